Context: an optimization exercise on an open-source flow, tuned for small area, a short achievable clock period and few clock cycles. The choices shown serve that exercise and are no tape-out recipe. Where RTL was checked, it was by simulation tests only, not by an equivalence proof against the original. Order is by start time. A run may have started before the one above it ended, and the first run may already hold edits. The series may have gaps, and a smaller design here may also do less where the tests do not look. Function not checked in runs 3 to 5, 8 to 10, 12 to 16 and 19: the RTL went through the layout flow alone.

==> design.v <==
module bdd_dec #(
    parameter MAX_FRAME = 32,
    parameter MIN_FRAME = 4
) (
    input  wire       clk,
    input  wire       rst,
    input  wire       clr,        
    input  wire       step,       
    input  wire       d,
    output wire       fe,         
    output wire       ce,         
    output wire       good,       
    output wire [5:0] len,        
    input  wire [4:0] rd_idx,
    output wire [7:0] rd_data
);
    localparam [15:0] CRC_POLY_R = 16'h8408;
    localparam [15:0] CRC_INIT   = 16'hFFFF;
    localparam [15:0] CRC_GOOD   = 16'hF0B8;
    reg  [7:0]  w;
    reg         in_frame;
    reg  [7:0]  acc;
    reg  [2:0]  nbits;
    reg  [5:0]  count;
    reg  [15:0] crc;
    reg  [7:0]  buf_mem [0:MAX_FRAME-1];
    function [15:0] crc_update;
        input [15:0] c;
        input [7:0]  b;
        integer k;
        begin
            crc_update = c ^ {8'h00, b};
            for (k = 0; k < 8; k = k + 1) begin
                if (crc_update[0])
                    crc_update = (crc_update >> 1) ^ CRC_POLY_R;
                else
                    crc_update = crc_update >> 1;
            end
        end
    endfunction
    wire [7:0] w_new   = {d, w[7:1]};
    wire       is_flag = (w_new == 8'h7E);
    wire       is_stuf = ((w_new & 8'hFE) == 8'h7C);
    wire       is_inv  = (w_new == 8'hFE);
    wire op_open  = !in_frame && is_flag;
    wire op_close =  in_frame && is_flag;
    wire op_abort =  in_frame && is_inv;
    wire op_data  =  in_frame && !is_flag && !is_stuf && !is_inv;
    wire long_enough = (count >= MIN_FRAME);
    wire crc_ok      = (count >= 2) && long_enough && (crc == CRC_GOOD);
    assign good = step && op_close && crc_ok;
    assign fe   = step && ((op_close && !crc_ok) || op_abort);
    assign ce   = step && op_close && !crc_ok && long_enough;
    assign len  = count - 6'd2;
    assign rd_data = buf_mem[rd_idx];
    wire [7:0] acc_new = {d, acc[7:1]};
    always @(posedge clk) begin
        if (rst) begin
            w        <= 8'h00;
            in_frame <= 1'b0;
            nbits    <= 3'd0;
            count    <= 6'd0;
            crc      <= CRC_INIT;
        end else if (clr) begin
            w        <= 8'h00;
            in_frame <= 1'b0;
        end else if (step) begin
            w <= w_new;
            if (op_open || op_close) begin
                in_frame <= 1'b1;
                count    <= 6'd0;
                crc      <= CRC_INIT;
                nbits    <= 3'd0;
            end else if (op_abort) begin
                in_frame <= 1'b0;
            end else if (op_data) begin
                acc <= acc_new;
                if (nbits == 3'd7) begin
                    if (count < MAX_FRAME) begin
                        buf_mem[count[4:0]] <= acc_new;
                        crc   <= crc_update(crc, acc_new);
                        count <= count + 6'd1;
                    end
                    nbits <= 3'd0;
                end else begin
                    nbits <= nbits + 3'd1;
                end
            end
        end
    end
endmodule
module bdd_deframer (
    input  wire        clk,
    input  wire        rst,
    input  wire        in_valid,
    input  wire [7:0]  in_data,
    output wire        in_ready,
    output wire        out_valid,
    output reg  [7:0]  out_data,
    input  wire        out_ready,
    output reg         chunk_done,
    output reg         locked,
    output reg         sel,
    output reg  [15:0] frame_count,
    output reg  [15:0] fcs_err_count,
    output reg  [15:0] in_byte_count,
    output reg  [15:0] out_byte_count
);
    localparam MAX_FRAME     = 32;
    localparam MIN_FRAME     = 4;
    localparam CHUNK_SIZE    = 34;
    localparam RESYNC_PERIOD = 4;
    localparam [2:0] S_IDLE   = 3'd0,
                     S_BIT    = 3'd1,
                     S_EMIT_H = 3'd2,
                     S_EMIT_L = 3'd3,
                     S_EMIT_D = 3'd4,
                     S_END    = 3'd5;
    reg  [2:0] state;
    reg  [2:0] ret_state;
    reg  [7:0] byte_r;
    reg  [2:0] bit_idx;
    reg  [5:0] byte_idx;
    reg  [1:0] phase;
    reg        slot;
    reg  [8:0] hist0 [0:1];
    reg  [8:0] hist1 [0:1];
    reg  [4:0] emit_len;
    reg  [4:0] emit_idx;
    wire eval = (phase == 2'd0);
    wire       d0 = byte_r[bit_idx];
    wire       in_bit_state = (state == S_BIT);
    wire       step0 = in_bit_state && (eval || sel == 1'b0);
    wire       step1 = in_bit_state && (eval || sel == 1'b1);
    wire       chunk_start = (state == S_IDLE) && in_valid && (byte_idx == 6'd0) && eval;
    wire       clr0 = chunk_start && (sel != 1'b0);
    wire       clr1 = chunk_start && (sel != 1'b1);
    wire       fe0, ce0, good0, fe1, ce1, good1;
    wire [5:0] len0, len1;
    wire [7:0] rd0, rd1;
    bdd_dec #(.MAX_FRAME(MAX_FRAME), .MIN_FRAME(MIN_FRAME)) u_dec0 (
        .clk(clk), .rst(rst), .clr(clr0), .step(step0), .d(d0),
        .fe(fe0), .ce(ce0), .good(good0), .len(len0),
        .rd_idx(emit_idx), .rd_data(rd0)
    );
    bdd_dec #(.MAX_FRAME(MAX_FRAME), .MIN_FRAME(MIN_FRAME)) u_dec1 (
        .clk(clk), .rst(rst), .clr(clr1), .step(step1), .d(~d0),
        .fe(fe1), .ce(ce1), .good(good1), .len(len1),
        .rd_idx(emit_idx), .rd_data(rd1)
    );
    wire       ce_sel   = sel ? ce1   : ce0;
    wire       good_sel = sel ? good1 : good0;
    wire [5:0] len_sel  = sel ? len1  : len0;
    reg  [2:0] next_after_bit;
    always @(*) begin
        if (bit_idx != 3'd0)
            next_after_bit = S_BIT;
        else if (byte_idx == CHUNK_SIZE - 1)
            next_after_bit = S_END;
        else
            next_after_bit = S_IDLE;
    end
    wire [9:0] tot0 = hist0[0] + hist0[1];
    wire [9:0] tot1 = hist1[0] + hist1[1];
    wire       do_switch = sel ? (tot0 < tot1) : (tot1 < tot0);
    assign in_ready  = (state == S_IDLE);
    assign out_valid = (state == S_EMIT_H) || (state == S_EMIT_L) || (state == S_EMIT_D);
    always @(*) begin
        case (state)
            S_EMIT_H: out_data = 8'h00;
            S_EMIT_L: out_data = {3'b000, emit_len};
            S_EMIT_D: out_data = sel ? rd1 : rd0;
            default:  out_data = 8'h00;
        endcase
    end
    always @(posedge clk) begin
        if (rst) begin
            state          <= S_IDLE;
            ret_state      <= S_IDLE;
            bit_idx        <= 3'd0;
            byte_idx       <= 6'd0;
            phase          <= 2'd0;
            slot           <= 1'b0;
            hist0[0]       <= 9'd0;
            hist0[1]       <= 9'd0;
            hist1[0]       <= 9'd0;
            hist1[1]       <= 9'd0;
            sel            <= 1'b0;
            locked         <= 1'b0;
            frame_count    <= 16'd0;
            fcs_err_count  <= 16'd0;
            in_byte_count  <= 16'd0;
            out_byte_count <= 16'd0;
            emit_len       <= 5'd0;
            emit_idx       <= 5'd0;
            chunk_done     <= 1'b0;
        end else begin
            chunk_done <= 1'b0;
            case (state)
                S_IDLE: begin
                    if (in_valid) begin
                        byte_r  <= in_data;
                        bit_idx <= 3'd7;
                        if (chunk_start) begin
                            hist0[slot] <= 9'd0;
                            hist1[slot] <= 9'd0;
                        end
                        state <= S_BIT;
                    end
                end
                S_BIT: begin
                    if (eval) begin
                        hist0[slot] <= hist0[slot] + {8'd0, fe0};
                        hist1[slot] <= hist1[slot] + {8'd0, fe1};
                    end
                    fcs_err_count <= fcs_err_count + {15'd0, ce_sel};
                    bit_idx <= bit_idx - 3'd1;
                    if (bit_idx == 3'd0 && byte_idx != CHUNK_SIZE - 1)
                        byte_idx <= byte_idx + 6'd1;
                    if (good_sel) begin
                        locked         <= 1'b1;
                        frame_count    <= frame_count + 16'd1;
                        out_byte_count <= out_byte_count + {10'd0, len_sel};
                        emit_len       <= len_sel[4:0];
                        emit_idx       <= 5'd0;
                        ret_state      <= next_after_bit;
                        state          <= S_EMIT_H;
                    end else begin
                        state <= next_after_bit;
                    end
                end
                S_EMIT_H: begin
                    if (out_ready)
                        state <= S_EMIT_L;
                end
                S_EMIT_L: begin
                    if (out_ready)
                        state <= (emit_len == 5'd0) ? ret_state : S_EMIT_D;
                end
                S_EMIT_D: begin
                    if (out_ready) begin
                        emit_idx <= emit_idx + 5'd1;
                        if (emit_idx == emit_len - 5'd1)
                            state <= ret_state;
                    end
                end
                S_END: begin
                    byte_idx      <= 6'd0;
                    in_byte_count <= in_byte_count + CHUNK_SIZE;
                    phase         <= (phase == RESYNC_PERIOD - 1) ? 2'd0 : phase + 2'd1;
                    if (eval) begin
                        slot <= slot + 1'b1;
                        if (do_switch) begin
                            sel    <= ~sel;
                            locked <= 1'b0;
                        end
                    end
                    chunk_done <= 1'b1;
                    state      <= S_IDLE;
                end
                default: state <= S_IDLE;
            endcase
        end
    end
endmodule
==> config.mk <==
export PLATFORM = sky130hd
export DESIGN_NAME = bdd_deframer
export DESIGN_NICKNAME = bdd_deframer
export VERILOG_FILES = /design/flow/design.v
export SDC_FILE = /design/flow/constraint.sdc
export NUM_CORES = 4
export LEC_CHECK = 0
export CAP_MARGIN = 20
export CORE_MARGIN = 2
export CORE_UTILIZATION = 40
export SLEW_MARGIN = 20
==> constraint.sdc <==
create_clock -name core_clock -period 10.0 [get_ports {clk}]
set_input_delay 2.0000 -clock core_clock [delete_from_list [all_inputs] [get_ports {clk}]]
set_output_delay 2.0000 -clock core_clock [all_outputs]
set_load 0.01 [all_outputs]
==> run.sh <==
#!/bin/bash
# synth_recipe.tcl (not shown) runs the flow's synth.tcl, then flattens the netlist and writes it again
# the make line also repeats each setting of config.mk as NAME=value (left out here)
make -C /OpenROAD-flow-scripts/flow DESIGN_CONFIG=/design/flow/config.mk WORK_HOME=/design/flow/orfs CLKGATE_MAP_FILE= SYNTH_SCRIPT=/design/flow/synth_recipe.tcl finish
==> results of run 1 <==
cell usage after synthesis, drive strengths merged, types with 11 or more instances:
cell type,instances
nand2,174
mux2i,42
o22ai,29
edfxtp,570
nor2b,25
a211oi,16
and3,22
xor2,69
nor2,173
and2,11
a31oi,11
nand3,50
mux4,149
buf,49
o31ai,13
inv,38
ha,67
clkbuf,60
or3,20
xnor2,56
nor3,37
mux2,14
dfxtp,165
nand2b,14
nor4,12
or4,14
a21oi,93
o21ai,47
nand4,28
cells by family after synthesis:
logic type	share of synthesized area (%)
AOI/OAI and AO/OA	5.752
adders and majority gates	2.817
buffers and inverters	1.922
xor gates and xnor gates	3.433
and+or+nand+nor	9.702
DFF	64.03
other	0.01176
muxes	12.33
state kept, by name, indices dropped and copies added, names as in the netlist, 8 cells and up, named ones only:
name            flops
u_dec0.buf_mem    256
fcs_err_count      16
frame_count        16
u_dec1.buf_mem    256
u_dec1.crc         16
hist1              18
out_byte_count     16
u_dec0.crc         16
byte_r              8
in_byte_count      15
hist0              18
layout by cell type, fill, tap and decap left out, types with 6 or more instances in the layout:
| cell | count |
|---|---|
| edfxtp_1 | 570 |
| nand2_1 | 174 |
| nor2_1 | 165 |
| dfxtp_1 | 161 |
| mux4_2 | 149 |
| a21oi_1 | 92 |
| clkdlybuf4s50_1 | 86 |
| clkbuf_16 | 77 |
| xor2_1 | 69 |
| ha_1 | 67 |
| xnor2_1 | 56 |
| o21ai_0 | 45 |
| nand3_1 | 45 |
| mux2i_1 | 42 |
| inv_1 | 38 |
| nor3_1 | 36 |
| o22ai_1 | 29 |
| nand4_1 | 28 |
| nor2b_1 | 25 |
| buf_4 | 23 |
| and3_1 | 22 |
| or3_1 | 20 |
| a211oi_1 | 16 |
| clkbuf_1 | 16 |
| clkinv_1 | 15 |
| mux2_2 | 14 |
| nand2b_1 | 14 |
| or4_1 | 14 |
| o31ai_1 | 13 |
| and2_1 | 11 |
| a31oi_1 | 11 |
| clkinv_2 | 11 |
| a21o_1 | 9 |
| bufinv_16 | 9 |
| nor4_1 | 8 |
| nor2_2 | 7 |
| a22oi_1 | 6 |
| buf_8 | 6 |
worst paths after layout:
path / startpoint / end / slack (ns)
min reg2reg: ret_state[2] / ret_state[2] / 0.46
min: ret_state[2] / ret_state[2] / 0.46
max reg2reg: state[0] / hist0[0][8] / 5.56
max: flip-flop / out_data[2] / 3.43
through the flow:
| stage | instances | setup slack [ns] | util [%] | hold WS, ns |
|---|---|---|---|---|
| after floorplan | 2189 | 5.721 | - | 0.4284 |
| after CTS | 3377 | 3.326 | 46.05 | 0.4589 |
| after global routing | 3388 | 3.194 | 46.23 | 0.4820 |
| after global placement | 3237 | 4.046 | 42.78 | 0.4371 |
| after detailed placement | 3238 | 4.006 | 42.82 | 0.4506 |
| final | 3388 | 3.434 | 46.23 | 0.4591 |
layer usage:
layer | vias to the layer above | share of wire, % | global-route usage [%]
met2 | 556 | 49 | 31.00
li1 | 8596 | - | -
met1 | 9698 | 43 | 25.37
met3 | 100 | 5.3 | 2.432
met5 | - | 0 | 0
met4 | 0 | 2.4 | 5.955
final cells by class:
| type | count | area share, % |
|---|---|---|
| clock buffers | 97 | 5.574 |
| clock inverters | 42 | 1.405 |
| inverters | 39 | 0.4008 |
| multi-input cells | 1306 | 29.82 |
| flip-flops and latches | 735 | 55.94 |
| well taps | 1050 | 3.597 |
| repair buffers | 119 | 3.268 |
worst max-delay path: stages (launching register included):
cell and delay, ns:
dfxtp_4 0.97, buf_4 0.93, mux4_2 0.43, mux4_2 0.52, a22oi_1 0.31, nand3_1 0.18, clkdlybuf4s50_1 0.52
==> Flow_metrics.wiki, run 1 <==
{| class="wikitable"
! Metric !! Value
|-
| HP Class || flip-flop to flip-flop
|-
| Outcome || complete, no violations
|-
| Wire per inst || about 22 um
|-
| Post-DP Area || 33,830 um2
|-
| Period utilisation layout || 65.66%
|-
| Half-perimeter wire length of the detailed placement result || 48.77 mm
|-
| Netlist Area Pre-Place || around 32,000 um2
|-
| Area delta synth->final || 14.52%
|-
| Maximum number of pins on one net before global-route repair || 82
|-
| Area used by multi-input combinational logic || roughly 11,000 um2
|-
| Die outline width || 286.4 um
|-
| Initial antenna violation count || 0
|-
| Number of top-level pins || 89
|-
| Number of buffers inserted by post-CTS setup repair || 0
|-
| Yosys reg bits || roughly 740
|-
| First-pass GRT wire length || ~120 mm
|-
| Share of async-settable or async-resettable flops after synthesis || 0%
|-
| Effective utilization at floorplan || 40.37%
|-
| TritonCTS clock tree || built
|-
| Number of instances in the synthesized netlist || 2,189
|-
| Global placer's final weighted congestion || 0.8223
|-
| Post-synth top flop || edfxtp_1
|-
| Final antenna diode count || 0
|-
| Actual slew at the worst max-slew pin || 1.166 ns
|-
| Num Clock Sinks || 735
|-
| CP arrival || 4.57 ns
|-
| Combined flip-flop and latch cell area || 20,430 um2
|-
| Netlist cell types || slightly above 80
|-
| Critical path class || flip-flop to output port
|-
| Hold path depth || 2
|-
| Setup clock skew after layout || 0.02845 ns
|-
| Final wirelength || 76.22 mm
|-
| Data required time of the worst path || 8.00 ns
|-
| Post-synthesis net count || between 2k and 2.5k
|-
| Final TNS setup || 0 ns
|-
| Level count of the clock H-tree || 3
|-
| Vias after detailed routing || 18.95k
|-
| Highest Clock Rate || 0.1523 GHz
|-
| Number of iterations in the first detailed-routing pass || 5
|-
| Filler cells || 6,716
|-
| Cells taking the most area after synthesis || edfxtp_1 (54%), mux4_2 (11%), dfxtp_1 (10%), ha_1 (2.6%), nand2_1 (2.0%)
|-
| Peak fanout along the critical path || 71
|-
| Finished layout cell area || 36,520 um2
|-
| Number of hold buffers added after CTS || 0
|-
| # port buffers || 87
|-
| Sum of overflow across all layers after global routing || 0
|-
| Number of buffers inserted during clock tree synthesis || 76
|-
| R2R depth || 11
|-
| Cell Rows || 103
|-
| Final critical-path required period || around 6.6 ns
|-
| Source-to-sink clock delay at the later pin of the worst-skew pair || 0.63 ns
|-
| Syn. warnings || 2
|-
| Routed Antenna Nets || 0
|-
| Max-cap violation count || 0
|-
| Die outline height || 286.4 um
|-
| DRC viols || 0
|-
| Post-detailed-route via-to-cell ratio || 5.593
|-
| Core region area || roughly 80,000 um2
|-
| Share of the synthesized area in the top cell type || 53.67%
|-
| Number of enable flip-flop cells after synthesis || between 500 and 600
|-
| Startpoint type of the worst setup path || flip-flop
|-
| Gr usage total || 18.60%
|-
| Final setup viols || 0
|-
| Worst slew slack as a fraction of its limit || 21.95%
|-
| Deepest clock path buffer count || 3
|-
| Share of layout cells above drive strength 1 || 14.59%
|-
| Clock-pin slew reported for the worst setup and hold paths after clock tree synthesis || 0.06 ns
|-
| Final number of hold-violating endpoints || 0
|-
| Total Nets Final || ~2.4k
|-
| Slew Viols, Final || 0
|-
| RSZ-0062 raised after global routing || false
|-
| Sequential area share after synthesis || 64.03%
|-
| Cell taking the most area after synthesis || edfxtp_1
|-
| Vias in the first global route || 18.78k
|-
| Die Area || 82,000 um2
|-
| Mean post-synth cell area || 14.57 um2
|-
| DR iter-0 viols || 1,801
|-
| Cells resized by post-CTS repair || 0
|-
| CTS root buf || clkbuf_16
|-
| Kind of end point of the critical path || output port
|}
Testbench counts, summed over its fixed seeds: cycles 61,955.
Power of run 1 is not shown: the default activity estimate is doubtful for this run.
==> run 2, diff against run 1 <==
==> design.v (replaced) <==
module bdd_dec #(
    parameter MAX_FRAME = 32,
    parameter MIN_FRAME = 4
) (
    input  wire       clk,
    input  wire       rst,
    input  wire       adv,        
    input  wire       step,       
    input  wire       clr,        
    input  wire [7:0] bits,       
    input  wire       commit,     
    output wire       good,       
    output wire       ce,         
    output wire [1:0] fe,         
    output wire [4:0] len,        
    output wire [5:0] count_o,    
    output wire [4:0] base_o,     
    input  wire [4:0] rd_idx,
    output wire [7:0] rd_data
);
    localparam [15:0] CRC_POLY_R = 16'h8408;
    localparam [15:0] CRC_INIT   = 16'hFFFF;
    localparam [15:0] CRC_GOOD   = 16'hF0B8;
    function [15:0] crc_update;
        input [15:0] c;
        input [7:0]  b;
        integer k;
        begin
            crc_update = c ^ {8'h00, b};
            for (k = 0; k < 8; k = k + 1) begin
                if (crc_update[0])
                    crc_update = (crc_update >> 1) ^ CRC_POLY_R;
                else
                    crc_update = crc_update >> 1;
            end
        end
    endfunction
    reg  [7:1] w_r;         
    reg        in_frame;
    reg  [2:0] nbits;
    reg  [7:0] acc;
    reg  [7:0] w;
    reg        f;
    reg  [2:0] nb;
    reg  [7:0] a;
    reg        comp, ev1c, ev1a, ext, nev, rs;
    reg  [7:0] cb;
    reg        dbit;
    integer    i;
    always @(*) begin
        w    = clr ? 8'h00 : {w_r, 1'b0};
        f    = clr ? 1'b0 : in_frame;
        nb   = nbits;
        a    = acc;
        comp = 1'b0;
        cb   = acc;
        ev1c = 1'b0;
        ev1a = 1'b0;
        ext  = 1'b0;
        nev  = 1'b0;
        rs   = clr;
        for (i = 0; i < 8; i = i + 1) begin
            dbit = bits[7-i];
            w    = {dbit, w[7:1]};
            if (w == 8'h7E) begin
                if (f) begin
                    if (nev) ext = 1'b1; else ev1c = 1'b1;
                    nev = 1'b1;
                end
                f  = 1'b1;
                nb = 3'd0;
                rs = 1'b1;
            end else if (f && w == 8'hFE) begin
                if (nev) ext = 1'b1; else ev1a = 1'b1;
                nev = 1'b1;
                f   = 1'b0;
                rs  = 1'b1;
            end else if (f && ((w & 8'hFE) != 8'h7C)) begin
                a = {dbit, a[7:1]};
                if (nb == 3'd7) begin
                    comp = 1'b1;
                    cb   = a;
                    nb   = 3'd0;
                end else begin
                    nb = nb + 3'd1;
                end
            end
        end
    end
    reg        p_step, p_comp, p_ev1c, p_ev1a, p_ext, p_rs;
    reg  [7:0] p_cb;
    always @(posedge clk) begin
        if (rst) begin
            w_r      <= 7'd0;
            in_frame <= 1'b0;
            nbits    <= 3'd0;
            p_step   <= 1'b0;
        end else if (adv) begin
            p_step <= step;
            if (step) begin
                w_r      <= w[7:1];
                in_frame <= f;
                nbits    <= nb;
                acc      <= a;
                p_comp   <= comp;
                p_cb     <= cb;
                p_ev1c   <= ev1c;
                p_ev1a   <= ev1a;
                p_ext    <= ext;
                p_rs     <= rs;
            end
        end
    end
    reg  [5:0]  count;
    reg  [15:0] crc;
    reg  [4:0]  base;
    reg  [4:0]  wp;
    reg  [7:0]  ring [0:31];
    wire        wr        = p_comp && (count < MAX_FRAME);
    wire [5:0]  count_mid = count + {5'd0, wr};
    wire [15:0] crc_mid   = wr ? crc_update(crc, p_cb) : crc;
    wire [4:0]  wp_mid    = wp + {4'd0, wr};
    wire        long_en   = (count_mid >= MIN_FRAME);
    wire        crc_ok    = (crc_mid == CRC_GOOD);
    wire        is_good   = p_ev1c && long_en && crc_ok;
    assign good = p_step && is_good;
    assign ce   = p_step && p_ev1c && long_en && !crc_ok;
    assign fe   = p_step ? ({1'b0, p_ev1a | (p_ev1c & !is_good)} + {1'b0, p_ext}) : 2'd0;
    assign len  = count_mid[4:0] - 5'd2;
    assign count_o = count;
    assign base_o  = base;
    assign rd_data = ring[rd_idx];
    wire [4:0] base_n = (is_good && commit) ? (wp_mid - 5'd2) : base;
    always @(posedge clk) begin
        if (rst) begin
            count <= 6'd0;
            crc   <= CRC_INIT;
            base  <= 5'd0;
            wp    <= 5'd0;
        end else if (adv && p_step) begin
            if (p_rs) begin
                count <= 6'd0;
                crc   <= CRC_INIT;
                base  <= base_n;
                wp    <= base_n;
            end else begin
                count <= count_mid;
                crc   <= crc_mid;
                wp    <= wp_mid;
            end
        end
    end
    always @(posedge clk) begin
        if (adv && p_step && wr)
            ring[wp] <= p_cb;
    end
endmodule
module bdd_deframer (
    input  wire        clk,
    input  wire        rst,
    input  wire        in_valid,
    input  wire [7:0]  in_data,
    output wire        in_ready,
    output wire        out_valid,
    output wire [7:0]  out_data,
    input  wire        out_ready,
    output reg         chunk_done,
    output reg         locked,
    output reg         sel,
    output reg  [15:0] frame_count,
    output reg  [15:0] fcs_err_count,
    output reg  [15:0] in_byte_count,
    output reg  [15:0] out_byte_count
);
    localparam MAX_FRAME     = 32;
    localparam MIN_FRAME     = 4;
    localparam CHUNK_SIZE    = 34;
    localparam RESYNC_PERIOD = 4;
    localparam QD            = 4;    
    wire [5:0] count0, count1;
    wire [4:0] base0, base1;
    reg  [4:0] rp0, rp1;             
    reg  [2:0] q_cnt;
    wire [4:0] u0 = base0 - rp0;     
    wire [4:0] u1 = base1 - rp1;
    wire [5:0] s0 = count0[4:0] + u0;
    wire [5:0] s1 = count1[4:0] + u1;
    wire stall = (!count0[5] && s0[5]) || (!count1[5] && s1[5]) || (q_cnt == QD);
    wire adv   = !stall;
    reg  [5:0] byte_idx;
    reg  [1:0] phase;
    reg        r_v, r_first, r_last, r_eval;
    reg  [7:0] r_byte;
    wire blk    = r_v && r_last && r_eval;    
    assign in_ready = adv && !blk;
    wire take   = in_valid && in_ready;
    always @(posedge clk) begin
        if (rst) begin
            byte_idx <= 6'd0;
            phase    <= 2'd0;
            r_v      <= 1'b0;
        end else if (adv) begin
            r_v <= take;
            if (take) begin
                r_byte  <= in_data;
                r_first <= (byte_idx == 6'd0);
                r_last  <= (byte_idx == CHUNK_SIZE - 1);
                r_eval  <= (phase == 2'd0);
                if (byte_idx == CHUNK_SIZE - 1) begin
                    byte_idx <= 6'd0;
                    phase    <= phase + 2'd1;
                end else begin
                    byte_idx <= byte_idx + 6'd1;
                end
            end
        end
    end
    wire step0 = r_v && (r_eval || !sel);
    wire step1 = r_v && (r_eval ||  sel);
    wire clr0  = r_v && r_eval && r_first &&  sel;
    wire clr1  = r_v && r_eval && r_first && !sel;
    wire       good0, good1, ce0, ce1;
    wire [1:0] fe0, fe1;
    wire [4:0] len0, len1;
    wire [7:0] rd0, rd1;
    bdd_dec #(.MAX_FRAME(MAX_FRAME), .MIN_FRAME(MIN_FRAME)) u_dec0 (
        .clk(clk), .rst(rst), .adv(adv),
        .step(step0), .clr(clr0), .bits(r_byte),
        .commit(!sel), .good(good0), .ce(ce0), .fe(fe0), .len(len0),
        .count_o(count0), .base_o(base0),
        .rd_idx(rp0), .rd_data(rd0)
    );
    bdd_dec #(.MAX_FRAME(MAX_FRAME), .MIN_FRAME(MIN_FRAME)) u_dec1 (
        .clk(clk), .rst(rst), .adv(adv),
        .step(step1), .clr(clr1), .bits(~r_byte),
        .commit(sel), .good(good1), .ce(ce1), .fe(fe1), .len(len1),
        .count_o(count1), .base_o(base1),
        .rd_idx(rp1), .rd_data(rd1)
    );
    reg p_v, p_first, p_last, p_eval;
    always @(posedge clk) begin
        if (rst) begin
            p_v <= 1'b0;
        end else if (adv) begin
            p_v     <= r_v;
            p_first <= r_first;
            p_last  <= r_last;
            p_eval  <= r_eval;
        end
    end
    wire       good_sel = sel ? good1 : good0;
    wire       ce_sel   = sel ? ce1   : ce0;
    wire [4:0] len_sel  = sel ? len1  : len0;
    reg  [7:0] d_prev, d_cur;
    wire [7:0] d_cur_n = (p_first ? 8'd0 : d_cur) + {6'd0, fe1} - {6'd0, fe0};
    wire [8:0] d_tot   = {d_prev[7], d_prev} + {d_cur_n[7], d_cur_n};
    wire do_switch = sel ? (!d_tot[8] && (d_tot != 9'd0)) : d_tot[8];
    wire push = adv && good_sel;
    always @(posedge clk) begin
        if (rst) begin
            sel            <= 1'b0;
            locked         <= 1'b0;
            frame_count    <= 16'd0;
            fcs_err_count  <= 16'd0;
            in_byte_count  <= 16'd0;
            out_byte_count <= 16'd0;
            d_prev         <= 8'd0;
            d_cur          <= 8'd0;
            chunk_done     <= 1'b0;
        end else begin
            chunk_done <= 1'b0;
            if (adv && p_v) begin
                if (good_sel) begin
                    frame_count    <= frame_count + 16'd1;
                    out_byte_count <= out_byte_count + {11'd0, len_sel};
                end
                if (ce_sel)
                    fcs_err_count <= fcs_err_count + 16'd1;
                if (p_eval)
                    d_cur <= d_cur_n;
                if (p_last) begin
                    in_byte_count <= in_byte_count + CHUNK_SIZE;
                    chunk_done    <= 1'b1;
                end
                if (p_last && p_eval) begin
                    d_prev <= d_cur_n;
                    if (do_switch) begin
                        sel    <= ~sel;
                        locked <= 1'b0;
                    end else if (good_sel) begin
                        locked <= 1'b1;
                    end
                end else if (good_sel) begin
                    locked <= 1'b1;
                end
            end
        end
    end
    reg  [5:0] q_mem [0:QD-1];      
    reg  [1:0] q_wr, q_rd;
    wire       q_pop;
    always @(posedge clk) begin
        if (push)
            q_mem[q_wr] <= {sel, len_sel};
    end
    always @(posedge clk) begin
        if (rst) begin
            q_wr  <= 2'd0;
            q_rd  <= 2'd0;
            q_cnt <= 3'd0;
        end else begin
            if (push)  q_wr <= q_wr + 2'd1;
            if (q_pop) q_rd <= q_rd + 2'd1;
            q_cnt <= q_cnt + {2'd0, push} - {2'd0, q_pop};
        end
    end
    localparam [1:0] E_IDLE = 2'd0, E_LEN = 2'd1, E_PAY = 2'd2;
    reg  [1:0] e_st;
    reg        e_dec;
    reg  [4:0] e_len;
    reg  [4:0] e_rem;
    reg        o_valid;
    reg  [7:0] o_data;
    assign out_valid = o_valid;
    assign out_data  = o_data;
    wire load = !o_valid || out_ready;
    assign q_pop = load && (e_st == E_IDLE) && (q_cnt != 3'd0);
    wire [5:0] q_head = q_mem[q_rd];
    always @(posedge clk) begin
        if (rst) begin
            e_st    <= E_IDLE;
            o_valid <= 1'b0;
            rp0     <= 5'd0;
            rp1     <= 5'd0;
        end else if (load) begin
            case (e_st)
                E_PAY: begin
                    o_valid <= 1'b1;
                    o_data  <= e_dec ? rd1 : rd0;
                    if (e_dec) rp1 <= rp1 + 5'd1;
                    else       rp0 <= rp0 + 5'd1;
                    e_rem <= e_rem - 5'd1;
                    if (e_rem == 5'd1)
                        e_st <= E_IDLE;
                end
                E_LEN: begin
                    o_valid <= 1'b1;
                    o_data  <= {3'b000, e_len};
                    e_rem   <= e_len;
                    e_st    <= E_PAY;
                end
                default: begin
                    if (q_cnt != 3'd0) begin
                        o_valid <= 1'b1;
                        o_data  <= 8'h00;
                        e_dec   <= q_head[5];
                        e_len   <= q_head[4:0];
                        e_st    <= E_LEN;
                    end else begin
                        o_valid <= 1'b0;
                    end
                end
            endcase
        end
    end
endmodule
==> run 2 against run 1 <==
- hold slack got worse by 0.0026 ns
- via count grew 44%
- utilization down 1.2 points
==> Flow_metrics.wiki, run 2 <==
{| class="wikitable"
! Metric !! Value
|-
| Outcome || complete, no violations
|-
| DRC viols || 0
|-
| Yosys reg bits || 821
|-
| Startpoint type of the worst setup path || flip-flop
|-
| HP Class || flip-flop to flip-flop
|-
| Number of top-level pins || 89
|-
| Vias after detailed routing || 27.37k
|-
| Worst slew slack as a fraction of its limit || 27.87%
|-
| Clock-pin slew reported for the worst setup and hold paths after clock tree synthesis || 0.06 ns
|-
| DR iter-0 viols || 2,198
|-
| Sequential area share after synthesis || 54.34%
|-
| Final TNS setup || 0 ns
|-
| Initial antenna violation count || 1
|-
| Sum of overflow across all layers after global routing || 0
|-
| CP most frequent cell || ha_1
|-
| Kind of end point of the critical path || flip-flop
|-
| Number of enable flip-flop cells after synthesis || 611
|-
| Final antenna diode count || 0
|-
| Cell types with the highest counts after synthesis || edfxtp_1 (611), nor2_1 (390), nand2_1 (224)
|-
| Mean post-synth cell area || 12.19 um2
|-
| Vias in the first global route || 26.96k
|-
| Critical path's slowest cell || nor4_2
|-
| RSZ-0062 raised after global routing || false
|-
| Final setup viols || 0
|-
| Cell Rows || 118
|-
| Hold_ws || about 0.46 ns
|-
| CP bufs+invs || 0
|-
| Number of iterations in the first detailed-routing pass || 6
|-
| Num Clock Sinks || 821
|-
| Maximum number of pins on one net before global-route repair || roughly 140
|-
| Setup clock skew after layout || 0.06314 ns
|-
| Cell taking the most area after synthesis || edfxtp_1
|-
| Finished layout cell area || ~47,000 um2
|-
| Post-synth top flop || edfxtp_1
|-
| Flop-to-flop setup slack || 0.71 ns
|-
| Post-synthesis net count || 3,527
|-
| Post-placement cell count || between 4k and 5k
|-
| TritonCTS clock tree || built
|-
| Die outline height || 326.1 um
|-
| Area delta synth->final || 12.09%
|-
| Source-to-sink clock delay at the later pin of the worst-skew pair || 0.68 ns
|-
| Half-perimeter wire length of the detailed placement result || 68.80 mm
|-
| Routed Antenna Nets || 0
|-
| Total Nets Final || 3,556
|-
| Netlist cell types || between 100 and 150
|-
| Critical path class || flip-flop to flip-flop
|-
| Syn. warnings || 2
|-
| Family of cells with the greatest summed delay on the critical path || adder cells
|-
| Post-detailed-route via-to-cell ratio || roughly 5.6
|-
| Share of layout cells above drive strength 1 || 13.55%
|-
| Netlist Area Pre-Place || 41,500 um2
|-
| Most common cell after layout, fill and taps aside || edfxtp_1
|-
| Number of hold buffers added after CTS || 0
|-
| Final cell count without fillers || 4,886
|-
| Deepest clock path buffer count || 3
|-
| Final wirelength || between 100 and 150 mm
|-
| Period utilisation layout || 92.89%
|-
| Final critical-path required period || between 9 and 10 ns
|-
| Level count of the clock H-tree || 3
|-
| Global placer's final weighted congestion || 0.8991
|-
| Slew Viols, Final || 0
|-
| Max-cap violation count || 0
|-
| Dominant cell by count in the synthesized netlist || edfxtp_1
|-
| Core region area || ~100,000 um2
|-
| First-pass GRT wire length || 158.5 mm
|-
| Gr usage total || 18.83%
|-
| Actual slew at the worst max-slew pin || between 1 and 1.5 ns
|-
| # port buffers || 87
|-
| Number of buffers inserted during clock tree synthesis || 84
|-
| Top library cells by usage in the layout, fill and taps aside || edfxtp_1 (611), nor2_1 (388), nand2_1 (224)
|-
| Slowest cell delay on critical path || 0.71 ns
|-
| CTS root buf || clkbuf_16
|-
| Final number of hold-violating endpoints || 0
|-
| Data required time of the worst path || between 10 and 15 ns
|-
| Peak fanout along the critical path || 13
|-
| Post-DP Area || 43,700 um2
|-
| Highest Clock Rate || around 0.11 GHz
|-
| Cells taking the most area after synthesis || edfxtp_1 (44%), dfxtp_1 (10%), mux4_2 (9.0%), nor2_1 (3.5%), ha_1 (3.1%)
|-
| Cells resized by post-CTS repair || 0
|-
| Die outline width || between 300 and 400 um
|-
| Die Area || approximately 110,000 um2
|-
| Share of the synthesized area in the top cell type || 44.21%
|-
| Number of instances in the synthesized netlist || approximately 3.4k
|-
| Number of buffers inserted by post-CTS setup repair || 0
|-
| Share of async-settable or async-resettable flops after synthesis || 0%
|-
| Wire per inst || 20.70 um
|-
| CP arrival || 9.65 ns
|-
| Effective utilization at floorplan || 40.22%
|}
run 2: path summary, 6_finish.rpt:
kind | from | end | cells after the start
max | r_eval | u_dec1.p_comp | 35
min | d_cur[5] | d_cur[5] | 2
max reg2reg | r_eval | u_dec1.p_comp | 35
min reg2reg | d_cur[5] | d_cur[5] | 2
run 2: per-stage QoR:
| stage | worst slack [ns] | util, % |
|---|---|---|
| 4_1_cts | 0.8161 | 45.04 |
| 5_1_grt | 0.1745 | 45.08 |
| 3_3_place_gp | 1.128 | 42.32 |
| 3_5_place_dp | 0.8728 | 42.34 |
| 6_report | 0.7109 | 45.08 |
| 2_1_floorplan | 2.153 | - |
run 2: area by class of cell:
type | count | area [um2]
Timing Repair Buffer | 134 | 1256
Fill cell | 9317 | 56680
Tap cell | 1380 | 1727
Inverter | 89 | 336.6
Clock buffer | 109 | 2268
Multi-Input combinational cell | 2305 | 17850
Sequential cell | 821 | 22560
Clock inverter | 48 | 516.7
run 2: logic make-up after synthesis:
logic type	synth area share, %
xor gates and xnor gates	3.883
adders and majority gates	3.413
muxes	12.25
DFF	54.34
buffers and inverters	2.737
and+or+nand+nor	13.18
AOI/OAI and AO/OA	10.19
other	0.009035
run 2: worst reg2reg max path: cells and delay by family (launching register included):
family | cells | cell delay [ns]
compound gates | 8 | 1.56
mux | 2 | 0.24
flops | 1 | 0.50
simple gates | 11 | 3.24
fa+ha+maj | 14 | 3.44
run 2: metal layers:
metal | global-route usage, % | share of wire [%] | up-vias
met1 | 27.00 | 46 | 13480
met3 | 2.649 | 5.0 | 167
li1 | - | - | 12971
met5 | 0 | 0.0069 | -
met2 | 29.71 | 46 | 751
met4 | 5.660 | 2.7 | 2
Testbench counts for the RTL of run 2, summed over its fixed seeds: cycles 6,677.
Power of run 2 is not shown: the default activity estimate is doubtful for this run.
==> run 3, diff against run 2 <==
--- a/design.v
+++ b/design.v
@@ -11,7 +11,7 @@
     input  wire       commit,     
     output wire       good,       
     output wire       ce,         
-    output wire [1:0] fe,         
+    output wire [1:0] nev,        
     output wire [4:0] len,        
     output wire [5:0] count_o,    
     output wire [4:0] base_o,     
@@ -35,57 +35,119 @@
             end
         end
     endfunction
+    function [5:0] add6;
+        input [5:0] a;
+        input [5:0] b;
+        input       ci;
+        reg   [5:0] g, p, gg, pp;
+        integer     k, d;
+        begin
+            g  = a & b;
+            p  = a ^ b;
+            gg = g;
+            pp = p;
+            gg[0] = g[0] | (p[0] & ci);
+            for (d = 1; d < 6; d = d * 2)
+                for (k = 5; k >= d; k = k - 1) begin
+                    gg[k] = gg[k] | (pp[k] & gg[k-d]);
+                    pp[k] = pp[k] & pp[k-d];
+                end
+            add6 = p ^ {gg[4:0], ci};
+        end
+    endfunction
     reg  [7:1] w_r;         
     reg        in_frame;
-    reg  [2:0] nbits;
-    reg  [7:0] acc;
-    reg  [7:0] w;
-    reg        f;
+    reg  [2:0] nbits;       
+    reg  [7:0] acc;         
+    wire [14:0] e;
+    assign e[6:0] = clr ? 7'd0 : w_r[7:1];
+    genvar gi;
+    generate
+        for (gi = 0; gi < 8; gi = gi + 1) begin : g_bits
+            assign e[7+gi] = bits[7-gi];
+        end
+    endgenerate
+    wire       f0 = clr ? 1'b0 : in_frame;
+    reg  [7:0] flag, inv, stuf, evm;
+    reg  [8:0] fr;            
+    reg  [7:0] evc, eva;
+    reg  [2:0] ns [0:8];      
+    reg  [7:0] dnew;          
+    reg  [15:0] x;
+    reg  [7:0] nboh;
+    reg  [7:0] first_ev;      
+    reg  [7:0] last_fl;       
+    reg  [3:0] m_pre;         
+    reg  [2:0] m_post;        
+    reg        comp, ev1c, ev1a, ext, rs, anyflag, anyev;
+    reg  [7:0] cb, a;
     reg  [2:0] nb;
-    reg  [7:0] a;
-    reg        comp, ev1c, ev1a, ext, nev, rs;
-    reg  [7:0] cb;
-    reg        dbit;
-    integer    i;
+    reg        seen;
+    integer    i, j;
     always @(*) begin
-        w    = clr ? 8'h00 : {w_r, 1'b0};
-        f    = clr ? 1'b0 : in_frame;
-        nb   = nbits;
-        a    = acc;
-        comp = 1'b0;
-        cb   = acc;
-        ev1c = 1'b0;
-        ev1a = 1'b0;
-        ext  = 1'b0;
-        nev  = 1'b0;
-        rs   = clr;
         for (i = 0; i < 8; i = i + 1) begin
-            dbit = bits[7-i];
-            w    = {dbit, w[7:1]};
-            if (w == 8'h7E) begin
-                if (f) begin
-                    if (nev) ext = 1'b1; else ev1c = 1'b1;
-                    nev = 1'b1;
-                end
-                f  = 1'b1;
-                nb = 3'd0;
-                rs = 1'b1;
-            end else if (f && w == 8'hFE) begin
-                if (nev) ext = 1'b1; else ev1a = 1'b1;
-                nev = 1'b1;
-                f   = 1'b0;
-                rs  = 1'b1;
-            end else if (f && ((w & 8'hFE) != 8'h7C)) begin
-                a = {dbit, a[7:1]};
-                if (nb == 3'd7) begin
-                    comp = 1'b1;
-                    cb   = a;
-                    nb   = 3'd0;
-                end else begin
-                    nb = nb + 3'd1;
-                end
-            end
+            flag[i] = !e[i+7] && (&e[i+6 -: 6]) && !e[i];
+            inv[i]  = (&e[i+7 -: 7]) && !e[i];
+            stuf[i] = !e[i+7] && (&e[i+6 -: 5]) && !e[i+1];
+            evm[i]  = flag[i] | inv[i];
+        end
+        anyflag = |flag;
+        anyev   = |evm;
+        fr[0] = f0;
+        for (i = 0; i < 8; i = i + 1)
+            fr[i+1] = flag[i] | (fr[i] & !inv[i]);
+        for (i = 0; i < 8; i = i + 1) begin
+            evc[i] = fr[i] & flag[i];
+            eva[i] = fr[i] & inv[i];
         end
+        ev1c = (evc[0] | eva[0]) ? evc[0] : |evc;
+        ev1a = (evc[0] | eva[0]) ? eva[0] : |eva;
+        ext  = (evc[0] | eva[0]) && (evc[7] | eva[7]);
+        rs   = clr | anyflag | (|eva);
+        ns[0] = 3'b001;           
+        for (i = 0; i < 8; i = i + 1)
+            ns[i+1] = stuf[i] ? {ns[i][1:0], 1'b0} : ns[i];
+        for (j = 0; j < 8; j = j + 1) begin
+            dnew[j] = !stuf[j] & ns[j][0] & e[7+j];
+            if (j + 1 < 8) dnew[j] = dnew[j] | (!stuf[j+1] & ns[j+1][1] & e[8+j]);
+            if (j + 2 < 8) dnew[j] = dnew[j] | (!stuf[j+2] & ns[j+2][2] & e[9+j]);
+        end
+        seen = 1'b0;
+        for (i = 0; i < 8; i = i + 1) begin
+            first_ev[i] = evm[i] & !seen;
+            seen = seen | evm[i];
+        end
+        seen = 1'b0;
+        for (i = 7; i >= 0; i = i - 1) begin
+            last_fl[i] = flag[i] & !seen;
+            seen = seen | flag[i];
+        end
+        m_pre = 4'd0;
+        for (i = 0; i < 8; i = i + 1)
+            if (first_ev[i])
+                m_pre = i - (ns[i][1] ? 1 : ns[i][2] ? 2 : 0);
+        if (!anyev)
+            m_pre = 8 - (ns[8][1] ? 1 : ns[8][2] ? 2 : 0);
+        m_post = 3'd0;
+        for (i = 0; i < 8; i = i + 1)
+            if (last_fl[i])
+                m_post = (7 - i) - ((ns[8][1] & !ns[i+1][1]) ? 1 :
+                                    (ns[8][2] & ns[i+1][0]) ? 2 :
+                                    (ns[8][2] & ns[i+1][1]) ? 1 : 0);
+        for (j = 0; j < 8; j = j + 1)
+            nboh[j] = (nbits == j);
+        x = {dnew, acc};
+        cb = 8'd0;
+        for (j = 0; j < 8; j = j + 1)
+            cb = cb | ({8{nboh[j]}} & x[15-j -: 8]);
+        a = ns[8][0] ? dnew : ns[8][1] ? {dnew[6:0], acc[7]} : {dnew[5:0], acc[7:6]};
+        comp = 1'b0;
+        for (i = 0; i < 8; i = i + 1)
+            for (j = 0; j < 9; j = j + 1)
+                if (i + j >= 8)
+                    comp = comp | (nboh[i] & (m_pre == j));
+        comp = comp & f0;
+        nb = anyflag ? m_post : (nbits - (ns[8][1] ? 3'd1 : ns[8][2] ? 3'd2 : 3'd0));
     end
     reg        p_step, p_comp, p_ev1c, p_ev1a, p_ext, p_rs;
     reg  [7:0] p_cb;
@@ -98,8 +160,8 @@
         end else if (adv) begin
             p_step <= step;
             if (step) begin
-                w_r      <= w[7:1];
-                in_frame <= f;
+                w_r      <= e[14:8];
+                in_frame <= fr[8];
                 nbits    <= nb;
                 acc      <= a;
                 p_comp   <= comp;
@@ -116,21 +178,25 @@
     reg  [4:0]  base;
     reg  [4:0]  wp;
     reg  [7:0]  ring [0:31];
-    wire        wr        = p_comp && (count < MAX_FRAME);
-    wire [5:0]  count_mid = count + {5'd0, wr};
-    wire [15:0] crc_mid   = wr ? crc_update(crc, p_cb) : crc;
-    wire [4:0]  wp_mid    = wp + {4'd0, wr};
-    wire        long_en   = (count_mid >= MIN_FRAME);
-    wire        crc_ok    = (crc_mid == CRC_GOOD);
+    wire        wr        = p_comp && !count[5];
+    wire [5:0]  count_mid = add6(count, 6'd0, wr);
+    wire [15:0] crc_new   = crc_update(crc, p_cb);
+    wire [15:0] crc_mid   = wr ? crc_new : crc;
+    wire [5:0]  wp_mid    = add6({1'b0, wp}, 6'd0, wr);
+    wire        long_en   = (count >= MIN_FRAME) || (wr && count == MIN_FRAME - 1);
+    wire        crc_ok    = wr ? (crc_new == CRC_GOOD) : (crc == CRC_GOOD);
     wire        is_good   = p_ev1c && long_en && crc_ok;
+    wire [5:0]  len_w     = add6(count, 6'h3F, 1'b0);      
+    wire [5:0]  len_n     = add6(count, 6'h3E, 1'b0);      
+    wire [5:0]  wp_back   = add6(wp_mid, 6'h3E, 1'b0);     
     assign good = p_step && is_good;
     assign ce   = p_step && p_ev1c && long_en && !crc_ok;
-    assign fe   = p_step ? ({1'b0, p_ev1a | (p_ev1c & !is_good)} + {1'b0, p_ext}) : 2'd0;
-    assign len  = count_mid[4:0] - 5'd2;
+    assign nev  = p_step ? {p_ext, (p_ev1c | p_ev1a) & !p_ext} : 2'd0;
+    assign len  = wr ? len_w[4:0] : len_n[4:0];
     assign count_o = count;
     assign base_o  = base;
     assign rd_data = ring[rd_idx];
-    wire [4:0] base_n = (is_good && commit) ? (wp_mid - 5'd2) : base;
+    wire [4:0] base_n = (is_good && commit) ? wp_back[4:0] : base;
     always @(posedge clk) begin
         if (rst) begin
             count <= 6'd0;
@@ -146,7 +212,7 @@
             end else begin
                 count <= count_mid;
                 crc   <= crc_mid;
-                wp    <= wp_mid;
+                wp    <= wp_mid[4:0];
             end
         end
     end
@@ -177,15 +243,41 @@
     localparam CHUNK_SIZE    = 34;
     localparam RESYNC_PERIOD = 4;
     localparam QD            = 4;    
+    function [15:0] add16;
+        input [15:0] a;
+        input [15:0] b;
+        input        ci;
+        reg   [15:0] g, p, gg, pp;
+        integer      k, d;
+        begin
+            g  = a & b;
+            p  = a ^ b;
+            gg = g;
+            pp = p;
+            gg[0] = g[0] | (p[0] & ci);
+            for (d = 1; d < 16; d = d * 2)
+                for (k = 15; k >= d; k = k - 1) begin
+                    gg[k] = gg[k] | (pp[k] & gg[k-d]);
+                    pp[k] = pp[k] & pp[k-d];
+                end
+            add16 = p ^ {gg[14:0], ci};
+        end
+    endfunction
     wire [5:0] count0, count1;
     wire [4:0] base0, base1;
     reg  [4:0] rp0, rp1;             
     reg  [2:0] q_cnt;
-    wire [4:0] u0 = base0 - rp0;     
-    wire [4:0] u1 = base1 - rp1;
-    wire [5:0] s0 = count0[4:0] + u0;
-    wire [5:0] s1 = count1[4:0] + u1;
-    wire stall = (!count0[5] && s0[5]) || (!count1[5] && s1[5]) || (q_cnt == QD);
+    wire [15:0] u0 = add16({11'd0, base0}, {11'h7FF, ~rp0}, 1'b1);    
+    wire [15:0] u1 = add16({11'd0, base1}, {11'h7FF, ~rp1}, 1'b1);
+    wire [15:0] s0 = add16({10'd0, count0}, {11'd0, u0[4:0]}, 1'b0);
+    wire [15:0] s1 = add16({10'd0, count1}, {11'd0, u1[4:0]}, 1'b0);
+    wire full0 = (u0[4:0] != 5'd0) && (s0[5:0] >= 6'd30);
+    wire full1 = (u1[4:0] != 5'd0) && (s1[5:0] >= 6'd30);
+    reg  stall;
+    always @(posedge clk) begin
+        if (rst) stall <= 1'b0;
+        else     stall <= full0 || full1 || (q_cnt >= QD - 1);
+    end
     wire adv   = !stall;
     reg  [5:0] byte_idx;
     reg  [1:0] phase;
@@ -194,6 +286,7 @@
     wire blk    = r_v && r_last && r_eval;    
     assign in_ready = adv && !blk;
     wire take   = in_valid && in_ready;
+    wire [15:0] bidx_inc = add16({10'd0, byte_idx}, 16'd0, 1'b1);
     always @(posedge clk) begin
         if (rst) begin
             byte_idx <= 6'd0;
@@ -210,7 +303,7 @@
                     byte_idx <= 6'd0;
                     phase    <= phase + 2'd1;
                 end else begin
-                    byte_idx <= byte_idx + 6'd1;
+                    byte_idx <= bidx_inc[5:0];
                 end
             end
         end
@@ -220,20 +313,20 @@
     wire clr0  = r_v && r_eval && r_first &&  sel;
     wire clr1  = r_v && r_eval && r_first && !sel;
     wire       good0, good1, ce0, ce1;
-    wire [1:0] fe0, fe1;
+    wire [1:0] nev0, nev1;
     wire [4:0] len0, len1;
     wire [7:0] rd0, rd1;
     bdd_dec #(.MAX_FRAME(MAX_FRAME), .MIN_FRAME(MIN_FRAME)) u_dec0 (
         .clk(clk), .rst(rst), .adv(adv),
         .step(step0), .clr(clr0), .bits(r_byte),
-        .commit(!sel), .good(good0), .ce(ce0), .fe(fe0), .len(len0),
+        .commit(!sel), .good(good0), .ce(ce0), .nev(nev0), .len(len0),
         .count_o(count0), .base_o(base0),
         .rd_idx(rp0), .rd_data(rd0)
     );
     bdd_dec #(.MAX_FRAME(MAX_FRAME), .MIN_FRAME(MIN_FRAME)) u_dec1 (
         .clk(clk), .rst(rst), .adv(adv),
         .step(step1), .clr(clr1), .bits(~r_byte),
-        .commit(sel), .good(good1), .ce(ce1), .fe(fe1), .len(len1),
+        .commit(sel), .good(good1), .ce(ce1), .nev(nev1), .len(len1),
         .count_o(count1), .base_o(base1),
         .rd_idx(rp1), .rd_data(rd1)
     );
@@ -252,9 +345,35 @@
     wire       ce_sel   = sel ? ce1   : ce0;
     wire [4:0] len_sel  = sel ? len1  : len0;
     reg  [7:0] d_prev, d_cur;
-    wire [7:0] d_cur_n = (p_first ? 8'd0 : d_cur) + {6'd0, fe1} - {6'd0, fe0};
-    wire [8:0] d_tot   = {d_prev[7], d_prev} + {d_cur_n[7], d_cur_n};
-    wire do_switch = sel ? (!d_tot[8] && (d_tot != 9'd0)) : d_tot[8];
+    reg  [8:0] d_tot;
+    wire [1:0] nv1 = nev1, nv0 = nev0;
+    wire [15:0] d_e  = (nv1 == nv0) ? 16'd0 :
+                       (nv1 == 2'd2 && nv0 == 2'd0) ? 16'd2 :
+                       (nv1 == 2'd0 && nv0 == 2'd2) ? 16'hFFFE :
+                       (nv1 > nv0) ? 16'd1 : 16'hFFFF;
+    wire [15:0] c_b  = p_first ? 16'd0 : {{8{d_cur[7]}}, d_cur};
+    wire [15:0] t_b  = p_first ? {{8{d_prev[7]}}, d_prev} : {{7{d_tot[8]}}, d_tot};
+    wire [15:0] c_e  = add16(c_b, d_e, 1'b0);
+    wire [15:0] t_e  = add16(t_b, d_e, 1'b0);
+    wire [15:0] c_m  = add16(c_e, 16'hFFFF, 1'b0);
+    wire [15:0] c_p  = add16(c_e, 16'd0, 1'b1);
+    wire [15:0] t_m  = add16(t_e, 16'hFFFF, 1'b0);
+    wire [15:0] t_p  = add16(t_e, 16'd0, 1'b1);
+    wire       g_dn  = good1 && !good0;       
+    wire       g_up  = good0 && !good1;       
+    wire [7:0] d_cur_n = g_dn ? c_m[7:0] : g_up ? c_p[7:0] : c_e[7:0];
+    wire [8:0] d_tot_n = g_dn ? t_m[8:0] : g_up ? t_p[8:0] : t_e[8:0];
+    wire       y_neg  = t_e[8];
+    wire       y_zero = (t_e[8:0] == 9'd0);
+    wire       y_one  = (t_e[8:0] == 9'd1);
+    wire       y_mone = (t_e[8:0] == 9'h1FF);
+    wire sw_from0 = g_dn ? (y_neg || y_zero) : g_up ? (y_neg && !y_mone) : y_neg;
+    wire sw_from1 = g_dn ? (!y_neg && !y_zero && !y_one) : g_up ? !y_neg : (!y_neg && !y_zero);
+    wire do_switch = sel ? sw_from1 : sw_from0;
+    wire [15:0] fc_inc = add16(frame_count, 16'd0, 1'b1);
+    wire [15:0] ec_inc = add16(fcs_err_count, 16'd0, 1'b1);
+    wire [15:0] ob_add = add16(out_byte_count, {11'd0, len_sel}, 1'b0);
+    wire [15:0] ib_add = add16(in_byte_count, CHUNK_SIZE, 1'b0);
     wire push = adv && good_sel;
     always @(posedge clk) begin
         if (rst) begin
@@ -266,20 +385,23 @@
             out_byte_count <= 16'd0;
             d_prev         <= 8'd0;
             d_cur          <= 8'd0;
+            d_tot          <= 9'd0;
             chunk_done     <= 1'b0;
         end else begin
             chunk_done <= 1'b0;
             if (adv && p_v) begin
                 if (good_sel) begin
-                    frame_count    <= frame_count + 16'd1;
-                    out_byte_count <= out_byte_count + {11'd0, len_sel};
+                    frame_count    <= fc_inc;
+                    out_byte_count <= ob_add;
                 end
                 if (ce_sel)
-                    fcs_err_count <= fcs_err_count + 16'd1;
-                if (p_eval)
+                    fcs_err_count <= ec_inc;
+                if (p_eval) begin
                     d_cur <= d_cur_n;
+                    d_tot <= d_tot_n;
+                end
                 if (p_last) begin
-                    in_byte_count <= in_byte_count + CHUNK_SIZE;
+                    in_byte_count <= ib_add;
                     chunk_done    <= 1'b1;
                 end
                 if (p_last && p_eval) begin
@@ -311,7 +433,10 @@
         end else begin
             if (push)  q_wr <= q_wr + 2'd1;
             if (q_pop) q_rd <= q_rd + 2'd1;
-            q_cnt <= q_cnt + {2'd0, push} - {2'd0, q_pop};
+            if (push && !q_pop)
+                q_cnt <= q_cnt + 3'd1;
+            else if (q_pop && !push)
+                q_cnt <= q_cnt - 3'd1;
         end
     end
     localparam [1:0] E_IDLE = 2'd0, E_LEN = 2'd1, E_PAY = 2'd2;
@@ -324,6 +449,9 @@
     assign out_valid = o_valid;
     assign out_data  = o_data;
     wire load = !o_valid || out_ready;
+    wire [15:0] rp0_inc   = add16({11'd0, rp0}, 16'd0, 1'b1);
+    wire [15:0] rp1_inc   = add16({11'd0, rp1}, 16'd0, 1'b1);
+    wire [15:0] e_rem_dec = add16({11'd0, e_rem}, 16'hFFFF, 1'b0);
     assign q_pop = load && (e_st == E_IDLE) && (q_cnt != 3'd0);
     wire [5:0] q_head = q_mem[q_rd];
     always @(posedge clk) begin
@@ -337,9 +465,9 @@
                 E_PAY: begin
                     o_valid <= 1'b1;
                     o_data  <= e_dec ? rd1 : rd0;
-                    if (e_dec) rp1 <= rp1 + 5'd1;
-                    else       rp0 <= rp0 + 5'd1;
-                    e_rem <= e_rem - 5'd1;
+                    if (e_dec) rp1 <= rp1_inc[4:0];
+                    else       rp0 <= rp0_inc[4:0];
+                    e_rem <= e_rem_dec[4:0];
                     if (e_rem == 5'd1)
                         e_st <= E_IDLE;
                 end
==> run 3 against run 2 <==
- setup slack better by 3.8 ns
- critical path depth is 20 lower
- die area is 1.8% lower
- design area is 1.4% lower
- highest routed layer is now met4
- via count is 2.1% lower
- utilization is 0.14 points higher
- global-route usage is 0.24 points lower
- first-iteration DRC count is 9.4% higher
- area after synthesis is 1.8% lower
- register-to-register slack better by 3.8 ns
==> Flow_metrics.wiki, run 3 <==
{| class="wikitable"
! Metric !! Value
|-
| Outcome || complete, no violations
|-
| CP arrival || 5.88 ns
|-
| Mean post-synth cell area || 12.25 um2
|-
| Area delta synth->final || 12.53%
|-
| Cell-by-cell listing of the critical path || nand4b_1 > nand4_1 > nor3b_1 > and3_1 > inv_1 > ha_1 > a211oi_1 > a21oi_2 > a21oi_4 > inv_2 > or4_4 > o311ai_2 > o31ai_1 > a31oi_1 > a21oi_1
|-
| Post-detailed-route via-to-cell ratio || approximately 5.6
|-
| Setup clock skew after layout || 0.02074 ns
|-
| Top library cells by usage in the layout, fill and taps aside || edfxtp_1 (609), nor2_1 (350), nand2_1 (274)
|-
| R2R depth || 15
|-
| Level count of the clock H-tree || 3
|-
| Count of cell instances traversed by the critical path || 15
|-
| Number of buffers inserted by post-CTS setup repair || 0
|-
| Crit. Startpoint || sel
|-
| Final critical-path required period || approximately 5.5 ns
|-
| Most common cell after layout, fill and taps aside || edfxtp_1
|-
| Sum of overflow across all layers after global routing || 0
|-
| Number of buffers inserted during clock tree synthesis || 89
|-
| Initial antenna violation count || 0
|-
| Highest Clock Rate || 0.1825 GHz
|-
| Half-perimeter wire length of the detailed placement result || ~66 mm
|-
| RSZ-0062 raised after global routing || false
|-
| Sequential area share after synthesis || 55.66%
|-
| Netlist cell types || roughly 100
|-
| Period utilisation layout || 54.81%
|-
| Grt met2 use || around 30%
|-
| Vias in the first global route || 26.00k
|-
| Worst slew slack as a fraction of its limit || 31.24%
|-
| Met1 track demand over resource || 26.27%
|-
| CTS root buf || clkbuf_16
|-
| Dominant cell by count in the synthesized netlist || edfxtp_1
|-
| Source-to-sink clock delay at the later pin of the worst-skew pair || 0.65 ns
|-
| Kind of end point of the critical path || flip-flop
|-
| Number of enable flip-flop cells after synthesis || just over 600
|-
| Share of the synthesized area in the top cell type || 44.86%
|-
| Syn. warnings || 3
|-
| Number of hold buffers added after CTS || 0
|-
| Filler cells || between 9k and 10k
|-
| Number of instances in the synthesized netlist || 3,329
|-
| Post-synthesis net count || approximately 3.5k
|-
| # port buffers || 87
|-
| Final setup viols || 0
|-
| Wire per inst || ~20 um
|-
| Core region area || between 100,000 and 150,000 um2
|-
| DR iter-0 viols || around 2.4k
|-
| Layer with the highest usage || met2
|-
| Deepest clock path buffer count || 3
|-
| Maximum number of pins on one net before global-route repair || 89
|-
| Global placer's final weighted congestion || approximately 0.9
|-
| Slowest cell delay on critical path || around 0.9 ns
|-
| Yosys reg bits || 829
|-
| TritonCTS clock tree || built
|-
| Cells taking the most area after synthesis || edfxtp_1 (45%), dfxtp_1 (11%), mux4_2 (9.3%), nor2_1 (3.3%), ha_1 (3.1%)
|-
| Data required time of the worst path || 10.40 ns
|-
| Die outline width || 323.2 um
|-
| Number of iterations in the first detailed-routing pass || 6
|-
| Critical path's slowest cell || dfxtp_1
|-
| Number of top-level pins || between 80 and 90
|-
| Actual slew at the worst max-slew pin || 1.021 ns
|-
| Cell taking the most area after synthesis || edfxtp_1
|-
| Vias after detailed routing || 26.80k
|-
| Startpoint type of the worst setup path || flip-flop
|-
| Family of cells with the greatest summed delay on the critical path || simple AND/OR/NAND/NOR gates
|-
| Peak fanout along the critical path || 25
|-
| Die outline height || 323.2 um
|-
| Share of async-settable or async-resettable flops after synthesis || 0%
|-
| Max-cap violation count || 0
|-
| DRC viols || 0
|-
| CP bufs+invs || 2
|-
| Share of layout cells above drive strength 1 || between 10% and 20%
|-
| Final wirelength || 97.08 mm
|-
| Routed Antenna Nets || 0
|-
| Cells resized by post-CTS repair || 0
|-
| Post-synth top flop || edfxtp_1
|-
| Critical path class || flip-flop to flip-flop
|-
| Final number of hold-violating endpoints || 0
|-
| Num Clock Sinks || 829
|-
| Slew Viols, Final || 0
|-
| Die Area || ~100,000 um2
|-
| Gr usage total || 18.60%
|-
| GR Layer Usage met3 || 2.573%
|-
| Clock-pin slew reported for the worst setup and hold paths after clock tree synthesis || ~0.06 ns
|-
| First-pass GRT wire length || between 150 and 200 mm
|-
| Total Nets Final || between 3k and 4k
|-
| Hold path depth || 2
|-
| Cell types with the highest counts after synthesis || edfxtp_1 (609), nor2_1 (354), nand2_1 (274)
|-
| Launch point of the worst hold path || d_cur[5]
|-
| Effective utilization at floorplan || 40.18%
|-
| Final TNS setup || 0 ns
|-
| Cell Rows || about 120
|-
| Crit Reg-Reg Startpoint || sel
|-
| HP Class || flip-flop to flip-flop
|-
| Netlist Area Pre-Place || 40,770 um2
|}
## run 3: changes by cell type in the layout (fill, tap and decap cells not counted), moves of 11 or more
cell      previous run  this run
a21oi_1            173       160
and3_1              40        29
mux2i_1             94        58
nand2_1            224       274
nand2b_1            47        22
nand3_1            106        87
nor2_1             388       350
o211ai_1            27        42
o22ai_1             47        10
or3_1               18        34
xnor2_1             90       113
## run 3: tightest hold or removal path, delay by kind of cell, from the launching register on
kind	cells	cell delay (ns)
flops	1	0.31
simple gates	1	0.05
compound gates	1	0.05
## run 3: cell families after synthesis
logic type	count (synthesis)	share of synthesized area, %
AND/OR/NAND/NOR	1093	13.07
flip-flops	829	55.66
AO/OA/AOI/OAI	578	9.364
buffers and inverters	285	2.784
multiplexers	250	11.40
XOR/XNOR	182	4.119
adder cells (fa/ha/maj)	111	3.591
other	1	0.009199
## run 3: stage by stage
step	worst slack (ns)	std cells	instance area (um2)	hold slack (ns)	utilization, %
final	4.519	4808	45880	0.4510	45.22
after global routing	4.105	4807	45870	0.4733	45.22
after CTS	4.630	4803	45800	0.4517	45.15
after detailed placement	4.654	4639	42900	0.4438	42.29
after global placement	4.803	4639	42900	0.4380	42.29
after floorplan	5.859	3329	40770	0.4206	-
## run 3: area by class of cell
class / count / area [um2] / area share [%]
Antenna cell: 1 / 2.502 / 0.005455
Sequential cell: 829 / 22700 / 49.49
Clock inverter: 49 / 457.9 / 0.9982
Clock buffer: 115 / 2440 / 5.318
Inverter: 102 / 382.9 / 0.8346
Tap cell: 1368 / 1712 / 3.731
Timing Repair Buffer: 129 / 1217 / 2.654
Multi-Input combinational cell: 2215 / 16960 / 36.97
## run 3: worst paths after layout
kind / endpoint / slack [ns]
min: d_cur[5] / 0.45
max: u_dec1.p_comp / 4.52
max reg2reg: u_dec1.p_comp / 4.52
min reg2reg: d_cur[5] / 0.45
## run 3: per-layer routing
metal  routed length, um  share of wire [%]
met1               44280                 46
met4                2407                2.5
met3                4733                4.9
met5                   0                  0
met2               45660                 47
Power of run 3 is not shown: the default activity estimate is doubtful for this run.
==> run 4, diff against run 3 <==
--- a/design.v
+++ b/design.v
@@ -5,9 +5,11 @@
     input  wire       clk,
     input  wire       rst,
     input  wire       adv,        
-    input  wire       step,       
+    input  wire       a_v,        
+    input  wire       b_v,        
     input  wire       clr,        
     input  wire [7:0] bits,       
+    input  wire       step,       
     input  wire       commit,     
     output wire       good,       
     output wire       ce,         
@@ -57,8 +59,6 @@
     endfunction
     reg  [7:1] w_r;         
     reg        in_frame;
-    reg  [2:0] nbits;       
-    reg  [7:0] acc;         
     wire [14:0] e;
     assign e[6:0] = clr ? 7'd0 : w_r[7:1];
     genvar gi;
@@ -73,15 +73,11 @@
     reg  [7:0] evc, eva;
     reg  [2:0] ns [0:8];      
     reg  [7:0] dnew;          
-    reg  [15:0] x;
-    reg  [7:0] nboh;
     reg  [7:0] first_ev;      
     reg  [7:0] last_fl;       
     reg  [3:0] m_pre;         
     reg  [2:0] m_post;        
-    reg        comp, ev1c, ev1a, ext, rs, anyflag, anyev;
-    reg  [7:0] cb, a;
-    reg  [2:0] nb;
+    reg        ev1c, ev1a, ext, rs, anyflag, anyev;
     reg        seen;
     integer    i, j;
     always @(*) begin
@@ -134,43 +130,73 @@
                 m_post = (7 - i) - ((ns[8][1] & !ns[i+1][1]) ? 1 :
                                     (ns[8][2] & ns[i+1][0]) ? 2 :
                                     (ns[8][2] & ns[i+1][1]) ? 1 : 0);
-        for (j = 0; j < 8; j = j + 1)
-            nboh[j] = (nbits == j);
-        x = {dnew, acc};
-        cb = 8'd0;
-        for (j = 0; j < 8; j = j + 1)
-            cb = cb | ({8{nboh[j]}} & x[15-j -: 8]);
-        a = ns[8][0] ? dnew : ns[8][1] ? {dnew[6:0], acc[7]} : {dnew[5:0], acc[7:6]};
-        comp = 1'b0;
-        for (i = 0; i < 8; i = i + 1)
-            for (j = 0; j < 9; j = j + 1)
-                if (i + j >= 8)
-                    comp = comp | (nboh[i] & (m_pre == j));
-        comp = comp & f0;
-        nb = anyflag ? m_post : (nbits - (ns[8][1] ? 3'd1 : ns[8][2] ? 3'd2 : 3'd0));
     end
-    reg        p_step, p_comp, p_ev1c, p_ev1a, p_ext, p_rs;
-    reg  [7:0] p_cb;
+    reg  [7:0] q_dnew;
+    reg  [2:0] q_ns;           
+    reg  [3:0] q_mpre;
+    reg  [2:0] q_mpost;
+    reg        q_anyflag, q_f0, q_ev1c, q_ev1a, q_ext, q_rs;
     always @(posedge clk) begin
         if (rst) begin
             w_r      <= 7'd0;
             in_frame <= 1'b0;
-            nbits    <= 3'd0;
-            p_step   <= 1'b0;
-        end else if (adv) begin
-            p_step <= step;
-            if (step) begin
-                w_r      <= e[14:8];
-                in_frame <= fr[8];
-                nbits    <= nb;
-                acc      <= a;
-                p_comp   <= comp;
-                p_cb     <= cb;
-                p_ev1c   <= ev1c;
-                p_ev1a   <= ev1a;
-                p_ext    <= ext;
-                p_rs     <= rs;
+        end else if (adv && a_v) begin
+            w_r      <= e[14:8];
+            in_frame <= fr[8];
+        end
+    end
+    always @(posedge clk) begin
+        if (adv) begin
+            q_dnew    <= dnew;
+            q_ns      <= ns[8];
+            q_mpre    <= m_pre;
+            q_mpost   <= m_post;
+            q_anyflag <= anyflag;
+            q_f0      <= f0;
+            q_ev1c    <= ev1c;
+            q_ev1a    <= ev1a;
+            q_ext     <= ext;
+            q_rs      <= rs;
+        end
+    end
+    reg  [2:0] nbits;       
+    reg  [7:0] acc;         
+    reg  [15:0] x;
+    reg  [7:0] nboh;
+    reg        comp;
+    reg  [7:0] cb, a;
+    reg  [2:0] nb;
+    integer    ib, jb;
+    always @(*) begin
+        for (jb = 0; jb < 8; jb = jb + 1)
+            nboh[jb] = (nbits == jb);
+        x = {q_dnew, acc};
+        cb = 8'd0;
+        for (jb = 0; jb < 8; jb = jb + 1)
+            cb = cb | ({8{nboh[jb]}} & x[15-jb -: 8]);
+        a = q_ns[0] ? q_dnew : q_ns[1] ? {q_dnew[6:0], acc[7]} : {q_dnew[5:0], acc[7:6]};
+        comp = 1'b0;
+        for (ib = 0; ib < 8; ib = ib + 1)
+            for (jb = 0; jb < 9; jb = jb + 1)
+                if (ib + jb >= 8)
+                    comp = comp | (nboh[ib] & (q_mpre == jb));
+        comp = comp & q_f0;
+        nb = q_anyflag ? q_mpost : (nbits - (q_ns[1] ? 3'd1 : q_ns[2] ? 3'd2 : 3'd0));
+    end
+    reg        p_comp, p_ev1c, p_ev1a, p_ext, p_rs;
+    reg  [7:0] p_cb;
+    always @(posedge clk) begin
+        if (adv) begin
+            if (b_v) begin
+                nbits <= nb;
+                acc   <= a;
             end
+            p_comp <= comp;
+            p_cb   <= cb;
+            p_ev1c <= q_ev1c;
+            p_ev1a <= q_ev1a;
+            p_ext  <= q_ext;
+            p_rs   <= q_rs;
         end
     end
     reg  [5:0]  count;
@@ -179,6 +205,7 @@
     reg  [4:0]  wp;
     reg  [7:0]  ring [0:31];
     wire        wr        = p_comp && !count[5];
+    wire        p_step    = step;
     wire [5:0]  count_mid = add6(count, 6'd0, wr);
     wire [15:0] crc_new   = crc_update(crc, p_cb);
     wire [15:0] crc_mid   = wr ? crc_new : crc;
@@ -199,15 +226,16 @@
     wire [4:0] base_n = (is_good && commit) ? wp_back[4:0] : base;
     always @(posedge clk) begin
         if (rst) begin
-            count <= 6'd0;
-            crc   <= CRC_INIT;
-            base  <= 5'd0;
-            wp    <= 5'd0;
-        end else if (adv && p_step) begin
+            base <= 5'd0;
+        end else if (adv && p_step && p_rs) begin
+            base <= base_n;
+        end
+    end
+    always @(posedge clk) begin
+        if (adv && p_step) begin
             if (p_rs) begin
                 count <= 6'd0;
                 crc   <= CRC_INIT;
-                base  <= base_n;
                 wp    <= base_n;
             end else begin
                 count <= count_mid;
@@ -283,8 +311,7 @@
     reg  [1:0] phase;
     reg        r_v, r_first, r_last, r_eval;
     reg  [7:0] r_byte;
-    wire blk    = r_v && r_last && r_eval;    
-    assign in_ready = adv && !blk;
+    assign in_ready = adv;
     wire take   = in_valid && in_ready;
     wire [15:0] bidx_inc = add16({10'd0, byte_idx}, 16'd0, 1'b1);
     always @(posedge clk) begin
@@ -295,10 +322,6 @@
         end else if (adv) begin
             r_v <= take;
             if (take) begin
-                r_byte  <= in_data;
-                r_first <= (byte_idx == 6'd0);
-                r_last  <= (byte_idx == CHUNK_SIZE - 1);
-                r_eval  <= (phase == 2'd0);
                 if (byte_idx == CHUNK_SIZE - 1) begin
                     byte_idx <= 6'd0;
                     phase    <= phase + 2'd1;
@@ -308,68 +331,85 @@
             end
         end
     end
-    wire step0 = r_v && (r_eval || !sel);
-    wire step1 = r_v && (r_eval ||  sel);
-    wire clr0  = r_v && r_eval && r_first &&  sel;
-    wire clr1  = r_v && r_eval && r_first && !sel;
+    always @(posedge clk) begin
+        if (adv) begin
+            r_byte  <= in_data;
+            r_first <= (byte_idx == 6'd0);
+            r_last  <= (byte_idx == CHUNK_SIZE - 1);
+            r_eval  <= (phase == 2'd0);
+        end
+    end
+    reg  q_v, q_first, q_last, q_eval;      
+    reg  p_v, p_first, p_last, p_eval;      
+    wire clr0  = r_eval && r_first &&  sel;
+    wire clr1  = r_eval && r_first && !sel;
+    wire step0 = p_v && (p_eval || !sel);
+    wire step1 = p_v && (p_eval ||  sel);
     wire       good0, good1, ce0, ce1;
     wire [1:0] nev0, nev1;
     wire [4:0] len0, len1;
     wire [7:0] rd0, rd1;
     bdd_dec #(.MAX_FRAME(MAX_FRAME), .MIN_FRAME(MIN_FRAME)) u_dec0 (
         .clk(clk), .rst(rst), .adv(adv),
-        .step(step0), .clr(clr0), .bits(r_byte),
-        .commit(!sel), .good(good0), .ce(ce0), .nev(nev0), .len(len0),
+        .a_v(r_v), .b_v(q_v), .clr(clr0), .bits(r_byte),
+        .step(step0), .commit(!sel), .good(good0), .ce(ce0), .nev(nev0), .len(len0),
         .count_o(count0), .base_o(base0),
         .rd_idx(rp0), .rd_data(rd0)
     );
     bdd_dec #(.MAX_FRAME(MAX_FRAME), .MIN_FRAME(MIN_FRAME)) u_dec1 (
         .clk(clk), .rst(rst), .adv(adv),
-        .step(step1), .clr(clr1), .bits(~r_byte),
-        .commit(sel), .good(good1), .ce(ce1), .nev(nev1), .len(len1),
+        .a_v(r_v), .b_v(q_v), .clr(clr1), .bits(~r_byte),
+        .step(step1), .commit(sel), .good(good1), .ce(ce1), .nev(nev1), .len(len1),
         .count_o(count1), .base_o(base1),
         .rd_idx(rp1), .rd_data(rd1)
     );
-    reg p_v, p_first, p_last, p_eval;
     always @(posedge clk) begin
         if (rst) begin
+            q_v <= 1'b0;
             p_v <= 1'b0;
         end else if (adv) begin
-            p_v     <= r_v;
-            p_first <= r_first;
-            p_last  <= r_last;
-            p_eval  <= r_eval;
+            q_v <= r_v;
+            p_v <= q_v;
+        end
+    end
+    always @(posedge clk) begin
+        if (adv) begin
+            q_first <= r_first;
+            q_last  <= r_last;
+            q_eval  <= r_eval;
+            p_first <= q_first;
+            p_last  <= q_last;
+            p_eval  <= q_eval;
         end
     end
     wire       good_sel = sel ? good1 : good0;
     wire       ce_sel   = sel ? ce1   : ce0;
     wire [4:0] len_sel  = sel ? len1  : len0;
-    reg  [7:0] d_prev, d_cur;
+    reg  [7:0] d_prev;
     reg  [8:0] d_tot;
+    reg        d_fix;
     wire [1:0] nv1 = nev1, nv0 = nev0;
-    wire [15:0] d_e  = (nv1 == nv0) ? 16'd0 :
-                       (nv1 == 2'd2 && nv0 == 2'd0) ? 16'd2 :
-                       (nv1 == 2'd0 && nv0 == 2'd2) ? 16'hFFFE :
-                       (nv1 > nv0) ? 16'd1 : 16'hFFFF;
-    wire [15:0] c_b  = p_first ? 16'd0 : {{8{d_cur[7]}}, d_cur};
-    wire [15:0] t_b  = p_first ? {{8{d_prev[7]}}, d_prev} : {{7{d_tot[8]}}, d_tot};
-    wire [15:0] c_e  = add16(c_b, d_e, 1'b0);
-    wire [15:0] t_e  = add16(t_b, d_e, 1'b0);
-    wire [15:0] c_m  = add16(c_e, 16'hFFFF, 1'b0);
-    wire [15:0] c_p  = add16(c_e, 16'd0, 1'b1);
-    wire [15:0] t_m  = add16(t_e, 16'hFFFF, 1'b0);
-    wire [15:0] t_p  = add16(t_e, 16'd0, 1'b1);
+    wire [2:0] d_e = (nv1 == nv0) ? 3'd0 :
+                     (nv1 == 2'd2 && nv0 == 2'd0) ? 3'd2 :
+                     (nv1 == 2'd0 && nv0 == 2'd2) ? 3'd6 :
+                     (nv1 > nv0) ? 3'd1 : 3'd7;       
+    wire [2:0] d_em = d_e - 3'd1;                     
+    wire [2:0] d_ep = d_e + 3'd1;                     
+    wire [15:0] t_b = p_first ? {{8{d_prev[7]}}, d_prev} : {{7{d_tot[8]}}, d_tot};
+    wire [15:0] t_e = add16(t_b, {{13{d_e[2]}},  d_e},  1'b0);
+    wire [15:0] t_m = add16(t_b, {{13{d_em[2]}}, d_em}, 1'b0);
+    wire [15:0] t_p = add16(t_b, {{13{d_ep[2]}}, d_ep}, 1'b0);
     wire       g_dn  = good1 && !good0;       
     wire       g_up  = good0 && !good1;       
-    wire [7:0] d_cur_n = g_dn ? c_m[7:0] : g_up ? c_p[7:0] : c_e[7:0];
     wire [8:0] d_tot_n = g_dn ? t_m[8:0] : g_up ? t_p[8:0] : t_e[8:0];
-    wire       y_neg  = t_e[8];
-    wire       y_zero = (t_e[8:0] == 9'd0);
-    wire       y_one  = (t_e[8:0] == 9'd1);
-    wire       y_mone = (t_e[8:0] == 9'h1FF);
-    wire sw_from0 = g_dn ? (y_neg || y_zero) : g_up ? (y_neg && !y_mone) : y_neg;
-    wire sw_from1 = g_dn ? (!y_neg && !y_zero && !y_one) : g_up ? !y_neg : (!y_neg && !y_zero);
+    wire       neg_e = t_e[8], neg_m = t_m[8], neg_p = t_p[8];
+    wire       pos_e = !t_e[8] && (t_e[8:0] != 9'd0);
+    wire       pos_m = !t_m[8] && (t_m[8:0] != 9'd0);
+    wire       pos_p = !t_p[8] && (t_p[8:0] != 9'd0);
+    wire sw_from0 = g_dn ? neg_m : g_up ? neg_p : neg_e;
+    wire sw_from1 = g_dn ? pos_m : g_up ? pos_p : pos_e;
     wire do_switch = sel ? sw_from1 : sw_from0;
+    wire [15:0] d_cur = add16({{7{d_tot[8]}}, d_tot}, {8'hFF, ~d_prev}, 1'b1);    
     wire [15:0] fc_inc = add16(frame_count, 16'd0, 1'b1);
     wire [15:0] ec_inc = add16(fcs_err_count, 16'd0, 1'b1);
     wire [15:0] ob_add = add16(out_byte_count, {11'd0, len_sel}, 1'b0);
@@ -384,11 +424,14 @@
             in_byte_count  <= 16'd0;
             out_byte_count <= 16'd0;
             d_prev         <= 8'd0;
-            d_cur          <= 8'd0;
             d_tot          <= 9'd0;
+            d_fix          <= 1'b0;
             chunk_done     <= 1'b0;
         end else begin
             chunk_done <= 1'b0;
+            d_fix      <= 1'b0;
+            if (d_fix)
+                d_prev <= d_cur[7:0];
             if (adv && p_v) begin
                 if (good_sel) begin
                     frame_count    <= fc_inc;
@@ -396,16 +439,14 @@
                 end
                 if (ce_sel)
                     fcs_err_count <= ec_inc;
-                if (p_eval) begin
-                    d_cur <= d_cur_n;
+                if (p_eval)
                     d_tot <= d_tot_n;
-                end
                 if (p_last) begin
                     in_byte_count <= ib_add;
                     chunk_done    <= 1'b1;
                 end
                 if (p_last && p_eval) begin
-                    d_prev <= d_cur_n;
+                    d_fix <= 1'b1;
                     if (do_switch) begin
                         sel    <= ~sel;
                         locked <= 1'b0;
@@ -464,29 +505,38 @@
             case (e_st)
                 E_PAY: begin
                     o_valid <= 1'b1;
-                    o_data  <= e_dec ? rd1 : rd0;
                     if (e_dec) rp1 <= rp1_inc[4:0];
                     else       rp0 <= rp0_inc[4:0];
-                    e_rem <= e_rem_dec[4:0];
                     if (e_rem == 5'd1)
                         e_st <= E_IDLE;
                 end
                 E_LEN: begin
                     o_valid <= 1'b1;
-                    o_data  <= {3'b000, e_len};
-                    e_rem   <= e_len;
                     e_st    <= E_PAY;
                 end
                 default: begin
-                    if (q_cnt != 3'd0) begin
-                        o_valid <= 1'b1;
-                        o_data  <= 8'h00;
-                        e_dec   <= q_head[5];
-                        e_len   <= q_head[4:0];
-                        e_st    <= E_LEN;
-                    end else begin
-                        o_valid <= 1'b0;
-                    end
+                    o_valid <= (q_cnt != 3'd0);
+                    if (q_cnt != 3'd0)
+                        e_st <= E_LEN;
+                end
+            endcase
+        end
+    end
+    always @(posedge clk) begin
+        if (load) begin
+            case (e_st)
+                E_PAY: begin
+                    o_data <= e_dec ? rd1 : rd0;
+                    e_rem  <= e_rem_dec[4:0];
+                end
+                E_LEN: begin
+                    o_data <= {3'b000, e_len};
+                    e_rem  <= e_len;
+                end
+                default: begin
+                    o_data <= 8'h00;
+                    e_dec  <= q_head[5];
+                    e_len  <= q_head[4:0];
                 end
             endcase
         end
==> run 4 against run 3 <==
- setup slack gained 0.35 ns
- non-clock buffer count decreased by 1
- via count down 4.3%
- still clean
- sequential cell count increased by 43
- fmax increased by 6.8%
- first-iteration DRC count fell by 19%
- routed wire length down 1.1%
- critical endpoint is now locked
- area after synthesis increased by 2.2%
- die area is 2.1% higher
- clock-buffer cell count is the same
- utilization increased by 0.46 points
- critical path type unchanged
- highest routed layer unchanged
- design area rose by 2.9%
==> Flow_metrics.wiki, run 4 <==
{| class="wikitable"
! Metric !! Value
|-
| RSZ-0062 raised after global routing || false
|-
| First-pass GRT wire length || about 150 mm
|-
| Source-to-sink clock delay at the later pin of the worst-skew pair || 0.68 ns
|-
| Critical path class || flip-flop to flip-flop
|-
| Period utilisation layout || 51.31%
|-
| Netlist Area Pre-Place || 41,650 um2
|-
| Routed length on met1 || 43.72 mm
|-
| Final wirelength || 96.02 mm
|-
| Number of hold buffers added after CTS || 0
|-
| Critical path's slowest cell || dfxtp_2
|-
| HP Class || flip-flop to flip-flop
|-
| Worst slew slack as a fraction of its limit || 24.16%
|-
| Level count of the clock H-tree || 3
|-
| Number of instances in the synthesized netlist || 3,177
|-
| Share of the synthesized area in the top cell type || 51.91%
|-
| Top library cells by usage in the layout, fill and taps aside || edfxtp_1 (720), nor2_1 (284), nand2_1 (266)
|-
| Netlist cell types || 99
|-
| Crit Reg-Reg Startpoint || sel
|-
| Amount of wire on met3 after detailed routing || 4.743 mm
|-
| DRC viols || 0
|-
| Core region area || 103,300 um2
|-
| Slowest cell delay on critical path || a little over 0.7 ns
|-
| Die outline width || approximately 330 um
|-
| Syn. warnings || 3
|-
| Startpoint type of the worst setup path || flip-flop
|-
| Die Area || 106,700 um2
|-
| CP arrival || 5.67 ns
|-
| Highest Clock Rate || 0.1949 GHz
|-
| Initial antenna violation count || 1
|-
| Total Nets Final || 3,386
|-
| Cell Rows || 118
|-
| Cell-by-cell listing of the critical path || or2_2 > nand3_1 > ha_1 > o21ai_0 > a21o_1 > and2_1 > xor2_1 > ha_1 > a21o_1 > a21oi_1 > nor2_1 > o311ai_0 > a21oi_1 > xnor2_1 > a311oi_1 > o21ai_0 > a311oi_1
|-
| Vias after detailed routing || between 20k and 30k
|-
| Post-synth top flop || edfxtp_1
|-
| Family of cells with the greatest summed delay on the critical path || compound AO/OA/AOI/OAI gates
|-
| Global placer's final weighted congestion || around 0.9
|-
| DR iter-0 viols || 1,938
|-
| Post-synthesis net count || 3,314
|-
| Mean post-synth cell area || 13.11 um2
|-
| Actual slew at the worst max-slew pin || 1.133 ns
|-
| Kind of end point of the critical path || flip-flop
|-
| Final critical-path required period || 5.131 ns
|-
| Number of buffers inserted during clock tree synthesis || between 90 and 100
|-
| Launch point of the worst hold path || u_dec1.q_ext
|-
| Setup clock skew after layout || approximately 0.047 ns
|-
| Maximum number of pins on one net before global-route repair || 80
|-
| Crit. Startpoint || sel
|-
| Post-DP Area || 43,950 um2
|-
| Cell types with the highest counts after synthesis || edfxtp_1 (720), nor2_1 (286), nand2_1 (266)
|-
| Die outline height || about 330 um
|-
| Post-detailed-route via-to-cell ratio || between 5 and 6
|-
| Dominant cell by count in the synthesized netlist || edfxtp_1
|-
| Area delta synth->final || 13.37%
|-
| CTS root buf || clkbuf_16
|-
| Final setup viols || 0
|-
| Final antenna diode count || 0
|-
| Outcome || complete, no violations
|-
| Half-perimeter wire length of the detailed placement result || about 65 mm
|-
| Num Clock Sinks || 872
|-
| Clock-pin slew reported for the worst setup and hold paths after clock tree synthesis || 0.06 ns
|-
| Deepest clock path buffer count || 3
|-
| Gr usage total || between 10% and 20%
|-
| Final number of hold-violating endpoints || 0
|-
| TritonCTS clock tree || built
|-
| Sum of overflow across all layers after global routing || 0
|-
| Number of iterations in the first detailed-routing pass || 5
|-
| Data required time of the worst path || roughly 11 ns
|-
| Finished layout cell area || about 47,000 um2
|-
| Routed Antenna Nets || 0
|-
| Most common cell after layout, fill and taps aside || edfxtp_1
|-
| Number of buffers inserted by post-CTS setup repair || 0
|-
| Max Used Layer || met4
|-
| Cells taking the most area after synthesis || edfxtp_1 (52%), mux4_2 (9.1%), dfxtp_1 (7.3%), ha_1 (3.4%), nor2_1 (2.6%)
|-
| Met2 wirelength from detailed routing || 45.38 mm
|-
| Yosys reg bits || roughly 870
|-
| Wire per inst || 20.40 um
|-
| Number of top-level pins || 89
|-
| Sequential area share after synthesis || 59.22%
|-
| Max-cap violation count || 0
|-
| Share of layout cells above drive strength 1 || 13.11%
|-
| Slew Viols, Final || 0
|-
| Cells resized by post-CTS repair || 0
|-
| Number of enable flip-flop cells after synthesis || 720
|-
| Peak fanout along the critical path || 28
|-
| Final TNS setup || 0 ns
|-
| Share of async-settable or async-resettable flops after synthesis || 0%
|-
| Vias in the first global route || 25.30k
|-
| Effective utilization at floorplan || 40.30%
|-
| # port buffers || between 80 and 90
|-
| CP bufs+invs || 0
|-
| Cell taking the most area after synthesis || edfxtp_1
|}
-- run 4: changes by cell type after synthesis, moves of 14 or more --
cell	delta
nor3_1	-16
nand3_1	-19
edfxtp_1	+111
or2_2	+16
dfxtp_1	-68
xor2_1	+19
xnor2_1	-23
o211ai_1	-17
inv_1	+19
o21ai_0	+14
nor2_1	-68
a211oi_1	-17
clkbuf_1	-26
buf_2	-14
-- run 4: worst register-to-register path, stage by stage, from the launching register on --
cell and delay [ns]:
dfxtp_2 0.71, or2_2 0.30, nand3_1 0.09, ha_1 0.36
o21ai_0 0.20, a21o_1 0.12, and2_1 0.39, xor2_1 0.48
ha_1 0.36, a21o_1 0.19, a21oi_1 0.27, nor2_1 0.06
o311ai_0 0.51, a21oi_1 0.17, xnor2_1 0.18, a311oi_1 0.25
o21ai_0 0.17, a311oi_1 0.23
-- run 4: cells by family (layout without fill, tap and decap cells) --
kind of cell | after synthesis | in the layout | share of synthesized area (%)
adder cells (fa/ha/maj) | 126 | 126 | 3.996
multiplexers | 260 | 260 | 11.38
XOR/XNOR | 177 | 177 | 3.876
other | 1 | 1 | 0.009004
AND/OR/NAND/NOR | 952 | 952 | 11.00
buffers and inverters | 271 | 420 | 2.494
flip-flops | 872 | 872 | 59.22
AO/OA/AOI/OAI | 518 | 518 | 8.024
-- run 4: path summary, 6_finish.rpt --
check | cells past startpoint | to | slack [ns]
worst max-delay path | 17 | locked | 4.87
worst min-delay path | 0 | u_dec1.p_ext | 0.42
worst max register to register | 17 | locked | 4.87
worst min register to register | 0 | u_dec1.p_ext | 0.42
-- run 4: layout make-up --
class	count	area, um2
Clock buffer	115	2457
Clock inverter	55	694.4
Fill cell	9208	56140
Inverter	122	460.4
Multi-Input combinational cell	2034	15980
Sequential cell	872	24680
Tap cell	1380	1727
Timing Repair Buffer	128	1221
-- run 4: through the flow --
step | util, % | worst slack, ns | std cells | hold WS (ns)
2_1_floorplan | - | 4.665 | 3177 | 0.4003
3_3_place_gp | 42.52 | 4.595 | 4529 | 0.4030
3_5_place_dp | 42.53 | 4.603 | 4529 | 0.4057
4_1_cts | 45.58 | 4.568 | 4699 | 0.4144
5_1_grt | 45.68 | 4.444 | 4706 | 0.4246
6_report | 45.68 | 4.869 | 4706 | 0.4173
-- run 4: routing by layer --
layer	vias up	track usage, %
li1	12145	-
met1	12704	24.78
met2	674	29.02
met3	137	2.714
met4	0	5.345
met5	-	0
Power of run 4 is not shown: the default activity estimate is doubtful for this run.
==> run 5, diff against run 4 <==
--- a/config.mk
+++ b/config.mk
@@ -8,4 +8,5 @@
 export CAP_MARGIN = 20
 export CORE_MARGIN = 2
 export CORE_UTILIZATION = 40
+export SETUP_SLACK_MARGIN = 5
 export SLEW_MARGIN = 20
==> run 5 against run 4 <==
- still clean on timing, DRC and antenna
- setup slack gained 0.36 ns
- clock-buffer cell count shrank 7
- area after synthesis is the same
- utilization is essentially flat
- fmax grew 7.5%
- critical path depth grew 2
- sequential share of layout area is essentially flat
- final cell count is essentially flat
- non-clock buffer count grew 2
- critical endpoint unchanged
==> Flow_metrics.wiki, run 5 <==
{| class="wikitable"
! Metric !! Value
|-
| Outcome || complete, no violations
|-
| Share of layout cells above drive strength 1 || between 10% and 20%
|-
| Number of buffers inserted during clock tree synthesis || 92
|-
| Filler cells || slightly above 9k
|-
| Number of enable flip-flop cells after synthesis || 720
|-
| Cell types with the highest counts after synthesis || edfxtp_1 (720), nor2_1 (286), nand2_1 (266)
|-
| Actual slew at the worst max-slew pin || ~1.1 ns
|-
| Level count of the clock H-tree || 3
|-
| Post-synthesis net count || 3,314
|-
| Worst slew slack as a fraction of its limit || between 20% and 30%
|-
| Share of async-settable or async-resettable flops after synthesis || 0%
|-
| Number of hold buffers added after CTS || 0
|-
| RSZ-0062 raised after global routing || true
|-
| CP arrival || 5.32 ns
|-
| First-pass GRT wire length || 150.9 mm
|-
| Critical path class || flip-flop to flip-flop
|-
| Vias in the first global route || 25.39k
|-
| Hold_ws || between 0.4 and 0.5 ns
|-
| Final antenna diode count || 0
|-
| Yosys reg bits || between 800 and 900
|-
| Num Clock Sinks || ~870
|-
| Peak fanout along the critical path || 6
|-
| Setup clock skew after layout || 0.03565 ns
|-
| Final TNS setup || 0 ns
|-
| Syn. warnings || 3
|-
| Core region area || 103,300 um2
|-
| Vias after detailed routing || 25.77k
|-
| Max-cap violation count || 0
|-
| Gr usage total || 18.03%
|-
| Half-perimeter wire length of the detailed placement result || about 65 mm
|-
| Final setup viols || 0
|-
| Number of top-level pins || 89
|-
| Final wirelength || 97.39 mm
|-
| CTS root buf || clkbuf_16
|-
| Mean post-synth cell area || 13.11 um2
|-
| Top library cells by usage in the layout, fill and taps aside || edfxtp_1 (720), nor2_1 (282), nand2_1 (266)
|-
| DRC viols || 0
|-
| Routed Antenna Nets || 0
|-
| Number of iterations in the first detailed-routing pass || 5
|-
| Area delta synth->final || 13.35%
|-
| Wire per inst || around 21 um
|-
| Period utilisation layout || 47.74%
|-
| Initial antenna violation count || 1
|-
| Netlist Area Pre-Place || about 42,000 um2
|-
| Post-detailed-route via-to-cell ratio || 5.470
|-
| Source-to-sink clock delay at the later pin of the worst-skew pair || 0.68 ns
|-
| Kind of end point of the critical path || flip-flop
|-
| Cell taking the most area after synthesis || edfxtp_1
|-
| # port buffers || 87
|-
| Netlist cell types || 99
|-
| HP Class || flip-flop to flip-flop
|-
| Post-synth top flop || edfxtp_1
|-
| Clock-pin slew reported for the worst setup and hold paths after clock tree synthesis || 0.06 ns
|-
| Number of instances in the synthesized netlist || roughly 3.2k
|-
| Cell Rows || 118
|-
| Die outline width || 326.7 um
|-
| TritonCTS clock tree || built
|-
| Die outline height || 326.7 um
|-
| Slew Viols, Final || 0
|-
| Effective utilization at floorplan || 40.30%
|-
| Die Area || between 100,000 and 150,000 um2
|-
| Final critical-path required period || approximately 4.8 ns
|-
| Most common cell after layout, fill and taps aside || edfxtp_1
|-
| Final number of hold-violating endpoints || 0
|-
| Sequential area share after synthesis || between 50% and 60%
|-
| Highest Clock Rate || 0.2095 GHz
|-
| DR iter-0 viols || 2,190
|-
| Dominant cell by count in the synthesized netlist || edfxtp_1
|-
| Share of the synthesized area in the top cell type || 51.91%
|-
| Global placer's final weighted congestion || 0.8922
|-
| Cells taking the most area after synthesis || edfxtp_1 (52%), mux4_2 (9.1%), dfxtp_1 (7.3%), ha_1 (3.4%), nor2_1 (2.6%)
|-
| Sum of overflow across all layers after global routing || 0
|-
| Total Nets Final || approximately 3.4k
|-
| Deepest clock path buffer count || 3
|-
| Data required time of the worst path || 10.55 ns
|-
| Maximum number of pins on one net before global-route repair || 73
|-
| Startpoint type of the worst setup path || flip-flop
|}
## run 5: worst max-delay path, cell delays in order, from the launching register on
cell and delay, ns:
edfxtp_1 0.44, or4b_1 0.56, nand2_1 0.12, a22o_1 0.12, nand2_1 0.09, a21o_1 0.21
a22o_1 0.21, inv_1 0.09, ha_1 0.22, xor2_2 0.33, ha_1 0.34, a21o_1 0.19
a21oi_1 0.29, nor2_1 0.07, o311ai_1 0.38, a21oi_1 0.15, xnor2_1 0.17, a311oi_1 0.27
o21ai_0 0.16, a311oi_1 0.25
## run 5: cell families (layout without fill, tap and decap cells)
group | Yosys count | count (layout) | synth area share, %
fa+ha+maj | 126 | 126 | 3.996
mux | 260 | 260 | 11.38
other cells | 1 | 1 | 0.009004
buf+inv | 271 | 424 | 2.494
xor+xnor | 177 | 177 | 3.876
flops | 872 | 872 | 59.22
simple gates | 952 | 952 | 11.00
compound gates | 518 | 518 | 8.024
## run 5: routing by layer
layer | track usage (%) | vias up | routed length, um
met4 | 5.614 | 0 | 2360
met3 | 2.890 | 144 | 4941
li1 | - | 12180 | -
met2 | 29.16 | 663 | 45890
met1 | 24.99 | 12779 | 44190
met5 | 0 | - | 0
## run 5: cell type report
| cell class | count | area (um2) | area share, % |
|---|---|---|---|
| multi-input cells | 2034 | 16010 | 33.91 |
| well taps | 1380 | 1727 | 3.658 |
| clock inverters | 64 | 690.7 | 1.463 |
| flip-flops and latches | 872 | 24670 | 52.27 |
| repair buffers | 130 | 1245 | 2.637 |
| clock buffers | 108 | 2404 | 5.092 |
| inverters | 122 | 461.7 | 0.9780 |
## run 5: timing repair
| action | 4_1_cts | 5_1_grt |
|---|---|---|
| pin swaps | 0 | 0 |
| gates resized for setup | 1 | 5 |
| setup buffers | 0 | 5 |
| setup endpoints to repair | 1 | 5 |
## run 5: stage by stage
stage	instances	setup slack, ns	area [um2]	util (%)
final	4710	5.226	47210	45.68
after global routing	4710	4.947	47210	45.68
after CTS	4702	5.075	47070	45.54
after detailed placement	4530	5.001	43960	42.54
after global placement	4529	5.112	43950	42.52
after floorplan	3177	5.586	41650	-
## run 5: final timing paths
path	startpoint	end	slack (ns)	cells after the start
max	u_dec1.p_ext	locked	5.23	19
min	r_last	q_last	0.42	0
max reg2reg	u_dec1.p_ext	locked	5.23	19
min reg2reg	r_last	q_last	0.42	0
Power of run 5 is not shown: the default activity estimate is doubtful for this run.
==> run 6, diff against run 5 <==
--- a/design.v
+++ b/design.v
@@ -14,6 +14,7 @@
     output wire       good,       
     output wire       ce,         
     output wire [1:0] nev,        
+    output wire       good_raw,   
     output wire [4:0] len,        
     output wire [5:0] count_o,    
     output wire [4:0] base_o,     
@@ -218,7 +219,8 @@
     wire [5:0]  wp_back   = add6(wp_mid, 6'h3E, 1'b0);     
     assign good = p_step && is_good;
     assign ce   = p_step && p_ev1c && long_en && !crc_ok;
-    assign nev  = p_step ? {p_ext, (p_ev1c | p_ev1a) & !p_ext} : 2'd0;
+    assign nev  = {p_ext, (p_ev1c | p_ev1a) & !p_ext};
+    assign good_raw = is_good;
     assign len  = wr ? len_w[4:0] : len_n[4:0];
     assign count_o = count;
     assign base_o  = base;
@@ -299,12 +301,13 @@
     wire [15:0] u1 = add16({11'd0, base1}, {11'h7FF, ~rp1}, 1'b1);
     wire [15:0] s0 = add16({10'd0, count0}, {11'd0, u0[4:0]}, 1'b0);
     wire [15:0] s1 = add16({10'd0, count1}, {11'd0, u1[4:0]}, 1'b0);
-    wire full0 = (u0[4:0] != 5'd0) && (s0[5:0] >= 6'd30);
-    wire full1 = (u1[4:0] != 5'd0) && (s1[5:0] >= 6'd30);
+    wire full0 = (u0[4:0] != 5'd0) && (s0[5:0] >= 6'd31);
+    wire full1 = (u1[4:0] != 5'd0) && (s1[5:0] >= 6'd31);
+    wire q_full;
     reg  stall;
     always @(posedge clk) begin
         if (rst) stall <= 1'b0;
-        else     stall <= full0 || full1 || (q_cnt >= QD - 1);
+        else     stall <= full0 || full1 || q_full;
     end
     wire adv   = !stall;
     reg  [5:0] byte_idx;
@@ -345,21 +348,21 @@
     wire clr1  = r_eval && r_first && !sel;
     wire step0 = p_v && (p_eval || !sel);
     wire step1 = p_v && (p_eval ||  sel);
-    wire       good0, good1, ce0, ce1;
+    wire       good0, good1, ce0, ce1, gr0, gr1;
     wire [1:0] nev0, nev1;
     wire [4:0] len0, len1;
     wire [7:0] rd0, rd1;
     bdd_dec #(.MAX_FRAME(MAX_FRAME), .MIN_FRAME(MIN_FRAME)) u_dec0 (
         .clk(clk), .rst(rst), .adv(adv),
         .a_v(r_v), .b_v(q_v), .clr(clr0), .bits(r_byte),
-        .step(step0), .commit(!sel), .good(good0), .ce(ce0), .nev(nev0), .len(len0),
+        .step(step0), .commit(!sel), .good(good0), .ce(ce0), .nev(nev0), .good_raw(gr0), .len(len0),
         .count_o(count0), .base_o(base0),
         .rd_idx(rp0), .rd_data(rd0)
     );
     bdd_dec #(.MAX_FRAME(MAX_FRAME), .MIN_FRAME(MIN_FRAME)) u_dec1 (
         .clk(clk), .rst(rst), .adv(adv),
         .a_v(r_v), .b_v(q_v), .clr(clr1), .bits(~r_byte),
-        .step(step1), .commit(sel), .good(good1), .ce(ce1), .nev(nev1), .len(len1),
+        .step(step1), .commit(sel), .good(good1), .ce(ce1), .nev(nev1), .good_raw(gr1), .len(len1),
         .count_o(count1), .base_o(base1),
         .rd_idx(rp1), .rd_data(rd1)
     );
@@ -399,72 +402,102 @@
     wire [15:0] t_e = add16(t_b, {{13{d_e[2]}},  d_e},  1'b0);
     wire [15:0] t_m = add16(t_b, {{13{d_em[2]}}, d_em}, 1'b0);
     wire [15:0] t_p = add16(t_b, {{13{d_ep[2]}}, d_ep}, 1'b0);
-    wire       g_dn  = good1 && !good0;       
-    wire       g_up  = good0 && !good1;       
+    wire       g_dn  = gr1 && !gr0;           
+    wire       g_up  = gr0 && !gr1;           
     wire [8:0] d_tot_n = g_dn ? t_m[8:0] : g_up ? t_p[8:0] : t_e[8:0];
-    wire       neg_e = t_e[8], neg_m = t_m[8], neg_p = t_p[8];
-    wire       pos_e = !t_e[8] && (t_e[8:0] != 9'd0);
-    wire       pos_m = !t_m[8] && (t_m[8:0] != 9'd0);
-    wire       pos_p = !t_p[8] && (t_p[8:0] != 9'd0);
+    wire [15:0] t_k [0:6];
+    wire [6:0] neg_k, pos_k;
+    genvar gk;
+    generate
+        for (gk = 0; gk < 7; gk = gk + 1) begin : g_k
+            assign t_k[gk]  = add16(t_b, gk - 3, 1'b0);
+            assign neg_k[gk] = t_k[gk][8];
+            assign pos_k[gk] = !t_k[gk][8] && (t_k[gk][8:0] != 9'd0);
+        end
+    endgenerate
+    wire [2:0] e_i = d_e + 3'd3;                      
+    wire neg_m = neg_k[e_i - 3'd1], neg_e = neg_k[e_i], neg_p = neg_k[e_i + 3'd1];
+    wire pos_m = pos_k[e_i - 3'd1], pos_e = pos_k[e_i], pos_p = pos_k[e_i + 3'd1];
     wire sw_from0 = g_dn ? neg_m : g_up ? neg_p : neg_e;
     wire sw_from1 = g_dn ? pos_m : g_up ? pos_p : pos_e;
     wire do_switch = sel ? sw_from1 : sw_from0;
     wire [15:0] d_cur = add16({{7{d_tot[8]}}, d_tot}, {8'hFF, ~d_prev}, 1'b1);    
+    always @(posedge clk) begin
+        if (rst) begin
+            sel    <= 1'b0;
+            d_prev <= 8'd0;
+            d_tot  <= 9'd0;
+            d_fix  <= 1'b0;
+        end else begin
+            d_fix <= 1'b0;
+            if (d_fix)
+                d_prev <= d_cur[7:0];
+            if (adv && p_v && p_eval) begin
+                d_tot <= d_tot_n;
+                if (p_last) begin
+                    d_fix <= 1'b1;
+                    if (do_switch)
+                        sel <= ~sel;
+                end
+            end
+        end
+    end
+    reg        s_v, s_good, s_ce, s_last, s_sw, s_dec;
+    reg  [4:0] s_len;
+    always @(posedge clk) begin
+        if (rst)
+            s_v <= 1'b0;
+        else
+            s_v <= adv && p_v;
+    end
+    always @(posedge clk) begin
+        s_good <= good_sel;
+        s_ce   <= ce_sel;
+        s_len  <= len_sel;
+        s_last <= p_last;
+        s_sw   <= p_last && p_eval && do_switch;
+        s_dec  <= sel;
+    end
     wire [15:0] fc_inc = add16(frame_count, 16'd0, 1'b1);
     wire [15:0] ec_inc = add16(fcs_err_count, 16'd0, 1'b1);
-    wire [15:0] ob_add = add16(out_byte_count, {11'd0, len_sel}, 1'b0);
+    wire [15:0] ob_add = add16(out_byte_count, {11'd0, s_len}, 1'b0);
     wire [15:0] ib_add = add16(in_byte_count, CHUNK_SIZE, 1'b0);
-    wire push = adv && good_sel;
+    wire push = s_v && s_good;
+    assign q_full = (q_cnt == QD) || ((q_cnt == QD - 1) && (push || (adv && p_v && good_sel)));
     always @(posedge clk) begin
         if (rst) begin
-            sel            <= 1'b0;
             locked         <= 1'b0;
             frame_count    <= 16'd0;
             fcs_err_count  <= 16'd0;
             in_byte_count  <= 16'd0;
             out_byte_count <= 16'd0;
-            d_prev         <= 8'd0;
-            d_tot          <= 9'd0;
-            d_fix          <= 1'b0;
             chunk_done     <= 1'b0;
         end else begin
-            chunk_done <= 1'b0;
-            d_fix      <= 1'b0;
-            if (d_fix)
-                d_prev <= d_cur[7:0];
-            if (adv && p_v) begin
-                if (good_sel) begin
+            chunk_done <= s_v && s_last;
+            if (s_v) begin
+                if (s_good) begin
                     frame_count    <= fc_inc;
                     out_byte_count <= ob_add;
                 end
-                if (ce_sel)
+                if (s_ce)
                     fcs_err_count <= ec_inc;
-                if (p_eval)
-                    d_tot <= d_tot_n;
-                if (p_last) begin
+                if (s_last)
                     in_byte_count <= ib_add;
-                    chunk_done    <= 1'b1;
-                end
-                if (p_last && p_eval) begin
-                    d_fix <= 1'b1;
-                    if (do_switch) begin
-                        sel    <= ~sel;
-                        locked <= 1'b0;
-                    end else if (good_sel) begin
-                        locked <= 1'b1;
-                    end
-                end else if (good_sel) begin
+                if (s_sw)
+                    locked <= 1'b0;
+                else if (s_good)
                     locked <= 1'b1;
-                end
             end
         end
     end
     reg  [5:0] q_mem [0:QD-1];      
     reg  [1:0] q_wr, q_rd;
     wire       q_pop;
+    wire [15:0] q_cnt_inc = add16({13'd0, q_cnt}, 16'd0, 1'b1);
+    wire [15:0] q_cnt_dec = add16({13'd0, q_cnt}, 16'hFFFF, 1'b0);
     always @(posedge clk) begin
         if (push)
-            q_mem[q_wr] <= {sel, len_sel};
+            q_mem[q_wr] <= {s_dec, s_len};
     end
     always @(posedge clk) begin
         if (rst) begin
@@ -475,9 +508,9 @@
             if (push)  q_wr <= q_wr + 2'd1;
             if (q_pop) q_rd <= q_rd + 2'd1;
             if (push && !q_pop)
-                q_cnt <= q_cnt + 3'd1;
+                q_cnt <= q_cnt_inc;
             else if (q_pop && !push)
-                q_cnt <= q_cnt - 3'd1;
+                q_cnt <= q_cnt_dec;
         end
     end
     localparam [1:0] E_IDLE = 2'd0, E_LEN = 2'd1, E_PAY = 2'd2;
--- a/config.mk
+++ b/config.mk
@@ -7,6 +7,6 @@
 export LEC_CHECK = 0
 export CAP_MARGIN = 20
 export CORE_MARGIN = 2
-export CORE_UTILIZATION = 40
+export CORE_UTILIZATION = 60
 export SETUP_SLACK_MARGIN = 5
 export SLEW_MARGIN = 20
==> run 6 against run 5 <==
- still clean on timing, DRC and antenna
- register-to-register slack got worse by 0.07 ns
- via count rose by 2.8%
- critical path depth rose by 3
- synthesized cell count rose by 0.57%
- sequential cell count rose by 11
- hold slack got worse by 0.014 ns
- utilization rose by 22 points
- final cell count fell by 9.0%
- design area fell by 0.58%
- setup slack got worse by 0.069 ns
- critical endpoint is now d_tot[8]
- largest cell class unchanged
==> Flow_metrics.wiki, run 6 <==
{| class="wikitable"
! Metric !! Value
|-
| CP bufs+invs || 3
|-
| Clock-pin slew reported for the worst setup and hold paths after clock tree synthesis || 0.06 ns
|-
| Share of async-settable or async-resettable flops after synthesis || 0%
|-
| CP arrival || around 5.4 ns
|-
| Peak fanout along the critical path || 8
|-
| Vias in the first global route || ~26k
|-
| Final critical-path required period || 4.843 ns
|-
| Final antenna diode count || 0
|-
| Slowest cell delay on critical path || 0.44 ns
|-
| Level count of the clock H-tree || 3
|-
| Mean post-synth cell area || 13.18 um2
|-
| Total Nets Final || ~3.4k
|-
| Deepest clock path buffer count || 3
|-
| Final setup viols || 0
|-
| Core region area || 69,790 um2
|-
| Num Clock Sinks || 883
|-
| Cells taking the most area after synthesis || edfxtp_1 (51%), mux4_2 (9.1%), dfxtp_1 (7.7%), ha_1 (3.6%), nor2_1 (2.8%)
|-
| Critical path class || flip-flop to flip-flop
|-
| Share of layout cells above drive strength 1 || 12.43%
|-
| Max-cap violation count || 0
|-
| Data required time of the worst path || 10.54 ns
|-
| Netlist Area Pre-Place || 42,110 um2
|-
| Half-perimeter wire length of the detailed placement result || around 64 mm
|-
| First-pass GRT wire length || 149.1 mm
|-
| Global placer's final weighted congestion || 0.8839
|-
| Combined flip-flop and latch cell area || roughly 25,000 um2
|-
| Final number of hold-violating endpoints || 0
|-
| Die outline height || ~270 um
|-
| Initial antenna violation count || 2
|-
| Post-synth top flop || edfxtp_1
|-
| Maximum number of pins on one net before global-route repair || 89
|-
| Area delta synth->final || 11.44%
|-
| Cell Rows || 97
|-
| RSZ-0062 raised after global routing || true
|-
| Final wirelength || 96.50 mm
|-
| Cell taking the most area after synthesis || edfxtp_1
|-
| Number of buffers inserted during clock tree synthesis || 89
|-
| Family of cells with the greatest summed delay on the critical path || compound AO/OA/AOI/OAI gates
|-
| Top library cells by usage in the layout, fill and taps aside || edfxtp_1 (720), nor2_1 (312), nand2_1 (272)
|-
| Worst setup timing slack at the placement stage || 4.755 ns
|-
| Wire per inst || 22.50 um
|-
| Die Area || 72,320 um2
|-
| Effective utilization at floorplan || between 60% and 70%
|-
| Slew Viols, Final || 0
|-
| Gr usage total || 26.73%
|-
| Period utilisation layout || approximately half
|-
| Cell-by-cell listing of the critical path || o21bai_1 > ha_1 > a32oi_1 > nand2b_1 > inv_2 > a21o_1 > a22o_2 > inv_1 > ha_4 > inv_1 > fa_1 > a21oi_1 > nor2_1 > nor2_1 > o21bai_1 > a21oi_1 > o21bai_1 > a21oi_1 > xor2_1 > a211oi_1 > or3_1 > a311oi_1
|-
| Number of iterations in the first detailed-routing pass || 5
|-
| Filler cells || 4,997
|-
| TritonCTS clock tree || built
|-
| Netlist cell types || 90
|-
| Sequential area share after synthesis || 59.09%
|-
| Sum of overflow across all layers after global routing || 0
|-
| Syn. warnings || 3
|-
| DRC viols || 0
|-
| # port buffers || 87
|-
| CTS root buf || clkbuf_16
|-
| Minimum setup slack in the final design || around 5.2 ns
|-
| Highest Clock Rate || 0.2065 GHz
|-
| Number of instances in the synthesized netlist || 3,195
|-
| Dominant cell by count in the synthesized netlist || edfxtp_1
|-
| Setup clock skew after layout || 0.03636 ns
|-
| Outcome || complete, no violations
|-
| Worst slew slack as a fraction of its limit || 28.42%
|-
| Critical path's slowest cell || edfxtp_1
|-
| Routed Antenna Nets || 0
|-
| Area used by multi-input combinational logic || 16,280 um2
|-
| Most common cell after layout, fill and taps aside || edfxtp_1
|-
| Share of the synthesized area in the top cell type || ~51%
|-
| Cell types with the highest counts after synthesis || edfxtp_1 (720), nor2_1 (312), nand2_1 (272)
|-
| DR iter-0 viols || 2,301
|-
| Startpoint type of the worst setup path || flip-flop
|-
| Number of enable flip-flop cells after synthesis || 720
|-
| HP Class || flip-flop to flip-flop
|-
| Post-detailed-route via-to-cell ratio || 6.178
|-
| Source-to-sink clock delay at the later pin of the worst-skew pair || 0.64 ns
|-
| Yosys reg bits || 883
|-
| Kind of end point of the critical path || flip-flop
|-
| Vias after detailed routing || 26.49k
|-
| Actual slew at the worst max-slew pin || 1.069 ns
|-
| Final TNS setup || 0 ns
|-
| Number of top-level pins || between 80 and 90
|-
| Number of hold buffers added after CTS || 0
|-
| Post-synthesis net count || 3,339
|-
| Die outline width || 268.9 um
|}
## run 6: cell types whose count changed after synthesis, sizes merged, moves of 9 or more
cell,previous run,this run
nor2,288,312
dfxtp,152,163
or3,35,20
o21ai,129,107
o21a,14,4
o31ai,9,18
xnor3,3,15
o21bai,2,14
xnor2,91,100
## run 6: cells by family after synthesis
| family | after synthesis | synth area share [%] |
|---|---|---|
| AO/OA/AOI/OAI | 492 | 7.481 |
| XOR/XNOR | 193 | 4.700 |
| adder cells (fa/ha/maj) | 132 | 4.118 |
| buffers and inverters | 265 | 2.404 |
| flip-flops | 883 | 59.09 |
| multiplexers | 263 | 11.42 |
| other | 1 | 0.008905 |
| AND/OR/NAND/NOR | 966 | 10.78 |
## run 6: final timing paths
check	start	endpoint	slack, ns	cells past startpoint
setup / recovery	u_dec1.p_ext	d_tot[8]	5.16	22
hold reg to reg	u_dec0.q_ext	u_dec0.p_ext	0.40	0
hold / removal	u_dec0.q_ext	u_dec0.p_ext	0.40	0
setup reg to reg	u_dec1.p_ext	d_tot[8]	5.16	22
## run 6: final cells by class
type | instances | share of cell area (%)
Sequential cell | 883 | 53.05
Inverter | 118 | 0.9518
Multi-Input combinational cell | 2047 | 34.69
Timing Repair Buffer | 134 | 2.682
Tap cell | 940 | 2.506
Clock buffer | 111 | 4.988
Clock inverter | 55 | 1.133
## run 6: metrics by stage
step,utilization [%],cell area [um2],hold WS (ns),instances
2_1_floorplan,-,42120,0.3622,3195
3_5_place_dp,62.79,43820,0.4029,4104
5_1_grt,67.25,46930,0.4160,4288
3_3_place_gp,62.79,43820,0.3972,4104
4_1_cts,66.93,46710,0.4077,4270
6_report,67.25,46930,0.4026,4288
## run 6: worst reg2reg max path: stages (launching register included)
cell and delay [ns]:
edfxtp_1 0.44, o21bai_1 0.20, ha_1 0.34, a32oi_1 0.21
nand2b_1 0.14, inv_2 0.17, a21o_1 0.14, a22o_2 0.22
inv_1 0.16, ha_4 0.36, inv_1 0.11, fa_1 0.42
a21oi_1 0.15, nor2_1 0.05, nor2_1 0.14, o21bai_1 0.08
a21oi_1 0.22, o21bai_1 0.09, a21oi_1 0.17, xor2_1 0.19
a211oi_1 0.12, or3_1 0.40, a311oi_1 0.26
## run 6: repair_timing
action | in CTS | in global routing
setup buffers | 0 | 13
gates cloned | 0 | 0
resized for setup | 4 | 8
endpoints found under the setup margin | 2 | 9
pin swaps | 0 | 2
## run 6: layer usage
metal / GRT usage, % / wire length (um) / up-vias
li1: - / - / 12182
met1: 37.46 / 42090 / 13249
met2: 44.17 / 46860 / 889
met3: 3.416 / 5152 / 170
met4: 7.913 / 2399 / 0
met5: 0 / 0 / -
Testbench counts for the RTL of run 6, summed over its fixed seeds: cycles 6,653.
Power of run 6 is not shown: the default activity estimate is doubtful for this run.
==> run 7, diff against run 6 <==
--- a/config.mk
+++ b/config.mk
@@ -7,6 +7,6 @@
 export LEC_CHECK = 0
 export CAP_MARGIN = 20
 export CORE_MARGIN = 2
-export CORE_UTILIZATION = 60
+export CORE_UTILIZATION = 40
 export SETUP_SLACK_MARGIN = 5
 export SLEW_MARGIN = 20
==> run 7 against run 6 <==
- sequential cell count is the same
- routed wire length shrank 1.3%
- hold slack gained 0.019 ns
- clock-buffer cell count grew 4
- design area grew 1.6%
- setup slack gained 0.18 ns
- fmax grew 3.9%
- area after synthesis is the same
- sequential share of layout area shrank 0.82 points
- die area grew 49%
- global-route usage shrank 9.2 points
==> Flow_metrics.wiki, run 7 <==
{| class="wikitable"
! Metric !! Value
|-
| Crit Reg-Reg Startpoint || u_dec1.p_cb[2]
|-
| Share of the synthesized area in the top cell type || approximately half
|-
| Actual slew at the worst max-slew pin || a little over 1 ns
|-
| Gr usage total || 17.51%
|-
| Die Area || 107,900 um2
|-
| Data required time of the worst path || ~11 ns
|-
| Num Clock Sinks || 883
|-
| Kind of end point of the critical path || flip-flop
|-
| Netlist cell types || 90
|-
| Highest Clock Rate || around 0.21 GHz
|-
| End of the worst register-to-register path || sel
|-
| Cell taking the most area after synthesis || edfxtp_1
|-
| Effective utilization at floorplan || about 40%
|-
| # port buffers || 87
|-
| Hold path depth || 0
|-
| Yosys reg bits || about 880
|-
| Dominant cell by count in the synthesized netlist || edfxtp_1
|-
| CP arrival || 5.22 ns
|-
| Post-detailed-route via-to-cell ratio || 5.419
|-
| Vias after detailed routing || 25.75k
|-
| Number of iterations in the first detailed-routing pass || 8
|-
| Final TNS setup || 0 ns
|-
| RSZ-0062 raised after global routing || true
|-
| Sum of overflow across all layers after global routing || 0
|-
| R2R depth || 12
|-
| Die outline width || 328.5 um
|-
| DRC viols || 0
|-
| Number of instances in the synthesized netlist || 3,195
|-
| Cell Rows || between 100 and 150
|-
| Worst slew slack as a fraction of its limit || 31.56%
|-
| Die outline height || 328.5 um
|-
| Setup clock skew after layout || 0.03780 ns
|-
| TritonCTS clock tree || built
|-
| Wire per inst || 20.04 um
|-
| Mean post-synth cell area || 13.18 um2
|-
| Cell types with the highest counts after synthesis || edfxtp_1 (720), nor2_1 (312), nand2_1 (272)
|-
| Top library cells by usage in the layout, fill and taps aside || edfxtp_1 (720), nor2_1 (311), nand2_1 (272)
|-
| Critical path class || flip-flop to flip-flop
|-
| Number of buffers inserted during clock tree synthesis || 92
|-
| Share of async-settable or async-resettable flops after synthesis || 0%
|-
| Number of top-level pins || 89
|-
| Number of hold buffers added after CTS || 0
|-
| Level count of the clock H-tree || 3
|-
| Syn. warnings || 3
|-
| Clock-pin slew reported for the worst setup and hold paths after clock tree synthesis || roughly 0.060 ns
|-
| Source-to-sink clock delay at the later pin of the worst-skew pair || 0.67 ns
|-
| Maximum number of pins on one net before global-route repair || 79
|-
| Initial antenna violation count || 0
|-
| Netlist Area Pre-Place || 42,110 um2
|-
| Post-synthesis net count || 3,339
|-
| Global placer's final weighted congestion || ~0.87
|-
| Half-perimeter wire length of the detailed placement result || 63.64 mm
|-
| Startpoint type of the worst setup path || flip-flop
|-
| Routed Antenna Nets || 0
|-
| Most common cell after layout, fill and taps aside || edfxtp_1
|-
| Flop-to-flop setup slack || ~5.3 ns
|-
| First-pass GRT wire length || 148.2 mm
|-
| Post-synth top flop || edfxtp_1
|-
| Final critical-path required period || around 4.7 ns
|-
| Core region area || 104,800 um2
|-
| Cells taking the most area after synthesis || edfxtp_1 (51%), mux4_2 (9.1%), dfxtp_1 (7.7%), ha_1 (3.6%), nor2_1 (2.8%)
|-
| Area delta synth->final || 13.19%
|-
| Total Nets Final || 3,424
|-
| Deepest clock path buffer count || 3
|-
| Worst-case hold path end point || u_dec1.p_ext
|-
| Final antenna diode count || 0
|-
| HP Class || flip-flop to flip-flop
|-
| Sequential area share after synthesis || slightly below 60%
|-
| Vias in the first global route || 25.42k
|-
| Slew Viols, Final || 0
|-
| DR iter-0 viols || 2,107
|-
| Max-cap violation count || 0
|-
| Number of enable flip-flop cells after synthesis || 720
|-
| Final setup viols || 0
|-
| Launch point of the worst hold path || u_dec1.q_ext
|-
| Outcome || complete, no violations
|-
| Peak fanout along the critical path || 23
|-
| Share of layout cells above drive strength 1 || a little over an eighth
|-
| Period utilisation layout || a little under half
|-
| CTS root buf || clkbuf_16
|-
| Final wirelength || between 90 and 100 mm
|-
| Final number of hold-violating endpoints || 0
|}
[run 7: final cells by class]
cell class                 count  area [um2]
multi-input combinational   2047       16300
sequential                   883       24890
clock inverter                59       573.1
fill                        9425       57150
tap                         1391        1740
clock buffer                 115        2440
timing repair buffer         138        1270
inverter                     118       446.7
[run 7: timing repair]
| action | in CTS | in global routing |
|---|---|---|
| pin swaps | 0 | 1 |
| cloned | 0 | 0 |
| setup buffers | 0 | 10 |
| endpoints found under the setup margin | 2 | 8 |
| resized for setup | 4 | 13 |
[run 7: routing by layer]
metal	wire [um]	track usage [%]
met3	4357	2.195
met4	1865	4.636
met2	44870	28.28
met5	0	0
met1	44120	25.04
[run 7: cell families (layout without fill, tap and decap cells)]
group / Yosys count / after routing / share of synthesized area [%]
simple gates: 966 / 966 / 10.78
flops: 883 / 883 / 59.09
compound gates: 492 / 492 / 7.481
buf+inv: 265 / 430 / 2.404
mux: 263 / 263 / 11.42
xor+xnor: 193 / 193 / 4.700
fa+ha+maj: 132 / 132 / 4.118
other cells: 1 / 1 / 0.008905
[run 7: worst max path at each step]
stage	startpoint	to	slack [ns]	depth (start not counted)
CTS	u_dec1.p_cb[1]	sel	5.04	11
floorplan	u_dec1.p_ext	d_tot[8]	5.44	22
global route	u_dec1.p_ext	d_tot[8]	4.95	22
detailed placement	u_dec1.p_ev1c	d_tot[8]	4.73	22
finish	u_dec1.p_cb[2]	sel	5.34	12
global placement	u_dec1.p_ev1c	d_tot[8]	4.79	22
[run 7: worst max-delay path, cell delays in order, from the launching register on]
cell and delay (ns):
edfxtp_1 0.58, buf_8 0.25, xnor2_2 0.39, xor2_1 0.16, or4b_1 0.52, o21ai_0 0.29
and4b_1 0.75, xnor3_1 0.53, nor4_1 0.26, a311o_2 0.17, o21bai_2 0.08, a211oi_2 0.26
mux2_4 0.32
[run 7: metrics by stage]
stage | hold slack [ns] | utilization, % | cells | setup slack (ns) | instance area, um2
after global routing | 0.4424 | 45.47 | 4751 | 4.952 | 47670
final | 0.4218 | 45.47 | 4751 | 5.340 | 47670
after CTS | 0.4227 | 45.30 | 4738 | 5.035 | 47480
after detailed placement | 0.4107 | 42.41 | 4564 | 4.730 | 44450
after global placement | 0.4056 | 42.41 | 4564 | 4.790 | 44450
after floorplan | 0.3622 | - | 3195 | 5.438 | 42120
Power of run 7 is not shown: the default activity estimate is doubtful for this run.
==> run 8, diff against run 7 <==
--- a/design.v
+++ b/design.v
@@ -74,12 +74,10 @@
     reg  [7:0] evc, eva;
     reg  [2:0] ns [0:8];      
     reg  [7:0] dnew;          
-    reg  [7:0] first_ev;      
-    reg  [7:0] last_fl;       
-    reg  [3:0] m_pre;         
+    reg  [7:0] evb;
+    reg  [7:0] ok;            
     reg  [2:0] m_post;        
-    reg        ev1c, ev1a, ext, rs, anyflag, anyev;
-    reg        seen;
+    reg        ev1c, ev1a, ext, rs, anyflag;
     integer    i, j;
     always @(*) begin
         for (i = 0; i < 8; i = i + 1) begin
@@ -89,7 +87,6 @@
             evm[i]  = flag[i] | inv[i];
         end
         anyflag = |flag;
-        anyev   = |evm;
         fr[0] = f0;
         for (i = 0; i < 8; i = i + 1)
             fr[i+1] = flag[i] | (fr[i] & !inv[i]);
@@ -109,32 +106,25 @@
             if (j + 1 < 8) dnew[j] = dnew[j] | (!stuf[j+1] & ns[j+1][1] & e[8+j]);
             if (j + 2 < 8) dnew[j] = dnew[j] | (!stuf[j+2] & ns[j+2][2] & e[9+j]);
         end
-        seen = 1'b0;
-        for (i = 0; i < 8; i = i + 1) begin
-            first_ev[i] = evm[i] & !seen;
-            seen = seen | evm[i];
-        end
-        seen = 1'b0;
-        for (i = 7; i >= 0; i = i - 1) begin
-            last_fl[i] = flag[i] & !seen;
-            seen = seen | flag[i];
+        evb[0] = evm[0];
+        for (i = 1; i < 8; i = i + 1)
+            evb[i] = evb[i-1] | evm[i];
+        for (j = 1; j <= 8; j = j + 1) begin
+            ok[j-1] = 1'b0;
+            for (i = j - 1; i <= j + 1 && i < 8; i = i + 1)
+                ok[j-1] = ok[j-1] | (!stuf[i] & ns[i][i-j+1] & !evb[i]);
         end
-        m_pre = 4'd0;
-        for (i = 0; i < 8; i = i + 1)
-            if (first_ev[i])
-                m_pre = i - (ns[i][1] ? 1 : ns[i][2] ? 2 : 0);
-        if (!anyev)
-            m_pre = 8 - (ns[8][1] ? 1 : ns[8][2] ? 2 : 0);
         m_post = 3'd0;
-        for (i = 0; i < 8; i = i + 1)
-            if (last_fl[i])
-                m_post = (7 - i) - ((ns[8][1] & !ns[i+1][1]) ? 1 :
-                                    (ns[8][2] & ns[i+1][0]) ? 2 :
-                                    (ns[8][2] & ns[i+1][1]) ? 1 : 0);
+        for (i = 0; i < 7; i = i + 1)
+            if (flag[i])
+                m_post = m_post | ((7 - i) - ((i == 0) ? (stuf[6] | stuf[7]) :
+                                              (i == 1) ? stuf[7] : 1'b0));
+        if (flag[7])
+            m_post = 3'd0;
     end
     reg  [7:0] q_dnew;
     reg  [2:0] q_ns;           
-    reg  [3:0] q_mpre;
+    reg  [7:0] q_ok;
     reg  [2:0] q_mpost;
     reg        q_anyflag, q_f0, q_ev1c, q_ev1a, q_ext, q_rs;
     always @(posedge clk) begin
@@ -150,7 +140,7 @@
         if (adv) begin
             q_dnew    <= dnew;
             q_ns      <= ns[8];
-            q_mpre    <= m_pre;
+            q_ok      <= ok;
             q_mpost   <= m_post;
             q_anyflag <= anyflag;
             q_f0      <= f0;
@@ -176,12 +166,7 @@
         for (jb = 0; jb < 8; jb = jb + 1)
             cb = cb | ({8{nboh[jb]}} & x[15-jb -: 8]);
         a = q_ns[0] ? q_dnew : q_ns[1] ? {q_dnew[6:0], acc[7]} : {q_dnew[5:0], acc[7:6]};
-        comp = 1'b0;
-        for (ib = 0; ib < 8; ib = ib + 1)
-            for (jb = 0; jb < 9; jb = jb + 1)
-                if (ib + jb >= 8)
-                    comp = comp | (nboh[ib] & (q_mpre == jb));
-        comp = comp & q_f0;
+        comp = q_f0 & q_ok[7 - nbits];
         nb = q_anyflag ? q_mpost : (nbits - (q_ns[1] ? 3'd1 : q_ns[2] ? 3'd2 : 3'd0));
     end
     reg        p_comp, p_ev1c, p_ev1a, p_ext, p_rs;
@@ -307,7 +292,7 @@
     reg  stall;
     always @(posedge clk) begin
         if (rst) stall <= 1'b0;
-        else     stall <= full0 || full1 || q_full;
+        else     stall <= full0 || full1 || q_full || (adv && p_v && p_eval && p_last);
     end
     wire adv   = !stall;
     reg  [5:0] byte_idx;
@@ -390,59 +375,41 @@
     wire [4:0] len_sel  = sel ? len1  : len0;
     reg  [7:0] d_prev;
     reg  [8:0] d_tot;
-    reg        d_fix;
-    wire [1:0] nv1 = nev1, nv0 = nev0;
-    wire [2:0] d_e = (nv1 == nv0) ? 3'd0 :
-                     (nv1 == 2'd2 && nv0 == 2'd0) ? 3'd2 :
-                     (nv1 == 2'd0 && nv0 == 2'd2) ? 3'd6 :
-                     (nv1 > nv0) ? 3'd1 : 3'd7;       
-    wire [2:0] d_em = d_e - 3'd1;                     
-    wire [2:0] d_ep = d_e + 3'd1;                     
-    wire [15:0] t_b = p_first ? {{8{d_prev[7]}}, d_prev} : {{7{d_tot[8]}}, d_tot};
-    wire [15:0] t_e = add16(t_b, {{13{d_e[2]}},  d_e},  1'b0);
-    wire [15:0] t_m = add16(t_b, {{13{d_em[2]}}, d_em}, 1'b0);
-    wire [15:0] t_p = add16(t_b, {{13{d_ep[2]}}, d_ep}, 1'b0);
-    wire       g_dn  = gr1 && !gr0;           
-    wire       g_up  = gr0 && !gr1;           
-    wire [8:0] d_tot_n = g_dn ? t_m[8:0] : g_up ? t_p[8:0] : t_e[8:0];
-    wire [15:0] t_k [0:6];
-    wire [6:0] neg_k, pos_k;
-    genvar gk;
-    generate
-        for (gk = 0; gk < 7; gk = gk + 1) begin : g_k
-            assign t_k[gk]  = add16(t_b, gk - 3, 1'b0);
-            assign neg_k[gk] = t_k[gk][8];
-            assign pos_k[gk] = !t_k[gk][8] && (t_k[gk][8:0] != 9'd0);
-        end
-    endgenerate
-    wire [2:0] e_i = d_e + 3'd3;                      
-    wire neg_m = neg_k[e_i - 3'd1], neg_e = neg_k[e_i], neg_p = neg_k[e_i + 3'd1];
-    wire pos_m = pos_k[e_i - 3'd1], pos_e = pos_k[e_i], pos_p = pos_k[e_i + 3'd1];
-    wire sw_from0 = g_dn ? neg_m : g_up ? neg_p : neg_e;
-    wire sw_from1 = g_dn ? pos_m : g_up ? pos_p : pos_e;
-    wire do_switch = sel ? sw_from1 : sw_from0;
+    reg  [2:0] pend;
+    reg        sw_cyc, d_fix;
+    wire [2:0] fe_a = {1'b0, nev1} + {2'b00, gr0};     
+    wire [2:0] fe_b = {1'b0, nev0} + {2'b00, gr1};
+    wire [2:0] delta = fe_a - fe_b;                      
+    wire [15:0] d_app = add16({{7{d_tot[8]}}, d_tot}, {{13{pend[2]}}, pend}, 1'b0);
+    wire       d_neg  = d_app[8];
+    wire       d_zero = (d_app[8:0] == 9'd0);
+    wire do_switch = sw_cyc && (sel ? (!d_neg && !d_zero) : d_neg);
     wire [15:0] d_cur = add16({{7{d_tot[8]}}, d_tot}, {8'hFF, ~d_prev}, 1'b1);    
     always @(posedge clk) begin
         if (rst) begin
             sel    <= 1'b0;
             d_prev <= 8'd0;
             d_tot  <= 9'd0;
+            pend   <= 3'd0;
+            sw_cyc <= 1'b0;
             d_fix  <= 1'b0;
         end else begin
-            d_fix <= 1'b0;
+            sw_cyc <= adv && p_v && p_eval && p_last;
+            d_fix  <= sw_cyc;
             if (d_fix)
                 d_prev <= d_cur[7:0];
+            if (do_switch)
+                sel <= ~sel;
             if (adv && p_v && p_eval) begin
-                d_tot <= d_tot_n;
-                if (p_last) begin
-                    d_fix <= 1'b1;
-                    if (do_switch)
-                        sel <= ~sel;
-                end
+                d_tot <= p_first ? {d_prev[7], d_prev} : d_app[8:0];
+                pend  <= delta;
+            end else begin
+                d_tot <= d_app[8:0];
+                pend  <= 3'd0;
             end
         end
     end
-    reg        s_v, s_good, s_ce, s_last, s_sw, s_dec;
+    reg        s_v, s_good, s_ce, s_last, s_dec;
     reg  [4:0] s_len;
     always @(posedge clk) begin
         if (rst)
@@ -455,7 +422,6 @@
         s_ce   <= ce_sel;
         s_len  <= len_sel;
         s_last <= p_last;
-        s_sw   <= p_last && p_eval && do_switch;
         s_dec  <= sel;
     end
     wire [15:0] fc_inc = add16(frame_count, 16'd0, 1'b1);
@@ -483,11 +449,11 @@
                     fcs_err_count <= ec_inc;
                 if (s_last)
                     in_byte_count <= ib_add;
-                if (s_sw)
-                    locked <= 1'b0;
-                else if (s_good)
+                if (s_good)
                     locked <= 1'b1;
             end
+            if (do_switch)
+                locked <= 1'b0;
         end
     end
     reg  [5:0] q_mem [0:QD-1];      
==> run 8 against run 7 <==
- sequential share of layout area increased by 2.6 points
- design area shrank 3.6%
- critical path depth increased by 1
- utilization up 0.41 points
==> Flow_metrics.wiki, run 8 <==
{| class="wikitable"
! Metric !! Value
|-
| Worst slew slack as a fraction of its limit || about 25%
|-
| Final TNS setup || 0 ns
|-
| Outcome || complete, no violations
|-
| Maximum number of pins on one net before global-route repair || 85
|-
| Vias after detailed routing || 24.04k
|-
| Clock-pin slew reported for the worst setup and hold paths after clock tree synthesis || roughly 0.060 ns
|-
| Number of buffers inserted during clock tree synthesis || 93
|-
| Final critical-path required period || 4.313 ns
|-
| Filler cells || 8,784
|-
| Cells resized by post-CTS repair || 0
|-
| First-pass GRT wire length || 142.7 mm
|-
| DRC viols || 0
|-
| Minimum setup slack in the final design || 5.687 ns
|-
| Number of top-level pins || 89
|-
| Max-cap violation count || 0
|-
| Final antenna diode count || 0
|-
| Post-synth top flop || edfxtp_1
|-
| Critical path class || flip-flop to flip-flop
|-
| RSZ-0062 raised after global routing || false
|-
| R2R depth || 13
|-
| Most common cell after layout, fill and taps aside || edfxtp_1
|-
| Mean post-synth cell area || 13.77 um2
|-
| Die outline height || roughly 320 um
|-
| Number of buffers inserted by post-CTS setup repair || 0
|-
| Number of instances in the synthesized netlist || just under 3k
|-
| Deepest clock path buffer count || 3
|-
| # port buffers || 87
|-
| TritonCTS clock tree || built
|-
| Syn. warnings || 3
|-
| Cells taking the most area after synthesis || edfxtp_1 (54%), mux4_2 (9.7%), dfxtp_1 (8.2%), ha_1 (2.9%), nor2_1 (2.7%)
|-
| Core region area || 100,100 um2
|-
| Period utilisation layout || between 40 and 50%
|-
| Level count of the clock H-tree || 3
|-
| Final number of hold-violating endpoints || 0
|-
| Final wirelength || 91.15 mm
|-
| End of the worst register-to-register path || pend[2]
|-
| Setup clock skew after layout || 0.02492 ns
|-
| Crit Reg-Reg Startpoint || u_dec1.p_cb[2]
|-
| Peak fanout along the critical path || 33
|-
| Global placer's final weighted congestion || 0.8865
|-
| Dominant cell by count in the synthesized netlist || edfxtp_1
|-
| Initial antenna violation count || 0
|-
| Actual slew at the worst max-slew pin || 1.120 ns
|-
| Top library cells by usage in the layout, fill and taps aside || edfxtp_1 (728), nor2_1 (287), nand2_1 (230)
|-
| Number of iterations in the first detailed-routing pass || 5
|-
| Launch point of the worst hold path || u_dec0.q_rs
|-
| Slew Viols, Final || 0
|-
| Post-detailed-route via-to-cell ratio || 5.485
|-
| Flop-to-flop setup slack || 5.69 ns
|-
| Effective utilization at floorplan || 40.43%
|-
| Worst-case hold path end point || u_dec0.p_rs
|-
| Number of enable flip-flop cells after synthesis || ~730
|-
| Share of async-settable or async-resettable flops after synthesis || 0%
|-
| Share of layout cells above drive strength 1 || 13.26%
|-
| Sequential area share after synthesis || 62.20%
|-
| Final setup viols || 0
|-
| Area delta synth->final || 13.51%
|-
| Wire per inst || 20.80 um
|-
| Num Clock Sinks || roughly 890
|-
| Netlist Area Pre-Place || between 40,000 and 50,000 um2
|-
| DR iter-0 viols || around 2.2k
|-
| Die Area || 103,800 um2
|-
| Routed Antenna Nets || 0
|-
| Startpoint type of the worst setup path || flip-flop
|-
| Vias in the first global route || around 25k
|-
| Kind of end point of the critical path || flip-flop
|-
| Source-to-sink clock delay at the later pin of the worst-skew pair || 0.66 ns
|-
| Die outline width || 322.1 um
|-
| Number of hold buffers added after CTS || 0
|-
| Total Nets Final || about 3.1k
|-
| CP arrival || 4.82 ns
|-
| HP Class || flip-flop to flip-flop
|-
| Final core utilization || a little under half
|-
| Netlist cell types || 80
|-
| Gr usage total || between 15 and 20%
|-
| Yosys reg bits || 894
|-
| Post-synthesis net count || roughly 3.1k
|-
| Share of the synthesized area in the top cell type || between 50% and 60%
|-
| Hold_ws || 0.4184 ns
|-
| Sum of overflow across all layers after global routing || 0
|-
| Data required time of the worst path || approximately 11 ns
|-
| Worst setup timing slack at the placement stage || 5.692 ns
|-
| Cell Rows || 116
|-
| Cell types with the highest counts after synthesis || edfxtp_1 (728), nor2_1 (287), nand2_1 (230)
|-
| Cell taking the most area after synthesis || edfxtp_1
|-
| Hold path depth || 0
|-
| CTS root buf || clkbuf_16
|-
| Half-perimeter wire length of the detailed placement result || around 61 mm
|-
| Highest Clock Rate || 0.2319 GHz
|}
==> run 8: cell types whose count changed in the layout (fill, tap and decap cells not counted), moves of 11 or more <==
cell      before  now
o211ai_1      22    5
a21oi_1      147  134
ha_1         120   93
nor3_1        47   30
inv_1        111   86
o31ai_1       17    6
nor2_1       311  287
nand2_1      272  230
buf_4         49   25
==> run 8: kinds of logic after synthesis <==
group,count (synthesis),synth area share (%)
XOR/XNOR,171,3.953
flip-flops,894,62.20
other,1,0.009262
buffers and inverters,242,2.318
AND/OR/NAND/NOR,876,10.22
AO/OA/AOI/OAI,401,6.187
adder cells (fa/ha/maj),104,3.418
multiplexers,252,11.69
==> run 8: cell type report <==
cell class                      instances  area, um2  area share [%]
Sequential cell                       894      25190           54.82
Multi-Input combinational cell       1805      14370           31.27
Clock buffer                          116       2475           5.386
Tap cell                             1298       1624           3.534
Timing Repair Buffer                  121       1220           2.655
Clock inverter                         59      729.5           1.587
Inverter                               90      340.3          0.7406
==> run 8: stage by stage <==
stage,cells,area (um2)
2_1_floorplan,2941,40490
3_5_place_dp,4199,42590
4_1_cts,4374,45790
5_1_grt,4383,45950
3_3_place_gp,4199,42590
6_report,4383,45950
==> run 8: per-layer routing <==
metal / track usage (%) / up-vias / part of all wire, %
met3: 2.518 / 127 / 4.9
met1: 24.19 / 12050 / 44
met5: 0 / - / 0
li1: - / 11203 / -
met2: 29.38 / 660 / 49
met4: 5.088 / 0 / 2.2
==> run 8: critical path: stages (launching register included) <==
cell and delay (ns):
edfxtp_1 1.03, xnor2_1 0.39, xnor2_1 0.36, xnor2_1 0.18, or3_1 0.38, or3_1 0.35, a21oi_1 0.26, and2_1 0.20
fa_1 0.21, fa_1 0.39, inv_1 0.08, ha_1 0.17, xnor2_1 0.12, nor3_1 0.06
==> run 8: how the worst max path moves through the flow <==
stage                     cells past startpoint                 end  slack [ns]           start
final                                        13             pend[2]        5.69  u_dec1.p_cb[2]
after detailed placement                     13             pend[2]        5.69  u_dec1.p_cb[2]
after CTS                                    13             pend[2]        5.67  u_dec1.p_cb[2]
after global routing                         13             pend[2]        5.30  u_dec1.p_cb[2]
after global placement                       12             pend[2]        5.78  u_dec1.p_cb[0]
after floorplan                               6  u_dec0.ring[28][0]        5.13           stall
Power of run 8 is not shown: the default activity estimate is doubtful for this run.
==> run 9, diff against run 8 <==
--- a/design.v
+++ b/design.v
@@ -231,9 +231,22 @@
             end
         end
     end
+    reg        s_wr;
+    reg  [4:0] s_wp;
+    reg  [7:0] s_cb;
     always @(posedge clk) begin
-        if (adv && p_step && wr)
-            ring[wp] <= p_cb;
+        if (rst)
+            s_wr <= 1'b0;
+        else
+            s_wr <= adv && p_step && wr;
+    end
+    always @(posedge clk) begin
+        s_wp <= wp;
+        s_cb <= p_cb;
+    end
+    always @(posedge clk) begin
+        if (s_wr)
+            ring[s_wp] <= s_cb;
     end
 endmodule
 module bdd_deframer (
@@ -484,60 +497,73 @@
     reg        e_dec;
     reg  [4:0] e_len;
     reg  [4:0] e_rem;
-    reg        o_valid;
-    reg  [7:0] o_data;
-    assign out_valid = o_valid;
-    assign out_data  = o_data;
-    wire load = !o_valid || out_ready;
+    reg        f_v, g_v;
+    reg  [7:0] f_d, g_d;
+    reg  [7:0] nbyte;
+    assign out_valid = f_v;
+    assign out_data  = f_d;
+    wire make = !g_v && ((e_st != E_IDLE) || (q_cnt != 3'd0));
+    wire pop  = f_v && out_ready;
     wire [15:0] rp0_inc   = add16({11'd0, rp0}, 16'd0, 1'b1);
     wire [15:0] rp1_inc   = add16({11'd0, rp1}, 16'd0, 1'b1);
     wire [15:0] e_rem_dec = add16({11'd0, e_rem}, 16'hFFFF, 1'b0);
-    assign q_pop = load && (e_st == E_IDLE) && (q_cnt != 3'd0);
+    assign q_pop = make && (e_st == E_IDLE);
     wire [5:0] q_head = q_mem[q_rd];
+    always @(*) begin
+        case (e_st)
+            E_PAY:   nbyte = e_dec ? rd1 : rd0;
+            E_LEN:   nbyte = {3'b000, e_len};
+            default: nbyte = 8'h00;
+        endcase
+    end
     always @(posedge clk) begin
         if (rst) begin
-            e_st    <= E_IDLE;
-            o_valid <= 1'b0;
-            rp0     <= 5'd0;
-            rp1     <= 5'd0;
-        end else if (load) begin
+            e_st <= E_IDLE;
+            rp0  <= 5'd0;
+            rp1  <= 5'd0;
+        end else if (make) begin
             case (e_st)
                 E_PAY: begin
-                    o_valid <= 1'b1;
                     if (e_dec) rp1 <= rp1_inc[4:0];
                     else       rp0 <= rp0_inc[4:0];
                     if (e_rem == 5'd1)
                         e_st <= E_IDLE;
                 end
-                E_LEN: begin
-                    o_valid <= 1'b1;
-                    e_st    <= E_PAY;
-                end
-                default: begin
-                    o_valid <= (q_cnt != 3'd0);
-                    if (q_cnt != 3'd0)
-                        e_st <= E_LEN;
-                end
+                E_LEN:   e_st <= E_PAY;
+                default: e_st <= E_LEN;
             endcase
         end
     end
     always @(posedge clk) begin
-        if (load) begin
+        if (make) begin
             case (e_st)
-                E_PAY: begin
-                    o_data <= e_dec ? rd1 : rd0;
-                    e_rem  <= e_rem_dec[4:0];
-                end
-                E_LEN: begin
-                    o_data <= {3'b000, e_len};
-                    e_rem  <= e_len;
-                end
+                E_PAY:   e_rem <= e_rem_dec[4:0];
+                E_LEN:   e_rem <= e_len;
                 default: begin
-                    o_data <= 8'h00;
-                    e_dec  <= q_head[5];
-                    e_len  <= q_head[4:0];
+                    e_dec <= q_head[5];
+                    e_len <= q_head[4:0];
                 end
             endcase
         end
     end
+    always @(posedge clk) begin
+        if (rst) begin
+            f_v <= 1'b0;
+            g_v <= 1'b0;
+        end else if (pop && g_v) begin
+            g_v <= 1'b0;
+        end else if (pop || !f_v) begin
+            f_v <= make;
+        end else if (make) begin
+            g_v <= 1'b1;
+        end
+    end
+    always @(posedge clk) begin
+        if (pop && g_v)
+            f_d <= g_d;
+        else if (pop || !f_v)
+            f_d <= nbyte;
+        if (f_v && !pop && make)
+            g_d <= nbyte;
+    end
 endmodule
==> run 9 against run 8 <==
- highest routed layer unchanged
- routed wire length grew 0.70%
- clock-buffer cell count grew 7
- critical endpoint is now in_ready
- die area grew 2.0%
- utilization is essentially flat
- register-to-register slack gained 0.07 ns
- via count grew 1.2%
- clock skew grew 0.029 ns
- still clean on timing, DRC and antenna
==> Flow_metrics.wiki, run 9 <==
{| class="wikitable"
! Metric !! Value
|-
| Outcome || complete, no violations
|-
| Critical path's slowest cell || clkinvlp_4
|-
| Top library cells by usage in the layout, fill and taps aside || edfxtp_1 (736), nor2_1 (315), nand2_1 (209)
|-
| Cells resized by post-CTS repair || 0
|-
| Startpoint type of the worst setup path || flip-flop
|-
| Crit Reg-Reg Startpoint || u_dec0.p_cb[0]
|-
| Effective utilization at floorplan || roughly two fifths
|-
| Cell Rows || 117
|-
| Total Nets Final || roughly 3.1k
|-
| Crit. Startpoint || stall
|-
| Vias in the first global route || 24.68k
|-
| Highest Clock Rate || 0.2162 GHz
|-
| Area delta synth->final || 13.42%
|-
| DRC viols || 0
|-
| Most common cell after layout, fill and taps aside || edfxtp_1
|-
| Filler cells || 8,906
|-
| Data required time of the worst path || about 8.0 ns
|-
| Deepest clock path buffer count || 3
|-
| Global placer's final weighted congestion || 0.8737
|-
| Syn. warnings || 3
|-
| Initial antenna violation count || 0
|-
| Share of async-settable or async-resettable flops after synthesis || 0%
|-
| Yosys reg bits || slightly above 900
|-
| Wire per inst || 20.48 um
|-
| Peak fanout along the critical path || 30
|-
| Combined flip-flop and latch cell area || 26,030 um2
|-
| RSZ-0062 raised after global routing || false
|-
| Netlist cell types || 78
|-
| Post-DP Area || 43,520 um2
|-
| Setup clock skew after layout || ~0.054 ns
|-
| Period utilisation layout || a little under half
|-
| Die outline height || 325.3 um
|-
| Vias after detailed routing || 24.32k
|-
| Share of layout cells above drive strength 1 || 13.56%
|-
| # port buffers || 87
|-
| Kind of end point of the critical path || output port
|-
| Number of iterations in the first detailed-routing pass || 5
|-
| Die outline width || 325.3 um
|-
| Post-placement cell count || 4,302
|-
| Family of cells with the greatest summed delay on the critical path || buffers and inverters
|-
| Number of buffers inserted by post-CTS setup repair || 0
|-
| Number of hold buffers added after CTS || 0
|-
| Area used by multi-input combinational logic || around 14,000 um2
|-
| Cell types with the highest counts after synthesis || edfxtp_1 (736), nor2_1 (315), nand2_1 (209)
|-
| Cell taking the most area after synthesis || edfxtp_1
|-
| Cell-by-cell listing of the critical path || clkinvlp_4 > clkdlybuf4s50_1
|-
| Number of enable flip-flop cells after synthesis || between 700 and 800
|-
| Final TNS setup || 0 ns
|-
| Post-detailed-route via-to-cell ratio || 5.427
|-
| Post-synth top flop || edfxtp_1
|-
| Mean post-synth cell area || 13.94 um2
|-
| Gr usage total || 17.22%
|-
| CP arrival || 2.62 ns
|-
| Launch point of the worst hold path || u_dec0.p_cb[1]
|-
| Source-to-sink clock delay at the later pin of the worst-skew pair || roughly 0.68 ns
|-
| Sequential area share after synthesis || 62.97%
|-
| Sum of overflow across all layers after global routing || 0
|-
| Number of instances in the synthesized netlist || between 2k and 3k
|-
| CTS root buf || clkbuf_16
|-
| Half-perimeter wire length of the detailed placement result || 62.01 mm
|-
| Cells taking the most area after synthesis || edfxtp_1 (54%), mux4_2 (9.6%), dfxtp_1 (9.5%), nor2_1 (2.9%), ha_1 (2.8%)
|-
| Post-synthesis net count || 3,078
|-
| TritonCTS clock tree || built
|-
| Number of top-level pins || 89
|-
| Routed Antenna Nets || 0
|-
| Critical path class || flip-flop to output port
|-
| Final setup viols || 0
|-
| Slew Viols, Final || 0
|-
| HP Class || flip-flop to flip-flop
|-
| Final number of hold-violating endpoints || 0
|-
| Level count of the clock H-tree || 3
|-
| Netlist Area Pre-Place || a little over 40,000 um2
|-
| First-pass GRT wire length || 144.1 mm
|-
| Final wirelength || 91.79 mm
|-
| Clock-pin slew reported for the worst setup and hold paths after clock tree synthesis || 0.06 ns
|-
| Final antenna diode count || 0
|-
| Die Area || between 100,000 and 150,000 um2
|-
| Maximum number of pins on one net before global-route repair || 74
|-
| Minimum setup slack in the final design || 5.375 ns
|-
| Dominant cell by count in the synthesized netlist || edfxtp_1
|-
| Max-cap violation count || 0
|-
| Number of buffers inserted during clock tree synthesis || 95
|-
| Final cell count without fillers || roughly 4.5k
|-
| Worst slew slack as a fraction of its limit || 34.59%
|-
| DR iter-0 viols || 2,121
|-
| CP bufs+invs || 2
|-
| Share of the synthesized area in the top cell type || 53.52%
|-
| Slowest cell delay on critical path || about 0.7 ns
|-
| Actual slew at the worst max-slew pin || 0.9811 ns
|-
| Final critical-path required period || 4.625 ns
|-
| Num Clock Sinks || 931
|-
| Worst setup timing slack at the placement stage || between 5 and 6 ns
|-
| Finished layout cell area || 46,840 um2
|-
| Core region area || 102,000 um2
|}
## run 9: cell count changes after synthesis, moves of 9 or more
cell      before  now
mux2_2        16   28
clkbuf_1     106   97
inv_1         87   96
buf_1         31   16
dfxtp_1      166  195
a31oi_1       16   26
nor2_1       287  315
a21oi_1      134  120
nand2_1      230  209
## run 9: cells by family (layout without fill, tap and decap cells)
group	after synthesis	in the layout	share of synthesized area (%)
and+or+nand+nor	879	879	10.05
AOI/OAI and AO/OA	374	374	5.635
other	1	1	0.009081
xor gates and xnor gates	174	174	3.939
buffers and inverters	234	385	2.203
adders and majority gates	104	104	3.351
muxes	265	265	11.84
DFF	931	931	62.97
## run 9: routing by layer
layer  part of all wire [%]  GRT usage, %
met1                     45         23.85
met2                     48         28.37
met3                    4.7         2.207
met4                    2.3         5.123
met5                      0             0
## run 9: worst paths after layout
kind               endpoint  slack [ns]  cells past startpoint
min          u_dec0.s_cb[1]        0.39                      0
min reg2reg  u_dec0.s_cb[1]        0.39                      0
max reg2reg         pend[1]        5.76                     11
max                in_ready        5.38                      2
## run 9: layout make-up
cell class | count | share of cell area, %
inverters | 100 | 0.8094
multi-input cells | 1797 | 30.72
clock buffers | 123 | 5.540
clock inverters | 56 | 1.515
well taps | 1368 | 3.654
repair buffers | 106 | 2.185
flip-flops and latches | 931 | 55.57
## run 9: through the flow
step	hold WS [ns]	utilization (%)
2_1_floorplan	0.3521	-
3_3_place_gp	0.3775	42.63
5_1_grt	0.4073	45.90
4_1_cts	0.3930	45.89
3_5_place_dp	0.3823	42.65
6_report	0.3928	45.90
Power of run 9 is not shown: the default activity estimate is doubtful for this run.
==> run 10, diff against run 9 <==
--- a/design.v
+++ b/design.v
@@ -258,7 +258,7 @@
     output wire        out_valid,
     output wire [7:0]  out_data,
     input  wire        out_ready,
-    output reg         chunk_done,
+    output wire        chunk_done,
     output reg         locked,
     output reg         sel,
     output reg  [15:0] frame_count,
@@ -291,6 +291,9 @@
             add16 = p ^ {gg[14:0], ci};
         end
     endfunction
+    reg  rst_r;
+    always @(posedge clk)
+        rst_r <= rst;
     wire [5:0] count0, count1;
     wire [4:0] base0, base1;
     reg  [4:0] rp0, rp1;             
@@ -304,7 +307,7 @@
     wire q_full;
     reg  stall;
     always @(posedge clk) begin
-        if (rst) stall <= 1'b0;
+        if (rst_r) stall <= 1'b0;
         else     stall <= full0 || full1 || q_full || (adv && p_v && p_eval && p_last);
     end
     wire adv   = !stall;
@@ -312,11 +315,11 @@
     reg  [1:0] phase;
     reg        r_v, r_first, r_last, r_eval;
     reg  [7:0] r_byte;
-    assign in_ready = adv;
+    assign in_ready = adv && !rst_r;
     wire take   = in_valid && in_ready;
     wire [15:0] bidx_inc = add16({10'd0, byte_idx}, 16'd0, 1'b1);
     always @(posedge clk) begin
-        if (rst) begin
+        if (rst_r) begin
             byte_idx <= 6'd0;
             phase    <= 2'd0;
             r_v      <= 1'b0;
@@ -351,21 +354,21 @@
     wire [4:0] len0, len1;
     wire [7:0] rd0, rd1;
     bdd_dec #(.MAX_FRAME(MAX_FRAME), .MIN_FRAME(MIN_FRAME)) u_dec0 (
-        .clk(clk), .rst(rst), .adv(adv),
+        .clk(clk), .rst(rst_r), .adv(adv),
         .a_v(r_v), .b_v(q_v), .clr(clr0), .bits(r_byte),
         .step(step0), .commit(!sel), .good(good0), .ce(ce0), .nev(nev0), .good_raw(gr0), .len(len0),
         .count_o(count0), .base_o(base0),
         .rd_idx(rp0), .rd_data(rd0)
     );
     bdd_dec #(.MAX_FRAME(MAX_FRAME), .MIN_FRAME(MIN_FRAME)) u_dec1 (
-        .clk(clk), .rst(rst), .adv(adv),
+        .clk(clk), .rst(rst_r), .adv(adv),
         .a_v(r_v), .b_v(q_v), .clr(clr1), .bits(~r_byte),
         .step(step1), .commit(sel), .good(good1), .ce(ce1), .nev(nev1), .good_raw(gr1), .len(len1),
         .count_o(count1), .base_o(base1),
         .rd_idx(rp1), .rd_data(rd1)
     );
     always @(posedge clk) begin
-        if (rst) begin
+        if (rst_r) begin
             q_v <= 1'b0;
             p_v <= 1'b0;
         end else if (adv) begin
@@ -399,7 +402,7 @@
     wire do_switch = sw_cyc && (sel ? (!d_neg && !d_zero) : d_neg);
     wire [15:0] d_cur = add16({{7{d_tot[8]}}, d_tot}, {8'hFF, ~d_prev}, 1'b1);    
     always @(posedge clk) begin
-        if (rst) begin
+        if (rst_r) begin
             sel    <= 1'b0;
             d_prev <= 8'd0;
             d_tot  <= 9'd0;
@@ -425,7 +428,7 @@
     reg        s_v, s_good, s_ce, s_last, s_dec;
     reg  [4:0] s_len;
     always @(posedge clk) begin
-        if (rst)
+        if (rst_r)
             s_v <= 1'b0;
         else
             s_v <= adv && p_v;
@@ -441,18 +444,20 @@
     wire [15:0] ec_inc = add16(fcs_err_count, 16'd0, 1'b1);
     wire [15:0] ob_add = add16(out_byte_count, {11'd0, s_len}, 1'b0);
     wire [15:0] ib_add = add16(in_byte_count, CHUNK_SIZE, 1'b0);
+    reg  cd_r;
+    assign chunk_done = cd_r && !rst_r;
     wire push = s_v && s_good;
     assign q_full = (q_cnt == QD) || ((q_cnt == QD - 1) && (push || (adv && p_v && good_sel)));
     always @(posedge clk) begin
-        if (rst) begin
+        if (rst_r) begin
             locked         <= 1'b0;
             frame_count    <= 16'd0;
             fcs_err_count  <= 16'd0;
             in_byte_count  <= 16'd0;
             out_byte_count <= 16'd0;
-            chunk_done     <= 1'b0;
+            cd_r           <= 1'b0;
         end else begin
-            chunk_done <= s_v && s_last;
+            cd_r <= s_v && s_last;
             if (s_v) begin
                 if (s_good) begin
                     frame_count    <= fc_inc;
@@ -479,7 +484,7 @@
             q_mem[q_wr] <= {s_dec, s_len};
     end
     always @(posedge clk) begin
-        if (rst) begin
+        if (rst_r) begin
             q_wr  <= 2'd0;
             q_rd  <= 2'd0;
             q_cnt <= 3'd0;
@@ -500,10 +505,10 @@
     reg        f_v, g_v;
     reg  [7:0] f_d, g_d;
     reg  [7:0] nbyte;
-    assign out_valid = f_v;
+    assign out_valid = f_v && !rst_r;
     assign out_data  = f_d;
     wire make = !g_v && ((e_st != E_IDLE) || (q_cnt != 3'd0));
-    wire pop  = f_v && out_ready;
+    wire pop  = f_v && out_ready && !rst_r;
     wire [15:0] rp0_inc   = add16({11'd0, rp0}, 16'd0, 1'b1);
     wire [15:0] rp1_inc   = add16({11'd0, rp1}, 16'd0, 1'b1);
     wire [15:0] e_rem_dec = add16({11'd0, e_rem}, 16'hFFFF, 1'b0);
@@ -517,7 +522,7 @@
         endcase
     end
     always @(posedge clk) begin
-        if (rst) begin
+        if (rst_r) begin
             e_st <= E_IDLE;
             rp0  <= 5'd0;
             rp1  <= 5'd0;
@@ -547,7 +552,7 @@
         end
     end
     always @(posedge clk) begin
-        if (rst) begin
+        if (rst_r) begin
             f_v <= 1'b0;
             g_v <= 1'b0;
         end else if (pop && g_v) begin
==> run 10 against run 9 <==
- global-route usage decreased by 0.14 points
- final cell count increased by 0.85%
- die area about the same
- critical endpoint unchanged
- setup slack improved by 0.44 ns
- still clean
- area after synthesis about the same
- via count decreased by 1.1%
- critical path depth unchanged
- register-to-register slack improved by 0.21 ns
- clock-buffer cell count decreased by 7
- routed wire length decreased by 0.64%
==> Flow_metrics.wiki, run 10 <==
{| class="wikitable"
! Metric !! Value
|-
| Outcome || complete, no violations
|-
| Worst slew slack as a fraction of its limit || 31.71%
|-
| Final wirelength || between 90 and 100 mm
|-
| Share of the synthesized area in the top cell type || 53.46%
|-
| Cell Rows || 117
|-
| Cells resized by post-CTS repair || 0
|-
| Global placer's final weighted congestion || 0.8502
|-
| Netlist Area Pre-Place || roughly 41,000 um2
|-
| Final number of hold-violating endpoints || 0
|-
| Area delta synth->final || 14.03%
|-
| Level count of the clock H-tree || 3
|-
| Peak fanout along the critical path || 27
|-
| Number of enable flip-flop cells after synthesis || 736
|-
| Routed Antenna Nets || 0
|-
| Kind of end point of the critical path || output port
|-
| Vias in the first global route || 23.64k
|-
| Syn. warnings || 3
|-
| Hold_ws || 0.3939 ns
|-
| Number of hold buffers added after CTS || 0
|-
| Dominant cell by count in the synthesized netlist || edfxtp_1
|-
| Final TNS setup || 0 ns
|-
| Setup clock skew after layout || around 0.05 ns
|-
| Source-to-sink clock delay at the later pin of the worst-skew pair || ~0.7 ns
|-
| Number of top-level pins || 89
|-
| Share of async-settable or async-resettable flops after synthesis || 0%
|-
| Num Clock Sinks || around 930
|-
| Number of iterations in the first detailed-routing pass || 6
|-
| Final critical-path required period || 4.189 ns
|-
| Data required time of the worst path || about 8.0 ns
|-
| RSZ-0062 raised after global routing || false
|-
| Mean post-synth cell area || 13.88 um2
|-
| CP arrival || 2.19 ns
|-
| DR iter-0 viols || 1,990
|-
| Crit. Startpoint || rst_r
|-
| Effective utilization at floorplan || approximately two fifths
|-
| Cells taking the most area after synthesis || edfxtp_1 (53%), dfxtp_1 (9.5%), mux4_2 (9.3%), ha_1 (2.8%), nor2_1 (2.7%)
|-
| Gr usage total || 17.08%
|-
| Crit Reg-Reg Startpoint || u_dec0.p_cb[1]
|-
| Final setup viols || 0
|-
| Actual slew at the worst max-slew pin || 1.024 ns
|-
| Sum of overflow across all layers after global routing || 0
|-
| Deepest clock path buffer count || 3
|-
| Netlist cell types || 80
|-
| Cell types with the highest counts after synthesis || edfxtp_1 (736), nor2_1 (298), dfxtp_1 (196)
|-
| Number of instances in the synthesized netlist || around 3k
|-
| Period utilisation layout || 41.89%
|-
| Initial antenna violation count || 0
|-
| Number of buffers inserted during clock tree synthesis || 98
|-
| HP Class || flip-flop to flip-flop
|-
| Post-detailed-route via-to-cell ratio || between 5 and 6
|-
| Highest Clock Rate || 0.2387 GHz
|-
| Slew Viols, Final || 0
|-
| Top library cells by usage in the layout, fill and taps aside || edfxtp_1 (736), nor2_1 (298), nand2_1 (195)
|-
| TritonCTS clock tree || built
|-
| Max-cap violation count || 0
|-
| Core region area || 102,200 um2
|-
| Startpoint type of the worst setup path || flip-flop
|-
| Cell taking the most area after synthesis || edfxtp_1
|-
| Share of layout cells above drive strength 1 || 13.81%
|-
| First-pass GRT wire length || around 140 mm
|-
| DRC viols || 0
|-
| # port buffers || 87
|-
| Die Area || 105,900 um2
|-
| Most common cell after layout, fill and taps aside || edfxtp_1
|-
| Launch point of the worst hold path || u_dec0.p_cb[3]
|-
| Post-synth top flop || edfxtp_1
|-
| Half-perimeter wire length of the detailed placement result || 60.28 mm
|-
| Sequential area share after synthesis || 62.96%
|-
| Worst setup timing slack at the placement stage || about 5.9 ns
|-
| Number of buffers inserted by post-CTS setup repair || 0
|-
| Yosys reg bits || between 900 and 1k
|-
| Die outline height || 325.5 um
|-
| Maximum number of pins on one net before global-route repair || 85
|-
| Post-synthesis net count || 3,094
|-
| CTS root buf || clkbuf_16
|-
| Total Nets Final || 3,180
|-
| Critical path class || flip-flop to output port
|-
| Vias after detailed routing || 24.06k
|-
| Die outline width || 325.5 um
|-
| Minimum setup slack in the final design || 5.811 ns
|-
| Final core utilization || between 40 and 50%
|-
| Wire per inst || just over 20 um
|-
| Clock-pin slew reported for the worst setup and hold paths after clock tree synthesis || 0.06 ns
|}
[run 10: cell count changes after synthesis, sizes merged, moves of 6 or more]
cell	before	now
xor2	84	77
a22oi	1	7
nand2b	35	48
nand2	209	195
xnor2	84	100
inv	96	105
nor3	31	24
nor2	315	300
buf	37	44
o21a	4	12
o32ai	2	8
o31ai	11	5
mux2	28	19
[run 10: cell type report]
| type | count | area [um2] |
|---|---|---|
| fillers | 9053 | 55040 |
| diodes | 1 | 2.502 |
| repair buffers | 124 | 1169 |
| clock inverters | 70 | 869.6 |
| multi-input cells | 1799 | 14360 |
| clock buffers | 116 | 2571 |
| inverters | 109 | 411.6 |
| well taps | 1368 | 1712 |
| flip-flops and latches | 932 | 26040 |
[run 10: worst max-delay path, stage by stage (launching register included)]
cell and delay [ns]:
dfxtp_4 0.49, nor2_1 0.37, clkdlybuf4s50_1 0.64
[run 10: kinds of logic after synthesis]
kind of cell	count (synthesis)	share of synthesized area (%)
buf+inv	247	2.328
fa+ha+maj	105	3.372
mux	251	11.31
flops	932	62.96
other cells	1	0.009071
simple gates	859	9.994
compound gates	406	6.153
xor+xnor	177	3.877
[run 10: path summary, 6_finish.rpt]
kind / endpoint / slack, ns / depth (start not counted)
max: in_ready / 5.81 / 2
min: u_dec0.s_cb[3] / 0.39 / 0
max reg2reg: pend[2] / 5.97 / 12
min reg2reg: u_dec0.s_cb[3] / 0.39 / 0
[run 10: stage by stage]
stage | std cells | cell area, um2
floorplan | 2978 | 41340
detailed placement | 4331 | 43660
finish | 4519 | 47140
global route | 4518 | 47140
CTS | 4517 | 47100
global placement | 4331 | 43660
[run 10: layer usage]
| metal | track usage (%) | share of wire, % | up-vias |
|---|---|---|---|
| li1 | - | - | 11413 |
| met1 | 24.41 | 46 | 11909 |
| met2 | 26.24 | 45 | 599 |
| met3 | 3.208 | 5.5 | 138 |
| met4 | 5.710 | 2.8 | 0 |
| met5 | 0 | 0 | - |
Power of run 10 is not shown: the default activity estimate is doubtful for this run.
==> run 11, diff against run 10 <==
--- a/design.v
+++ b/design.v
@@ -258,7 +258,7 @@
     output wire        out_valid,
     output wire [7:0]  out_data,
     input  wire        out_ready,
-    output wire        chunk_done,
+    output reg         chunk_done,
     output reg         locked,
     output reg         sel,
     output reg  [15:0] frame_count,
@@ -291,9 +291,6 @@
             add16 = p ^ {gg[14:0], ci};
         end
     endfunction
-    reg  rst_r;
-    always @(posedge clk)
-        rst_r <= rst;
     wire [5:0] count0, count1;
     wire [4:0] base0, base1;
     reg  [4:0] rp0, rp1;             
@@ -307,7 +304,7 @@
     wire q_full;
     reg  stall;
     always @(posedge clk) begin
-        if (rst_r) stall <= 1'b0;
+        if (rst) stall <= 1'b0;
         else     stall <= full0 || full1 || q_full || (adv && p_v && p_eval && p_last);
     end
     wire adv   = !stall;
@@ -315,11 +312,11 @@
     reg  [1:0] phase;
     reg        r_v, r_first, r_last, r_eval;
     reg  [7:0] r_byte;
-    assign in_ready = adv && !rst_r;
+    assign in_ready = adv;
     wire take   = in_valid && in_ready;
     wire [15:0] bidx_inc = add16({10'd0, byte_idx}, 16'd0, 1'b1);
     always @(posedge clk) begin
-        if (rst_r) begin
+        if (rst) begin
             byte_idx <= 6'd0;
             phase    <= 2'd0;
             r_v      <= 1'b0;
@@ -354,21 +351,21 @@
     wire [4:0] len0, len1;
     wire [7:0] rd0, rd1;
     bdd_dec #(.MAX_FRAME(MAX_FRAME), .MIN_FRAME(MIN_FRAME)) u_dec0 (
-        .clk(clk), .rst(rst_r), .adv(adv),
+        .clk(clk), .rst(rst), .adv(adv),
         .a_v(r_v), .b_v(q_v), .clr(clr0), .bits(r_byte),
         .step(step0), .commit(!sel), .good(good0), .ce(ce0), .nev(nev0), .good_raw(gr0), .len(len0),
         .count_o(count0), .base_o(base0),
         .rd_idx(rp0), .rd_data(rd0)
     );
     bdd_dec #(.MAX_FRAME(MAX_FRAME), .MIN_FRAME(MIN_FRAME)) u_dec1 (
-        .clk(clk), .rst(rst_r), .adv(adv),
+        .clk(clk), .rst(rst), .adv(adv),
         .a_v(r_v), .b_v(q_v), .clr(clr1), .bits(~r_byte),
         .step(step1), .commit(sel), .good(good1), .ce(ce1), .nev(nev1), .good_raw(gr1), .len(len1),
         .count_o(count1), .base_o(base1),
         .rd_idx(rp1), .rd_data(rd1)
     );
     always @(posedge clk) begin
-        if (rst_r) begin
+        if (rst) begin
             q_v <= 1'b0;
             p_v <= 1'b0;
         end else if (adv) begin
@@ -402,7 +399,7 @@
     wire do_switch = sw_cyc && (sel ? (!d_neg && !d_zero) : d_neg);
     wire [15:0] d_cur = add16({{7{d_tot[8]}}, d_tot}, {8'hFF, ~d_prev}, 1'b1);    
     always @(posedge clk) begin
-        if (rst_r) begin
+        if (rst) begin
             sel    <= 1'b0;
             d_prev <= 8'd0;
             d_tot  <= 9'd0;
@@ -428,7 +425,7 @@
     reg        s_v, s_good, s_ce, s_last, s_dec;
     reg  [4:0] s_len;
     always @(posedge clk) begin
-        if (rst_r)
+        if (rst)
             s_v <= 1'b0;
         else
             s_v <= adv && p_v;
@@ -444,20 +441,18 @@
     wire [15:0] ec_inc = add16(fcs_err_count, 16'd0, 1'b1);
     wire [15:0] ob_add = add16(out_byte_count, {11'd0, s_len}, 1'b0);
     wire [15:0] ib_add = add16(in_byte_count, CHUNK_SIZE, 1'b0);
-    reg  cd_r;
-    assign chunk_done = cd_r && !rst_r;
     wire push = s_v && s_good;
     assign q_full = (q_cnt == QD) || ((q_cnt == QD - 1) && (push || (adv && p_v && good_sel)));
     always @(posedge clk) begin
-        if (rst_r) begin
+        if (rst) begin
             locked         <= 1'b0;
             frame_count    <= 16'd0;
             fcs_err_count  <= 16'd0;
             in_byte_count  <= 16'd0;
             out_byte_count <= 16'd0;
-            cd_r           <= 1'b0;
+            chunk_done     <= 1'b0;
         end else begin
-            cd_r <= s_v && s_last;
+            chunk_done <= s_v && s_last;
             if (s_v) begin
                 if (s_good) begin
                     frame_count    <= fc_inc;
@@ -484,7 +479,7 @@
             q_mem[q_wr] <= {s_dec, s_len};
     end
     always @(posedge clk) begin
-        if (rst_r) begin
+        if (rst) begin
             q_wr  <= 2'd0;
             q_rd  <= 2'd0;
             q_cnt <= 3'd0;
@@ -502,73 +497,60 @@
     reg        e_dec;
     reg  [4:0] e_len;
     reg  [4:0] e_rem;
-    reg        f_v, g_v;
-    reg  [7:0] f_d, g_d;
-    reg  [7:0] nbyte;
-    assign out_valid = f_v && !rst_r;
-    assign out_data  = f_d;
-    wire make = !g_v && ((e_st != E_IDLE) || (q_cnt != 3'd0));
-    wire pop  = f_v && out_ready && !rst_r;
+    reg        o_valid;
+    reg  [7:0] o_data;
+    assign out_valid = o_valid;
+    assign out_data  = o_data;
+    wire load = !o_valid || out_ready;
     wire [15:0] rp0_inc   = add16({11'd0, rp0}, 16'd0, 1'b1);
     wire [15:0] rp1_inc   = add16({11'd0, rp1}, 16'd0, 1'b1);
     wire [15:0] e_rem_dec = add16({11'd0, e_rem}, 16'hFFFF, 1'b0);
-    assign q_pop = make && (e_st == E_IDLE);
+    assign q_pop = load && (e_st == E_IDLE) && (q_cnt != 3'd0);
     wire [5:0] q_head = q_mem[q_rd];
-    always @(*) begin
-        case (e_st)
-            E_PAY:   nbyte = e_dec ? rd1 : rd0;
-            E_LEN:   nbyte = {3'b000, e_len};
-            default: nbyte = 8'h00;
-        endcase
-    end
     always @(posedge clk) begin
-        if (rst_r) begin
-            e_st <= E_IDLE;
-            rp0  <= 5'd0;
-            rp1  <= 5'd0;
-        end else if (make) begin
+        if (rst) begin
+            e_st    <= E_IDLE;
+            o_valid <= 1'b0;
+            rp0     <= 5'd0;
+            rp1     <= 5'd0;
+        end else if (load) begin
             case (e_st)
                 E_PAY: begin
+                    o_valid <= 1'b1;
                     if (e_dec) rp1 <= rp1_inc[4:0];
                     else       rp0 <= rp0_inc[4:0];
                     if (e_rem == 5'd1)
                         e_st <= E_IDLE;
                 end
-                E_LEN:   e_st <= E_PAY;
-                default: e_st <= E_LEN;
+                E_LEN: begin
+                    o_valid <= 1'b1;
+                    e_st    <= E_PAY;
+                end
+                default: begin
+                    o_valid <= (q_cnt != 3'd0);
+                    if (q_cnt != 3'd0)
+                        e_st <= E_LEN;
+                end
             endcase
         end
     end
     always @(posedge clk) begin
-        if (make) begin
+        if (load) begin
             case (e_st)
-                E_PAY:   e_rem <= e_rem_dec[4:0];
-                E_LEN:   e_rem <= e_len;
+                E_PAY: begin
+                    o_data <= e_dec ? rd1 : rd0;
+                    e_rem  <= e_rem_dec[4:0];
+                end
+                E_LEN: begin
+                    o_data <= {3'b000, e_len};
+                    e_rem  <= e_len;
+                end
                 default: begin
-                    e_dec <= q_head[5];
-                    e_len <= q_head[4:0];
+                    o_data <= 8'h00;
+                    e_dec  <= q_head[5];
+                    e_len  <= q_head[4:0];
                 end
             endcase
         end
     end
-    always @(posedge clk) begin
-        if (rst_r) begin
-            f_v <= 1'b0;
-            g_v <= 1'b0;
-        end else if (pop && g_v) begin
-            g_v <= 1'b0;
-        end else if (pop || !f_v) begin
-            f_v <= make;
-        end else if (make) begin
-            g_v <= 1'b1;
-        end
-    end
-    always @(posedge clk) begin
-        if (pop && g_v)
-            f_d <= g_d;
-        else if (pop || !f_v)
-            f_d <= nbyte;
-        if (f_v && !pop && make)
-            g_d <= nbyte;
-    end
 endmodule
==> run 11 against run 10 <==
- still clean on timing, DRC and antenna
- area after synthesis fell by 0.49%
- fmax shrank 0.63%
- setup slack worse by 0.026 ns
- sequential cell count shrank 10
- via count shrank 1.5%
- final cell count down 2.1%
- non-clock buffer count down 17
- global-route usage down 0.099 points
- critical path depth unchanged
- clock-buffer cell count up 14
- first-iteration DRC count rose by 0.55%
==> Flow_metrics.wiki, run 11 <==
{| class="wikitable"
! Metric !! Value
|-
| Number of instances in the synthesized netlist || 2,905
|-
| Area used by multi-input combinational logic || between 10,000 and 15,000 um2
|-
| Yosys reg bits || 922
|-
| Combined flip-flop and latch cell area || 25,760 um2
|-
| Worst-case hold path end point || u_dec0.s_wp[0]
|-
| Total Nets Final || 3,089
|-
| Level count of the clock H-tree || 3
|-
| Vias in the first global route || 24.40k
|-
| Area fraction in and, or, nand and nor cells after synthesis || between 10% and 20%
|-
| Filler cells || about 9.0k
|-
| Area delta synth->final || 13.15%
|-
| Clock-pin slew reported for the worst setup and hold paths after clock tree synthesis || 0.07 ns
|-
| Maximum number of pins on one net before global-route repair || 91
|-
| Final number of hold-violating endpoints || 0
|-
| DRC viols || 0
|-
| Number of buffers inserted during clock tree synthesis || 96
|-
| RSZ-0062 raised after global routing || false
|-
| Die outline height || 324.7 um
|-
| Initial antenna violation count || 0
|-
| Wire per inst || around 20 um
|-
| Final antenna diode count || 0
|-
| Top library cells by usage in the layout, fill and taps aside || edfxtp_1 (728), nor2_1 (301), nand2_1 (211)
|-
| Setup clock skew after layout || 0.04960 ns
|-
| Number of enable flip-flop cells after synthesis || approximately 730
|-
| Slew Viols, Final || 0
|-
| Netlist cell types || 95
|-
| Half-perimeter wire length of the detailed placement result || between 50 and 60 mm
|-
| Combinational family with the most area after synthesis || multiplexers
|-
| Actual slew at the worst max-slew pin || 1.069 ns
|-
| Share of async-settable or async-resettable flops after synthesis || 0%
|-
| Final wirelength || 89.64 mm
|-
| Routed Antenna Nets || 0
|-
| Die outline width || roughly 320 um
|-
| Startpoint type of the worst setup path || flip-flop
|-
| First-pass GRT wire length || 141.5 mm
|-
| Cell-by-cell listing of the critical path || inv_4 > clkdlybuf4s50_1
|-
| Max-cap violation count || 0
|-
| Netlist Area Pre-Place || 41,140 um2
|-
| Final setup viols || 0
|-
| Kind of end point of the critical path || output port
|-
| Area share of xor/xnor cells in the synthesized design || 4.267%
|-
| Critical path's slowest cell || clkdlybuf4s50_1
|-
| CTS root buf || clkbuf_16
|-
| # port buffers || 87
|-
| DR iter-0 viols || 2,001
|-
| Final critical-path required period || about 4.2 ns
|-
| Outcome || complete, no violations
|-
| Peak fanout along the critical path || 37
|-
| Critical path class || flip-flop to output port
|-
| End of the worst register-to-register path || pend[2]
|-
| Share of layout cells above drive strength 1 || between 10% and 20%
|-
| Share of the synthesized area in the top cell type || 53.14%
|-
| Crit Reg-Reg Startpoint || u_dec1.p_cb[3]
|-
| Post-synthesis share of cell area spent on full adders, half adders and majority gates || around 3.4%
|-
| CP bufs+invs || 2
|-
| Gr usage total || approximately 17%
|-
| Number of hold buffers added after CTS || 0
|-
| Deepest clock path buffer count || 3
|-
| Multiplexer share of the synthesized area || 11.96%
|-
| Source-to-sink clock delay at the later pin of the worst-skew pair || ~0.7 ns
|-
| Slowest cell delay on critical path || 0.64 ns
|-
| Die Area || 105,400 um2
|-
| Effective utilization at floorplan || 40.37%
|-
| Post-synth top flop || edfxtp_1
|-
| Cells taking the most area after synthesis || edfxtp_1 (53%), mux4_2 (9.9%), dfxtp_1 (9.4%), ha_1 (2.8%), nor2_1 (2.7%)
|-
| Highest Clock Rate || approximately 0.24 GHz
|-
| CP arrival || 2.22 ns
|-
| Syn. warnings || 3
|-
| Post-detailed-route via-to-cell ratio || about 5.4
|-
| Vias after detailed routing || 23.69k
|-
| Hold path depth || 0
|-
| Number of buffers inserted by post-CTS setup repair || 0
|-
| Sequential area share after synthesis || 62.58%
|-
| Period utilisation layout || 42.16%
|-
| Flop-to-flop setup slack || 6.36 ns
|-
| TritonCTS clock tree || built
|-
| Sum of overflow across all layers after global routing || 0
|-
| Cell taking the most area after synthesis || edfxtp_1
|-
| R2R depth || 11
|-
| Core region area || 101,900 um2
|-
| Num Clock Sinks || ~900
|-
| Final TNS setup || 0 ns
|-
| Cell Rows || 117
|-
| Number of iterations in the first detailed-routing pass || 7
|-
| Launch point of the worst hold path || u_dec0.wp[0]
|-
| Post-synthesis net count || just over 3k
|-
| Data required time of the worst path || 8.00 ns
|-
| Compound-Gate Fraction of Synth Area || 5.323%
|-
| Mean post-synth cell area || 14.16 um2
|-
| Number of top-level pins || 89
|-
| HP Class || flip-flop to flip-flop
|-
| Cells resized by post-CTS repair || 0
|-
| Cell types with the highest counts after synthesis || edfxtp_1 (728), nor2_1 (301), nand2_1 (211)
|-
| Family of cells with the greatest summed delay on the critical path || buffers and inverters
|-
| Most common cell after layout, fill and taps aside || edfxtp_1
|-
| Dominant cell by count in the synthesized netlist || edfxtp_1
|-
| Worst slew slack as a fraction of its limit || 28.47%
|-
| Global placer's final weighted congestion || between 0.8 and 0.9
|}
==> run 11: cell types whose count changed in the layout (fill, tap and decap cells not counted), moves of 8 or more <==
| cell | before | now |
|---|---|---|
| clkbuf_1 | 14 | 23 |
| nand3_1 | 76 | 68 |
| edfxtp_1 | 736 | 728 |
| nand2b_1 | 48 | 40 |
| a21oi_1 | 121 | 100 |
| xnor3_1 | 0 | 9 |
| clkinv_2 | 24 | 14 |
| o21a_1 | 12 | 1 |
| buf_4 | 36 | 21 |
| nand2_1 | 195 | 211 |
| mux4_2 | 171 | 180 |
| xnor2_1 | 93 | 83 |
| o22ai_1 | 14 | 6 |
==> run 11: cell families (layout without fill, tap and decap cells) <==
| group | Yosys count | after routing |
|---|---|---|
| flops | 922 | 922 |
| xor+xnor | 176 | 176 |
| mux | 263 | 263 |
| simple gates | 852 | 852 |
| other cells | 1 | 1 |
| compound gates | 344 | 344 |
| fa+ha+maj | 104 | 104 |
| buf+inv | 243 | 392 |
==> run 11: through the flow <==
stage	cells	hold WS [ns]	setup slack (ns)	utilization (%)	instance area [um2]
6_report	4422	0.3859	5.784	45.68	46550
5_1_grt	4422	0.4098	5.654	45.68	46550
4_1_cts	4422	0.3936	5.746	45.67	46530
3_5_place_dp	4243	0.3789	5.906	42.47	43270
3_3_place_gp	4243	0.3798	5.808	42.47	43270
2_1_floorplan	2905	0.3521	5.630	-	41140
==> run 11: layout make-up <==
cell class,instances,share of cell area [%]
Clock buffer,130,5.744
Clock inverter,49,1.258
Inverter,106,0.8602
Multi-Input combinational cell,1740,30.92
Sequential cell,922,55.35
Tap cell,1368,3.677
Timing Repair Buffer,107,2.188
==> run 11: worst max path at each step <==
stage	startpoint	to	slack, ns	cells past startpoint
after floorplan	stall	in_ready	5.63	1
after global placement	out_ready	q_cnt[2]	5.81	8
after detailed placement	out_ready	q_cnt[2]	5.91	8
after CTS	stall	in_ready	5.75	2
after global routing	stall	in_ready	5.65	2
final	stall	in_ready	5.78	2
==> run 11: routing by layer <==
| layer | global-route usage, % | vias up | wire length [um] |
|---|---|---|---|
| met5 | 0 | - | 0 |
| met4 | 4.610 | 0 | 1922 |
| met3 | 2.840 | 131 | 4487 |
| met2 | 27.77 | 605 | 42790 |
| met1 | 23.47 | 11944 | 40440 |
| li1 | - | 11011 | - |
Testbench counts for the RTL of run 11, summed over its fixed seeds: cycles 6,701.
Power of run 11 is not shown: the default activity estimate is doubtful for this run.
==> run 12, diff against run 11 <==
--- a/design.v
+++ b/design.v
@@ -258,7 +258,7 @@
     output wire        out_valid,
     output wire [7:0]  out_data,
     input  wire        out_ready,
-    output reg         chunk_done,
+    output wire        chunk_done,
     output reg         locked,
     output reg         sel,
     output reg  [15:0] frame_count,
@@ -291,6 +291,9 @@
             add16 = p ^ {gg[14:0], ci};
         end
     endfunction
+    reg  rst_r;
+    always @(posedge clk)
+        rst_r <= rst;
     wire [5:0] count0, count1;
     wire [4:0] base0, base1;
     reg  [4:0] rp0, rp1;             
@@ -302,21 +305,25 @@
     wire full0 = (u0[4:0] != 5'd0) && (s0[5:0] >= 6'd31);
     wire full1 = (u1[4:0] != 5'd0) && (s1[5:0] >= 6'd31);
     wire q_full;
+    wire stall_n = full0 || full1 || q_full || (adv && p_v && p_eval && p_last);
     reg  stall;
     always @(posedge clk) begin
-        if (rst) stall <= 1'b0;
-        else     stall <= full0 || full1 || q_full || (adv && p_v && p_eval && p_last);
+        if (rst_r) stall <= 1'b0;
+        else     stall <= stall_n;
     end
+    reg  in_rdy;
+    always @(posedge clk)
+        in_rdy <= (rst_r || !stall_n) && !rst;
     wire adv   = !stall;
     reg  [5:0] byte_idx;
     reg  [1:0] phase;
     reg        r_v, r_first, r_last, r_eval;
     reg  [7:0] r_byte;
-    assign in_ready = adv;
+    assign in_ready = in_rdy;
     wire take   = in_valid && in_ready;
     wire [15:0] bidx_inc = add16({10'd0, byte_idx}, 16'd0, 1'b1);
     always @(posedge clk) begin
-        if (rst) begin
+        if (rst_r) begin
             byte_idx <= 6'd0;
             phase    <= 2'd0;
             r_v      <= 1'b0;
@@ -351,21 +358,21 @@
     wire [4:0] len0, len1;
     wire [7:0] rd0, rd1;
     bdd_dec #(.MAX_FRAME(MAX_FRAME), .MIN_FRAME(MIN_FRAME)) u_dec0 (
-        .clk(clk), .rst(rst), .adv(adv),
+        .clk(clk), .rst(rst_r), .adv(adv),
         .a_v(r_v), .b_v(q_v), .clr(clr0), .bits(r_byte),
         .step(step0), .commit(!sel), .good(good0), .ce(ce0), .nev(nev0), .good_raw(gr0), .len(len0),
         .count_o(count0), .base_o(base0),
         .rd_idx(rp0), .rd_data(rd0)
     );
     bdd_dec #(.MAX_FRAME(MAX_FRAME), .MIN_FRAME(MIN_FRAME)) u_dec1 (
-        .clk(clk), .rst(rst), .adv(adv),
+        .clk(clk), .rst(rst_r), .adv(adv),
         .a_v(r_v), .b_v(q_v), .clr(clr1), .bits(~r_byte),
         .step(step1), .commit(sel), .good(good1), .ce(ce1), .nev(nev1), .good_raw(gr1), .len(len1),
         .count_o(count1), .base_o(base1),
         .rd_idx(rp1), .rd_data(rd1)
     );
     always @(posedge clk) begin
-        if (rst) begin
+        if (rst_r) begin
             q_v <= 1'b0;
             p_v <= 1'b0;
         end else if (adv) begin
@@ -388,22 +395,26 @@
     wire [4:0] len_sel  = sel ? len1  : len0;
     reg  [7:0] d_prev;
     reg  [8:0] d_tot;
-    reg  [2:0] pend;
+    reg  [1:0] pn1, pn0;
+    reg        pg0, pg1;
+    wire [2:0] fe_a = {1'b0, pn1} + {2'b00, pg0};      
+    wire [2:0] fe_b = {1'b0, pn0} + {2'b00, pg1};
+    wire [2:0] pend = fe_a - fe_b;                      
     reg        sw_cyc, d_fix;
-    wire [2:0] fe_a = {1'b0, nev1} + {2'b00, gr0};     
-    wire [2:0] fe_b = {1'b0, nev0} + {2'b00, gr1};
-    wire [2:0] delta = fe_a - fe_b;                      
     wire [15:0] d_app = add16({{7{d_tot[8]}}, d_tot}, {{13{pend[2]}}, pend}, 1'b0);
     wire       d_neg  = d_app[8];
     wire       d_zero = (d_app[8:0] == 9'd0);
     wire do_switch = sw_cyc && (sel ? (!d_neg && !d_zero) : d_neg);
     wire [15:0] d_cur = add16({{7{d_tot[8]}}, d_tot}, {8'hFF, ~d_prev}, 1'b1);    
     always @(posedge clk) begin
-        if (rst) begin
+        if (rst_r) begin
             sel    <= 1'b0;
             d_prev <= 8'd0;
             d_tot  <= 9'd0;
-            pend   <= 3'd0;
+            pn1    <= 2'd0;
+            pn0    <= 2'd0;
+            pg0    <= 1'b0;
+            pg1    <= 1'b0;
             sw_cyc <= 1'b0;
             d_fix  <= 1'b0;
         end else begin
@@ -415,17 +426,23 @@
                 sel <= ~sel;
             if (adv && p_v && p_eval) begin
                 d_tot <= p_first ? {d_prev[7], d_prev} : d_app[8:0];
-                pend  <= delta;
+                pn1   <= nev1;
+                pn0   <= nev0;
+                pg0   <= gr0;
+                pg1   <= gr1;
             end else begin
                 d_tot <= d_app[8:0];
-                pend  <= 3'd0;
+                pn1   <= 2'd0;
+                pn0   <= 2'd0;
+                pg0   <= 1'b0;
+                pg1   <= 1'b0;
             end
         end
     end
     reg        s_v, s_good, s_ce, s_last, s_dec;
     reg  [4:0] s_len;
     always @(posedge clk) begin
-        if (rst)
+        if (rst_r)
             s_v <= 1'b0;
         else
             s_v <= adv && p_v;
@@ -441,18 +458,20 @@
     wire [15:0] ec_inc = add16(fcs_err_count, 16'd0, 1'b1);
     wire [15:0] ob_add = add16(out_byte_count, {11'd0, s_len}, 1'b0);
     wire [15:0] ib_add = add16(in_byte_count, CHUNK_SIZE, 1'b0);
+    reg  cd_r;
+    assign chunk_done = cd_r && !rst_r;
     wire push = s_v && s_good;
     assign q_full = (q_cnt == QD) || ((q_cnt == QD - 1) && (push || (adv && p_v && good_sel)));
     always @(posedge clk) begin
-        if (rst) begin
+        if (rst_r) begin
             locked         <= 1'b0;
             frame_count    <= 16'd0;
             fcs_err_count  <= 16'd0;
             in_byte_count  <= 16'd0;
             out_byte_count <= 16'd0;
-            chunk_done     <= 1'b0;
+            cd_r           <= 1'b0;
         end else begin
-            chunk_done <= s_v && s_last;
+            cd_r <= s_v && s_last;
             if (s_v) begin
                 if (s_good) begin
                     frame_count    <= fc_inc;
@@ -479,7 +498,7 @@
             q_mem[q_wr] <= {s_dec, s_len};
     end
     always @(posedge clk) begin
-        if (rst) begin
+        if (rst_r) begin
             q_wr  <= 2'd0;
             q_rd  <= 2'd0;
             q_cnt <= 3'd0;
@@ -497,60 +516,73 @@
     reg        e_dec;
     reg  [4:0] e_len;
     reg  [4:0] e_rem;
-    reg        o_valid;
-    reg  [7:0] o_data;
-    assign out_valid = o_valid;
-    assign out_data  = o_data;
-    wire load = !o_valid || out_ready;
+    reg        f_v, g_v;
+    reg  [7:0] f_d, g_d;
+    reg  [7:0] nbyte;
+    assign out_valid = f_v && !rst_r;
+    assign out_data  = f_d;
+    wire make = !g_v && ((e_st != E_IDLE) || (q_cnt != 3'd0));
+    wire pop  = f_v && out_ready && !rst_r;
     wire [15:0] rp0_inc   = add16({11'd0, rp0}, 16'd0, 1'b1);
     wire [15:0] rp1_inc   = add16({11'd0, rp1}, 16'd0, 1'b1);
     wire [15:0] e_rem_dec = add16({11'd0, e_rem}, 16'hFFFF, 1'b0);
-    assign q_pop = load && (e_st == E_IDLE) && (q_cnt != 3'd0);
+    assign q_pop = make && (e_st == E_IDLE);
     wire [5:0] q_head = q_mem[q_rd];
+    always @(*) begin
+        case (e_st)
+            E_PAY:   nbyte = e_dec ? rd1 : rd0;
+            E_LEN:   nbyte = {3'b000, e_len};
+            default: nbyte = 8'h00;
+        endcase
+    end
     always @(posedge clk) begin
-        if (rst) begin
-            e_st    <= E_IDLE;
-            o_valid <= 1'b0;
-            rp0     <= 5'd0;
-            rp1     <= 5'd0;
-        end else if (load) begin
+        if (rst_r) begin
+            e_st <= E_IDLE;
+            rp0  <= 5'd0;
+            rp1  <= 5'd0;
+        end else if (make) begin
             case (e_st)
                 E_PAY: begin
-                    o_valid <= 1'b1;
                     if (e_dec) rp1 <= rp1_inc[4:0];
                     else       rp0 <= rp0_inc[4:0];
                     if (e_rem == 5'd1)
                         e_st <= E_IDLE;
                 end
-                E_LEN: begin
-                    o_valid <= 1'b1;
-                    e_st    <= E_PAY;
-                end
-                default: begin
-                    o_valid <= (q_cnt != 3'd0);
-                    if (q_cnt != 3'd0)
-                        e_st <= E_LEN;
-                end
+                E_LEN:   e_st <= E_PAY;
+                default: e_st <= E_LEN;
             endcase
         end
     end
     always @(posedge clk) begin
-        if (load) begin
+        if (make) begin
             case (e_st)
-                E_PAY: begin
-                    o_data <= e_dec ? rd1 : rd0;
-                    e_rem  <= e_rem_dec[4:0];
-                end
-                E_LEN: begin
-                    o_data <= {3'b000, e_len};
-                    e_rem  <= e_len;
-                end
+                E_PAY:   e_rem <= e_rem_dec[4:0];
+                E_LEN:   e_rem <= e_len;
                 default: begin
-                    o_data <= 8'h00;
-                    e_dec  <= q_head[5];
-                    e_len  <= q_head[4:0];
+                    e_dec <= q_head[5];
+                    e_len <= q_head[4:0];
                 end
             endcase
         end
     end
+    always @(posedge clk) begin
+        if (rst_r) begin
+            f_v <= 1'b0;
+            g_v <= 1'b0;
+        end else if (pop && g_v) begin
+            g_v <= 1'b0;
+        end else if (pop || !f_v) begin
+            f_v <= make;
+        end else if (make) begin
+            g_v <= 1'b1;
+        end
+    end
+    always @(posedge clk) begin
+        if (pop && g_v)
+            f_d <= g_d;
+        else if (pop || !f_v)
+            f_d <= nbyte;
+        if (f_v && !pop && make)
+            g_d <= nbyte;
+    end
 endmodule
==> run 12 against run 11 <==
- fmax fell by 5.2%
- critical endpoint is now chunk_done
- non-clock buffer count up 2
- area after synthesis is 1.1% higher
- utilization shrank 0.16 points
- routed wire length rose by 1.1%
- highest routed layer unchanged
- synthesized cell count increased by 2.4%
- still clean on timing, DRC and antenna
- design area is 1.1% higher
- sequential cell count increased by 14
- global-route usage about the same
- setup slack worse by 0.23 ns
- die area grew 1.0%
- largest cell class unchanged
- first-iteration DRC count increased by 7.8%
==> Flow_metrics.wiki, run 12 <==
{| class="wikitable"
! Metric !! Value
|-
| Outcome || complete, no violations
|-
| Crit Reg-Reg Startpoint || pn0[0]
|-
| Level count of the clock H-tree || 3
|-
| Hold path depth || 0
|-
| Dominant cell by count in the synthesized netlist || edfxtp_1
|-
| Gr usage total || 17.00%
|-
| Mean post-synth cell area || roughly 14 um2
|-
| Launch point of the worst hold path || u_dec1.wp[0]
|-
| Highest Clock Rate || 0.2248 GHz
|-
| Final critical-path required period || between 4 and 5 ns
|-
| Cell taking the most area after synthesis || edfxtp_1
|-
| Netlist Area Pre-Place || between 40,000 and 50,000 um2
|-
| Vias in the first global route || ~24k
|-
| Worst slew slack as a fraction of its limit || 30.05%
|-
| Period utilisation layout || 44.48%
|-
| Max-cap violation count || 0
|-
| # port buffers || 87
|-
| Vias after detailed routing || 24.18k
|-
| Half-perimeter wire length of the detailed placement result || 59.94 mm
|-
| Sequential area share after synthesis || 62.80%
|-
| Source-to-sink clock delay at the later pin of the worst-skew pair || between 0.6 and 0.7 ns
|-
| TritonCTS clock tree || built
|-
| Actual slew at the worst max-slew pin || ~1.0 ns
|-
| Worst-case hold path end point || u_dec1.s_wp[0]
|-
| Initial antenna violation count || 1
|-
| R2R depth || 15
|-
| Final antenna diode count || 0
|-
| Kind of end point of the critical path || output port
|-
| Slowest cell delay on critical path || just under 0.7 ns
|-
| Top library cells by usage in the layout, fill and taps aside || edfxtp_1 (736), nor2_1 (295), nand2_1 (213)
|-
| Share of layout cells above drive strength 1 || 13.33%
|-
| Post-detailed-route via-to-cell ratio || between 5 and 6
|-
| First-pass GRT wire length || between 100 and 150 mm
|-
| Clock-pin slew reported for the worst setup and hold paths after clock tree synthesis || 0.06 ns
|-
| Cell Rows || 118
|-
| Peak fanout along the critical path || 46
|-
| Number of enable flip-flop cells after synthesis || 736
|-
| Number of buffers inserted by post-CTS setup repair || 0
|-
| Routed Antenna Nets || 0
|-
| Setup clock skew after layout || 0.02958 ns
|-
| Number of hold buffers added after CTS || 0
|-
| Die outline width || between 300 and 400 um
|-
| Final setup viols || 0
|-
| Data required time of the worst path || 8.00 ns
|-
| Flop-to-flop setup slack || roughly 6 ns
|-
| Most common cell after layout, fill and taps aside || edfxtp_1
|-
| Number of instances in the synthesized netlist || 2,975
|-
| HP Class || flip-flop to flip-flop
|-
| Maximum number of pins on one net before global-route repair || 83
|-
| Slew Viols, Final || 0
|-
| Total Nets Final || roughly 3.2k
|-
| CP arrival || 2.45 ns
|-
| Final TNS setup || 0 ns
|-
| RSZ-0062 raised after global routing || false
|-
| Number of iterations in the first detailed-routing pass || 7
|-
| Num Clock Sinks || 936
|-
| Area delta synth->final || 13.18%
|-
| Wire per inst || 20.06 um
|-
| Share of async-settable or async-resettable flops after synthesis || 0%
|-
| Cell-by-cell listing of the critical path || buf_4 > nor2b_1 > clkdlybuf4s50_1
|-
| Die outline height || 326.4 um
|-
| DR iter-0 viols || between 2k and 2.5k
|-
| Deepest clock path buffer count || 3
|-
| Final number of hold-violating endpoints || 0
|-
| Cell types with the highest counts after synthesis || edfxtp_1 (736), nor2_1 (295), nand2_1 (213)
|-
| Cells resized by post-CTS repair || 0
|-
| Yosys reg bits || 936
|-
| Effective utilization at floorplan || between 40 and 50%
|-
| DRC viols || 0
|-
| Sum of overflow across all layers after global routing || 0
|-
| Critical path class || flip-flop to output port
|-
| Hold_ws || 0.3870 ns
|-
| Number of buffers inserted during clock tree synthesis || 100
|-
| Post-synthesis net count || 3,091
|-
| Startpoint type of the worst setup path || flip-flop
|-
| End of the worst register-to-register path || locked
|-
| Critical path's slowest cell || dfxtp_4
|-
| Syn. warnings || 3
|-
| Netlist cell types || 91
|-
| Number of top-level pins || 89
|-
| Final wirelength || 90.60 mm
|-
| Cells taking the most area after synthesis || edfxtp_1 (53%), dfxtp_1 (9.6%), mux4_2 (9.5%), ha_1 (2.8%), nor2_1 (2.7%)
|-
| Global placer's final weighted congestion || around 0.85
|-
| CTS root buf || clkbuf_16
|-
| Die Area || 106,500 um2
|-
| Share of the synthesized area in the top cell type || 53.16%
|-
| Post-synth top flop || edfxtp_1
|-
| Core region area || 103,300 um2
|}
[run 12: per-stage QoR]
stage / std cells / instance area (um2) / setup slack (ns) / utilization, %
floorplan: 2975 / 41570 / 5.816 / -
global placement: 4329 / 43810 / 5.900 / 42.39
detailed placement: 4329 / 43810 / 5.878 / 42.39
CTS: 4516 / 47030 / 5.455 / 45.51
global route: 4516 / 47050 / 5.384 / 45.52
finish: 4516 / 47050 / 5.552 / 45.52
[run 12: routing by layer]
layer	track usage, %	share of wire (%)
met5	0	0
met1	24.95	47
met4	5.325	2.7
met2	26.00	45
met3	2.714	5.2
[run 12: cells by family after synthesis]
logic type	synth area share [%]
DFF	62.80
xor gates and xnor gates	3.964
adders and majority gates	3.329
buffers and inverters	2.318
and+or+nand+nor	9.770
other	0.009021
AOI/OAI and AO/OA	6.155
muxes	11.66
[run 12: critical path, delay by kind of cell (launching register included)]
family | cells | cell delay (ns)
buffers and inverters | 2 | 1.00
DFF | 1 | 0.69
and+or+nand+nor | 1 | 0.08
[run 12: worst max-delay path by stage]
stage                     cells after the start   start             to
after floorplan                               4   stall  u_dec0.crc[0]
after global placement                       14  pn0[0]         locked
after detailed placement                     14  pn0[0]         locked
after CTS                                     3   rst_r     chunk_done
after global routing                          3   rst_r     chunk_done
final                                         3   rst_r     chunk_done
[run 12: area by class of cell]
cell class	instances	area (um2)
multi-input combinational	1794	14510
inverter	110	416.7
fill	9213	56300
tap	1380	1727
timing repair buffer	109	1036
sequential	936	26140
clock inverter	56	519.2
clock buffer	131	2701
Power of run 12 is not shown: the default activity estimate is doubtful for this run.
==> run 13, diff against run 12 <==
--- a/design.v
+++ b/design.v
@@ -317,7 +317,7 @@
     wire adv   = !stall;
     reg  [5:0] byte_idx;
     reg  [1:0] phase;
-    reg        r_v, r_first, r_last, r_eval;
+    reg        r_v, r_first, r_last, r_eval, r_clr0, r_clr1;
     reg  [7:0] r_byte;
     assign in_ready = in_rdy;
     wire take   = in_valid && in_ready;
@@ -345,12 +345,14 @@
             r_first <= (byte_idx == 6'd0);
             r_last  <= (byte_idx == CHUNK_SIZE - 1);
             r_eval  <= (phase == 2'd0);
+            r_clr0  <= (phase == 2'd0) && (byte_idx == 6'd0) &&  sel;
+            r_clr1  <= (phase == 2'd0) && (byte_idx == 6'd0) && !sel;
         end
     end
     reg  q_v, q_first, q_last, q_eval;      
     reg  p_v, p_first, p_last, p_eval;      
-    wire clr0  = r_eval && r_first &&  sel;
-    wire clr1  = r_eval && r_first && !sel;
+    wire clr0  = r_clr0;
+    wire clr1  = r_clr1;
     wire step0 = p_v && (p_eval || !sel);
     wire step1 = p_v && (p_eval ||  sel);
     wire       good0, good1, ce0, ce1, gr0, gr1;
@@ -402,9 +404,23 @@
     wire [2:0] pend = fe_a - fe_b;                      
     reg        sw_cyc, d_fix;
     wire [15:0] d_app = add16({{7{d_tot[8]}}, d_tot}, {{13{pend[2]}}, pend}, 1'b0);
-    wire       d_neg  = d_app[8];
-    wire       d_zero = (d_app[8:0] == 9'd0);
-    wire do_switch = sw_cyc && (sel ? (!d_neg && !d_zero) : d_neg);
+    function slt9;                        
+        input [8:0] a;
+        input [8:0] b;
+        begin
+            slt9 = (a[8] != b[8]) ? a[8] : (a[7:0] < b[7:0]);
+        end
+    endfunction
+    wire [6:0] lt_k, gt_k;                
+    genvar gk;
+    generate
+        for (gk = 0; gk < 7; gk = gk + 1) begin : g_k
+            assign lt_k[gk] = slt9(d_tot, gk - 3);
+            assign gt_k[gk] = slt9(gk - 3, d_tot);
+        end
+    endgenerate
+    wire [2:0] mp_i = 3'd3 - pend;        
+    wire do_switch = sw_cyc && (sel ? gt_k[mp_i] : lt_k[mp_i]);
     wire [15:0] d_cur = add16({{7{d_tot[8]}}, d_tot}, {8'hFF, ~d_prev}, 1'b1);    
     always @(posedge clk) begin
         if (rst_r) begin
--- a/config.mk
+++ b/config.mk
@@ -7,6 +7,6 @@
 export LEC_CHECK = 0
 export CAP_MARGIN = 20
 export CORE_MARGIN = 2
-export CORE_UTILIZATION = 40
+export CORE_UTILIZATION = 55
 export SETUP_SLACK_MARGIN = 5
 export SLEW_MARGIN = 20
==> run 13 against run 12 <==
- still clean on timing, DRC and antenna
- critical path depth fell by 2
- routed wire length grew 0.41%
- global-route usage grew 6.5 points
- final cell count is 8.6% lower
- area after synthesis grew 0.54%
- register-to-register slack improved by 0.22 ns
- die area decreased by 27%
- clock skew increased by 0.0055 ns
- synthesized cell count is 1.1% higher
- clock-buffer cell count did not move
- largest cell class unchanged
==> Flow_metrics.wiki, run 13 <==
{| class="wikitable"
! Metric !! Value
|-
| Sequential area share after synthesis || 62.60%
|-
| Number of enable flip-flop cells after synthesis || 738
|-
| Number of buffers inserted by post-CTS setup repair || 0
|-
| First-pass GRT wire length || 142.5 mm
|-
| Share of the synthesized area in the top cell type || a little over half
|-
| Actual slew at the worst max-slew pin || between 1 and 1.5 ns
|-
| Cell Rows || around 100
|-
| Flop-to-flop setup slack || ~6.1 ns
|-
| Number of hold buffers added after CTS || 0
|-
| Family of cells with the greatest summed delay on the critical path || flip-flops
|-
| Clock-pin slew reported for the worst setup and hold paths after clock tree synthesis || 0.06 ns
|-
| Max-cap violation count || 0
|-
| TritonCTS clock tree || built
|-
| # port buffers || 87
|-
| R2R depth || 16
|-
| End of the worst register-to-register path || d_tot[8]
|-
| Half-perimeter wire length of the detailed placement result || 61.30 mm
|-
| Effective utilization at floorplan || 55.31%
|-
| Netlist Area Pre-Place || 41,800 um2
|-
| Hold path depth || 0
|-
| Number of top-level pins || 89
|-
| Initial antenna violation count || 0
|-
| Netlist cell types || 90
|-
| Startpoint type of the worst setup path || flip-flop
|-
| Die outline height || 279.7 um
|-
| Hold_ws || 0.3832 ns
|-
| Share of layout cells above drive strength 1 || 13.05%
|-
| Deepest clock path buffer count || 3
|-
| Yosys reg bits || 938
|-
| Sum of overflow across all layers after global routing || 0
|-
| Number of buffers inserted during clock tree synthesis || between 90 and 100
|-
| Cells taking the most area after synthesis || edfxtp_1 (53%), dfxtp_1 (9.6%), mux4_2 (9.3%), ha_1 (2.8%), nor2_1 (2.6%)
|-
| Area delta synth->final || 11.82%
|-
| Outcome || complete, no violations
|-
| Post-synthesis net count || 3,123
|-
| CTS root buf || clkbuf_16
|-
| Count of cell instances traversed by the critical path || 1
|-
| CP bufs+invs || 1
|-
| Highest Clock Rate || 0.2406 GHz
|-
| Cell-by-cell listing of the critical path || clkdlybuf4s50_1
|-
| Final TNS setup || 0 ns
|-
| Period utilisation layout || 41.57%
|-
| Die outline width || 279.7 um
|-
| Mean post-synth cell area || 13.90 um2
|-
| Top library cells by usage in the layout, fill and taps aside || edfxtp_1 (738), nor2_1 (286), nand2_1 (228)
|-
| Final wirelength || 90.97 mm
|-
| RSZ-0062 raised after global routing || false
|-
| Dominant cell by count in the synthesized netlist || edfxtp_1
|-
| Post-detailed-route via-to-cell ratio || 5.948
|-
| Final setup viols || 0
|-
| Die Area || 78,210 um2
|-
| CP arrival || 2.16 ns
|-
| Crit. Startpoint || sel
|-
| Minimum setup slack in the final design || about 5.8 ns
|-
| Kind of end point of the critical path || output port
|-
| Critical path class || flip-flop to output port
|-
| Worst setup timing slack at the placement stage || approximately 6 ns
|-
| Vias in the first global route || 24.40k
|-
| DRC viols || 0
|-
| Setup clock skew after layout || 0.03508 ns
|-
| Data required time of the worst path || 8.00 ns
|-
| Critical path's slowest cell || dfxtp_1
|-
| Gr usage total || 23.50%
|-
| Final number of hold-violating endpoints || 0
|-
| HP Class || flip-flop to flip-flop
|-
| Number of iterations in the first detailed-routing pass || 5
|-
| Num Clock Sinks || 938
|-
| Maximum number of pins on one net before global-route repair || 78
|-
| Vias after detailed routing || 24.55k
|-
| Post-placement cell count || 3,950
|-
| Post-synth top flop || edfxtp_1
|-
| Peak fanout along the critical path || 18
|-
| Critical Path Sink || sel
|-
| Cells resized by post-CTS repair || 0
|-
| Cell taking the most area after synthesis || edfxtp_1
|-
| Routed Antenna Nets || 0
|-
| Syn. warnings || 3
|-
| Core region area || 75,570 um2
|-
| Most common cell after layout, fill and taps aside || edfxtp_1
|-
| Total Nets Final || roughly 3.2k
|-
| Final critical-path required period || 4.157 ns
|-
| Crit Reg-Reg Startpoint || pn0[0]
|-
| Cell types with the highest counts after synthesis || edfxtp_1 (738), nor2_1 (286), nand2_1 (228)
|-
| Slew Viols, Final || 0
|-
| DR iter-0 viols || 2,019
|-
| Final cell count without fillers || 4,128
|-
| Level count of the clock H-tree || 3
|-
| Slowest cell delay on critical path || 0.82 ns
|-
| Wire per inst || about 22 um
|-
| Global placer's final weighted congestion || 0.9015
|-
| Final antenna diode count || 0
|-
| Share of async-settable or async-resettable flops after synthesis || 0%
|-
| Source-to-sink clock delay at the later pin of the worst-skew pair || 0.67 ns
|-
| Worst slew slack as a fraction of its limit || between 20% and 30%
|-
| Number of instances in the synthesized netlist || between 3k and 4k
|}
==> run 13: final cells by class <==
type	instances	area, um2
multi-input cells	1823	14670
inverters	108	407.9
clock inverters	47	580.6
repair buffers	103	991.0
clock buffers	131	2656
well taps	978	1224
fillers	5719	28840
flip-flops and latches	938	26200
==> run 13: stage by stage <==
stage | util (%) | area (um2)
final | 61.84 | 46730
after global routing | 61.84 | 46730
after CTS | 61.81 | 46710
after detailed placement | 57.53 | 43470
after global placement | 57.52 | 43470
after floorplan | - | 41800
==> run 13: logic make-up after synthesis <==
kind of cell               count (synthesis)  share of synthesized area [%]
DFF                                      938                          62.60
buffers and inverters                    246                          2.305
other                                      1                       0.008972
adders and majority gates                105                          3.335
AOI/OAI and AO/OA                        405                          6.071
xor gates and xnor gates                 176                          4.161
and+or+nand+nor                          876                          10.07
muxes                                    260                          11.44
==> run 13: how the worst min path moves through the flow <==
stage,startpoint,endpoint
2_1_floorplan,u_dec0.wp[0],u_dec0.s_wp[0]
3_3_place_gp,u_dec1.wp[0],u_dec1.s_wp[0]
3_5_place_dp,u_dec0.wp[0],u_dec0.s_wp[0]
4_1_cts,u_dec1.wp[0],u_dec1.s_wp[0]
5_1_grt,u_dec0.wp[4],u_dec0.s_wp[4]
6_report,u_dec0.wp[4],u_dec0.s_wp[4]
==> run 13: per-layer routing <==
layer  wire, um  global-route usage [%]  vias up
li1           -                       -    11424
met1      41110                   33.60    12371
met2      43290                   37.63      610
met3       3901                   3.386      149
met4       2669                   7.295        0
met5          0                       0        -
==> run 13: worst register-to-register path, delay by kind of cell (launching register included) <==
kind,cells,cell delay [ns]
fa+ha+maj,4,1.38
buf+inv,3,0.21
xor+xnor,2,0.89
simple gates,1,0.07
flops,1,0.31
compound gates,6,1.02
Power of run 13 is not shown: the default activity estimate is doubtful for this run.
==> run 14, diff against run 13 <==
--- a/config.mk
+++ b/config.mk
@@ -7,6 +7,6 @@
 export LEC_CHECK = 0
 export CAP_MARGIN = 20
 export CORE_MARGIN = 2
-export CORE_UTILIZATION = 55
+export CORE_UTILIZATION = 40
 export SETUP_SLACK_MARGIN = 5
 export SLEW_MARGIN = 20
==> run 14 against run 13 <==
- sequential cell count did not move
- area after synthesis stayed put
- utilization shrank 16 points
- synthesized cell count stayed put
- clock skew is 0.0041 ns lower
- sequential share of layout area fell by 0.89 points
- still clean on timing, DRC and antenna
- global-route usage shrank 6.2 points
- hold slack worse by 0.00099 ns
==> Flow_metrics.wiki, run 14 <==
{| class="wikitable"
! Metric !! Value
|-
| DRC viols || 0
|-
| Final wirelength || 92.17 mm
|-
| TritonCTS clock tree || built
|-
| CTS root buf || clkbuf_16
|-
| Sequential area share after synthesis || 62.60%
|-
| Cell Rows || 118
|-
| Yosys reg bits || 938
|-
| Area delta synth->final || 13.59%
|-
| Syn. warnings || 3
|-
| Level count of the clock H-tree || 3
|-
| Final critical-path required period || around 4.2 ns
|-
| Vias after detailed routing || 24.18k
|-
| DR iter-0 viols || 1,940
|-
| HP Class || flip-flop to flip-flop
|-
| Core region area || 103,600 um2
|-
| Actual slew at the worst max-slew pin || 1.120 ns
|-
| Final TNS setup || 0 ns
|-
| Flop-to-flop setup slack || slightly above 6 ns
|-
| Deepest clock path buffer count || 3
|-
| Die Area || 107,100 um2
|-
| Dominant cell by count in the synthesized netlist || edfxtp_1
|-
| Number of instances in the synthesized netlist || about 3k
|-
| Launch point of the worst hold path || u_dec1.wp[0]
|-
| R2R depth || 16
|-
| Num Clock Sinks || 938
|-
| Outcome || complete, no violations
|-
| Half-perimeter wire length of the detailed placement result || 62.15 mm
|-
| Number of enable flip-flop cells after synthesis || 738
|-
| Hold path depth || 0
|-
| Gr usage total || 17.26%
|-
| Die outline height || ~330 um
|-
| Cells resized by post-CTS repair || 0
|-
| Highest Clock Rate || 0.2401 GHz
|-
| Worst slew slack as a fraction of its limit || about a quarter
|-
| CP arrival || roughly 2.2 ns
|-
| Final cell count without fillers || ~4.5k
|-
| Number of hold buffers added after CTS || 0
|-
| Die outline width || roughly 330 um
|-
| Filler cells || 9,184
|-
| Number of iterations in the first detailed-routing pass || 5
|-
| Post-placement cell count || around 4.4k
|-
| Initial antenna violation count || 0
|-
| Wire per inst || 20.29 um
|-
| Clock-pin slew reported for the worst setup and hold paths after clock tree synthesis || 0.06 ns
|-
| Netlist Area Pre-Place || between 40,000 and 50,000 um2
|-
| Final setup viols || 0
|-
| Peak fanout along the critical path || 55
|-
| Startpoint type of the worst setup path || flip-flop
|-
| Setup clock skew after layout || 0.03097 ns
|-
| # port buffers || 87
|-
| Number of buffers inserted during clock tree synthesis || 100
|-
| Netlist cell types || 90
|-
| Global placer's final weighted congestion || roughly 0.8
|-
| Cells taking the most area after synthesis || edfxtp_1 (53%), dfxtp_1 (9.6%), mux4_2 (9.3%), ha_1 (2.8%), nor2_1 (2.6%)
|-
| Routed Antenna Nets || 0
|-
| Period utilisation layout || 41.65%
|-
| Sum of overflow across all layers after global routing || 0
|-
| Share of async-settable or async-resettable flops after synthesis || 0%
|-
| Top library cells by usage in the layout, fill and taps aside || edfxtp_1 (738), nor2_1 (286), nand2_1 (228)
|-
| Mean post-synth cell area || around 14 um2
|-
| Total Nets Final || between 3k and 4k
|-
| Final antenna diode count || 0
|-
| Source-to-sink clock delay at the later pin of the worst-skew pair || between 0.6 and 0.7 ns
|-
| RSZ-0062 raised after global routing || false
|-
| Worst-case hold path end point || u_dec1.s_wp[0]
|-
| Critical path class || flip-flop to output port
|-
| Crit. Startpoint || rst_r
|-
| Most common cell after layout, fill and taps aside || edfxtp_1
|-
| Effective utilization at floorplan || 40.33%
|-
| First-pass GRT wire length || 144.7 mm
|-
| Cell taking the most area after synthesis || edfxtp_1
|-
| Vias in the first global route || 24.39k
|-
| Max-cap violation count || 0
|-
| Kind of end point of the critical path || output port
|-
| Number of top-level pins || 89
|-
| Post-synth top flop || edfxtp_1
|-
| Number of buffers inserted by post-CTS setup repair || 0
|-
| Crit Reg-Reg Startpoint || pn0[0]
|-
| Final number of hold-violating endpoints || 0
|-
| Data required time of the worst path || 8.00 ns
|-
| Final core utilization || a little under half
|-
| Share of layout cells above drive strength 1 || 13.25%
|-
| Cell types with the highest counts after synthesis || edfxtp_1 (738), nor2_1 (286), nand2_1 (228)
|-
| Post-synthesis net count || approximately 3.1k
|-
| Share of the synthesized area in the top cell type || 53.02%
|-
| Slew Viols, Final || 0
|-
| Post-detailed-route via-to-cell ratio || 5.323
|-
| Maximum number of pins on one net before global-route repair || 82
|-
| End of the worst register-to-register path || d_tot[8]
|}
[run 14: layout make-up]
type                            instances  area [um2]  share of cell area, %
Sequential cell                       938       26190                  55.18
Inverter                              108       407.9                 0.8592
Timing Repair Buffer                  106        1013                  2.135
Multi-Input combinational cell       1823       14680                  30.92
Clock buffer                          140        2924                  6.159
Tap cell                             1380        1727                  3.637
Clock inverter                         47       526.8                  1.110
[run 14: cell families after synthesis]
kind of cell | count (synthesis) | share of synthesized area (%)
simple gates | 876 | 10.07
xor+xnor | 176 | 4.161
buf+inv | 246 | 2.305
other cells | 1 | 0.008972
fa+ha+maj | 105 | 3.335
compound gates | 405 | 6.071
flops | 938 | 62.60
mux | 260 | 11.44
[run 14: stage by stage]
stage	hold WS, ns	cell area, um2	worst slack [ns]
2_1_floorplan	0.3521	41800	6.394
3_3_place_gp	0.3747	44000	5.769
3_5_place_dp	0.3691	44000	5.752
4_1_cts	0.3836	47450	5.751
5_1_grt	0.3979	47470	5.697
6_report	0.3822	47470	5.835
[run 14: metal layers]
| layer | up-vias | routed length [um] | GRT usage [%] |
|---|---|---|---|
| li1 | 11430 | - | - |
| met1 | 12032 | 41520 | 23.82 |
| met5 | - | 0 | 0 |
| met4 | 0 | 2388 | 4.956 |
| met2 | 560 | 44240 | 28.48 |
| met3 | 156 | 4026 | 2.513 |
[run 14: worst max path at each step]
stage                   to  cells past startpoint
2_1_floorplan  byte_idx[0]                      7
3_3_place_gp        g_d[0]                      4
3_5_place_dp        g_d[0]                      4
4_1_cts          out_valid                      2
5_1_grt          out_valid                      2
6_report         out_valid                      2
[run 14: worst max-delay path: stages, from the launching register on]
cell             delay, ns
dfxtp_4               0.81
nor2b_1               0.10
clkdlybuf4s50_1       0.53
Power of run 14 is not shown: the default activity estimate is doubtful for this run.
==> run 15, diff against run 14 <==
--- a/design.v
+++ b/design.v
@@ -397,12 +397,14 @@
     wire [4:0] len_sel  = sel ? len1  : len0;
     reg  [7:0] d_prev;
     reg  [8:0] d_tot;
-    reg  [1:0] pn1, pn0;
-    reg        pg0, pg1;
-    wire [2:0] fe_a = {1'b0, pn1} + {2'b00, pg0};      
-    wire [2:0] fe_b = {1'b0, pn0} + {2'b00, pg1};
-    wire [2:0] pend = fe_a - fe_b;                      
+    reg  [2:0] pend;
     reg        sw_cyc, d_fix;
+    wire [2:0] d_e  = {1'b0, nev1} - {1'b0, nev0};        
+    wire [2:0] d_em = {1'b0, nev1} - {1'b0, nev0} - 3'd1;
+    wire [2:0] d_ep = {1'b0, nev1} - {1'b0, nev0} + 3'd1;
+    wire       g_dn = gr1 && !gr0;                          
+    wire       g_up = gr0 && !gr1;
+    wire [2:0] delta = g_dn ? d_em : g_up ? d_ep : d_e;     
     wire [15:0] d_app = add16({{7{d_tot[8]}}, d_tot}, {{13{pend[2]}}, pend}, 1'b0);
     function slt9;                        
         input [8:0] a;
@@ -427,10 +429,7 @@
             sel    <= 1'b0;
             d_prev <= 8'd0;
             d_tot  <= 9'd0;
-            pn1    <= 2'd0;
-            pn0    <= 2'd0;
-            pg0    <= 1'b0;
-            pg1    <= 1'b0;
+            pend   <= 3'd0;
             sw_cyc <= 1'b0;
             d_fix  <= 1'b0;
         end else begin
@@ -442,16 +441,10 @@
                 sel <= ~sel;
             if (adv && p_v && p_eval) begin
                 d_tot <= p_first ? {d_prev[7], d_prev} : d_app[8:0];
-                pn1   <= nev1;
-                pn0   <= nev0;
-                pg0   <= gr0;
-                pg1   <= gr1;
+                pend  <= delta;
             end else begin
                 d_tot <= d_app[8:0];
-                pn1   <= 2'd0;
-                pn0   <= 2'd0;
-                pg0   <= 1'b0;
-                pg1   <= 1'b0;
+                pend  <= 3'd0;
             end
         end
     end
@@ -475,7 +468,13 @@
     wire [15:0] ob_add = add16(out_byte_count, {11'd0, s_len}, 1'b0);
     wire [15:0] ib_add = add16(in_byte_count, CHUNK_SIZE, 1'b0);
     reg  cd_r;
-    assign chunk_done = cd_r && !rst_r;
+    assign chunk_done = cd_r;
+    always @(posedge clk) begin
+        if (rst || rst_r)
+            cd_r <= 1'b0;
+        else
+            cd_r <= s_v && s_last;
+    end
     wire push = s_v && s_good;
     assign q_full = (q_cnt == QD) || ((q_cnt == QD - 1) && (push || (adv && p_v && good_sel)));
     always @(posedge clk) begin
@@ -485,9 +484,7 @@
             fcs_err_count  <= 16'd0;
             in_byte_count  <= 16'd0;
             out_byte_count <= 16'd0;
-            cd_r           <= 1'b0;
         end else begin
-            cd_r <= s_v && s_last;
             if (s_v) begin
                 if (s_good) begin
                     frame_count    <= fc_inc;
@@ -535,10 +532,10 @@
     reg        f_v, g_v;
     reg  [7:0] f_d, g_d;
     reg  [7:0] nbyte;
-    assign out_valid = f_v && !rst_r;
+    assign out_valid = f_v;
     assign out_data  = f_d;
     wire make = !g_v && ((e_st != E_IDLE) || (q_cnt != 3'd0));
-    wire pop  = f_v && out_ready && !rst_r;
+    wire pop  = f_v && out_ready;
     wire [15:0] rp0_inc   = add16({11'd0, rp0}, 16'd0, 1'b1);
     wire [15:0] rp1_inc   = add16({11'd0, rp1}, 16'd0, 1'b1);
     wire [15:0] e_rem_dec = add16({11'd0, e_rem}, 16'hFFFF, 1'b0);
@@ -582,7 +579,7 @@
         end
     end
     always @(posedge clk) begin
-        if (rst_r) begin
+        if (rst || rst_r) begin
             f_v <= 1'b0;
             g_v <= 1'b0;
         end else if (pop && g_v) begin
==> run 15 against run 14 <==
- critical path depth is 1 lower
- area after synthesis hardly changed
- final cell count is 0.62% higher
- still clean on timing, DRC and antenna
- utilization is 0.099 points lower
- sequential share of layout area hardly changed
- critical endpoint is now out_byte_count[0]
- die area hardly changed
- global-route usage is 0.11 points higher
==> Flow_metrics.wiki, run 15 <==
{| class="wikitable"
! Metric !! Value
|-
| Startpoint type of the worst setup path || flip-flop
|-
| Initial antenna violation count || 1
|-
| Share of async-settable or async-resettable flops after synthesis || 0%
|-
| Total Nets Final || between 3k and 4k
|-
| Half-perimeter wire length of the detailed placement result || 61.32 mm
|-
| Kind of end point of the critical path || output port
|-
| CP arrival || between 1.5 and 2 ns
|-
| Netlist Area Pre-Place || 41,800 um2
|-
| Setup clock skew after layout || 0.04021 ns
|-
| Dominant cell by count in the synthesized netlist || edfxtp_1
|-
| Wire per inst || 20.50 um
|-
| Number of iterations in the first detailed-routing pass || 8
|-
| Family of cells with the greatest summed delay on the critical path || buffers and inverters
|-
| First-pass GRT wire length || 144.8 mm
|-
| Sum of overflow across all layers after global routing || 0
|-
| Final core utilization || 45.70%
|-
| Number of hold buffers added after CTS || 0
|-
| Number of top-level pins || 89
|-
| Mean post-synth cell area || 13.78 um2
|-
| Cell types with the highest counts after synthesis || edfxtp_1 (738), nor2_1 (291), nand2_1 (230)
|-
| CTS root buf || clkbuf_16
|-
| RSZ-0062 raised after global routing || false
|-
| Post-detailed-route via-to-cell ratio || 5.389
|-
| Deepest clock path buffer count || 3
|-
| Post-synth top flop || edfxtp_1
|-
| Outcome || complete, no violations
|-
| Clock-pin slew reported for the worst setup and hold paths after clock tree synthesis || ~0.060 ns
|-
| Cells resized by post-CTS repair || 0
|-
| Maximum number of pins on one net before global-route repair || 85
|-
| Routed Antenna Nets || 0
|-
| Core region area || 103,600 um2
|-
| Post-synthesis net count || approximately 3.1k
|-
| Level count of the clock H-tree || 3
|-
| # port buffers || 87
|-
| Worst slew slack as a fraction of its limit || between 20% and 30%
|-
| DRC viols || 0
|-
| Count of cell instances traversed by the critical path || 1
|-
| Actual slew at the worst max-slew pin || 1.166 ns
|-
| Critical path's slowest cell || clkdlybuf4s50_1
|-
| Number of buffers inserted by post-CTS setup repair || 0
|-
| Critical path class || flip-flop to output port
|-
| Number of buffers inserted during clock tree synthesis || around 100
|-
| Num Clock Sinks || between 900 and 1k
|-
| Data required time of the worst path || around 8.0 ns
|-
| Most common cell after layout, fill and taps aside || edfxtp_1
|-
| Max-cap violation count || 0
|-
| Vias in the first global route || roughly 24k
|-
| Netlist cell types || 82
|-
| Slowest cell delay on critical path || 0.64 ns
|-
| Final TNS setup || 0 ns
|-
| Vias after detailed routing || 24.63k
|-
| Cell taking the most area after synthesis || edfxtp_1
|-
| Cell-by-cell listing of the critical path || clkdlybuf4s50_1
|-
| Share of the synthesized area in the top cell type || between 50% and 60%
|-
| Syn. warnings || 3
|-
| Hold path depth || 0
|-
| Die outline height || 327.3 um
|-
| Share of layout cells above drive strength 1 || around 13%
|-
| Peak fanout along the critical path || 3
|-
| Highest Clock Rate || 0.2608 GHz
|-
| Final wirelength || 93.68 mm
|-
| Number of instances in the synthesized netlist || 3,033
|-
| Die Area || 107,100 um2
|-
| Global placer's final weighted congestion || 0.8589
|-
| Sequential area share after synthesis || 62.45%
|-
| Source-to-sink clock delay at the later pin of the worst-skew pair || ~0.67 ns
|-
| Number of enable flip-flop cells after synthesis || 738
|-
| HP Class || flip-flop to flip-flop
|-
| Area delta synth->final || 13.33%
|-
| Period utilisation layout || 38.34%
|-
| R2R depth || 7
|-
| Final setup viols || 0
|-
| Slew Viols, Final || 0
|-
| Final critical-path required period || 3.834 ns
|-
| Top library cells by usage in the layout, fill and taps aside || edfxtp_1 (738), nor2_1 (287), nand2_1 (230)
|-
| Final number of hold-violating endpoints || 0
|-
| Cell Rows || 118
|-
| Effective utilization at floorplan || just over 40%
|-
| TritonCTS clock tree || built
|-
| Cells taking the most area after synthesis || edfxtp_1 (53%), dfxtp_1 (9.4%), mux4_2 (9.4%), ha_1 (2.8%), nor2_1 (2.6%)
|-
| Gr usage total || roughly 17%
|-
| CP bufs+invs || 1
|-
| Yosys reg bits || 935
|-
| DR iter-0 viols || 2,108
|-
| Die outline width || ~330 um
|}
## run 15: cell types whose count changed after synthesis, moves of 8 or more
cell      previous run  this run
a211oi_1            25        14
a21oi_1            124       103
a31oi_1             16        30
clkbuf_1            90       100
nand2b_1            38        48
nand3_1             65        82
nand4_1             20        28
nor3_1              40        31
o21ai_0            110       101
xnor2_1             75        84
## run 15: logic make-up after synthesis
| group | Yosys count | share of synthesized area (%) |
|---|---|---|
| compound gates | 390 | 5.900 |
| xor+xnor | 179 | 3.804 |
| fa+ha+maj | 104 | 3.293 |
| buf+inv | 245 | 2.278 |
| flops | 935 | 62.45 |
| mux | 273 | 11.82 |
| other cells | 1 | 0.008971 |
| simple gates | 906 | 10.44 |
## run 15: worst paths after layout
kind,from,end,slack [ns]
max,out_byte_count[0],out_byte_count[0],6.17
min,u_dec1.p_cb[5],u_dec1.s_cb[5],0.39
max reg2reg,flip-flop,f_d[2],6.33
min reg2reg,u_dec1.p_cb[5],u_dec1.s_cb[5],0.39
## run 15: through the flow
step                area [um2]  cells  hold WS, ns  setup WS, ns
finish                   47370   4570       0.3928         6.166
global route             47370   4569       0.3986         6.082
CTS                      47350   4569       0.3951         6.131
detailed placement       44040   4384       0.3851         6.063
global placement         44030   4384       0.3833         6.079
floorplan                41800   3033       0.3521         5.512
## run 15: routing by layer
metal  share of wire (%)  track usage (%)  vias up
met4                 2.1            4.767        0
met2                  46            27.19      641
met3                 5.1            2.543      119
met1                  47            25.32    12302
met5                   0                0        -
li1                    -                -    11564
## run 15: area by class of cell
| type | instances | area, um2 |
|---|---|---|
| well taps | 1380 | 1727 |
| fillers | 9129 | 56270 |
| diodes | 1 | 2.502 |
| multi-input cells | 1853 | 14760 |
| clock inverters | 65 | 671.9 |
| flip-flops and latches | 935 | 26140 |
| inverters | 107 | 404.1 |
| clock buffers | 120 | 2639 |
| repair buffers | 109 | 1036 |
Power of run 15 is not shown: the default activity estimate is doubtful for this run.
==> run 16, diff against run 15 <==
--- a/config.mk
+++ b/config.mk
@@ -7,6 +7,6 @@
 export LEC_CHECK = 0
 export CAP_MARGIN = 20
 export CORE_MARGIN = 2
-export CORE_UTILIZATION = 40
+export CORE_UTILIZATION = 55
 export SETUP_SLACK_MARGIN = 5
 export SLEW_MARGIN = 20
==> run 16 against run 15 <==
- die area fell by 27%
- area after synthesis stayed put
- register-to-register slack barely moved
- sequential share of layout area increased by 0.79 points
- critical endpoint is now sel
- final cell count shrank 8.9%
- routed wire length increased by 1.0%
- still clean on timing, DRC and antenna
==> Flow_metrics.wiki, run 16 <==
{| class="wikitable"
! Metric !! Value
|-
| Global placer's final weighted congestion || between 0.9 and 1
|-
| Source-to-sink clock delay at the later pin of the worst-skew pair || 0.67 ns
|-
| Slowest cell delay on critical path || just under 1 ns
|-
| Routed Antenna Nets || 0
|-
| Core region area || 75,570 um2
|-
| RSZ-0062 raised after global routing || false
|-
| Number of instances in the synthesized netlist || 3,033
|-
| Clock-pin slew reported for the worst setup and hold paths after clock tree synthesis || 0.06 ns
|-
| Worst slew slack as a fraction of its limit || 26.23%
|-
| DR iter-0 viols || 2,287
|-
| Final cell count without fillers || between 4k and 5k
|-
| Minimum setup slack in the final design || 5.699 ns
|-
| Post-detailed-route via-to-cell ratio || 5.994
|-
| Final wirelength || between 90 and 100 mm
|-
| Effective utilization at floorplan || 55.31%
|-
| Filler cells || 5,751
|-
| Number of enable flip-flop cells after synthesis || 738
|-
| Final number of hold-violating endpoints || 0
|-
| Share of layout cells above drive strength 1 || 12.94%
|-
| Die outline height || roughly 280 um
|-
| Syn. warnings || 3
|-
| Yosys reg bits || 935
|-
| Share of async-settable or async-resettable flops after synthesis || 0%
|-
| Level count of the clock H-tree || 3
|-
| Post-placement cell count || 3,978
|-
| Family of cells with the greatest summed delay on the critical path || flip-flops
|-
| Hold_ws || approximately 0.4 ns
|-
| Wire per inst || 22.73 um
|-
| Area fraction in and, or, nand and nor cells after synthesis || 10.44%
|-
| Post-synthesis share of cell area spent on full adders, half adders and majority gates || 3.293%
|-
| Startpoint type of the worst setup path || flip-flop
|-
| Deepest clock path buffer count || 3
|-
| Period utilisation layout || 43.01%
|-
| Critical path class || flip-flop to output port
|-
| Maximum number of pins on one net before global-route repair || roughly 90
|-
| Number of hold buffers added after CTS || 0
|-
| Post-synth top flop || edfxtp_1
|-
| Multiplexer share of the synthesized area || 11.82%
|-
| CP bufs+invs || 1
|-
| DRC viols || 0
|-
| Critical path's slowest cell || dfxtp_1
|-
| CP arrival || ~2.3 ns
|-
| Vias in the first global route || 24.89k
|-
| Actual slew at the worst max-slew pin || 1.103 ns
|-
| Compound-Gate Fraction of Synth Area || 5.900%
|-
| Cells resized by post-CTS repair || 0
|-
| Data required time of the worst path || 8.00 ns
|-
| Cell-by-cell listing of the critical path || clkdlybuf4s50_1
|-
| Die outline width || approximately 280 um
|-
| Netlist Area Pre-Place || 41,800 um2
|-
| Netlist cell types || 82
|-
| Outcome || complete, no violations
|-
| Half-perimeter wire length of the detailed placement result || about 63 mm
|-
| Total Nets Final || 3,216
|-
| Num Clock Sinks || 935
|-
| Final critical-path required period || 4.301 ns
|-
| Worst setup timing slack at the placement stage || 6.077 ns
|-
| Post-synthesis net count || around 3.1k
|-
| Mean post-synth cell area || 13.78 um2
|-
| Share of the synthesized area in the top cell type || ~53%
|-
| First-pass GRT wire length || 146.1 mm
|-
| Gr usage total || between 20% and 30%
|-
| Sequential area share after synthesis || 62.45%
|-
| Cell types with the highest counts after synthesis || edfxtp_1 (738), nor2_1 (291), nand2_1 (230)
|-
| # port buffers || 87
|-
| Number of iterations in the first detailed-routing pass || 6
|-
| Peak fanout along the critical path || 22
|-
| Combinational family with the most area after synthesis || multiplexers
|-
| Flop-to-flop setup slack || about 6.3 ns
|-
| Cell taking the most area after synthesis || edfxtp_1
|-
| Initial antenna violation count || 0
|-
| HP Class || flip-flop to flip-flop
|-
| Area share of xor/xnor cells in the synthesized design || 3.804%
|-
| Max-cap violation count || 0
|-
| Dominant cell by count in the synthesized netlist || edfxtp_1
|-
| Final TNS setup || 0 ns
|-
| Kind of end point of the critical path || output port
|-
| Slew Viols, Final || 0
|-
| Number of top-level pins || 89
|-
| Highest Clock Rate || 0.2325 GHz
|-
| Cells taking the most area after synthesis || edfxtp_1 (53%), dfxtp_1 (9.4%), mux4_2 (9.4%), ha_1 (2.8%), nor2_1 (2.6%)
|-
| Most common cell after layout, fill and taps aside || edfxtp_1
|-
| Number of buffers inserted during clock tree synthesis || 97
|-
| Cell Rows || between 100 and 150
|-
| Setup clock skew after layout || between 0.05 and 0.06 ns
|-
| Die Area || between 70,000 and 80,000 um2
|-
| Sum of overflow across all layers after global routing || 0
|-
| CTS root buf || clkbuf_16
|-
| Vias after detailed routing || roughly 25k
|-
| Top library cells by usage in the layout, fill and taps aside || edfxtp_1 (738), nor2_1 (291), nand2_1 (230)
|-
| Final antenna diode count || 0
|-
| Final setup viols || 0
|-
| Number of buffers inserted by post-CTS setup repair || 0
|-
| Area delta synth->final || 11.71%
|-
| TritonCTS clock tree || built
|}
[run 16: logic make-up (layout without fill, tap and decap cells)]
kind of cell | count (synthesis) | in the layout
flops | 935 | 935
simple gates | 906 | 906
compound gates | 390 | 390
mux | 273 | 273
buf+inv | 245 | 396
xor+xnor | 179 | 179
fa+ha+maj | 104 | 104
other cells | 1 | 1
[run 16: per-layer routing]
metal	vias to the layer above	global-route usage, %	share of wire [%]
met3	145	3.603	6.2
met1	12486	34.83	44
li1	11519	-	-
met4	0	6.650	2.3
met5	-	0	0
met2	798	39.09	47
[run 16: path summary, 6_finish.rpt]
kind | start | to | cells past startpoint
hold reg to reg | u_dec1.p_cb[0] | u_dec1.s_cb[0] | 0
setup / recovery | sel | sel | 1
hold / removal | u_dec1.p_cb[0] | u_dec1.s_cb[0] | 0
setup reg to reg | flip-flop | f_d[3] | 7
[run 16: worst reg2reg max path, stage by stage, from the launching register on]
cell and delay (ns):
dfxtp_4 0.63, buf_4 0.77, mux4_2 0.64, mux4_2 0.52, mux2_2 0.32, a21oi_1 0.14, o21ai_0 0.13, mux2_2 0.30
[run 16: per-stage QoR]
step,util (%),area (um2)
2_1_floorplan,-,41800
3_3_place_gp,57.56,43500
3_5_place_dp,57.57,43510
4_1_cts,61.76,46670
5_1_grt,61.79,46700
6_report,61.79,46700
[run 16: layout make-up]
type / instances / area, um2 / area share [%]
clock buffer: 134 / 2710 / 5.804
clock inverter: 49 / 455.4 / 0.9753
inverter: 107 / 404.1 / 0.8655
multi-input combinational: 1853 / 14750 / 31.59
sequential: 935 / 26130 / 55.96
tap: 978 / 1224 / 2.621
timing repair buffer: 106 / 1017 / 2.178
Power of run 16 is not shown: the default activity estimate is doubtful for this run.
==> run 17, diff against run 16 <==
--- a/design.v
+++ b/design.v
@@ -169,7 +169,7 @@
         comp = q_f0 & q_ok[7 - nbits];
         nb = q_anyflag ? q_mpost : (nbits - (q_ns[1] ? 3'd1 : q_ns[2] ? 3'd2 : 3'd0));
     end
-    reg        p_comp, p_ev1c, p_ev1a, p_ext, p_rs;
+    reg        p_comp, p_ev1c, p_ev1a, p_ext, p_rs, p_f0;
     reg  [7:0] p_cb;
     always @(posedge clk) begin
         if (adv) begin
@@ -183,6 +183,7 @@
             p_ev1a <= q_ev1a;
             p_ext  <= q_ext;
             p_rs   <= q_rs;
+            p_f0   <= q_f0;
         end
     end
     reg  [5:0]  count;
@@ -196,7 +197,7 @@
     wire [15:0] crc_new   = crc_update(crc, p_cb);
     wire [15:0] crc_mid   = wr ? crc_new : crc;
     wire [5:0]  wp_mid    = add6({1'b0, wp}, 6'd0, wr);
-    wire        long_en   = (count >= MIN_FRAME) || (wr && count == MIN_FRAME - 1);
+    wire        long_en   = p_f0 && ((count >= MIN_FRAME) || (wr && count == MIN_FRAME - 1));
     wire        crc_ok    = wr ? (crc_new == CRC_GOOD) : (crc == CRC_GOOD);
     wire        is_good   = p_ev1c && long_en && crc_ok;
     wire [5:0]  len_w     = add6(count, 6'h3F, 1'b0);      
--- a/config.mk
+++ b/config.mk
@@ -7,6 +7,6 @@
 export LEC_CHECK = 0
 export CAP_MARGIN = 20
 export CORE_MARGIN = 2
-export CORE_UTILIZATION = 55
+export CORE_UTILIZATION = 40
 export SETUP_SLACK_MARGIN = 5
 export SLEW_MARGIN = 20
==> run 17 against run 16 <==
- area after synthesis is 0.48% lower
- still clean on timing, DRC and antenna
- register-to-register slack worse by 0.09 ns
- synthesized cell count is 2.3% lower
- first-iteration DRC count is 6.3% higher
- setup slack better by 0.53 ns
- sequential share of layout area is 0.68 points lower
- clock skew is 0.023 ns lower
- via count is 3.2% lower
- clock-buffer cell count is 10 lower
==> Flow_metrics.wiki, run 17 <==
{| class="wikitable"
! Metric !! Value
|-
| # port buffers || a little under 90
|-
| Post-synthesis net count || between 3k and 4k
|-
| Number of hold buffers added after CTS || 0
|-
| RSZ-0062 raised after global routing || false
|-
| Die outline width || 326.5 um
|-
| Share of layout cells above drive strength 1 || roughly 14%
|-
| Final wirelength || 92.50 mm
|-
| Worst slew slack as a fraction of its limit || 18.68%
|-
| DRC viols || 0
|-
| Level count of the clock H-tree || 3
|-
| Cell types with the highest counts after synthesis || edfxtp_1 (740), nor2_1 (285), nand2_1 (208)
|-
| Highest Clock Rate || 0.2654 GHz
|-
| Worst-case hold path end point || u_dec1.s_cb[0]
|-
| Mean post-synth cell area || 14.04 um2
|-
| Cells resized by post-CTS repair || 0
|-
| Max-cap violation count || 0
|-
| Gr usage total || between 10% and 20%
|-
| Sum of overflow across all layers after global routing || 0
|-
| Routed Antenna Nets || 0
|-
| Deepest clock path buffer count || 3
|-
| Source-to-sink clock delay at the later pin of the worst-skew pair || about 0.67 ns
|-
| Wire per inst || 20.52 um
|-
| Peak fanout along the critical path || 41
|-
| TritonCTS clock tree || built
|-
| Num Clock Sinks || 937
|-
| Netlist cell types || 91
|-
| Number of iterations in the first detailed-routing pass || 5
|-
| Effective utilization at floorplan || 40.25%
|-
| Area delta synth->final || 13.90%
|-
| Syn. warnings || 3
|-
| Flop-to-flop setup slack || 6.23 ns
|-
| Half-perimeter wire length of the detailed placement result || 60.44 mm
|-
| Number of top-level pins || slightly below 90
|-
| Startpoint type of the worst setup path || flip-flop
|-
| Final critical-path required period || 3.768 ns
|-
| Number of enable flip-flop cells after synthesis || 740
|-
| Post-detailed-route via-to-cell ratio || ~5.4
|-
| Dominant cell by count in the synthesized netlist || edfxtp_1
|-
| Clock-pin slew reported for the worst setup and hold paths after clock tree synthesis || 0.06 ns
|-
| Setup clock skew after layout || 0.03633 ns
|-
| Share of async-settable or async-resettable flops after synthesis || 0%
|-
| Launch point of the worst hold path || u_dec1.p_cb[0]
|-
| Critical path class || flip-flop to flip-flop
|-
| Initial antenna violation count || 1
|-
| Core region area || 103,300 um2
|-
| Data required time of the worst path || 10.42 ns
|-
| CTS root buf || clkbuf_16
|-
| Share of the synthesized area in the top cell type || a little over half
|-
| Top library cells by usage in the layout, fill and taps aside || edfxtp_1 (740), nor2_1 (271), nand2_1 (208)
|-
| Most common cell after layout, fill and taps aside || edfxtp_1
|-
| Sequential area share after synthesis || 62.90%
|-
| Vias in the first global route || around 24k
|-
| Final core utilization || 45.85%
|-
| Final setup viols || 0
|-
| Cell taking the most area after synthesis || edfxtp_1
|-
| Outcome || complete, no violations
|-
| Number of buffers inserted during clock tree synthesis || 96
|-
| Post-synth top flop || edfxtp_1
|-
| Number of buffers inserted by post-CTS setup repair || 0
|-
| Vias after detailed routing || 24.15k
|-
| Final number of hold-violating endpoints || 0
|-
| Slew Viols, Final || 0
|-
| Cells taking the most area after synthesis || edfxtp_1 (53%), dfxtp_1 (9.5%), mux4_2 (9.4%), ha_1 (2.8%), nor2_1 (2.6%)
|-
| HP Class || flip-flop to flip-flop
|-
| Period utilisation layout || 37.68%
|-
| Global placer's final weighted congestion || 0.8479
|-
| Total Nets Final || 3,159
|-
| Kind of end point of the critical path || flip-flop
|-
| DR iter-0 viols || ~2.4k
|-
| Number of instances in the synthesized netlist || 2,964
|-
| End of the worst register-to-register path || f_d[0]
|-
| Cell Rows || 118
|-
| First-pass GRT wire length || 141.8 mm
|-
| Hold path depth || 0
|-
| Die Area || approximately 110,000 um2
|-
| Yosys reg bits || 937
|-
| Maximum number of pins on one net before global-route repair || 79
|-
| Actual slew at the worst max-slew pin || approximately 1.2 ns
|-
| Netlist Area Pre-Place || between 40,000 and 50,000 um2
|-
| R2R depth || 8
|-
| CP arrival || 4.19 ns
|-
| Final TNS setup || 0 ns
|-
| Die outline height || 326.5 um
|}
-- run 17: changes by cell type after synthesis, moves of 7 or more --
cell / change
nand2_1: -22
nand3_1: -13
a21oi_1: +14
a31oi_1: -18
xor2_1: -11
clkbuf_1: -17
inv_1: +11
nand4_1: -8
nor2b_1: -7
-- run 17: how the worst max path moves through the flow --
stage                         start       end  slack (ns)  cells past startpoint
after floorplan               stall  phase[1]        6.40                      5
after global placement    out_ready    g_d[5]        6.14                      3
after detailed placement  out_ready    g_d[5]        6.04                      3
after CTS                 flip-flop    f_d[0]        6.14                      8
after global routing      flip-flop    f_d[0]        5.98                      8
final                     flip-flop    f_d[0]        6.23                      8
-- run 17: kinds of logic (layout without fill, tap and decap cells) --
logic type               count (synthesis)  count (layout)  share of synthesized area (%)
buffers and inverters                  245             408                          2.439
multiplexers                           277             277                          11.99
XOR/XNOR                               169             169                          3.681
AO/OA/AOI/OAI                          389             389                          5.889
flip-flops                             937             937                          62.90
AND/OR/NAND/NOR                        841             841                          9.766
other                                    1               2                       0.009014
adder cells (fa/ha/maj)                105             105                          3.333
-- run 17: worst max-delay path, cell delays in order, from the launching register on --
cell and delay (ns):
dfxtp_4 0.66, buf_4 0.75, mux4_2 0.60, mux4_2 0.52, mux2i_1 0.31, nor2_1 0.08, a21oi_1 0.17, o21ai_1 0.10
mux2_2 0.28
-- run 17: layout make-up --
| class | count | area [um2] |
|---|---|---|
| fillers | 9142 | 55970 |
| flip-flops and latches | 937 | 26190 |
| multi-input cells | 1782 | 14470 |
| clock buffers | 124 | 2651 |
| well taps | 1380 | 1727 |
| repair buffers | 112 | 1086 |
| clock inverters | 58 | 822.0 |
| inverters | 114 | 430.4 |
| diodes | 1 | 2.502 |
-- run 17: stage by stage --
stage          cell area, um2  cells  setup WS [ns]  hold slack (ns)
6_report                47380   4508          6.232           0.3785
5_1_grt                 47380   4507          5.981           0.3971
4_1_cts                 47280   4503          6.140           0.3855
3_5_place_dp            43800   4321          6.042           0.3732
3_3_place_gp            43780   4320          6.139           0.3634
2_1_floorplan           41600   2964          6.398           0.3521
-- run 17: metal layers --
| layer | routed length, um | up-vias | global-route usage, % | share of wire [%] |
|---|---|---|---|---|
| met3 | 5575 | 113 | 3.024 | 6.0 |
| met2 | 42660 | 659 | 26.67 | 46 |
| li1 | - | 11317 | - | - |
| met4 | 1810 | 0 | 3.999 | 2.0 |
| met5 | 0 | - | 0 | 0 |
| met1 | 42450 | 12061 | 25.07 | 46 |
Testbench counts for the RTL of run 17, summed over its fixed seeds: cycles 6,709.
Power of run 17 is not shown: the default activity estimate is doubtful for this run.
==> run 18, diff against run 17 <==
--- a/design.v
+++ b/design.v
@@ -259,7 +259,7 @@
     output wire        out_valid,
     output wire [7:0]  out_data,
     input  wire        out_ready,
-    output wire        chunk_done,
+    output reg         chunk_done,
     output reg         locked,
     output reg         sel,
     output reg  [15:0] frame_count,
@@ -292,9 +292,6 @@
             add16 = p ^ {gg[14:0], ci};
         end
     endfunction
-    reg  rst_r;
-    always @(posedge clk)
-        rst_r <= rst;
     wire [5:0] count0, count1;
     wire [4:0] base0, base1;
     reg  [4:0] rp0, rp1;             
@@ -306,25 +303,21 @@
     wire full0 = (u0[4:0] != 5'd0) && (s0[5:0] >= 6'd31);
     wire full1 = (u1[4:0] != 5'd0) && (s1[5:0] >= 6'd31);
     wire q_full;
-    wire stall_n = full0 || full1 || q_full || (adv && p_v && p_eval && p_last);
     reg  stall;
     always @(posedge clk) begin
-        if (rst_r) stall <= 1'b0;
-        else     stall <= stall_n;
+        if (rst) stall <= 1'b0;
+        else     stall <= full0 || full1 || q_full || (adv && p_v && p_eval && p_last);
     end
-    reg  in_rdy;
-    always @(posedge clk)
-        in_rdy <= (rst_r || !stall_n) && !rst;
     wire adv   = !stall;
     reg  [5:0] byte_idx;
     reg  [1:0] phase;
-    reg        r_v, r_first, r_last, r_eval, r_clr0, r_clr1;
+    reg        r_v, r_first, r_last, r_eval;
     reg  [7:0] r_byte;
-    assign in_ready = in_rdy;
+    assign in_ready = adv;
     wire take   = in_valid && in_ready;
     wire [15:0] bidx_inc = add16({10'd0, byte_idx}, 16'd0, 1'b1);
     always @(posedge clk) begin
-        if (rst_r) begin
+        if (rst) begin
             byte_idx <= 6'd0;
             phase    <= 2'd0;
             r_v      <= 1'b0;
@@ -346,14 +339,12 @@
             r_first <= (byte_idx == 6'd0);
             r_last  <= (byte_idx == CHUNK_SIZE - 1);
             r_eval  <= (phase == 2'd0);
-            r_clr0  <= (phase == 2'd0) && (byte_idx == 6'd0) &&  sel;
-            r_clr1  <= (phase == 2'd0) && (byte_idx == 6'd0) && !sel;
         end
     end
     reg  q_v, q_first, q_last, q_eval;      
     reg  p_v, p_first, p_last, p_eval;      
-    wire clr0  = r_clr0;
-    wire clr1  = r_clr1;
+    wire clr0  = r_eval && r_first &&  sel;
+    wire clr1  = r_eval && r_first && !sel;
     wire step0 = p_v && (p_eval || !sel);
     wire step1 = p_v && (p_eval ||  sel);
     wire       good0, good1, ce0, ce1, gr0, gr1;
@@ -361,21 +352,21 @@
     wire [4:0] len0, len1;
     wire [7:0] rd0, rd1;
     bdd_dec #(.MAX_FRAME(MAX_FRAME), .MIN_FRAME(MIN_FRAME)) u_dec0 (
-        .clk(clk), .rst(rst_r), .adv(adv),
+        .clk(clk), .rst(rst), .adv(adv),
         .a_v(r_v), .b_v(q_v), .clr(clr0), .bits(r_byte),
         .step(step0), .commit(!sel), .good(good0), .ce(ce0), .nev(nev0), .good_raw(gr0), .len(len0),
         .count_o(count0), .base_o(base0),
         .rd_idx(rp0), .rd_data(rd0)
     );
     bdd_dec #(.MAX_FRAME(MAX_FRAME), .MIN_FRAME(MIN_FRAME)) u_dec1 (
-        .clk(clk), .rst(rst_r), .adv(adv),
+        .clk(clk), .rst(rst), .adv(adv),
         .a_v(r_v), .b_v(q_v), .clr(clr1), .bits(~r_byte),
         .step(step1), .commit(sel), .good(good1), .ce(ce1), .nev(nev1), .good_raw(gr1), .len(len1),
         .count_o(count1), .base_o(base1),
         .rd_idx(rp1), .rd_data(rd1)
     );
     always @(posedge clk) begin
-        if (rst_r) begin
+        if (rst) begin
             q_v <= 1'b0;
             p_v <= 1'b0;
         end else if (adv) begin
@@ -400,33 +391,16 @@
     reg  [8:0] d_tot;
     reg  [2:0] pend;
     reg        sw_cyc, d_fix;
-    wire [2:0] d_e  = {1'b0, nev1} - {1'b0, nev0};        
-    wire [2:0] d_em = {1'b0, nev1} - {1'b0, nev0} - 3'd1;
-    wire [2:0] d_ep = {1'b0, nev1} - {1'b0, nev0} + 3'd1;
-    wire       g_dn = gr1 && !gr0;                          
-    wire       g_up = gr0 && !gr1;
-    wire [2:0] delta = g_dn ? d_em : g_up ? d_ep : d_e;     
+    wire [2:0] fe_a = {1'b0, nev1} + {2'b00, gr0};     
+    wire [2:0] fe_b = {1'b0, nev0} + {2'b00, gr1};
+    wire [2:0] delta = fe_a - fe_b;                      
     wire [15:0] d_app = add16({{7{d_tot[8]}}, d_tot}, {{13{pend[2]}}, pend}, 1'b0);
-    function slt9;                        
-        input [8:0] a;
-        input [8:0] b;
-        begin
-            slt9 = (a[8] != b[8]) ? a[8] : (a[7:0] < b[7:0]);
-        end
-    endfunction
-    wire [6:0] lt_k, gt_k;                
-    genvar gk;
-    generate
-        for (gk = 0; gk < 7; gk = gk + 1) begin : g_k
-            assign lt_k[gk] = slt9(d_tot, gk - 3);
-            assign gt_k[gk] = slt9(gk - 3, d_tot);
-        end
-    endgenerate
-    wire [2:0] mp_i = 3'd3 - pend;        
-    wire do_switch = sw_cyc && (sel ? gt_k[mp_i] : lt_k[mp_i]);
+    wire       d_neg  = d_app[8];
+    wire       d_zero = (d_app[8:0] == 9'd0);
+    wire do_switch = sw_cyc && (sel ? (!d_neg && !d_zero) : d_neg);
     wire [15:0] d_cur = add16({{7{d_tot[8]}}, d_tot}, {8'hFF, ~d_prev}, 1'b1);    
     always @(posedge clk) begin
-        if (rst_r) begin
+        if (rst) begin
             sel    <= 1'b0;
             d_prev <= 8'd0;
             d_tot  <= 9'd0;
@@ -452,7 +426,7 @@
     reg        s_v, s_good, s_ce, s_last, s_dec;
     reg  [4:0] s_len;
     always @(posedge clk) begin
-        if (rst_r)
+        if (rst)
             s_v <= 1'b0;
         else
             s_v <= adv && p_v;
@@ -468,24 +442,18 @@
     wire [15:0] ec_inc = add16(fcs_err_count, 16'd0, 1'b1);
     wire [15:0] ob_add = add16(out_byte_count, {11'd0, s_len}, 1'b0);
     wire [15:0] ib_add = add16(in_byte_count, CHUNK_SIZE, 1'b0);
-    reg  cd_r;
-    assign chunk_done = cd_r;
-    always @(posedge clk) begin
-        if (rst || rst_r)
-            cd_r <= 1'b0;
-        else
-            cd_r <= s_v && s_last;
-    end
     wire push = s_v && s_good;
     assign q_full = (q_cnt == QD) || ((q_cnt == QD - 1) && (push || (adv && p_v && good_sel)));
     always @(posedge clk) begin
-        if (rst_r) begin
+        if (rst) begin
             locked         <= 1'b0;
             frame_count    <= 16'd0;
             fcs_err_count  <= 16'd0;
             in_byte_count  <= 16'd0;
             out_byte_count <= 16'd0;
+            chunk_done     <= 1'b0;
         end else begin
+            chunk_done <= s_v && s_last;
             if (s_v) begin
                 if (s_good) begin
                     frame_count    <= fc_inc;
@@ -512,7 +480,7 @@
             q_mem[q_wr] <= {s_dec, s_len};
     end
     always @(posedge clk) begin
-        if (rst_r) begin
+        if (rst) begin
             q_wr  <= 2'd0;
             q_rd  <= 2'd0;
             q_cnt <= 3'd0;
@@ -530,73 +498,60 @@
     reg        e_dec;
     reg  [4:0] e_len;
     reg  [4:0] e_rem;
-    reg        f_v, g_v;
-    reg  [7:0] f_d, g_d;
-    reg  [7:0] nbyte;
-    assign out_valid = f_v;
-    assign out_data  = f_d;
-    wire make = !g_v && ((e_st != E_IDLE) || (q_cnt != 3'd0));
-    wire pop  = f_v && out_ready;
+    reg        o_valid;
+    reg  [7:0] o_data;
+    assign out_valid = o_valid;
+    assign out_data  = o_data;
+    wire load = !o_valid || out_ready;
     wire [15:0] rp0_inc   = add16({11'd0, rp0}, 16'd0, 1'b1);
     wire [15:0] rp1_inc   = add16({11'd0, rp1}, 16'd0, 1'b1);
     wire [15:0] e_rem_dec = add16({11'd0, e_rem}, 16'hFFFF, 1'b0);
-    assign q_pop = make && (e_st == E_IDLE);
+    assign q_pop = load && (e_st == E_IDLE) && (q_cnt != 3'd0);
     wire [5:0] q_head = q_mem[q_rd];
-    always @(*) begin
-        case (e_st)
-            E_PAY:   nbyte = e_dec ? rd1 : rd0;
-            E_LEN:   nbyte = {3'b000, e_len};
-            default: nbyte = 8'h00;
-        endcase
-    end
     always @(posedge clk) begin
-        if (rst_r) begin
-            e_st <= E_IDLE;
-            rp0  <= 5'd0;
-            rp1  <= 5'd0;
-        end else if (make) begin
+        if (rst) begin
+            e_st    <= E_IDLE;
+            o_valid <= 1'b0;
+            rp0     <= 5'd0;
+            rp1     <= 5'd0;
+        end else if (load) begin
             case (e_st)
                 E_PAY: begin
+                    o_valid <= 1'b1;
                     if (e_dec) rp1 <= rp1_inc[4:0];
                     else       rp0 <= rp0_inc[4:0];
                     if (e_rem == 5'd1)
                         e_st <= E_IDLE;
                 end
-                E_LEN:   e_st <= E_PAY;
-                default: e_st <= E_LEN;
+                E_LEN: begin
+                    o_valid <= 1'b1;
+                    e_st    <= E_PAY;
+                end
+                default: begin
+                    o_valid <= (q_cnt != 3'd0);
+                    if (q_cnt != 3'd0)
+                        e_st <= E_LEN;
+                end
             endcase
         end
     end
     always @(posedge clk) begin
-        if (make) begin
+        if (load) begin
             case (e_st)
-                E_PAY:   e_rem <= e_rem_dec[4:0];
-                E_LEN:   e_rem <= e_len;
+                E_PAY: begin
+                    o_data <= e_dec ? rd1 : rd0;
+                    e_rem  <= e_rem_dec[4:0];
+                end
+                E_LEN: begin
+                    o_data <= {3'b000, e_len};
+                    e_rem  <= e_len;
+                end
                 default: begin
-                    e_dec <= q_head[5];
-                    e_len <= q_head[4:0];
+                    o_data <= 8'h00;
+                    e_dec  <= q_head[5];
+                    e_len  <= q_head[4:0];
                 end
             endcase
         end
     end
-    always @(posedge clk) begin
-        if (rst || rst_r) begin
-            f_v <= 1'b0;
-            g_v <= 1'b0;
-        end else if (pop && g_v) begin
-            g_v <= 1'b0;
-        end else if (pop || !f_v) begin
-            f_v <= make;
-        end else if (make) begin
-            g_v <= 1'b1;
-        end
-    end
-    always @(posedge clk) begin
-        if (pop && g_v)
-            f_d <= g_d;
-        else if (pop || !f_v)
-            f_d <= nbyte;
-        if (f_v && !pop && make)
-            g_d <= nbyte;
-    end
 endmodule
==> run 18 against run 17 <==
- critical path type is now flip-flop to output port
- die area fell by 1.2%
- final cell count shrank 1.3%
- setup slack got worse by 0.44 ns
- first-iteration DRC count decreased by 22%
- still clean
- critical path depth down 7
==> Flow_metrics.wiki, run 18 <==
{| class="wikitable"
! Metric !! Value
|-
| Outcome || complete, no violations
|-
| Number of buffers inserted during clock tree synthesis || 98
|-
| Half-perimeter wire length of the detailed placement result || just over 60 mm
|-
| Cells resized by post-CTS repair || 0
|-
| Final number of hold-violating endpoints || 0
|-
| Global placer's final weighted congestion || 0.8538
|-
| Dominant cell by count in the synthesized netlist || edfxtp_1
|-
| Final setup viols || 0
|-
| Startpoint type of the worst setup path || flip-flop
|-
| Final wirelength || between 90 and 100 mm
|-
| Actual slew at the worst max-slew pin || 1.026 ns
|-
| Cell-by-cell listing of the critical path || clkdlybuf4s50_1
|-
| TritonCTS clock tree || built
|-
| Slowest cell delay on critical path || 0.82 ns
|-
| Maximum number of pins on one net before global-route repair || 79
|-
| Share of async-settable or async-resettable flops after synthesis || 0%
|-
| Wire per inst || 20.78 um
|-
| Family of cells with the greatest summed delay on the critical path || flip-flops
|-
| Crit Reg-Reg Startpoint || sel
|-
| Data required time of the worst path || 8.00 ns
|-
| Worst slew slack as a fraction of its limit || between 30% and 40%
|-
| Total Nets Final || around 3.1k
|-
| Mean post-synth cell area || 14.06 um2
|-
| Finished layout cell area || 46,690 um2
|-
| Deepest clock path buffer count || 3
|-
| Filler cells || 8,994
|-
| Flop-to-flop setup slack || 6.13 ns
|-
| Sum of overflow across all layers after global routing || 0
|-
| Number of instances in the synthesized netlist || 2,922
|-
| CTS root buf || clkbuf_16
|-
| R2R depth || 8
|-
| CP bufs+invs || 1
|-
| DR iter-0 viols || 1,890
|-
| Critical path's slowest cell || dfxtp_1
|-
| Source-to-sink clock delay at the later pin of the worst-skew pair || 0.68 ns
|-
| CP arrival || 2.21 ns
|-
| Setup clock skew after layout || 0.03110 ns
|-
| Post-detailed-route via-to-cell ratio || 5.390
|-
| Peak fanout along the critical path || 22
|-
| Routed Antenna Nets || 0
|-
| Yosys reg bits || 924
|-
| Netlist cell types || 88
|-
| Number of hold buffers added after CTS || 0
|-
| Final antenna diode count || 0
|-
| Max-cap violation count || 0
|-
| RSZ-0062 raised after global routing || false
|-
| Vias after detailed routing || 23.98k
|-
| DRC viols || 0
|-
| Count of cell instances traversed by the critical path || 1
|-
| Syn. warnings || 3
|-
| Die Area || between 100,000 and 150,000 um2
|-
| Critical Path Sink || sel
|-
| Die outline height || 324.5 um
|-
| Kind of end point of the critical path || output port
|-
| Number of iterations in the first detailed-routing pass || 8
|-
| Effective utilization at floorplan || 40.33%
|-
| Top library cells by usage in the layout, fill and taps aside || edfxtp_1 (730), nor2_1 (300), nand2_1 (200)
|-
| Crit. Startpoint || sel
|-
| Cell Rows || 117
|-
| Die outline width || 324.5 um
|-
| Number of enable flip-flop cells after synthesis || 730
|-
| Area delta synth->final || 13.63%
|-
| Cell types with the highest counts after synthesis || edfxtp_1 (730), nor2_1 (300), nand2_1 (200)
|-
| Most common cell after layout, fill and taps aside || edfxtp_1
|-
| Number of buffers inserted by post-CTS setup repair || 0
|-
| Final core utilization || 45.82%
|-
| Cell taking the most area after synthesis || edfxtp_1
|-
| Clock-pin slew reported for the worst setup and hold paths after clock tree synthesis || 0.06 ns
|-
| Final critical-path required period || 4.212 ns
|-
| Final TNS setup || 0 ns
|-
| Slew Viols, Final || 0
|-
| Number of top-level pins || 89
|-
| Initial antenna violation count || 0
|-
| Period utilisation layout || between 40% and 50%
|-
| Sequential area share after synthesis || 62.80%
|-
| # port buffers || 87
|-
| Share of the synthesized area in the top cell type || 53.35%
|-
| Cells taking the most area after synthesis || edfxtp_1 (53%), mux4_2 (9.8%), dfxtp_1 (9.5%), ha_1 (2.8%), nor2_1 (2.7%)
|-
| Critical path class || flip-flop to output port
|-
| End of the worst register-to-register path || u_dec1.q_dnew[5]
|-
| First-pass GRT wire length || 145.4 mm
|-
| Highest Clock Rate || 0.2374 GHz
|-
| HP Class || flip-flop to flip-flop
|-
| Vias in the first global route || 24.56k
|-
| Share of layout cells above drive strength 1 || 14.02%
|-
| Gr usage total || about 18%
|-
| Post-synthesis net count || 3,038
|-
| Post-DP Area || 43,330 um2
|-
| Num Clock Sinks || between 900 and 1k
|-
| Core region area || 101,900 um2
|-
| Netlist Area Pre-Place || 41,090 um2
|-
| Post-synth top flop || edfxtp_1
|-
| Level count of the clock H-tree || 3
|}
==> run 18: cell count changes after synthesis, moves of 8 or more <==
cell	delta
o21ai_0	-17
nor2_1	+15
or3_1	-9
nand2_1	-8
edfxtp_1	-10
clkbuf_1	+16
nand4_1	+11
a21oi_1	-9
o22ai_1	+8
inv_1	-16
xor2_1	+10
==> run 18: final cells by class <==
class	instances	area (um2)	area share [%]
clock inverter	44	510.5	1.093
timing repair buffer	110	1041	2.230
clock buffer	139	2833	6.067
inverter	100	377.9	0.8093
sequential	924	25830	55.32
tap	1368	1712	3.666
multi-input combinational	1764	14390	30.82
==> run 18: worst min-delay path by stage <==
stage / cells after the start / from / slack [ns] / to
2_1_floorplan: 0 / u_dec0.wp[0] / 0.35 / u_dec0.s_wp[0]
3_3_place_gp: 0 / u_dec1.wp[0] / 0.37 / u_dec1.s_wp[0]
3_5_place_dp: 0 / u_dec1.wp[0] / 0.37 / u_dec1.s_wp[0]
4_1_cts: 0 / u_dec1.wp[0] / 0.39 / u_dec1.s_wp[0]
5_1_grt: 0 / u_dec0.q_ev1a / 0.41 / u_dec0.p_ev1a
6_report: 0 / u_dec1.wp[0] / 0.38 / u_dec1.s_wp[0]
==> run 18: cell families after synthesis <==
kind of cell             share of synthesized area, %
other                                        0.009126
AND/OR/NAND/NOR                                 10.06
multiplexers                                    12.07
adder cells (fa/ha/maj)                         3.368
AO/OA/AOI/OAI                                   5.341
XOR/XNOR                                        4.156
flip-flops                                      62.80
buffers and inverters                           2.199
==> run 18: per-layer routing <==
metal	track usage, %	vias up	part of all wire [%]
li1	-	11126	-
met5	0	-	0
met2	28.58	548	48
met3	2.247	131	4.2
met4	5.817	0	2.6
met1	24.31	12174	45
==> run 18: metrics by stage <==
step,hold WS [ns],std cells,setup WS [ns]
finish,0.3802,4449,5.788
detailed placement,0.3744,4266,5.818
global placement,0.3678,4266,5.766
CTS,0.3865,4449,5.716
floorplan,0.3521,2922,5.496
global route,0.4076,4449,5.665
Testbench counts for the RTL of run 18, summed over its fixed seeds: cycles 6,701.
Power of run 18 is not shown: the default activity estimate is doubtful for this run.
==> run 19, diff against run 18 <==
--- a/design.v
+++ b/design.v
@@ -259,7 +259,7 @@
     output wire        out_valid,
     output wire [7:0]  out_data,
     input  wire        out_ready,
-    output reg         chunk_done,
+    output wire        chunk_done,
     output reg         locked,
     output reg         sel,
     output reg  [15:0] frame_count,
@@ -292,6 +292,9 @@
             add16 = p ^ {gg[14:0], ci};
         end
     endfunction
+    reg  rst_r;
+    always @(posedge clk)
+        rst_r <= rst;
     wire [5:0] count0, count1;
     wire [4:0] base0, base1;
     reg  [4:0] rp0, rp1;             
@@ -303,21 +306,25 @@
     wire full0 = (u0[4:0] != 5'd0) && (s0[5:0] >= 6'd31);
     wire full1 = (u1[4:0] != 5'd0) && (s1[5:0] >= 6'd31);
     wire q_full;
+    wire stall_n = full0 || full1 || q_full || (adv && p_v && p_eval && p_last);
     reg  stall;
     always @(posedge clk) begin
-        if (rst) stall <= 1'b0;
-        else     stall <= full0 || full1 || q_full || (adv && p_v && p_eval && p_last);
+        if (rst_r) stall <= 1'b0;
+        else     stall <= stall_n;
     end
+    reg  in_rdy;
+    always @(posedge clk)
+        in_rdy <= (rst_r || !stall_n) && !rst;
     wire adv   = !stall;
     reg  [5:0] byte_idx;
     reg  [1:0] phase;
-    reg        r_v, r_first, r_last, r_eval;
+    reg        r_v, r_first, r_last, r_eval, r_clr0, r_clr1;
     reg  [7:0] r_byte;
-    assign in_ready = adv;
+    assign in_ready = in_rdy;
     wire take   = in_valid && in_ready;
     wire [15:0] bidx_inc = add16({10'd0, byte_idx}, 16'd0, 1'b1);
     always @(posedge clk) begin
-        if (rst) begin
+        if (rst_r) begin
             byte_idx <= 6'd0;
             phase    <= 2'd0;
             r_v      <= 1'b0;
@@ -339,12 +346,14 @@
             r_first <= (byte_idx == 6'd0);
             r_last  <= (byte_idx == CHUNK_SIZE - 1);
             r_eval  <= (phase == 2'd0);
+            r_clr0  <= (phase == 2'd0) && (byte_idx == 6'd0) &&  sel;
+            r_clr1  <= (phase == 2'd0) && (byte_idx == 6'd0) && !sel;
         end
     end
     reg  q_v, q_first, q_last, q_eval;      
     reg  p_v, p_first, p_last, p_eval;      
-    wire clr0  = r_eval && r_first &&  sel;
-    wire clr1  = r_eval && r_first && !sel;
+    wire clr0  = r_clr0;
+    wire clr1  = r_clr1;
     wire step0 = p_v && (p_eval || !sel);
     wire step1 = p_v && (p_eval ||  sel);
     wire       good0, good1, ce0, ce1, gr0, gr1;
@@ -352,21 +361,21 @@
     wire [4:0] len0, len1;
     wire [7:0] rd0, rd1;
     bdd_dec #(.MAX_FRAME(MAX_FRAME), .MIN_FRAME(MIN_FRAME)) u_dec0 (
-        .clk(clk), .rst(rst), .adv(adv),
+        .clk(clk), .rst(rst_r), .adv(adv),
         .a_v(r_v), .b_v(q_v), .clr(clr0), .bits(r_byte),
         .step(step0), .commit(!sel), .good(good0), .ce(ce0), .nev(nev0), .good_raw(gr0), .len(len0),
         .count_o(count0), .base_o(base0),
         .rd_idx(rp0), .rd_data(rd0)
     );
     bdd_dec #(.MAX_FRAME(MAX_FRAME), .MIN_FRAME(MIN_FRAME)) u_dec1 (
-        .clk(clk), .rst(rst), .adv(adv),
+        .clk(clk), .rst(rst_r), .adv(adv),
         .a_v(r_v), .b_v(q_v), .clr(clr1), .bits(~r_byte),
         .step(step1), .commit(sel), .good(good1), .ce(ce1), .nev(nev1), .good_raw(gr1), .len(len1),
         .count_o(count1), .base_o(base1),
         .rd_idx(rp1), .rd_data(rd1)
     );
     always @(posedge clk) begin
-        if (rst) begin
+        if (rst_r) begin
             q_v <= 1'b0;
             p_v <= 1'b0;
         end else if (adv) begin
@@ -391,16 +400,33 @@
     reg  [8:0] d_tot;
     reg  [2:0] pend;
     reg        sw_cyc, d_fix;
-    wire [2:0] fe_a = {1'b0, nev1} + {2'b00, gr0};     
-    wire [2:0] fe_b = {1'b0, nev0} + {2'b00, gr1};
-    wire [2:0] delta = fe_a - fe_b;                      
+    wire [2:0] d_e  = {1'b0, nev1} - {1'b0, nev0};        
+    wire [2:0] d_em = {1'b0, nev1} - {1'b0, nev0} - 3'd1;
+    wire [2:0] d_ep = {1'b0, nev1} - {1'b0, nev0} + 3'd1;
+    wire       g_dn = gr1 && !gr0;                          
+    wire       g_up = gr0 && !gr1;
+    wire [2:0] delta = g_dn ? d_em : g_up ? d_ep : d_e;     
     wire [15:0] d_app = add16({{7{d_tot[8]}}, d_tot}, {{13{pend[2]}}, pend}, 1'b0);
-    wire       d_neg  = d_app[8];
-    wire       d_zero = (d_app[8:0] == 9'd0);
-    wire do_switch = sw_cyc && (sel ? (!d_neg && !d_zero) : d_neg);
+    function slt9;                        
+        input [8:0] a;
+        input [8:0] b;
+        begin
+            slt9 = (a[8] != b[8]) ? a[8] : (a[7:0] < b[7:0]);
+        end
+    endfunction
+    wire [6:0] lt_k, gt_k;                
+    genvar gk;
+    generate
+        for (gk = 0; gk < 7; gk = gk + 1) begin : g_k
+            assign lt_k[gk] = slt9(d_tot, gk - 3);
+            assign gt_k[gk] = slt9(gk - 3, d_tot);
+        end
+    endgenerate
+    wire [2:0] mp_i = 3'd3 - pend;        
+    wire do_switch = sw_cyc && (sel ? gt_k[mp_i] : lt_k[mp_i]);
     wire [15:0] d_cur = add16({{7{d_tot[8]}}, d_tot}, {8'hFF, ~d_prev}, 1'b1);    
     always @(posedge clk) begin
-        if (rst) begin
+        if (rst_r) begin
             sel    <= 1'b0;
             d_prev <= 8'd0;
             d_tot  <= 9'd0;
@@ -426,7 +452,7 @@
     reg        s_v, s_good, s_ce, s_last, s_dec;
     reg  [4:0] s_len;
     always @(posedge clk) begin
-        if (rst)
+        if (rst_r)
             s_v <= 1'b0;
         else
             s_v <= adv && p_v;
@@ -442,18 +468,24 @@
     wire [15:0] ec_inc = add16(fcs_err_count, 16'd0, 1'b1);
     wire [15:0] ob_add = add16(out_byte_count, {11'd0, s_len}, 1'b0);
     wire [15:0] ib_add = add16(in_byte_count, CHUNK_SIZE, 1'b0);
+    reg  cd_r;
+    assign chunk_done = cd_r;
+    always @(posedge clk) begin
+        if (rst || rst_r)
+            cd_r <= 1'b0;
+        else
+            cd_r <= s_v && s_last;
+    end
     wire push = s_v && s_good;
     assign q_full = (q_cnt == QD) || ((q_cnt == QD - 1) && (push || (adv && p_v && good_sel)));
     always @(posedge clk) begin
-        if (rst) begin
+        if (rst_r) begin
             locked         <= 1'b0;
             frame_count    <= 16'd0;
             fcs_err_count  <= 16'd0;
             in_byte_count  <= 16'd0;
             out_byte_count <= 16'd0;
-            chunk_done     <= 1'b0;
         end else begin
-            chunk_done <= s_v && s_last;
             if (s_v) begin
                 if (s_good) begin
                     frame_count    <= fc_inc;
@@ -480,7 +512,7 @@
             q_mem[q_wr] <= {s_dec, s_len};
     end
     always @(posedge clk) begin
-        if (rst) begin
+        if (rst_r) begin
             q_wr  <= 2'd0;
             q_rd  <= 2'd0;
             q_cnt <= 3'd0;
@@ -498,60 +530,79 @@
     reg        e_dec;
     reg  [4:0] e_len;
     reg  [4:0] e_rem;
-    reg        o_valid;
-    reg  [7:0] o_data;
-    assign out_valid = o_valid;
-    assign out_data  = o_data;
-    wire load = !o_valid || out_ready;
+    reg        e1_v, f_v, g_v;
+    reg  [7:0] e1_d, f_d, g_d;
+    reg  [7:0] nbyte;
+    assign out_valid = f_v;
+    assign out_data  = f_d;
+    wire make = !g_v && ((e_st != E_IDLE) || (q_cnt != 3'd0));
+    wire pop  = f_v && out_ready;
     wire [15:0] rp0_inc   = add16({11'd0, rp0}, 16'd0, 1'b1);
     wire [15:0] rp1_inc   = add16({11'd0, rp1}, 16'd0, 1'b1);
     wire [15:0] e_rem_dec = add16({11'd0, e_rem}, 16'hFFFF, 1'b0);
-    assign q_pop = load && (e_st == E_IDLE) && (q_cnt != 3'd0);
+    assign q_pop = make && (e_st == E_IDLE);
     wire [5:0] q_head = q_mem[q_rd];
+    always @(*) begin
+        case (e_st)
+            E_PAY:   nbyte = e_dec ? rd1 : rd0;
+            E_LEN:   nbyte = {3'b000, e_len};
+            default: nbyte = 8'h00;
+        endcase
+    end
     always @(posedge clk) begin
-        if (rst) begin
-            e_st    <= E_IDLE;
-            o_valid <= 1'b0;
-            rp0     <= 5'd0;
-            rp1     <= 5'd0;
-        end else if (load) begin
+        if (rst_r) begin
+            e_st <= E_IDLE;
+            rp0  <= 5'd0;
+            rp1  <= 5'd0;
+        end else if (make) begin
             case (e_st)
                 E_PAY: begin
-                    o_valid <= 1'b1;
                     if (e_dec) rp1 <= rp1_inc[4:0];
                     else       rp0 <= rp0_inc[4:0];
                     if (e_rem == 5'd1)
                         e_st <= E_IDLE;
                 end
-                E_LEN: begin
-                    o_valid <= 1'b1;
-                    e_st    <= E_PAY;
-                end
-                default: begin
-                    o_valid <= (q_cnt != 3'd0);
-                    if (q_cnt != 3'd0)
-                        e_st <= E_LEN;
-                end
+                E_LEN:   e_st <= E_PAY;
+                default: e_st <= E_LEN;
             endcase
         end
     end
     always @(posedge clk) begin
-        if (load) begin
+        if (make) begin
+            e1_d <= nbyte;
             case (e_st)
-                E_PAY: begin
-                    o_data <= e_dec ? rd1 : rd0;
-                    e_rem  <= e_rem_dec[4:0];
-                end
-                E_LEN: begin
-                    o_data <= {3'b000, e_len};
-                    e_rem  <= e_len;
-                end
+                E_PAY:   e_rem <= e_rem_dec[4:0];
+                E_LEN:   e_rem <= e_len;
                 default: begin
-                    o_data <= 8'h00;
-                    e_dec  <= q_head[5];
-                    e_len  <= q_head[4:0];
+                    e_dec <= q_head[5];
+                    e_len <= q_head[4:0];
                 end
             endcase
         end
     end
+    wire e1_mv = !g_v || pop;
+    always @(posedge clk) begin
+        if (rst || rst_r) begin
+            e1_v <= 1'b0;
+            f_v  <= 1'b0;
+            g_v  <= 1'b0;
+        end else begin
+            if (e1_mv)
+                e1_v <= make;
+            if (pop) begin
+                f_v <= g_v || e1_v;
+                g_v <= g_v && e1_v;
+            end else if (!f_v) begin
+                f_v <= e1_v;
+            end else begin
+                g_v <= g_v || e1_v;
+            end
+        end
+    end
+    always @(posedge clk) begin
+        if (pop ? 1'b1 : !f_v)
+            f_d <= (pop && g_v) ? g_d : e1_d;
+        if (!g_v || pop)
+            g_d <= e1_d;
+    end
 endmodule
==> run 19 against run 18 <==
- clock-buffer cell count down 21
- final cell count up 2.9%
- die area is 2.9% higher
- clock skew up 0.021 ns
- fmax grew 3.5%
- critical path depth stayed put
- global-route usage decreased by 0.53 points
- sequential cell count rose by 22
- sequential share of layout area about the same
- hold slack gained 0.0022 ns
- area after synthesis rose by 2.9%
- register-to-register slack improved by 0.40 ns
- critical path type unchanged
- critical endpoint unchanged
- largest cell class unchanged
- highest routed layer unchanged
==> Flow_metrics.wiki, run 19 <==
{| class="wikitable"
! Metric !! Value
|-
| Maximum number of pins on one net before global-route repair || 71
|-
| CP arrival || 2.07 ns
|-
| Deepest clock path buffer count || 3
|-
| Final number of hold-violating endpoints || 0
|-
| Number of enable flip-flop cells after synthesis || between 700 and 800
|-
| Mean post-synth cell area || 13.96 um2
|-
| Half-perimeter wire length of the detailed placement result || 61.29 mm
|-
| Share of layout cells above drive strength 1 || 13.59%
|-
| Share of async-settable or async-resettable flops after synthesis || 0%
|-
| DRC viols || 0
|-
| Critical path's slowest cell || dfxtp_1
|-
| Effective utilization at floorplan || 40.24%
|-
| Final TNS setup || 0 ns
|-
| CP bufs+invs || 1
|-
| Cell types with the highest counts after synthesis || edfxtp_1 (748), nor2_1 (284), nand2_1 (221)
|-
| Vias in the first global route || 24.30k
|-
| Highest Clock Rate || 0.2458 GHz
|-
| Die outline height || 329.2 um
|-
| Number of top-level pins || 89
|-
| Finished layout cell area || ~48,000 um2
|-
| Area delta synth->final || 13.13%
|-
| Outcome || complete, no violations
|-
| Slowest cell delay on critical path || approximately 0.73 ns
|-
| Worst setup timing slack at the placement stage || 6.440 ns
|-
| Actual slew at the worst max-slew pin || between 1 and 1.5 ns
|-
| Number of buffers inserted by post-CTS setup repair || 0
|-
| Max-cap violation count || 0
|-
| Slew Viols, Final || 0
|-
| Most common cell after layout, fill and taps aside || edfxtp_1
|-
| Routed Antenna Nets || 0
|-
| Cell taking the most area after synthesis || edfxtp_1
|-
| Area used by multi-input combinational logic || 14,910 um2
|-
| Share of the synthesized area in the top cell type || 53.10%
|-
| Worst slew slack as a fraction of its limit || 28.10%
|-
| Num Clock Sinks || 946
|-
| Cells taking the most area after synthesis || edfxtp_1 (53%), dfxtp_1 (9.4%), mux4_2 (9.2%), ha_1 (2.8%), nor2_1 (2.5%)
|-
| Top library cells by usage in the layout, fill and taps aside || edfxtp_1 (748), nor2_1 (284), nand2_1 (221)
|-
| Total Nets Final || 3,219
|-
| Minimum setup slack in the final design || 5.932 ns
|-
| Post-DP Area || 44,550 um2
|-
| Family of cells with the greatest summed delay on the critical path || flip-flops
|-
| Global placer's final weighted congestion || 0.8519
|-
| Vias after detailed routing || 24.48k
|-
| Level count of the clock H-tree || 3
|-
| Netlist Area Pre-Place || 42,300 um2
|-
| Syn. warnings || 3
|-
| # port buffers || between 80 and 90
|-
| Data required time of the worst path || 8.00 ns
|-
| Die outline width || 329.2 um
|-
| Post-synthesis net count || 3,146
|-
| First-pass GRT wire length || 144.3 mm
|-
| Final wirelength || ~92 mm
|-
| Sequential area share after synthesis || between 60 and 70%
|-
| Die Area || 108,400 um2
|-
| HP Class || flip-flop to flip-flop
|-
| Filler cells || 9,333
|-
| RSZ-0062 raised after global routing || false
|-
| Final setup viols || 0
|-
| TritonCTS clock tree || built
|-
| Post-detailed-route via-to-cell ratio || 5.348
|-
| Setup clock skew after layout || 0.05186 ns
|-
| Core region area || 105,100 um2
|-
| Number of hold buffers added after CTS || 0
|-
| Post-synth top flop || edfxtp_1
|-
| Cell-by-cell listing of the critical path || clkdlybuf4s50_1
|-
| Dominant cell by count in the synthesized netlist || edfxtp_1
|-
| CTS root buf || clkbuf_16
|-
| Netlist cell types || 99
|-
| Number of instances in the synthesized netlist || 3,030
|-
| Sum of overflow across all layers after global routing || 0
|-
| Combined flip-flop and latch cell area || 26,450 um2
|-
| Final critical-path required period || 4.068 ns
|-
| Period utilisation layout || about two fifths
|-
| Cell Rows || roughly 120
|-
| DR iter-0 viols || 1,956
|-
| Number of iterations in the first detailed-routing pass || 6
|-
| Wire per inst || around 20 um
|-
| Clock-pin slew reported for the worst setup and hold paths after clock tree synthesis || 0.06 ns
|-
| Critical path class || flip-flop to output port
|-
| Yosys reg bits || 946
|-
| Initial antenna violation count || 1
|-
| Number of buffers inserted during clock tree synthesis || 98
|-
| Peak fanout along the critical path || 16
|-
| Kind of end point of the critical path || output port
|-
| Startpoint type of the worst setup path || flip-flop
|-
| Source-to-sink clock delay at the later pin of the worst-skew pair || 0.68 ns
|-
| Gr usage total || 16.98%
|-
| Cells resized by post-CTS repair || 0
|}
## run 19: cells by family (layout without fill, tap and decap cells)
group / after synthesis / in the layout / synth area share, %
mux: 266 / 266 / 11.48
compound gates: 400 / 400 / 5.904
xor+xnor: 172 / 172 / 4.256
other cells: 1 / 3 / 0.008865
fa+ha+maj: 104 / 104 / 3.254
simple gates: 892 / 892 / 10.32
flops: 946 / 946 / 62.47
buf+inv: 249 / 404 / 2.301
## run 19: worst paths after layout
check / startpoint / end / slack, ns / cells past startpoint
hold / removal: u_dec0.wp[0] / u_dec0.s_wp[0] / 0.38 / 0
setup / recovery: sel / sel / 5.93 / 1
hold reg to reg: u_dec0.wp[0] / u_dec0.s_wp[0] / 0.38 / 0
setup reg to reg: flip-flop / e1_d[2] / 6.53 / 6
## run 19: layout make-up
class	instances	share of cell area, %
well taps	1391	3.637
repair buffers	107	2.134
multi-input cells	1835	31.17
flip-flops and latches	946	55.28
inverters	115	0.9073
clock inverters	64	1.407
clock buffers	118	5.454
diodes	2	0.01046
## run 19: stage by stage
step                instances  utilization [%]  hold WS (ns)
CTS                      4576            45.51        0.3664
global route             4577            45.52        0.3797
finish                   4578            45.52        0.3824
floorplan                3030                -        0.3521
detailed placement       4394            42.38        0.3885
global placement         4394            42.38        0.3770
## run 19: metal layers
metal | wire (um) | global-route usage [%] | vias to the layer above
met5 | 0 | 0 | -
met4 | 2028 | 4.308 | 0
met3 | 4103 | 2.644 | 117
met2 | 43460 | 27.42 | 555
met1 | 41930 | 24.07 | 12219
li1 | - | - | 11591
Power of run 19 is not shown: the default activity estimate is doubtful for this run.

## static timing again, ports no longer ideal
No port has a modelled driver above. Below, the same layouts with a new extraction and two added sets of constraints. Step 1 sets driving cells, clkbuf_16 on the clock port and buf_2 on the other inputs (assumed; they add their load-dependent delay and slew). Step 2 times the ports against the registers' clock, not the clock port: input delays grow and output delays shrink by t, the midpoint of the rising clock arrivals with the driver on. Slacks: ideal ports / drivers / drivers and shift; pairs: ideal ports / drivers.
run	t, ns	setup WS [ns]	worst setup path at the end	worst data-port slew with drivers (ns)
run 1	0.673	3.434 / 3.372 / 4.046	register to output	0.11
run 2	0.720	0.711 / 0.711 / 0.711	register to register	0.04
run 3	0.714	4.519 / 4.519 / 4.519	register to register	0.05
run 4	0.718	4.869 / 4.869 / 4.869	register to register	0.05
run 5	0.726	5.226 / 5.226 / 5.226	register to register	0.05
run 6	0.694	5.157 / 5.157 / 5.157	register to register	0.04
run 7	0.721	5.340 / 5.340 / 5.340	register to register	0.04
run 8	0.716	5.687 / 5.687 / 5.687	register to register	0.04
run 9	0.714	5.375 / 5.319 / 5.760	register to register	0.06
run 10	0.735	5.811 / 5.745 / 5.972	register to register	0.05
run 11	0.726	5.784 / 5.723 / 5.830	input to register	0.04
run 12	0.723	5.552 / 5.491 / 5.829	register to register	0.04
run 13	0.714	5.843 / 5.779 / 5.928	input to register	0.11
run 14	0.730	5.835 / 5.767 / 6.169	input to register	0.04
run 15	0.721	6.166 / 6.100 / 6.090	input to register	0.05
run 16	0.703	5.699 / 5.633 / 6.067	input to register	0.04
run 17	0.724	6.232 / 6.232 / 6.023	input to register	0.04
run 18	0.720	5.788 / 5.731 / 5.717	input to register	0.04
run 19	0.729	5.932 / 5.860 / 6.355	input to register	0.10
After both steps every run listed still meets setup and hold. For run 17, which loses most, drivers alone change the setup slack by 0.000 ns; drivers and shift together by -0.209 ns.
